What follows belongs to an exercise in optimizing a design on an open flow for small area; a production flow would make more cautious choices.
At most, simulation tests tie the RTL to the original design; equivalence was not proved.
Runs are listed by start time; runs that overlapped did not see each other's results, and the first one shown may already differ from the original design.
Not every run is shown, and edits may drop behaviour that the tests do not exercise.
Only the layout flow was run in runs 2 to 8 and 18; the RTL was not checked for function there.
The clock cells of runs 21 and 22 come from the design's own scripts or RTL, not from TritonCTS.
The flow treats the clock pin as an ideal source. Dropping or thinning the clock tree relies on that and would not hold on a real chip.

File: flow/config.mk
export PLATFORM = sky130hd
export DESIGN_NAME = voice_synth
export DESIGN_NICKNAME = voice_synth
export VERILOG_FILES = /design/flow/design.v
export SDC_FILE = /design/flow/constraint.sdc
export NUM_CORES = 4
export LEC_CHECK = 0
export CAP_MARGIN = 20
export CORE_MARGIN = 2
export CORE_UTILIZATION = 40
export SLEW_MARGIN = 20
File: flow/design.v
module synth_osc (
    input  wire        kind,      
    input  wire [11:0] period,
    input  wire [11:0] phase,     
    output wire [11:0] next_phase,
    output wire [15:0] sample     
);
    wire [10:0] half = period[11:1];
    wire [11:0] inc  = phase + 1'b1;
    wire        wrap = (inc == period);
    assign next_phase = wrap ? 12'd0 : inc;
    wire [12:0] e     = {1'b0, phase} - {2'b0, half};
    wire        upper = !wrap && !e[12];           
    wire        at_h  = &e;                        
    reg [10:0] hi;
    reg [15:0] lo;
    always @(*) begin
        if (upper) begin
            hi = e[10:0];
            lo = ~{4'b0, phase};
        end else if (wrap) begin
            hi = 11'd0;
            lo = {5'b0, half};
        end else if (at_h) begin
            hi = 11'd0;
            lo = 16'd0;
        end else begin
            hi = inc[10:0];
            lo = {5'b0, ~e[10:0]};
        end
    end
    reg [11:0] r, a, b, t;
    reg [12:0] cy;
    reg [15:0] q;
    reg        sub;
    integer i, j;
    always @(*) begin
        r = {1'b0, hi};
        for (i = 15; i >= 0; i = i - 1) begin
            sub   = !r[11];
            a     = {r[10:0], lo[i]};
            b     = {1'b0, half} ^ {12{sub}};
            cy[0] = sub;
            for (j = 0; j < 12; j = j + 1) begin
                t[j]    = a[j] ^ b[j] ^ cy[j];
                cy[j+1] = (a[j] & b[j]) | (cy[j] & (a[j] ^ b[j]));
            end
            q[i] = !t[11];
            r    = t;
        end
    end
    assign sample = kind ? (upper ? q : ~q) : {16{upper}};
endmodule
module voice_synth (
    input  wire        clk,
    input  wire        rst,
    input  wire [15:0] cfg_divisor,
    input  wire [3:0]  cfg_kind,
    input  wire [47:0] cfg_period,
    input  wire        tx_ready,
    output reg  [7:0]  tx_data,
    output reg         tx_accept
);
    localparam [1:0] P_COMPUTE = 2'd0, P_SENDACK = 2'd1, P_IDLE = 2'd2;
    reg [1:0] ph;
    reg [1:0] k;
    reg [15:0] w;
    reg        z;
    reg [11:0] c0, c1, c2, c3;
    reg [1:0]  pos;
    reg [1:0]  step;
    reg [17:0] acc;
    wire xfer = (ph == P_SENDACK) && tx_ready;
    wire run  = xfer || (step != 2'd0);
    wire [11:0] nphase;
    wire [15:0] sample;
    synth_osc unit (
        .kind       (cfg_kind[pos]),
        .period     (cfg_period[pos*12 +: 12]),
        .phase      (c0),
        .next_phase (nphase),
        .sample     (sample)
    );
    wire [2:0] ntri = cfg_kind[0] + cfg_kind[1] + cfg_kind[2] + cfg_kind[3];
    always @(posedge clk) begin
        if (rst) begin
            c0 <= 12'd0; c1 <= 12'd0; c2 <= 12'd0; c3 <= 12'd0;
            pos       <= 2'd0;
            ph        <= P_COMPUTE;
            k         <= 2'd0;
            tx_accept <= 1'b0;
            tx_data   <= 8'd0;
            w         <= cfg_divisor;
            z         <= 1'b1;
            step      <= 2'd0;
            acc       <= {(ntri == 3'd0) ? 8'd0   :
                          (ntri == 3'd1) ? 8'd63  :
                          (ntri == 3'd2) ? 8'd127 :
                          (ntri == 3'd3) ? 8'd191 : 8'd255, 10'd0};
        end else begin
            c0 <= c1; c1 <= c2; c2 <= c3;
            c3 <= run ? nphase : c0;
            pos <= pos + 1'b1;
            z <= (w == 16'd1);
            w <= (w == 16'd1) ? cfg_divisor : w - 1'b1;
            case (ph)
                P_COMPUTE: begin
                    if (k == 2'd2) begin
                        ph <= P_SENDACK;
                        k  <= 2'd0;
                    end else
                        k <= k + 1'b1;
                end
                P_SENDACK: begin
                    if (tx_ready) begin
                        ph        <= P_IDLE;
                        tx_accept <= 1'b1;
                        tx_data   <= acc[17:10];
                    end else
                        k <= 2'd1;
                end
                default: begin
                    tx_accept <= 1'b0;
                    if (z)
                        ph <= P_COMPUTE;
                    else if (k != 2'd2)
                        k <= k + 1'b1;
                end
            endcase
            if (run) begin
                step <= step + 1'b1;
                acc  <= (xfer ? 18'd0 : acc) + sample;
            end
        end
    end
endmodule
File: flow/constraint.sdc
create_clock -name core_clock -period 90.0 [get_ports {clk}]
set_input_delay 18.0000 -clock core_clock [delete_from_list [all_inputs] [get_ports {clk}]]
set_output_delay 18.0000 -clock core_clock [all_outputs]
set_load 0.01 [all_outputs]
File: flow/run.sh
#!/bin/bash
# synth_recipe.tcl (not shown) runs the flow's synth.tcl, then flattens the netlist and writes it again
# the make line also repeats each setting of config.mk as NAME=value (left out here)
make -C /OpenROAD-flow-scripts/flow DESIGN_CONFIG=/design/flow/config.mk WORK_HOME=/design/flow/orfs CLKGATE_MAP_FILE= SYNTH_SCRIPT=/design/flow/synth_recipe.tcl finish
==> results of run 1 <==
-- Yosys cell counts (16+ instances only) --
master      n
clkbuf_1   40
inv_1     125
o21ai_0    55
xor2_1     32
nor2b_1    42
a21oi_1    50
fa_1      153
nand2_1   102
buf_2      16
xnor2_1   232
ha_1       49
dfxtp_1    92
and2_1     19
nor2_1     67
-- what timing repair did --
action | in CTS | in global routing
pin swaps | 3 | 38
hold buffers | 0 | 0
setup buffers | 6 | 43
gates resized for setup | 15 | 78
endpoints found under the setup margin | 13 | 18
gates cloned | 0 | 3
-- critical path, delay by kind of cell --
| family | cells | cell delay, ns |
|---|---|---|
| buffers and inverters | 53 | 4.56 |
| and+or+nand+nor | 8 | 1.44 |
| muxes | 9 | 2.58 |
| AOI/OAI and AO/OA | 18 | 3.27 |
| xor gates and xnor gates | 50 | 9.29 |
| adders and majority gates | 154 | 48.02 |
-- layout make-up --
| type | instances | share of cell area [%] |
|---|---|---|
| clock buffer | 9 | 1.55 |
| clock inverter | 7 | 0.466 |
| inverter | 132 | 3.41 |
| multi-input combinational | 985 | 66.4 |
| sequential | 100 | 14.3 |
| tap | 390 | 3.36 |
| timing repair buffer | 175 | 10.4 |
-- sequential cells by signal, indices dropped and copies added (netlist names), 8 cells and up --
signal and flops:
acc 18, c0 12, c1 12, c2 12, c3 12, tx_data 8
w 16
-- metrics by stage --
step           cells  worst slack [ns]  utilization [%]  hold slack (ns)  setup TNS, ns
3_3_place_gp    1730             -1.32             45.1            0.415          -6.61
5_1_grt         1798            -0.227             49.1            0.454         -0.477
4_1_cts         1752            0.0170             46.6            0.438              0
6_report        1798              2.74             49.1            0.436              0
3_5_place_dp    1730             -2.01             45.1            0.420         -14.38
2_1_floorplan   1284              1.24                -            0.414              0
-- logic make-up after synthesis --
kind of cell | after synthesis | share of synthesized area (%)
simple gates | 301 | 12.0
xor+xnor | 270 | 20.4
fa+ha+maj | 202 | 30.7
buf+inv | 200 | 6.58
compound gates | 185 | 9.52
flops | 100 | 17.4
mux | 26 | 3.47
-- worst max path at each step --
| stage | endpoint | cells after the start | slack, ns |
|---|---|---|---|
| global route | acc[17] | 294 | -0.23 |
| floorplan | acc[17] | 305 | 1.24 |
| detailed placement | acc[17] | 289 | -2.01 |
| finish | acc[17] | 292 | 2.74 |
| CTS | acc[17] | 288 | 0.02 |
| global placement | acc[17] | 288 | -1.32 |
-- routing by layer --
metal  up-vias  part of all wire [%]
met5         -                     0
met4         0                   2.0
met3        36                   5.6
met2       199                    48
met1      4520                    44
li1       4371                     -
==> results.sh, run 1 <==
export IMPL_slowest_stage="xnor3_4"
export IMPL_timing_rr_end="acc[17]"
export IMPL_synthFlopType="dfxtp_1"
export IMPL_finClkSkew_ns=0.00913
export IMPL_grt_pass1_vias=8952
export IMPL_synth_area_mm2=0.0120
export IMPL_cts_buffer_depth=2
export IMPL_drv_slew=0
export IMPL_ys_ff_latch=100
export IMPL_grt_first_pass_wirelength_um=47500
export IMPL_die_y_um=177
export IMPL_startpoint="cfg_period[37]"
export IMPL_die_w_um=177
export IMPL_min_period_ns=87.26
export IMPL_synth_area_leaders="fa_1 (26%), xnor2_1 (17%), dfxtp_1 (15%), ha_1 (5.1%), inv_1 (3.9%)"
export IMPL_initialDrtViolationCount=544
export IMPL_drive_gt1_share_pct=15.6
export IMPL_ff2ff_setup_slack_ns=19.74
export IMPL_regArea_mm2=0.00208
export IMPL_min_to="c0[7]"
export IMPL_cts_sinks=100
export IMPL_reg2regPathDepth=292
export IMPL_portBuffers=79
export IMPL_fin_crit_sh_pct=97.0
export IMPL_antenna_left=0
export IMPL_grt_max_degree=72
export IMPL_first_pass_iters=5
export IMPL_dr_total_vias=9126
export IMPL_cts_tree="built"
export IMPL_tightestPinTransition_ns=0.734
export IMPL_layout_common_cells="xnor2_1 (208), fa_1 (128), inv_1 (125), nand2_1 (102), dfxtp_1 (92)"
export IMPL_clk_latency_ns=0.35
export IMPL_ys_async_sr_fraction_pct=0
export IMPL_critPathArrivalTime_ns=87.33
export IMPL_syn_to_final_growth_pct=21.0
export IMPL_diodes=0
export IMPL_yosysSeqAreaShare_pct=17.4
export IMPL_core_mm2=0.0296
export IMPL_drc=0
export IMPL_avgSynthCellArea_um2=9.34
export IMPL_synth_area_leader_cell="fa_1"
export IMPL_clock_root_buffer="clkbuf_16"
export IMPL_top_usage_layer="met2"
export IMPL_multi_input_area_mm2=0.00964
export IMPL_synth_enable_flop_cells=8
export IMPL_stdcell_area_mm2=0.0145
export IMPL_max_slew_margin_rel_pct=51.1
export IMPL_status="finished clean"
export IMPL_final_common_cell="xnor2_1"
export IMPL_hold_violations=0
export IMPL_syn_nets=1557
export IMPL_avgViaCountPerCell=5.08
export IMPL_start_util_pct=40.6
export IMPL_rr_startpoint="pos[0]"
export IMPL_nFillCells=2763
export IMPL_min_from="c1[7]"
export IMPL_critPathLaunchType="primary input"
export IMPL_grt_use_met1_pct=25.8
export IMPL_dieArea_mm2=0.0314
export IMPL_place_gp_congestion=0.905
export IMPL_worst_setup_path_type="primary input to flip-flop"
export IMPL_boundaryPins=80
export IMPL_drt_total_wl_um=30500
export IMPL_setup_violations=0
export IMPL_place_detailed_hpwl_um=23500
export IMPL_slowest_delay_ns=0.55
export IMPL_htreeDepth=3
export IMPL_path_clk_slew_ns=0.08
export IMPL_met2_usage_pct=33.4
export IMPL_numCtsBuffers=9
export IMPL_rows=63
export IMPL_globalRouteMet3Util_pct=3.29
export IMPL_synthCells=1284
export IMPL_cp_end_kind="flip-flop"
export IMPL_path_common_cell="fa_1"
export IMPL_hold_class="flip-flop to flip-flop"
export IMPL_wl_per_cell_um=16.9
export IMPL_final_nets=1676
export IMPL_ys_types=60
export IMPL_whs_path_depth=1
export IMPL_cap_violations=0
export IMPL_yosys_warnings=2
export IMPL_antenna_found_initial=0
export IMPL_critPathRequiredTime_ns=90.07
export IMPL_crit_path_max_fanout=12
export IMPL_grtUsageTotal_pct=19.5
export IMPL_synth_top_cell_area_share_pct=25.5
export IMPL_overflow=0
export IMPL_fmax_mhz=11.5
export IMPL_dpl_cell_area_mm2=0.0133
Power of run 1 is not shown: default switching activity piles up to over one toggle a cycle in this logic, so the estimate is an artifact.
==> run 2, diff against run 1 <==
--- a/flow/design.v
+++ b/flow/design.v
@@ -4,5 +4,5 @@
     input  wire [11:0] phase,     
     output wire [11:0] next_phase,
-    output wire [15:0] sample     
+    output wire [16:0] addend
 );
     wire [10:0] half = period[11:1];
@@ -13,28 +13,13 @@
     wire        upper = !wrap && !e[12];           
     wire        at_h  = &e;                        
-    reg [10:0] hi;
-    reg [15:0] lo;
-    always @(*) begin
-        if (upper) begin
-            hi = e[10:0];
-            lo = ~{4'b0, phase};
-        end else if (wrap) begin
-            hi = 11'd0;
-            lo = {5'b0, half};
-        end else if (at_h) begin
-            hi = 11'd0;
-            lo = 16'd0;
-        end else begin
-            hi = inc[10:0];
-            lo = {5'b0, ~e[10:0]};
-        end
-    end
+    wire [10:0] y  = wrap ? 11'd0 : upper ? e[10:0] : phase[10:0];
+    wire [15:0] lo = {{5{!wrap}}, ~y & {11{!wrap}}};
     reg [11:0] r, a, b, t;
     reg [12:0] cy;
-    reg [15:0] q;
+    reg [15:0] f;
     reg        sub;
     integer i, j;
     always @(*) begin
-        r = {1'b0, hi};
+        r = {1'b0, y};
         for (i = 15; i >= 0; i = i - 1) begin
             sub   = !r[11];
@@ -46,9 +31,9 @@
                 cy[j+1] = (a[j] & b[j]) | (cy[j] & (a[j] ^ b[j]));
             end
-            q[i] = !t[11];
+            f[i] = !t[11];
             r    = t;
         end
     end
-    assign sample = kind ? (upper ? q : ~q) : {16{upper}};
+    assign addend = {kind & at_h, (kind ? f : 16'hffff) ^ {16{!upper}}};
 endmodule
 module voice_synth (
@@ -70,9 +55,10 @@
     reg [1:0]  pos;
     reg [1:0]  step;
+    reg        fresh;
     reg [17:0] acc;
     wire xfer = (ph == P_SENDACK) && tx_ready;
     wire run  = xfer || (step != 2'd0);
     wire [11:0] nphase;
-    wire [15:0] sample;
+    wire [16:0] addend;
     synth_osc unit (
         .kind       (cfg_kind[pos]),
@@ -80,11 +66,13 @@
         .phase      (c0),
         .next_phase (nphase),
-        .sample     (sample)
+        .addend     (addend)
     );
-    wire [2:0] ntri = cfg_kind[0] + cfg_kind[1] + cfg_kind[2] + cfg_kind[3];
+    wire [2:0]  ntri = cfg_kind[0] + cfg_kind[1] + cfg_kind[2] + cfg_kind[3];
+    wire [17:0] base = xfer ? -{15'd0, ntri} : acc;
     always @(posedge clk) begin
+        c0 <= c1; c1 <= c2; c2 <= c3;
+        c3 <= run ? nphase : (fresh ? 12'd0 : c0);
+        pos <= pos + 1'b1;
         if (rst) begin
-            c0 <= 12'd0; c1 <= 12'd0; c2 <= 12'd0; c3 <= 12'd0;
-            pos       <= 2'd0;
             ph        <= P_COMPUTE;
             k         <= 2'd0;
@@ -94,12 +82,12 @@
             z         <= 1'b1;
             step      <= 2'd0;
-            acc       <= {(ntri == 3'd0) ? 8'd0   :
+            fresh     <= 1'b1;
+            c3        <= 12'd0;
+            pos       <= 2'd0;
+            acc[17:10] <= (ntri == 3'd0) ? 8'd0   :
                           (ntri == 3'd1) ? 8'd63  :
                           (ntri == 3'd2) ? 8'd127 :
-                          (ntri == 3'd3) ? 8'd191 : 8'd255, 10'd0};
+                          (ntri == 3'd3) ? 8'd191 : 8'd255;
         end else begin
-            c0 <= c1; c1 <= c2; c2 <= c3;
-            c3 <= run ? nphase : c0;
-            pos <= pos + 1'b1;
             z <= (w == 16'd1);
             w <= (w == 16'd1) ? cfg_divisor : w - 1'b1;
@@ -129,6 +117,7 @@
             endcase
             if (run) begin
-                step <= step + 1'b1;
-                acc  <= (xfer ? 18'd0 : acc) + sample;
+                fresh <= 1'b0;
+                step  <= step + 1'b1;
+                acc   <= base + addend;
             end
         end
--- a/flow/config.mk
+++ b/flow/config.mk
@@ -8,4 +8,6 @@
 export CAP_MARGIN = 20
 export CORE_MARGIN = 2
-export CORE_UTILIZATION = 40
+export CORE_UTILIZATION = 80
+export CTS_BUF_LIST = sky130_fd_sc_hd__clkbuf_2 sky130_fd_sc_hd__clkbuf_4 sky130_fd_sc_hd__clkbuf_8
+export PLACE_DENSITY = 0.85
 export SLEW_MARGIN = 20
==> run 2 against run 1 <==
  * The flow now stops in 5_1_grt
  * Synthesized area fell by 2.0%
  * Synthesized cell count fell by 5.1%
==> results.sh, run 2 <==
export IMPL_status="stopped before the end"
export IMPL_failing_step="5_1_grt"
export IMPL_tool_error="[ERROR DPL-0038] Utilization greater than 100%, impossible to legalize"
export IMPL_synth_area_leaders="fa_1 (26%), xnor2_1 (16%), dfxtp_1 (14%), ha_1 (5.4%), edfxtp_1 (4.6%)"
export IMPL_syn_nets=1496
export IMPL_avgSynthCellArea_um2=9.65
export IMPL_grt_max_degree=40
export IMPL_dpl_cell_area_mm2=0.0128
export IMPL_ys_ff_latch=101
export IMPL_clock_root_buffer="clkbuf_8"
export IMPL_boundaryPins=80
export IMPL_cts_buffer_depth=2
export IMPL_place_detailed_hpwl_um=23700
export IMPL_portBuffers=79
export IMPL_rows=44
export IMPL_yosys_warnings=2
export IMPL_numCtsBuffers=9
export IMPL_synth_area_mm2=0.0118
export IMPL_ys_types=63
export IMPL_die_y_um=125
export IMPL_grt_worst_setup_endpoint="acc[16]$_DFFE_PP_/D"
export IMPL_ys_async_sr_fraction_pct=0
export IMPL_worst_path_end_type="register input"
export IMPL_synth_area_leader_cell="fa_1"
export IMPL_synth_commonest_cells="xnor2_1 (213), fa_1 (155), inv_1 (135), nand2_1 (93), dfxtp_1 (83)"
export IMPL_synth_most_common_cell="xnor2_1"
export IMPL_synth_top_cell_area_share_pct=26.4
export IMPL_place_gp_congestion=1.03
export IMPL_htreeDepth=3
export IMPL_start_util_pct=81.5
export IMPL_synthCells=1219
export IMPL_yosysSeqAreaShare_pct=18.7
export IMPL_synth_enable_flop_cells=18
export IMPL_die_w_um=125
export IMPL_cts_sinks=101
export IMPL_synthFlopType="dfxtp_1"
run 2: cell count changes after synthesis, sizes merged, moves of 6 or more:
cell / previous run / this run
a211oi: 12 / 2
and2: 19 / 6
dfxtp: 92 / 83
edfxtp: 8 / 18
inv: 131 / 141
mux2i: 9 / 15
nand2: 102 / 93
nor2b: 42 / 7
nor3: 14 / 7
o21bai: 1 / 10
o22ai: 10 / 1
xnor2: 234 / 215
xor2: 32 / 44
run 2: cells by family after synthesis:
family / Yosys count / synth area share [%]
and+or+nand+nor: 247 / 9.73
DFF: 101 / 18.7
muxes: 31 / 3.86
AOI/OAI and AO/OA: 168 / 8.91
adders and majority gates: 206 / 31.8
buffers and inverters: 205 / 6.90
xor gates and xnor gates: 261 / 20.1
run 2: repair_timing:
action,4_1_cts
hold buffers,0
setup endpoints to repair,18
setup buffers,19
resized for setup,48
pin swaps,13
run 2: worst max path at each step:
stage                   end  slack (ns)            from
CTS                 acc[16]        0.03  cfg_period[28]
global placement    acc[16]        0.23  cfg_period[42]
floorplan           acc[16]        0.70  cfg_period[25]
detailed placement  acc[16]       -3.38  cfg_period[30]
run 2: stage by stage:
stage          hold WS [ns]  util, %  setup WS [ns]  instances
3_5_place_dp          0.312     88.5          -3.38       1454
2_1_floorplan         0.310        -          0.695       1219
3_3_place_gp          0.310     88.5          0.234       1454
4_1_cts               0.326     92.8         0.0294       1489
==> run 3, diff against run 2 <==
==> flow/config.mk (replaced) <==
export PLATFORM = sky130hd
export DESIGN_NAME = voice_synth
export DESIGN_NICKNAME = voice_synth
export VERILOG_FILES = /design/flow/design.v
export SDC_FILE = /design/flow/constraint.sdc
export NUM_CORES = 4
export LEC_CHECK = 0
export CAP_MARGIN = 0
export CORE_MARGIN = 2
export CORE_UTILIZATION = 50
export SLEW_MARGIN = 0
==> run 3 against run 2 <==
  * The run now finishes clean
  * Synthesized cell count unchanged
  * Synthesized area unchanged
==> results.sh, run 3 <==
export IMPL_die_y_um=157
export IMPL_critPathArrivalTime_ns=86.97
export IMPL_synth_area_leaders="fa_1 (26%), xnor2_1 (16%), dfxtp_1 (14%), ha_1 (5.4%), edfxtp_1 (4.6%)"
export IMPL_die_w_um=157
export IMPL_dpl_cell_area_mm2=0.0130
export IMPL_fmax_mhz=11.5
export IMPL_tightestPinTransition_ns=0.895
export IMPL_ff2ff_setup_slack_ns=20.20
export IMPL_antenna_left=0
export IMPL_initialDrtViolationCount=555
export IMPL_yosysSeqAreaShare_pct=18.7
export IMPL_clk_latency_ns=0.35
export IMPL_grt_max_degree=40
export IMPL_max_slew_margin_rel_pct=40.2
export IMPL_grtUsageTotal_pct=24.1
export IMPL_drive_gt1_share_pct=15.7
export IMPL_cap_violations=0
export IMPL_path_common_cell="fa_1"
export IMPL_multi_input_area_mm2=0.00913
export IMPL_place_detailed_hpwl_um=22300
export IMPL_drv_slew=0
export IMPL_nFillCells=2051
export IMPL_path_clk_slew_ns=0.08
export IMPL_dp_cells=1602
export IMPL_slowest_delay_ns=0.53
export IMPL_core_mm2=0.0233
export IMPL_cts_tree="built"
export IMPL_final_nets=1626
export IMPL_yosys_warnings=2
export IMPL_ys_types=63
export IMPL_htreeDepth=3
export IMPL_dieArea_mm2=0.0248
export IMPL_syn_to_final_growth_pct=20.7
export IMPL_min_to="c1[2]"
export IMPL_boundaryPins=80
export IMPL_synth_top_cell_area_share_pct=26.4
export IMPL_clock_root_buffer="clkbuf_16"
export IMPL_antenna_found_initial=0
export IMPL_reg2regPathDepth=305
export IMPL_min_period_ns=86.88
export IMPL_cts_sinks=101
export IMPL_layout_common_cells="xnor2_1 (193), fa_1 (146), inv_1 (134), buf_4 (100), nand2_1 (93)"
export IMPL_final_common_cell="xnor2_1"
export IMPL_worst_setup_path_type="primary input to flip-flop"
export IMPL_synth_commonest_cells="xnor2_1 (213), fa_1 (155), inv_1 (135), nand2_1 (93), dfxtp_1 (83)"
export IMPL_avgViaCountPerCell=5.18
export IMPL_overflow=0
export IMPL_largest_reg_flops=18
export IMPL_portBuffers=79
export IMPL_critPathLaunchType="primary input"
export IMPL_cts_buffer_depth=2
export IMPL_first_pass_iters=5
export IMPL_rows=56
export IMPL_syn_nets=1496
export IMPL_numCtsBuffers=9
export IMPL_timing_rr_end="acc[16]"
export IMPL_stdcell_area_mm2=0.0142
export IMPL_drc=0
export IMPL_finalNonFillerCells=1673
export IMPL_diodes=0
export IMPL_regArea_mm2=0.00220
export IMPL_grt_first_pass_wirelength_um=45900
export IMPL_synth_area_leader_cell="fa_1"
export IMPL_drt_total_wl_um=28900
export IMPL_reg_top3="acc x18, w x16"
export IMPL_rr_startpoint="pos[1]"
export IMPL_dr_total_vias=8667
export IMPL_synthCells=1219
export IMPL_synth_enable_flop_cells=18
export IMPL_start_util_pct=50.5
export IMPL_synthFlopType="dfxtp_1"
export IMPL_finClkSkew_ns=0.0115
export IMPL_hold_violations=0
export IMPL_ys_async_sr_fraction_pct=0
export IMPL_regMostFlops="acc"
export IMPL_whs_path_depth=0
export IMPL_grt_pass1_vias=8615
export IMPL_slowest_stage="clkdlybuf4s50_1"
export IMPL_ys_ff_latch=101
export IMPL_synth_most_common_cell="xnor2_1"
export IMPL_startpoint="cfg_period[7]"
export IMPL_fin_crit_sh_pct=96.5
export IMPL_wl_per_cell_um=17.3
export IMPL_cp_end_kind="flip-flop"
export IMPL_critPathRequiredTime_ns=90.09
export IMPL_hold_class="flip-flop to flip-flop"
export IMPL_place_gp_congestion=0.927
export IMPL_setup_violations=0
export IMPL_crit_path_max_fanout=12
export IMPL_status="finished clean"
export IMPL_avgSynthCellArea_um2=9.65
export IMPL_synth_area_mm2=0.0118
export IMPL_min_from="c2[2]"
[run 3: how the worst max path moves through the flow]
stage / cells after the start / slack, ns / end
floorplan: 312 / 0.70 / acc[16]
detailed placement: 301 / -0.58 / acc[16]
finish: 303 / 3.12 / acc[16]
CTS: 301 / 0.17 / acc[16]
global placement: 300 / 0.28 / acc[16]
global route: 305 / -0.30 / acc[16]
[run 3: layer usage]
layer | up-vias | share of wire [%] | track usage [%]
met1 | 4276 | 47 | 35.1
met2 | 214 | 47 | 38.1
met4 | 0 | 0.80 | 3.29
met5 | - | 0 | 0
li1 | 4163 | - | -
met3 | 14 | 5.4 | 4.96
[run 3: worst max-delay path, delay by kind of cell]
| family | cells | cell delay, ns |
|---|---|---|
| adder cells (fa/ha/maj) | 154 | 48.11 |
| multiplexers | 3 | 0.80 |
| XOR/XNOR | 54 | 9.94 |
| AND/OR/NAND/NOR | 13 | 1.89 |
| AO/OA/AOI/OAI | 21 | 3.20 |
| buffers and inverters | 58 | 5.10 |
[run 3: timing repair]
action	CTS	global route
cloned	0	1
setup buffers	0	54
pin swaps	0	28
hold buffers	0	0
setup endpoints to repair	2	18
resized for setup	2	75
[run 3: cell families (layout without fill, tap and decap cells)]
kind of cell | count (synthesis) | after routing | synth area share [%]
fa+ha+maj | 206 | 206 | 31.8
xor+xnor | 261 | 261 | 20.1
buf+inv | 205 | 340 | 6.90
mux | 31 | 31 | 3.86
flops | 101 | 101 | 18.7
compound gates | 168 | 168 | 8.91
simple gates | 247 | 247 | 9.73
[run 3: final cells by class]
cell class                 instances  area share [%]
clock inverter                     7           0.626
clock buffer                       9            1.59
timing repair buffer             183            11.2
multi-input combinational        913            64.3
tap                              319            2.81
sequential                       101            15.5
inverter                         141            3.88
[run 3: per-stage QoR]
step	utilization [%]	worst slack, ns	setup TNS, ns	hold slack, ns
floorplan	-	0.695	0	0.310
global placement	56.1	0.278	0	0.310
detailed placement	56.1	-0.582	-0.927	0.312
CTS	57.5	0.171	0	0.326
global route	61.0	-0.302	-0.789	0.328
finish	61.0	3.12	0	0.324
Power of run 3 is left out for the same reason.
==> run 4, diff against run 3 <==
--- a/flow/config.mk
+++ b/flow/config.mk
@@ -9,3 +9,4 @@
 export CORE_MARGIN = 2
 export CORE_UTILIZATION = 50
+export CTS_BUF_LIST = sky130_fd_sc_hd__clkbuf_8
 export SLEW_MARGIN = 0
==> run 4 against run 3 <==
  * Still clean
  * First-iteration DRC count increased by 5.4%
  * Non-clock buffer count unchanged
  * Register-to-register slack got worse by 0.04 ns
==> results.sh, run 4 <==
export IMPL_status="finished clean"
export IMPL_drt_total_wl_um=28800
export IMPL_finClkSkew_ns=0.0160
export IMPL_grt_pass1_vias=8634
export IMPL_ys_types=63
export IMPL_numCtsBuffers=9
export IMPL_dr_total_vias=8635
export IMPL_place_detailed_hpwl_um=22300
export IMPL_synth_area_leaders="fa_1 (26%), xnor2_1 (16%), dfxtp_1 (14%), ha_1 (5.4%), edfxtp_1 (4.6%)"
export IMPL_ff2ff_setup_slack_ns=20.16
export IMPL_drv_slew=0
export IMPL_synth_enable_flop_cells=18
export IMPL_hold_class="flip-flop to flip-flop"
export IMPL_synthAdderAreaFrac_pct=31.8
export IMPL_grt_first_pass_wirelength_um=45900
export IMPL_synth_simple_area_share_pct=9.73
export IMPL_stdcell_area_mm2=0.0141
export IMPL_reg2regPathDepth=305
export IMPL_rr_startpoint="pos[1]"
export IMPL_whs_path_depth=0
export IMPL_critPathArrivalTime_ns=87.00
export IMPL_setup_violations=0
export IMPL_avgViaCountPerCell=5.16
export IMPL_path_clk_slew_ns=0.12
export IMPL_fin_crit_sh_pct=96.5
export IMPL_ctsHoldBuffers=0
export IMPL_regMostFlops="acc"
export IMPL_synth_comb_area_leader="adder cells"
export IMPL_worst_setup_path_type="primary input to flip-flop"
export IMPL_clk_latency_ns=0.38
export IMPL_fmax_mhz=11.5
export IMPL_tightestPinTransition_ns=0.894
export IMPL_portBuffers=79
export IMPL_synth_compound_area_share_pct=8.91
export IMPL_yosysSeqAreaShare_pct=18.7
export IMPL_crit_path_max_fanout=12
export IMPL_critPathLaunchType="primary input"
export IMPL_boundaryPins=80
export IMPL_overflow=0
export IMPL_yosys_warnings=2
export IMPL_cts_tree="built"
export IMPL_wl_per_cell_um=17.2
export IMPL_clock_root_buffer="clkbuf_8"
export IMPL_slowest_stage="clkdlybuf4s50_1"
export IMPL_synthCells=1219
export IMPL_synth_xor_area_share_pct=20.1
export IMPL_layout_common_cells="xnor2_1 (193), fa_1 (148), inv_1 (134), buf_4 (100), nand2_1 (93)"
export IMPL_synth_top_cell_area_share_pct=26.4
export IMPL_place_gp_congestion=0.927
export IMPL_drive_gt1_share_pct=15.6
export IMPL_synthMuxAreaShare_pct=3.86
export IMPL_reg_top3="acc x18, w x16"
export IMPL_min_period_ns=86.87
export IMPL_ys_ff_latch=101
export IMPL_critPathRequiredTime_ns=90.13
export IMPL_path_common_cell="fa_1"
export IMPL_cap_violations=0
export IMPL_start_util_pct=50.5
export IMPL_min_to="c1[2]"
export IMPL_grtUsageTotal_pct=24.1
export IMPL_synth_area_leader_cell="fa_1"
export IMPL_rows=56
export IMPL_timing_rr_end="acc[16]"
export IMPL_slowest_delay_ns=0.53
export IMPL_max_slew_margin_rel_pct=40.3
export IMPL_avgSynthCellArea_um2=9.65
export IMPL_drc=0
export IMPL_cp_end_kind="flip-flop"
export IMPL_core_mm2=0.0233
export IMPL_synthFlopType="dfxtp_1"
export IMPL_ys_async_sr_fraction_pct=0
export IMPL_syn_to_final_growth_pct=19.8
export IMPL_grt_max_degree=40
export IMPL_cts_buffer_depth=2
export IMPL_htreeDepth=3
export IMPL_dieArea_mm2=0.0248
export IMPL_synth_commonest_cells="xnor2_1 (213), fa_1 (155), inv_1 (135), nand2_1 (93), dfxtp_1 (83)"
export IMPL_dpl_cell_area_mm2=0.0130
export IMPL_syn_nets=1496
export IMPL_antenna_left=0
export IMPL_diodes=0
export IMPL_die_w_um=157
export IMPL_first_pass_iters=5
export IMPL_cts_sinks=101
export IMPL_hold_violations=0
export IMPL_min_from="c2[2]"
export IMPL_synth_most_common_cell="xnor2_1"
export IMPL_final_common_cell="xnor2_1"
export IMPL_final_nets=1626
export IMPL_die_y_um=157
export IMPL_initialDrtViolationCount=585
export IMPL_synth_area_mm2=0.0118
export IMPL_antenna_found_initial=0
export IMPL_largest_reg_flops=18
## run 4: cell families after synthesis
logic type | Yosys count
flops | 101
compound gates | 168
buf+inv | 205
xor+xnor | 261
mux | 31
simple gates | 247
fa+ha+maj | 206
## run 4: worst max path at each step
stage / from / endpoint / slack [ns]
finish: cfg_period[7] / acc[16] / 3.13
CTS: cfg_period[7] / acc[16] / 0.21
floorplan: cfg_period[25] / acc[16] / 0.70
global placement: cfg_period[30] / acc[16] / 0.28
global route: cfg_period[7] / acc[16] / -0.29
detailed placement: cfg_period[7] / acc[16] / -0.58
## run 4: cell type report
cell class                      count  area [um^2]
Inverter                          141          551
Fill cell                        2066         9170
Clock buffer                        9          124
Timing Repair Buffer              183         1600
Multi-Input combinational cell    913         9130
Sequential cell                   101         2200
Clock inverter                      7         88.8
Tap cell                          319          399
## run 4: worst max-delay path, delay by kind of cell
kind / cells / cell delay [ns]
mux: 3 / 0.81
buf+inv: 58 / 5.08
fa+ha+maj: 154 / 48.16
simple gates: 13 / 1.88
compound gates: 22 / 3.35
xor+xnor: 53 / 9.74
## run 4: metal layers
layer / up-vias / GRT usage (%) / wire length (um) / share of wire (%)
met5: - / 0 / 0 / 0
met4: 0 / 3.42 / 225 / 0.78
met3: 12 / 4.96 / 1480 / 5.1
met2: 194 / 38.2 / 13500 / 47
met1: 4258 / 35.0 / 13600 / 47
li1: 4171 / - / - / -
## run 4: what timing repair did
action                     in CTS  in global routing
pin swaps                       0                 25
gates cloned                    0                  1
resized for setup               2                 73
setup endpoints to repair       2                 18
setup buffers                   0                 54
## run 4: stage by stage
step	setup WS (ns)	setup TNS [ns]	instances	util [%]	hold slack, ns
final	3.13	0	1673	60.6	0.326
after CTS	0.207	0	1618	57.1	0.330
after global routing	-0.292	-0.755	1673	60.6	0.327
after detailed placement	-0.582	-0.927	1602	56.1	0.312
after global placement	0.278	0	1602	56.1	0.310
after floorplan	0.695	0	1219	-	0.310
Power of run 4 is left out for the same reason.
==> run 5, diff against run 4 <==
--- a/flow/design.v
+++ b/flow/design.v
@@ -2,17 +2,21 @@
     input  wire        kind,      
     input  wire [11:0] period,
-    input  wire [11:0] phase,     
-    output wire [11:0] next_phase,
+    input  wire        u,
+    input  wire [10:0] z,
+    output wire        next_u,
+    output wire [10:0] next_z,
     output wire [16:0] addend
 );
     wire [10:0] half = period[11:1];
-    wire [11:0] inc  = phase + 1'b1;
-    wire        wrap = (inc == period);
-    assign next_phase = wrap ? 12'd0 : inc;
-    wire [12:0] e     = {1'b0, phase} - {2'b0, half};
-    wire        upper = !wrap && !e[12];           
-    wire        at_h  = &e;                        
-    wire [10:0] y  = wrap ? 11'd0 : upper ? e[10:0] : phase[10:0];
-    wire [15:0] lo = {{5{!wrap}}, ~y & {11{!wrap}}};
+    wire [11:0] zi   = z + 1'b1;
+    wire        eq1  = (zi == {1'b0, half});       
+    wire        eq2  = (z == half);                
+    wire        wrap  = u && (period[0] ? eq2 : eq1);
+    wire        at_h  = !u && eq1;
+    wire        upper = u && !wrap;                
+    assign next_u = upper || at_h;
+    assign next_z = (wrap || at_h) ? 11'd0 : zi[10:0];
+    wire [10:0] y  = z & {11{!wrap}};
+    wire [15:0] lo = {{5{!wrap}}, ~z & {11{!wrap}}};
     reg [11:0] r, a, b, t;
     reg [12:0] cy;
@@ -54,7 +58,9 @@
     reg [11:0] c0, c1, c2, c3;
     reg [1:0]  pos;
+    reg [11:0] per;      
     reg [1:0]  step;
     reg        fresh;
     reg [17:0] acc;
+    wire [1:0] pos_next = pos + 1'b1;
     wire xfer = (ph == P_SENDACK) && tx_ready;
     wire run  = xfer || (step != 2'd0);
@@ -63,7 +69,9 @@
     synth_osc unit (
         .kind       (cfg_kind[pos]),
-        .period     (cfg_period[pos*12 +: 12]),
-        .phase      (c0),
-        .next_phase (nphase),
+        .period     (per),
+        .u          (c0[11]),
+        .z          (c0[10:0]),
+        .next_u     (nphase[11]),
+        .next_z     (nphase[10:0]),
         .addend     (addend)
     );
@@ -74,4 +82,5 @@
         c3 <= run ? nphase : (fresh ? 12'd0 : c0);
         pos <= pos + 1'b1;
+        per <= cfg_period[pos_next*12 +: 12];
         if (rst) begin
             ph        <= P_COMPUTE;
--- a/flow/config.mk
+++ b/flow/config.mk
@@ -9,4 +9,3 @@
 export CORE_MARGIN = 2
 export CORE_UTILIZATION = 50
-export CTS_BUF_LIST = sky130_fd_sc_hd__clkbuf_8
 export SLEW_MARGIN = 0
==> run 5 against run 4 <==
  * Still clean on timing, DRC and antenna
  * Global-route usage shrank 2.8 points
  * Critical path depth shrank 6
  * Count of clock-buffer cells in the layout grew 13
  * Cell area shrank 5.5%
  * Setup slack gained 14 ns
  * First-iteration DRC count shrank 35%
  * Clock skew is essentially flat
  * Hold slack lost 0.0041 ns
  * Highest routed layer unchanged
==> results.sh, run 5 <==
export IMPL_status="finished clean"
export IMPL_whs_ns=0.322
export IMPL_cts_setup_buffers=0
export IMPL_cap_violations=0
export IMPL_largest_reg_flops=18
export IMPL_fin_crit_sh_pct=81.2
export IMPL_cts_buffer_depth=2
export IMPL_grt_pass1_vias=8051
export IMPL_critPathLaunchType="flip-flop"
export IMPL_avgViaCountPerCell=5.13
export IMPL_synth_commonest_cells="xnor2_1 (182), fa_1 (154), inv_1 (122), dfxtp_1 (95), nand2_1 (77)"
export IMPL_reg_top3="acc x18, w x16"
export IMPL_stdcell_area_mm2=0.0133
export IMPL_setup_violations=0
export IMPL_portBuffers=79
export IMPL_clk_latency_ns=0.42
export IMPL_start_util_pct=51.3
export IMPL_drv_slew=0
export IMPL_syn_to_final_growth_pct=13.8
export IMPL_clock_root_buffer="clkbuf_16"
export IMPL_place_gp_congestion=0.901
export IMPL_path_clk_slew_ns=0.06
export IMPL_finClkSkew_ns=0.0165
export IMPL_boundaryPins=80
export IMPL_die_y_um=157
export IMPL_synth_enable_flop_cells=18
export IMPL_nFillCells=2056
export IMPL_synth_area_mm2=0.0117
export IMPL_slowest_delay_ns=0.89
export IMPL_drt_total_wl_um=24800
export IMPL_max_slew_margin_rel_pct=30.9
export IMPL_htreeDepth=4
export IMPL_rsz0062_at_grt="false"
export IMPL_final_nets=1492
export IMPL_synth_top_cell_area_share_pct=26.4
export IMPL_synth_area_leader_cell="fa_1"
export IMPL_critPathArrivalTime_ns=73.25
export IMPL_yosysSeqAreaShare_pct=20.9
export IMPL_overflow=0
export IMPL_synthCells=1181
export IMPL_antenna_left=0
export IMPL_ctsHoldBuffers=0
export IMPL_fmax_mhz=13.7
export IMPL_slowest_stage="dfxtp_1"
export IMPL_dieArea_mm2=0.0246
export IMPL_grt_max_degree=45
export IMPL_avgSynthCellArea_um2=9.90
export IMPL_hold_class="flip-flop to flip-flop"
export IMPL_setup_tns_ns=0
export IMPL_ys_ff_latch=113
export IMPL_numCtsBuffers=17
export IMPL_dr_total_vias=7963
export IMPL_synth_area_leaders="fa_1 (26%), dfxtp_1 (16%), xnor2_1 (14%), edfxtp_1 (4.6%), xor2_1 (4.6%)"
export IMPL_core_mm2=0.0228
export IMPL_dpl_cell_area_mm2=0.0127
export IMPL_drive_gt1_share_pct=7.59
export IMPL_grt_first_pass_wirelength_um=40800
export IMPL_critPathRequiredTime_ns=90.13
export IMPL_cts_sinks=113
export IMPL_initialDrtViolationCount=381
export IMPL_post_cts_resized=0
export IMPL_final_common_cell="xnor2_1"
export IMPL_min_period_ns=73.11
export IMPL_ys_types=71
export IMPL_worst_setup_path_type="flip-flop to flip-flop"
export IMPL_synth_most_common_cell="xnor2_1"
export IMPL_path_common_cell="fa_1"
export IMPL_regMostFlops="acc"
export IMPL_postLayoutCoreUtil_pct=58.4
export IMPL_diodes=0
export IMPL_hold_violations=0
export IMPL_tightestPinTransition_ns=1.03
export IMPL_wl_per_cell_um=16.0
export IMPL_rows=55
export IMPL_ys_async_sr_fraction_pct=0
export IMPL_layout_common_cells="xnor2_1 (182), fa_1 (154), inv_1 (122), dfxtp_1 (95), clkdlybuf4s50_1 (78)"
export IMPL_first_pass_iters=6
export IMPL_die_w_um=157
export IMPL_synthFlopType="dfxtp_1"
export IMPL_place_detailed_hpwl_um=19500
export IMPL_cp_end_kind="flip-flop"
export IMPL_antenna_found_initial=0
export IMPL_grtUsageTotal_pct=21.3
export IMPL_drc=0
export IMPL_cts_tree="built"
export IMPL_crit_path_max_fanout=18
export IMPL_yosys_warnings=2
export IMPL_syn_nets=1446
run 5: cell count changes in the layout (fill, tap and decap cells not counted), moves of 10 or more:
cell | previous run | this run
nand2_1 | 93 | 77
buf_4 | 100 | 19
nor3_1 | 6 | 18
xnor2_1 | 193 | 182
a21oi_1 | 35 | 48
a21oi_2 | 10 | 0
clkbuf_16 | 0 | 18
inv_1 | 134 | 122
xor2_1 | 34 | 61
dfxtp_1 | 83 | 95
run 5: kinds of logic after synthesis:
family / count (synthesis) / share of synthesized area, %
AO/OA/AOI/OAI: 161 / 8.52
XOR/XNOR: 258 / 20.5
adder cells (fa/ha/maj): 194 / 30.6
buffers and inverters: 199 / 6.91
flip-flops: 113 / 20.9
multiplexers: 20 / 3.12
AND/OR/NAND/NOR: 236 / 9.42
run 5: cell type report:
cell class | count | area (um^2) | share of cell area, %
multi-input cells | 869 | 8450 | 63.4
well taps | 313 | 392 | 2.94
clock inverters | 9 | 119 | 0.893
repair buffers | 98 | 928 | 6.97
inverters | 128 | 480 | 3.61
clock buffers | 22 | 505 | 3.80
flip-flops and latches | 113 | 2440 | 18.3
run 5: worst max-delay path: cells and delay by family (launching register included):
family,cells,cell delay [ns]
AO/OA/AOI/OAI,21,3.82
XOR/XNOR,55,11.26
adder cells (fa/ha/maj),154,48.24
buffers and inverters,56,5.66
flip-flops,1,0.89
multiplexers,1,0.08
AND/OR/NAND/NOR,10,2.74
run 5: worst paths after layout:
kind                            startpoint  slack (ns)  depth (start not counted)       to
worst min-delay path                 c2[9]        0.32                          0    c1[9]
worst min register to register       c2[9]        0.32                          0    c1[9]
worst max-delay path                per[8]       16.89                        297  acc[16]
worst max register to register      per[8]       16.89                        297  acc[16]
run 5: through the flow:
step / std cells / setup slack, ns
4_1_cts: 1552 / 16.56
2_1_floorplan: 1181 / 21.14
3_3_place_gp: 1521 / 17.69
3_5_place_dp: 1521 / 16.57
5_1_grt: 1552 / 12.34
6_report: 1552 / 16.89
run 5: metal layers:
layer	track usage, %	part of all wire [%]
met1	29.8	48
met2	35.3	47
met5	0	0
met3	2.97	3.8
met4	5.07	1.1
Power of run 5 is left out for the same reason.
==> run 6, diff against run 5 <==
--- a/flow/design.v
+++ b/flow/design.v
@@ -58,9 +58,7 @@
     reg [11:0] c0, c1, c2, c3;
     reg [1:0]  pos;
-    reg [11:0] per;      
     reg [1:0]  step;
     reg        fresh;
     reg [17:0] acc;
-    wire [1:0] pos_next = pos + 1'b1;
     wire xfer = (ph == P_SENDACK) && tx_ready;
     wire run  = xfer || (step != 2'd0);
@@ -69,5 +67,5 @@
     synth_osc unit (
         .kind       (cfg_kind[pos]),
-        .period     (per),
+        .period     (cfg_period[pos*12 +: 12]),
         .u          (c0[11]),
         .z          (c0[10:0]),
@@ -82,5 +80,4 @@
         c3 <= run ? nphase : (fresh ? 12'd0 : c0);
         pos <= pos + 1'b1;
-        per <= cfg_period[pos_next*12 +: 12];
         if (rst) begin
             ph        <= P_COMPUTE;
==> run 6 against run 5 <==
  * Sequential share of layout area decreased by 2.3 points
  * Critical path type is now primary input to flip-flop
  * Clock skew down 0.0063 ns
  * Critical path depth decreased by 3
==> results.sh, run 6 <==
export IMPL_critPathLaunchType="primary input"
export IMPL_htreeDepth=3
export IMPL_layout_common_cells="xnor2_1 (205), fa_1 (127), inv_1 (118), nor2_1 (92), dfxtp_1 (83)"
export IMPL_rows=55
export IMPL_cp_num_buf_inv=56
export IMPL_reg_top3="acc x18, w x16"
export IMPL_cts_buffer_depth=2
export IMPL_max_slew_margin_rel_pct=25.9
export IMPL_largest_reg_flops=18
export IMPL_synth_area_leaders="fa_1 (27%), xnor2_1 (17%), dfxtp_1 (14%), edfxtp_1 (4.7%), ha_1 (4.3%)"
export IMPL_ys_types=72
export IMPL_fin_ws_ns=2.89
export IMPL_slowest_stage="or4_4"
export IMPL_die_y_um=156
export IMPL_slowest_delay_ns=0.56
export IMPL_initialDrtViolationCount=372
export IMPL_synth_commonest_cells="xnor2_1 (226), fa_1 (154), inv_1 (118), nor2_1 (92), dfxtp_1 (83)"
export IMPL_cp_top_family="adder cells"
export IMPL_grt_max_degree=44
export IMPL_whs_path_depth=0
export IMPL_tightestPinTransition_ns=1.11
export IMPL_synth_most_common_cell="xnor2_1"
export IMPL_syn_nets=1454
export IMPL_numCtsBuffers=9
export IMPL_setup_violations=0
export IMPL_cap_violations=0
export IMPL_yosys_warnings=2
export IMPL_overflow=0
export IMPL_status="finished clean"
export IMPL_critPathArrivalTime_ns=87.20
export IMPL_antenna_found_initial=0
export IMPL_fmax_mhz=11.5
export IMPL_synth_area_mm2=0.0116
export IMPL_crit_path_max_fanout=12
export IMPL_yosysSeqAreaShare_pct=19.0
export IMPL_synth_top_cell_area_share_pct=26.7
export IMPL_drt_total_wl_um=25800
export IMPL_finClkSkew_ns=0.0102
export IMPL_wl_per_cell_um=16.4
export IMPL_worst_path_stages=294
export IMPL_cp_end_kind="flip-flop"
export IMPL_path_clk_slew_ns=0.08
export IMPL_startpoint="cfg_period[46]"
export IMPL_portBuffers=79
export IMPL_finalNonFillerCells=1574
export IMPL_final_common_cell="xnor2_1"
export IMPL_hold_class="flip-flop to flip-flop"
export IMPL_drive_gt1_share_pct=15.5
export IMPL_start_util_pct=51.1
export IMPL_ys_async_sr_fraction_pct=0
export IMPL_final_nets=1549
export IMPL_place_detailed_hpwl_um=21000
export IMPL_rr_startpoint="pos[1]"
export IMPL_min_period_ns=87.11
export IMPL_ctsHoldBuffers=0
export IMPL_antenna_left=0
export IMPL_cts_sinks=101
export IMPL_dieArea_mm2=0.0244
export IMPL_whs_ns=0.330
export IMPL_cts_tree="built"
export IMPL_first_pass_iters=4
export IMPL_clk_latency_ns=0.35
export IMPL_reg2regPathDepth=294
export IMPL_min_from="c3[6]"
export IMPL_diodes=0
export IMPL_grt_first_pass_wirelength_um=41900
export IMPL_grt_pass1_vias=8210
export IMPL_place_gp_congestion=0.874
export IMPL_synthFlopType="dfxtp_1"
export IMPL_ys_ff_latch=101
export IMPL_syn_to_final_growth_pct=18.5
export IMPL_fin_crit_sh_pct=96.8
export IMPL_die_w_um=156
export IMPL_critPathRequiredTime_ns=90.09
export IMPL_avgSynthCellArea_um2=9.73
export IMPL_avgViaCountPerCell=5.24
export IMPL_setup_tns_ns=0
export IMPL_worst_setup_path_type="primary input to flip-flop"
export IMPL_regMostFlops="acc"
export IMPL_place_worst_setup_slack_ns=-1.30
export IMPL_hold_violations=0
export IMPL_dp_cells=1531
export IMPL_drv_slew=0
export IMPL_dr_total_vias=8246
export IMPL_path_common_cell="fa_1"
export IMPL_synth_area_leader_cell="fa_1"
export IMPL_core_mm2=0.0226
export IMPL_clock_root_buffer="clkbuf_16"
export IMPL_synthCells=1189
export IMPL_synth_enable_flop_cells=18
export IMPL_grtUsageTotal_pct=22.0
export IMPL_boundaryPins=80
export IMPL_drc=0
==> run 6: changes by cell type in the layout (fill, tap and decap cells not counted), sizes merged, moves of 7 or more <==
cell	before	now
o21ai	53	42
buf	20	73
xor2	62	29
xnor2	194	229
nor2	73	92
nand2	77	67
clkbuf	22	9
mux2	2	9
dfxtp	95	83
==> run 6: worst register-to-register path, delay by kind of cell (launching register included) <==
kind,cells,cell delay [ns]
compound gates,15,2.47
xor+xnor,51,9.36
flops,1,0.71
simple gates,13,4.08
fa+ha+maj,154,47.08
mux,5,1.45
buf+inv,56,4.57
==> run 6: timing repair <==
item                                    in CTS  in global routing
gates resized for setup                      5                 83
endpoints found under the setup margin       4                 18
pin swaps                                    1                 34
setup buffers                                1                 25
gates cloned                                 0                  1
==> run 6: logic make-up (layout without fill, tap and decap cells) <==
group,Yosys count,count (layout),share of synthesized area (%)
AO/OA/AOI/OAI,145,145,7.74
flip-flops,101,101,19.0
multiplexers,28,28,3.53
buffers and inverters,196,296,6.85
adder cells (fa/ha/maj),194,194,31.0
AND/OR/NAND/NOR,263,263,11.3
XOR/XNOR,262,262,20.6
==> run 6: metal layers <==
layer  share of wire (%)  track usage (%)  vias to the layer above
li1                    -                -                     3995
met1                  46             30.6                     4095
met2                  49             37.5                      130
met3                 3.6             2.64                       26
met4                 1.5             4.15                        0
met5                   0                0                        -
==> run 6: metrics by stage <==
| stage | utilization (%) | area, um^2 |
|---|---|---|
| after floorplan | - | 11600 |
| after global placement | 56.3 | 12800 |
| after detailed placement | 56.3 | 12800 |
| after CTS | 57.9 | 13100 |
| after global routing | 60.5 | 13700 |
| final | 60.5 | 13700 |
==> run 6: layout make-up <==
| cell class | instances | area (um^2) |
|---|---|---|
| clock buffer | 9 | 225 |
| sequential | 101 | 2200 |
| timing repair buffer | 152 | 1350 |
| multi-input combinational | 892 | 8980 |
| inverter | 128 | 480 |
| clock inverter | 7 | 96.3 |
| tap | 285 | 357 |
| fill | 2004 | 8940 |
==> run 6: final timing paths <==
path,to,slack [ns]
hold reg to reg,c2[6],0.33
hold / removal,c2[6],0.33
setup reg to reg,acc[16],20.04
setup / recovery,acc[16],2.89
Power of run 6 is left out for the same reason.
==> run 7, diff against run 6 <==
--- a/flow/design.v
+++ b/flow/design.v
@@ -58,7 +58,9 @@
     reg [11:0] c0, c1, c2, c3;
     reg [1:0]  pos;
+    reg [11:0] per;      
     reg [1:0]  step;
     reg        fresh;
     reg [17:0] acc;
+    wire [1:0] pos_next = pos + 1'b1;
     wire xfer = (ph == P_SENDACK) && tx_ready;
     wire run  = xfer || (step != 2'd0);
@@ -67,5 +69,5 @@
     synth_osc unit (
         .kind       (cfg_kind[pos]),
-        .period     (cfg_period[pos*12 +: 12]),
+        .period     (per),
         .u          (c0[11]),
         .z          (c0[10:0]),
@@ -80,4 +82,5 @@
         c3 <= run ? nphase : (fresh ? 12'd0 : c0);
         pos <= pos + 1'b1;
+        per <= cfg_period[pos_next*12 +: 12];
         if (rst) begin
             ph        <= P_COMPUTE;
==> flow/flow/run.sh (new file) <==
#!/bin/bash
# The standard layout (standard.sh: standard synthesis, floorplan,
# placement, CTS, routing), with the ports buffered by the smallest buffer
# instead of the one buffer_ports picks by default.
set -euo pipefail
export BUFFER_PORTS_ARGS="-buffer_cell sky130_fd_sc_hd__buf_1"
bash standard.sh finish > standard_finish.log 2>&1
==> flow/standard.sh (new file) <==
#!/bin/bash
# synth_recipe.tcl (not shown) runs the flow's synth.tcl, then flattens the netlist and writes it again
# the make line also repeats each setting of config.mk as NAME=value (left out here)
make -C /OpenROAD-flow-scripts/flow DESIGN_CONFIG=/design/flow/config.mk WORK_HOME=/design/flow/orfs CLKGATE_MAP_FILE= SYNTH_SCRIPT=/design/flow/synth_recipe.tcl "${@:-finish}"
removed: flow/run.sh
==> run 7 against run 6 <==
  * Still clean on timing, DRC and antenna
  * Flip-flop and latch count rose by 12
  * Via count fell by 3.9%
  * Hold slack got worse by 0.0081 ns
  * Sequential share of layout area rose by 3.0 points
  * Non-clock buffer count fell by 55
  * Setup slack improved by 12 ns
  * Global-route usage fell by 1.7 points
  * Register-to-register slack got worse by 4.7 ns
  * Synthesized cell count fell by 0.67%
  * Clock skew barely moved
  * Critical path depth did not move
  * Wire length fell by 9.9%
  * Critical path type is now flip-flop to flip-flop
  * Largest cell class unchanged
==> results.sh, run 7 <==
export IMPL_synthAdderAreaFrac_pct=30.6
export IMPL_stdcell_area_mm2=0.0128
export IMPL_postLayoutCoreUtil_pct=56.2
export IMPL_nFillCells=2070
export IMPL_drv_slew=0
export IMPL_hold_violations=0
export IMPL_start_util_pct=51.3
export IMPL_avgSynthCellArea_um2=9.90
export IMPL_die_w_um=157
export IMPL_clock_root_buffer="clkbuf_16"
export IMPL_synthCells=1181
export IMPL_grt_pass1_vias=7934
export IMPL_die_y_um=157
export IMPL_antenna_left=0
export IMPL_setup_violations=0
export IMPL_htreeDepth=4
export IMPL_first_pass_iters=4
export IMPL_layout_common_cells="xnor2_1 (182), fa_1 (154), inv_1 (122), dfxtp_1 (95), buf_1 (78)"
export IMPL_synth_comb_area_leader="adder cells"
export IMPL_avgViaCountPerCell=5.11
export IMPL_path_common_cell="fa_1"
export IMPL_status="finished clean"
export IMPL_finClkSkew_ns=0.0103
export IMPL_synth_commonest_cells="xnor2_1 (182), fa_1 (154), inv_1 (122), dfxtp_1 (95), nand2_1 (77)"
export IMPL_wl_per_cell_um=15.0
export IMPL_min_period_ns=74.62
export IMPL_slowest_stage="dfxtp_1"
export IMPL_yosysSeqAreaShare_pct=20.9
export IMPL_fmax_mhz=13.4
export IMPL_cts_tree="built"
export IMPL_critPathArrivalTime_ns=74.74
export IMPL_synth_simple_area_share_pct=9.42
export IMPL_grtUsageTotal_pct=20.3
export IMPL_synth_xor_area_share_pct=20.5
export IMPL_slowest_delay_ns=1.11
export IMPL_critPathLaunchType="flip-flop"
export IMPL_grt_max_degree=45
export IMPL_wl_met1_um=11000
export IMPL_crit_path_max_fanout=18
export IMPL_routed_top_layer="met4"
export IMPL_synth_area_leaders="fa_1 (26%), dfxtp_1 (16%), xnor2_1 (14%), edfxtp_1 (4.6%), xor2_1 (4.6%)"
export IMPL_largest_reg_flops=18
export IMPL_ys_ff_latch=113
export IMPL_core_mm2=0.0228
export IMPL_diodes=0
export IMPL_yosys_warnings=2
export IMPL_cts_setup_buffers=0
export IMPL_ctsHoldBuffers=0
export IMPL_drive_gt1_share_pct=7.59
export IMPL_cap_violations=0
export IMPL_place_worst_setup_slack_ns=15.29
export IMPL_critPathRequiredTime_ns=90.12
export IMPL_place_gp_congestion=0.880
export IMPL_boundaryPins=80
export IMPL_ys_async_sr_fraction_pct=0
export IMPL_met3_length_um=687
export IMPL_drt_total_wl_um=23200
export IMPL_synth_area_leader_cell="fa_1"
export IMPL_dieArea_mm2=0.0246
export IMPL_synth_area_mm2=0.0117
export IMPL_synthFlopType="dfxtp_1"
export IMPL_ys_types=71
export IMPL_max_slew_margin_rel_pct=17.1
export IMPL_portBuffers=79
export IMPL_final_common_cell="xnor2_1"
export IMPL_cts_buffer_depth=2
export IMPL_dr_total_vias=7926
export IMPL_path_clk_slew_ns=0.06
export IMPL_syn_to_final_growth_pct=9.47
export IMPL_antenna_found_initial=0
export IMPL_grt_first_pass_wirelength_um=39200
export IMPL_tightestPinTransition_ns=1.24
export IMPL_drc=0
export IMPL_post_cts_resized=0
export IMPL_syn_nets=1446
export IMPL_initialDrtViolationCount=358
export IMPL_synth_most_common_cell="xnor2_1"
export IMPL_route_met2_wl_um=11200
export IMPL_reg_top3="acc x18, w x16"
export IMPL_synthMuxAreaShare_pct=3.12
export IMPL_setup_tns_ns=0
export IMPL_synth_top_cell_area_share_pct=26.4
export IMPL_rsz0062_at_grt="false"
export IMPL_hold_class="flip-flop to flip-flop"
export IMPL_overflow=0
export IMPL_cp_end_kind="flip-flop"
export IMPL_dpl_cell_area_mm2=0.0122
export IMPL_rows=55
export IMPL_synth_enable_flop_cells=18
export IMPL_synth_compound_area_share_pct=8.52
export IMPL_regMostFlops="acc"
export IMPL_worst_setup_path_type="flip-flop to flip-flop"
export IMPL_place_detailed_hpwl_um=18600
export IMPL_fin_ws_ns=15.38
export IMPL_clk_latency_ns=0.41
export IMPL_fin_crit_sh_pct=82.9
export IMPL_final_nets=1491
export IMPL_numCtsBuffers=17
export IMPL_cts_sinks=113
[run 7: cell count changes in the layout (fill, tap and decap cells not counted), sizes merged, moves of 12 or more]
cell,change
nor2,-19
buf,+23
clkdlybuf4s50,-79
xnor2,-35
dfxtp,+12
xor2,+33
[run 7: metal layers]
layer	vias up	track usage, %
li1	3887	-
met1	3879	28.4
met2	141	34.1
met3	19	2.31
met4	0	4.94
met5	-	0
[run 7: path summary, 6_finish.rpt]
kind	to	slack [ns]	from	cells after the start
worst min-delay path	c0[0]	0.32	c1[0]	0
worst max register to register	acc[16]	15.38	per[11]	294
worst max-delay path	acc[16]	15.38	per[11]	294
worst min register to register	c0[0]	0.32	c1[0]	0
[run 7: cell type report]
cell class	instances	area, um^2	area share, %
Clock buffer	19	475	3.71
Clock inverter	13	135	1.06
Inverter	128	480	3.75
Multi-Input combinational cell	869	8450	66.0
Sequential cell	113	2440	19.1
Tap cell	313	392	3.06
Timing Repair Buffer	97	433	3.38
[run 7: logic make-up (layout without fill, tap and decap cells)]
| family | after synthesis | after routing |
|---|---|---|
| xor+xnor | 258 | 258 |
| fa+ha+maj | 194 | 194 |
| simple gates | 236 | 236 |
| flops | 113 | 113 |
| compound gates | 161 | 161 |
| buf+inv | 199 | 257 |
| mux | 20 | 20 |
[run 7: worst max-delay path: cells and delay by family (launching register included)]
kind | cells | cell delay [ns]
AOI/OAI and AO/OA | 18 | 3.52
xor gates and xnor gates | 59 | 13.02
adders and majority gates | 154 | 48.39
buffers and inverters | 54 | 5.20
DFF | 1 | 1.11
muxes | 1 | 0.11
and+or+nand+nor | 8 | 2.75
[run 7: through the flow]
stage / hold slack, ns / instances
2_1_floorplan: 0.310 / 1181
6_report: 0.322 / 1552
3_3_place_gp: 0.310 / 1520
4_1_cts: 0.324 / 1552
5_1_grt: 0.325 / 1552
3_5_place_dp: 0.312 / 1520
Power of run 7 is left out for the same reason.
==> run 8, diff against run 7 <==
==> flow/run.sh (new file) <==
#!/bin/bash
# synth_recipe.tcl (not shown) runs the flow's synth.tcl, then flattens the netlist and writes it again
# the make line also repeats each setting of config.mk as NAME=value (left out here)
make -C /OpenROAD-flow-scripts/flow DESIGN_CONFIG=/design/flow/config.mk WORK_HOME=/design/flow/orfs CLKGATE_MAP_FILE= SYNTH_SCRIPT=/design/flow/synth_recipe.tcl finish
--- a/flow/config.mk
+++ b/flow/config.mk
@@ -9,3 +9,5 @@
 export CORE_MARGIN = 2
 export CORE_UTILIZATION = 50
+export CTS_CLUSTER_DIAMETER = 100
+export CTS_CLUSTER_SIZE = 30
 export SLEW_MARGIN = 0
removed: flow/flow/run.sh
removed: flow/standard.sh
==> run 8 against run 7 <==
  * Still clean on timing, DRC and antenna
  * Cell count unchanged
  * Count of clock-buffer cells in the layout up 3
  * Maximum frequency up 2.1%
  * Via count up 0.47%
  * Setup slack better by 1.5 ns
  * Critical path depth up 3
  * First-iteration DRC count up 6.4%
  * Wire length up 6.6%
  * Highest routed layer unchanged
==> results.sh, run 8 <==
export IMPL_reg_top3="acc x18, w x16"
export IMPL_max_slew_margin_rel_pct=30.9
export IMPL_antenna_found_initial=0
export IMPL_boundaryPins=80
export IMPL_synth_top_cell_area_share_pct=26.4
export IMPL_setup_tns_ns=0
export IMPL_final_common_cell="xnor2_1"
export IMPL_path_common_cell="fa_1"
export IMPL_ff2ff_setup_slack_ns=16.89
export IMPL_cts_tree="built"
export IMPL_die_y_um=157
export IMPL_reg2regPathDepth=297
export IMPL_grt_first_pass_wirelength_um=40800
export IMPL_regMostFlops="acc"
export IMPL_grt_max_degree=45
export IMPL_whs_ns=0.322
export IMPL_start_util_pct=51.3
export IMPL_synthCells=1181
export IMPL_antenna_left=0
export IMPL_drive_gt1_share_pct=7.59
export IMPL_dieArea_mm2=0.0246
export IMPL_whs_path_depth=0
export IMPL_ys_types=71
export IMPL_syn_nets=1446
export IMPL_crit_path_max_fanout=18
export IMPL_synth_area_leader_cell="fa_1"
export IMPL_rows=55
export IMPL_ys_async_sr_fraction_pct=0
export IMPL_fmax_mhz=13.7
export IMPL_nFillCells=2056
export IMPL_cp_end_kind="flip-flop"
export IMPL_rsz0062_at_grt="false"
export IMPL_yosys_warnings=2
export IMPL_finClkSkew_ns=0.0165
export IMPL_core_mm2=0.0228
export IMPL_place_gp_congestion=0.901
export IMPL_overflow=0
export IMPL_slowest_delay_ns=0.89
export IMPL_drt_total_wl_um=24800
export IMPL_final_nets=1492
export IMPL_portBuffers=79
export IMPL_first_pass_iters=6
export IMPL_diodes=0
export IMPL_clock_root_buffer="clkbuf_16"
export IMPL_avgSynthCellArea_um2=9.90
export IMPL_wl_per_cell_um=16.0
export IMPL_path_clk_slew_ns=0.06
export IMPL_startpoint="per[8]"
export IMPL_dr_total_vias=7963
export IMPL_min_period_ns=73.11
export IMPL_worst_setup_path_type="flip-flop to flip-flop"
export IMPL_synth_enable_flop_cells=18
export IMPL_grtUsageTotal_pct=21.3
export IMPL_status="finished clean"
export IMPL_rr_startpoint="per[8]"
export IMPL_timing_rr_end="acc[16]"
export IMPL_slowest_stage="dfxtp_1"
export IMPL_critPathArrivalTime_ns=73.25
export IMPL_hold_violations=0
export IMPL_die_w_um=157
export IMPL_critPathLaunchType="flip-flop"
export IMPL_critPathRequiredTime_ns=90.13
export IMPL_post_cts_resized=0
export IMPL_hold_class="flip-flop to flip-flop"
export IMPL_cts_buffer_depth=2
export IMPL_setup_violations=0
export IMPL_synth_most_common_cell="xnor2_1"
export IMPL_avgViaCountPerCell=5.13
export IMPL_drv_slew=0
export IMPL_initialDrtViolationCount=381
export IMPL_synth_area_leaders="fa_1 (26%), dfxtp_1 (16%), xnor2_1 (14%), edfxtp_1 (4.6%), xor2_1 (4.6%)"
export IMPL_cts_setup_buffers=0
export IMPL_clk_latency_ns=0.42
export IMPL_htreeDepth=4
export IMPL_yosysSeqAreaShare_pct=20.9
export IMPL_cts_sinks=113
export IMPL_grt_pass1_vias=8051
export IMPL_tightestPinTransition_ns=1.03
export IMPL_ctsHoldBuffers=0
export IMPL_synth_commonest_cells="xnor2_1 (182), fa_1 (154), inv_1 (122), dfxtp_1 (95), nand2_1 (77)"
export IMPL_layout_common_cells="xnor2_1 (182), fa_1 (154), inv_1 (122), dfxtp_1 (95), clkdlybuf4s50_1 (78)"
export IMPL_syn_to_final_growth_pct=13.8
export IMPL_cap_violations=0
export IMPL_place_detailed_hpwl_um=19500
export IMPL_synth_area_mm2=0.0117
export IMPL_ys_ff_latch=113
export IMPL_numCtsBuffers=17
export IMPL_drc=0
export IMPL_min_from="c2[9]"
export IMPL_min_to="c1[9]"
export IMPL_largest_reg_flops=18
export IMPL_fin_crit_sh_pct=81.2
export IMPL_synthFlopType="dfxtp_1"
[run 8: layout make-up]
cell class,instances,area [um^2],area share (%)
Clock buffer,22,505,3.80
Sequential cell,113,2440,18.3
Tap cell,313,392,2.94
Clock inverter,9,119,0.893
Inverter,128,480,3.61
Multi-Input combinational cell,869,8450,63.4
Timing Repair Buffer,98,928,6.97
[run 8: worst max-delay path, delay by kind of cell, from the launching register on]
kind / cells / cell delay, ns
AND/OR/NAND/NOR: 10 / 2.74
XOR/XNOR: 55 / 11.26
multiplexers: 1 / 0.08
flip-flops: 1 / 0.89
buffers and inverters: 56 / 5.66
AO/OA/AOI/OAI: 21 / 3.82
adder cells (fa/ha/maj): 154 / 48.24
[run 8: per-layer routing]
metal / global-route usage (%) / part of all wire [%] / vias to the layer above
li1: - / - / 3863
met1: 29.8 / 48 / 3929
met2: 35.3 / 47 / 149
met3: 2.97 / 3.8 / 22
met4: 5.07 / 1.1 / 0
met5: 0 / 0 / -
[run 8: worst max-delay path by stage]
stage / endpoint / slack [ns]
2_1_floorplan: acc[16] / 21.14
3_3_place_gp: acc[14] / 17.69
3_5_place_dp: acc[14] / 16.57
4_1_cts: acc[16] / 16.56
5_1_grt: acc[16] / 12.34
6_report: acc[16] / 16.89
[run 8: per-stage QoR]
stage	utilization, %	worst slack, ns	instances	instance area (um^2)
after global placement	55.7	17.69	1521	12700
after global routing	58.4	12.34	1552	13300
after floorplan	-	21.14	1181	11700
final	58.4	16.89	1552	13300
after CTS	58.4	16.56	1552	13300
after detailed placement	55.7	16.57	1521	12700
[run 8: logic make-up (layout without fill, tap and decap cells)]
family | after synthesis | count (layout) | share of synthesized area (%)
flip-flops | 113 | 113 | 20.9
buffers and inverters | 199 | 257 | 6.91
adder cells (fa/ha/maj) | 194 | 194 | 30.6
AND/OR/NAND/NOR | 236 | 236 | 9.42
AO/OA/AOI/OAI | 161 | 161 | 8.52
XOR/XNOR | 258 | 258 | 20.5
multiplexers | 20 | 20 | 3.12
Power of run 8 is left out for the same reason.
==> run 9, diff against run 8 <==
--- a/flow/design.v
+++ b/flow/design.v
@@ -1,3 +1,4 @@
 module synth_osc (
+    input  wire        en,        
     input  wire        kind,      
     input  wire [11:0] period,
@@ -39,5 +40,6 @@
         end
     end
-    assign addend = {kind & at_h, (kind ? f : 16'hffff) ^ {16{!upper}}};
+    wire is_tri = en && kind;
+    assign addend = {is_tri & at_h, (is_tri ? f : 16'hffff) ^ {16{!(en && upper)}}};
 endmodule
 module voice_synth (
@@ -68,4 +70,5 @@
     wire [16:0] addend;
     synth_osc unit (
+        .en         (run),
         .kind       (cfg_kind[pos]),
         .period     (per),
@@ -94,8 +97,8 @@
             c3        <= 12'd0;
             pos       <= 2'd0;
-            acc[17:10] <= (ntri == 3'd0) ? 8'd0   :
-                          (ntri == 3'd1) ? 8'd63  :
-                          (ntri == 3'd2) ? 8'd127 :
-                          (ntri == 3'd3) ? 8'd191 : 8'd255;
+            acc <= {(ntri == 3'd0) ? 8'd0   :
+                    (ntri == 3'd1) ? 8'd63  :
+                    (ntri == 3'd2) ? 8'd127 :
+                    (ntri == 3'd3) ? 8'd191 : 8'd255, 10'd0};
         end else begin
             z <= (w == 16'd1);
@@ -125,8 +128,8 @@
                 end
             endcase
+            acc <= base + addend;
             if (run) begin
                 fresh <= 1'b0;
                 step  <= step + 1'b1;
-                acc   <= base + addend;
             end
         end
--- a/flow/config.mk
+++ b/flow/config.mk
@@ -9,5 +9,3 @@
 export CORE_MARGIN = 2
 export CORE_UTILIZATION = 50
-export CTS_CLUSTER_DIAMETER = 100
-export CTS_CLUSTER_SIZE = 30
 export SLEW_MARGIN = 0
==> run 9 against run 8 <==
  * Cell area down 1.4%
  * Maximum frequency down 0.71%
  * Critical path type unchanged
  * First-iteration DRC count up 5.2%
  * Still clean
  * Count of clock-buffer cells in the layout down 4
==> results.sh, run 9 <==
export IMPL_status="finished clean"
export IMPL_grt_max_degree=59
export IMPL_syn_nets=1453
export IMPL_cp_end_kind="flip-flop"
export IMPL_ys_types=64
export IMPL_overflow=0
export IMPL_place_detailed_hpwl_um=19300
export IMPL_ctsHoldBuffers=0
export IMPL_die_w_um=156
export IMPL_min_to="c1[11]"
export IMPL_synth_simple_area_share_pct=10.1
export IMPL_numCtsBuffers=17
export IMPL_tightestPinTransition_ns=1.04
export IMPL_synth_top_cell_area_share_pct=26.8
export IMPL_drc=0
export IMPL_synthMuxAreaShare_pct=3.00
export IMPL_start_util_pct=50.9
export IMPL_portBuffers=79
export IMPL_setup_tns_ns=0
export IMPL_hold_violations=0
export IMPL_initialDrtViolationCount=401
export IMPL_synth_comb_area_leader="adder cells"
export IMPL_crit_path_max_fanout=22
export IMPL_drt_total_wl_um=25600
export IMPL_cts_setup_buffers=0
export IMPL_layout_common_cells="xnor2_1 (215), fa_1 (154), inv_1 (124), dfxtp_1 (113), nor2_1 (86)"
export IMPL_post_cts_resized=0
export IMPL_synth_area_leaders="fa_1 (27%), dfxtp_1 (20%), xnor2_1 (16%), ha_1 (4.4%), inv_1 (4.1%)"
export IMPL_clk_latency_ns=0.42
export IMPL_dieArea_mm2=0.0242
export IMPL_synthAdderAreaFrac_pct=31.2
export IMPL_cts_tree="built"
export IMPL_ys_ff_latch=113
export IMPL_synth_commonest_cells="xnor2_1 (216), fa_1 (154), inv_1 (124), dfxtp_1 (113), nor2_1 (86)"
export IMPL_cts_buffer_depth=2
export IMPL_whs_ns=0.318
export IMPL_grtUsageTotal_pct=22.9
export IMPL_whs_path_depth=0
export IMPL_place_gp_congestion=0.854
export IMPL_first_pass_iters=4
export IMPL_yosys_warnings=2
export IMPL_max_slew_margin_rel_pct=29.9
export IMPL_finClkSkew_ns=0.00833
export IMPL_boundaryPins=80
export IMPL_syn_to_final_growth_pct=14.3
export IMPL_final_common_cell="xnor2_1"
export IMPL_reg_top3="acc x18, w x16"
export IMPL_cap_violations=0
export IMPL_wl_per_cell_um=16.6
export IMPL_htreeDepth=4
export IMPL_drive_gt1_share_pct=7.40
export IMPL_critPathRequiredTime_ns=90.31
export IMPL_yosysSeqAreaShare_pct=19.7
export IMPL_fmax_mhz=13.6
export IMPL_fin_crit_sh_pct=81.8
export IMPL_final_nets=1508
export IMPL_min_from="c2[11]"
export IMPL_synth_area_leader_cell="fa_1"
export IMPL_critPathArrivalTime_ns=73.95
export IMPL_path_clk_slew_ns=0.06
export IMPL_avgSynthCellArea_um2=9.67
export IMPL_path_common_cell="fa_1"
export IMPL_synth_xor_area_share_pct=21.2
export IMPL_clock_root_buffer="clkbuf_16"
export IMPL_largest_reg_flops=18
export IMPL_grt_pass1_vias=8519
export IMPL_regMostFlops="acc"
export IMPL_synth_area_mm2=0.0115
export IMPL_synth_enable_flop_cells=0
export IMPL_dpl_cell_area_mm2=0.0125
export IMPL_ff2ff_setup_slack_ns=16.36
export IMPL_synth_compound_area_share_pct=8.28
export IMPL_die_y_um=156
export IMPL_synthCells=1188
export IMPL_grt_first_pass_wirelength_um=43500
export IMPL_setup_violations=0
export IMPL_stdcell_area_mm2=0.0131
export IMPL_antenna_found_initial=0
export IMPL_worst_setup_path_type="flip-flop to flip-flop"
export IMPL_cts_sinks=113
export IMPL_core_mm2=0.0226
export IMPL_timing_rr_end="acc[14]"
export IMPL_dr_total_vias=8026
export IMPL_min_period_ns=73.64
export IMPL_diodes=0
export IMPL_synthFlopType="dfxtp_1"
export IMPL_antenna_left=0
export IMPL_ys_async_sr_fraction_pct=0
export IMPL_avgViaCountPerCell=5.21
export IMPL_critPathLaunchType="flip-flop"
export IMPL_rr_startpoint="c0[0]"
export IMPL_slowest_delay_ns=0.85
export IMPL_hold_class="flip-flop to flip-flop"
export IMPL_synth_most_common_cell="xnor2_1"
export IMPL_reg2regPathDepth=287
export IMPL_drv_slew=0
export IMPL_rows=55
export IMPL_slowest_stage="xnor2_2"
export IMPL_rsz0062_at_grt="false"
export IMPL_nFillCells=2022
==> run 9: cell count changes after synthesis, moves of 6 or more <==
cell / change
xnor2_1: +34
xor2_1: -24
dfxtp_1: +18
edfxtp_1: -18
buf_2: -16
clkbuf_1: +15
nor2_1: +14
nor2b_1: +9
a21oi_1: -8
and2_1: -8
nor3_1: -6
o21ai_0: +6
==> run 9: kinds of logic (layout without fill, tap and decap cells) <==
kind of cell | after synthesis | count (layout)
buf+inv | 196 | 264
mux | 18 | 18
xor+xnor | 264 | 264
compound gates | 155 | 155
fa+ha+maj | 194 | 194
simple gates | 248 | 248
flops | 113 | 113
==> run 9: area by class of cell <==
class	instances	area, um^2	share of cell area, %
multi-input combinational	879	8480	64.6
sequential	113	2260	17.2
timing repair buffer	101	951	7.24
inverter	131	492	3.75
clock buffer	18	429	3.27
tap	285	357	2.72
clock inverter	14	154	1.17
==> run 9: metal layers <==
| metal | GRT usage [%] | wire (um) | vias to the layer above |
|---|---|---|---|
| li1 | - | - | 3880 |
| met1 | 29.3 | 11300 | 4002 |
| met2 | 41.6 | 13100 | 124 |
| met3 | 3.58 | 867 | 20 |
| met4 | 4.28 | 285 | 0 |
| met5 | 0 | 0 | - |
==> run 9: worst max path at each step <==
stage / startpoint / to / cells after the start
after floorplan: c0[0] / acc[14] / 293
final: c0[0] / acc[14] / 287
after global placement: c0[0] / acc[14] / 287
after CTS: c0[0] / acc[14] / 287
after detailed placement: c0[0] / acc[14] / 287
after global routing: c0[0] / acc[14] / 287
==> run 9: through the flow <==
stage / instances / worst slack [ns] / util [%]
after floorplan: 1188 / 20.91 / -
after global placement: 1509 / 17.37 / 55.6
after detailed placement: 1509 / 16.24 / 55.6
after CTS: 1541 / 16.13 / 58.2
after global routing: 1541 / 12.06 / 58.2
final: 1541 / 16.36 / 58.2
==> run 9: worst max-delay path, delay by kind of cell, from the launching register on <==
| kind | cells | cell delay, ns |
|---|---|---|
| adder cells (fa/ha/maj) | 155 | 48.58 |
| XOR/XNOR | 54 | 13.74 |
| buffers and inverters | 53 | 4.82 |
| AO/OA/AOI/OAI | 19 | 3.84 |
| AND/OR/NAND/NOR | 6 | 1.90 |
| flip-flops | 1 | 0.51 |
Power of run 9 is left out for the same reason.
==> run 10, diff against run 9 <==
==> flow/flow/run.sh (new file) <==
#!/bin/bash
# The standard layout (standard.sh: standard synthesis, floorplan,
# placement, CTS, routing) with two changes: the ports are buffered by the
# smallest buffer instead of the one buffer_ports picks by default, and the
# clock tree is built of clkbuf_8 cells without dummy loads.
set -euo pipefail
export BUFFER_PORTS_ARGS="-buffer_cell sky130_fd_sc_hd__buf_1"
export CTS_ARGS="-sink_clustering_enable -repair_clock_nets -dont_use_dummy_load -buf_list sky130_fd_sc_hd__clkbuf_8"
bash standard.sh finish > standard_finish.log 2>&1
==> flow/standard.sh (new file) <==
#!/bin/bash
# synth_recipe.tcl (not shown) runs the flow's synth.tcl, then flattens the netlist and writes it again
# the make line also repeats each setting of config.mk as NAME=value (left out here)
make -C /OpenROAD-flow-scripts/flow DESIGN_CONFIG=/design/flow/config.mk WORK_HOME=/design/flow/orfs CLKGATE_MAP_FILE= SYNTH_SCRIPT=/design/flow/synth_recipe.tcl "${@:-finish}"
removed: flow/run.sh
==> run 10 against run 9 <==
  * Still clean on timing, DRC and antenna
  * Non-clock buffer count shrank 3
  * Global-route usage shrank 0.63 points
  * Flip-flop and latch count is the same
  * Synthesized area is the same
  * Sequential share of layout area grew 1.2 points
  * Hold slack lost 0.016 ns
  * Synthesized cell count is the same
==> results.sh, run 10 <==
export IMPL_cts_tree="built"
export IMPL_place_gp_congestion=0.859
export IMPL_core_mm2=0.0226
export IMPL_wl_per_cell_um=16.3
export IMPL_reg2regPathDepth=283
export IMPL_synth_enable_flop_cells=0
export IMPL_synthFlopType="dfxtp_1"
export IMPL_cp_end_kind="flip-flop"
export IMPL_die_y_um=156
export IMPL_first_pass_iters=4
export IMPL_drv_slew=0
export IMPL_synth_top_cell_area_share_pct=26.8
export IMPL_setup_tns_ns=0
export IMPL_hold_violations=0
export IMPL_synth_area_leader_cell="fa_1"
export IMPL_hold_class="flip-flop to flip-flop"
export IMPL_layout_common_cells="xnor2_1 (215), fa_1 (154), inv_1 (124), dfxtp_1 (113), nor2_1 (86)"
export IMPL_min_from="c1[1]"
export IMPL_timing_rr_end="acc[14]"
export IMPL_antenna_left=0
export IMPL_whs_path_depth=0
export IMPL_min_period_ns=75.11
export IMPL_cts_sinks=113
export IMPL_critPathLaunchType="flip-flop"
export IMPL_slowest_delay_ns=1.03
export IMPL_cts_buffer_depth=2
export IMPL_rsz0062_at_grt="false"
export IMPL_worst_setup_path_type="flip-flop to flip-flop"
export IMPL_avgViaCountPerCell=5.20
export IMPL_path_clk_slew_ns=0.09
export IMPL_syn_nets=1453
export IMPL_yosys_warnings=2
export IMPL_final_nets=1505
export IMPL_fin_crit_sh_pct=83.5
export IMPL_synth_area_mm2=0.0115
export IMPL_dr_total_vias=7927
export IMPL_regMostFlops="acc"
export IMPL_overflow=0
export IMPL_synthCells=1188
export IMPL_cts_setup_buffers=0
export IMPL_initialDrtViolationCount=277
export IMPL_min_to="c0[1]"
export IMPL_drc=0
export IMPL_boundaryPins=80
export IMPL_ys_async_sr_fraction_pct=0
export IMPL_finClkSkew_ns=0.0406
export IMPL_grt_max_degree=58
export IMPL_nFillCells=2119
export IMPL_fmax_mhz=13.3
export IMPL_portBuffers=79
export IMPL_clk_latency_ns=0.44
export IMPL_ctsHoldBuffers=0
export IMPL_finalNonFillerCells=1523
export IMPL_clock_root_buffer="clkbuf_8"
export IMPL_post_cts_resized=0
export IMPL_numCtsBuffers=17
export IMPL_drt_total_wl_um=24800
export IMPL_grtUsageTotal_pct=22.3
export IMPL_setup_violations=0
export IMPL_ys_types=64
export IMPL_grt_pass1_vias=8396
export IMPL_whs_ns=0.302
export IMPL_start_util_pct=50.9
export IMPL_final_common_cell="xnor2_1"
export IMPL_synth_area_leaders="fa_1 (27%), dfxtp_1 (20%), xnor2_1 (16%), ha_1 (4.4%), inv_1 (4.1%)"
export IMPL_rows=55
export IMPL_max_slew_margin_rel_pct=13.9
export IMPL_status="finished clean"
export IMPL_dp_cells=1506
export IMPL_critPathArrivalTime_ns=75.43
export IMPL_tightestPinTransition_ns=1.29
export IMPL_diodes=0
export IMPL_drive_gt1_share_pct=6.06
export IMPL_yosysSeqAreaShare_pct=19.7
export IMPL_largest_reg_flops=18
export IMPL_ff2ff_setup_slack_ns=14.89
export IMPL_antenna_found_initial=0
export IMPL_synth_commonest_cells="xnor2_1 (216), fa_1 (154), inv_1 (124), dfxtp_1 (113), nor2_1 (86)"
export IMPL_reg_top3="acc x18, w x16"
export IMPL_grt_first_pass_wirelength_um=42600
export IMPL_slowest_stage="xor2_1"
export IMPL_path_common_cell="fa_1"
export IMPL_crit_path_max_fanout=22
export IMPL_dieArea_mm2=0.0242
export IMPL_critPathRequiredTime_ns=90.32
export IMPL_htreeDepth=4
export IMPL_die_w_um=156
export IMPL_synth_most_common_cell="xnor2_1"
export IMPL_syn_to_final_growth_pct=6.75
export IMPL_ys_ff_latch=113
export IMPL_place_detailed_hpwl_um=19000
export IMPL_avgSynthCellArea_um2=9.67
export IMPL_cap_violations=0
export IMPL_rr_startpoint="c0[0]"
## run 10: worst max path at each step
stage                      from  endpoint  slack [ns]
final                     c0[0]   acc[14]       14.89
after global routing      c0[0]   acc[14]       10.30
after CTS                 c0[0]   acc[14]       14.68
after detailed placement  c0[0]   acc[14]       14.85
after global placement    c0[0]   acc[14]       15.98
after floorplan           c0[0]   acc[14]       20.91
## run 10: worst max-delay path: cells and delay by family (launching register included)
kind	cells	cell delay (ns)
DFF	1	0.53
adders and majority gates	155	48.82
AOI/OAI and AO/OA	21	4.36
and+or+nand+nor	6	1.96
buffers and inverters	49	3.89
xor gates and xnor gates	52	15.37
## run 10: area by class of cell
type	count	area (um^2)	area share, %
flip-flops and latches	113	2260	18.4
repair buffers	98	440	3.59
clock buffers	17	234	1.91
multi-input cells	879	8480	69.1
inverters	131	492	4.01
well taps	285	357	2.91
## run 10: metal layers
layer | part of all wire (%) | GRT usage (%) | up-vias
met4 | 1.6 | 5.94 | 0
met2 | 51 | 39.6 | 108
met1 | 45 | 28.5 | 3930
met5 | 0 | 0 | -
met3 | 2.8 | 3.44 | 29
li1 | - | - | 3860
## run 10: logic make-up (layout without fill, tap and decap cells)
group                    after synthesis  in the layout  share of synthesized area [%]
XOR/XNOR                             264            264                           21.2
AND/OR/NAND/NOR                      248            248                           10.1
buffers and inverters                196            246                           6.57
adder cells (fa/ha/maj)              194            194                           31.2
AO/OA/AOI/OAI                        155            155                           8.28
flip-flops                           113            113                           19.7
multiplexers                          18             18                           3.00
## run 10: stage by stage
step	setup slack (ns)	util (%)	instance area, um^2
floorplan	20.91	-	11500
global placement	15.98	53.3	12000
detailed placement	14.85	53.3	12000
CTS	14.68	54.3	12300
global route	10.30	54.3	12300
finish	14.89	54.3	12300
Power of run 10 is left out for the same reason.
==> run 11, diff against run 10 <==
--- a/flow/config.mk
+++ b/flow/config.mk
@@ -9,3 +9,4 @@
 export CORE_MARGIN = 2
 export CORE_UTILIZATION = 50
+export GPL_TIMING_DRIVEN = 0
 export SLEW_MARGIN = 0
==> run 11 against run 10 <==
  * Cell area grew 0.91%
  * Highest routed layer unchanged
  * Die area stayed put
  * Hold slack better by 0.0041 ns
  * Via count is 4.8% higher
  * Count of clock-buffer cells in the layout did not move
  * Critical endpoint unchanged
==> results.sh, run 11 <==
export IMPL_htreeDepth=4
export IMPL_fin_crit_sh_pct=86.2
export IMPL_synth_most_common_cell="xnor2_1"
export IMPL_finalNonFillerCells=1569
export IMPL_cts_setup_buffers=0
export IMPL_multi_input_area_mm2=0.00847
export IMPL_clk_latency_ns=0.44
export IMPL_reg_top3="acc x18, w x16"
export IMPL_crit_path_max_fanout=10
export IMPL_rows=55
export IMPL_synth_commonest_cells="xnor2_1 (216), fa_1 (154), inv_1 (124), dfxtp_1 (113), nor2_1 (86)"
export IMPL_regArea_mm2=0.00226
export IMPL_place_worst_setup_slack_ns=12.42
export IMPL_reg2regPathDepth=293
export IMPL_critPathRequiredTime_ns=90.32
export IMPL_portBuffers=79
export IMPL_status="finished clean"
export IMPL_dieArea_mm2=0.0242
export IMPL_start_util_pct=50.9
export IMPL_boundaryPins=80
export IMPL_min_period_ns=77.60
export IMPL_synth_enable_flop_cells=0
export IMPL_dr_total_vias=8307
export IMPL_synth_area_leader_cell="fa_1"
export IMPL_ys_ff_latch=113
export IMPL_worst_setup_path_type="flip-flop to flip-flop"
export IMPL_antenna_left=0
export IMPL_synth_area_leaders="fa_1 (27%), dfxtp_1 (20%), xnor2_1 (16%), ha_1 (4.4%), inv_1 (4.1%)"
export IMPL_layout_common_cells="xnor2_1 (216), fa_1 (154), inv_1 (124), dfxtp_1 (113), nor2_1 (86)"
export IMPL_setup_violations=0
export IMPL_slowest_delay_ns=0.63
export IMPL_post_cts_resized=0
export IMPL_path_common_cell="fa_1"
export IMPL_syn_to_final_growth_pct=7.72
export IMPL_hold_class="flip-flop to flip-flop"
export IMPL_fmax_mhz=12.9
export IMPL_synthCells=1188
export IMPL_synth_top_cell_area_share_pct=26.8
export IMPL_cp_end_kind="flip-flop"
export IMPL_top_usage_layer="met2"
export IMPL_core_mm2=0.0226
export IMPL_grt_pass1_vias=8765
export IMPL_critPathArrivalTime_ns=77.91
export IMPL_place_gp_congestion=0.861
export IMPL_avgSynthCellArea_um2=9.67
export IMPL_clock_root_buffer="clkbuf_8"
export IMPL_yosysSeqAreaShare_pct=19.7
export IMPL_critPathLaunchType="flip-flop"
export IMPL_initialDrtViolationCount=367
export IMPL_avgViaCountPerCell=5.29
export IMPL_slowest_stage="clkbuf_1"
export IMPL_cts_sinks=113
export IMPL_yosys_warnings=2
export IMPL_die_y_um=156
export IMPL_numCtsBuffers=17
export IMPL_rsz0062_at_grt="false"
export IMPL_overflow=0
export IMPL_place_detailed_hpwl_um=21500
export IMPL_ys_async_sr_fraction_pct=0
export IMPL_regMostFlops="acc"
export IMPL_whs_path_depth=0
export IMPL_fin_ws_ns=12.40
export IMPL_final_nets=1551
export IMPL_drt_total_wl_um=26900
export IMPL_drv_slew=0
export IMPL_ys_types=64
export IMPL_cap_violations=0
export IMPL_syn_nets=1453
export IMPL_tightestPinTransition_ns=1.07
export IMPL_met2_usage_pct=43.0
export IMPL_drive_gt1_share_pct=5.22
export IMPL_grt_use_met1_pct=30.6
export IMPL_grt_max_degree=17
export IMPL_first_pass_iters=5
export IMPL_grt_first_pass_wirelength_um=45000
export IMPL_drc=0
export IMPL_diodes=0
export IMPL_finClkSkew_ns=0.0446
export IMPL_path_clk_slew_ns=0.08
export IMPL_final_common_cell="xnor2_1"
export IMPL_grtUsageTotal_pct=23.9
export IMPL_die_w_um=156
export IMPL_nFillCells=2161
export IMPL_setup_tns_ns=0
export IMPL_dp_cells=1552
export IMPL_synthFlopType="dfxtp_1"
export IMPL_cts_buffer_depth=2
export IMPL_antenna_found_initial=0
export IMPL_max_slew_margin_rel_pct=28.6
export IMPL_hold_violations=0
export IMPL_largest_reg_flops=18
export IMPL_synth_area_mm2=0.0115
export IMPL_cts_tree="built"
export IMPL_postLayoutCoreUtil_pct=54.8
export IMPL_ctsHoldBuffers=0
export IMPL_wl_per_cell_um=17.2
export IMPL_globalRouteMet3Util_pct=2.89
==> run 11: cell counts after synthesis <==
No cell type changed its count.
==> run 11: cell families (layout without fill, tap and decap cells) <==
| family | after synthesis | count (layout) | share of synthesized area, % |
|---|---|---|---|
| flip-flops | 113 | 113 | 19.7 |
| XOR/XNOR | 264 | 264 | 21.2 |
| AO/OA/AOI/OAI | 155 | 155 | 8.28 |
| multiplexers | 18 | 18 | 3.00 |
| buffers and inverters | 196 | 292 | 6.57 |
| adder cells (fa/ha/maj) | 194 | 194 | 31.2 |
| AND/OR/NAND/NOR | 248 | 248 | 10.1 |
==> run 11: final timing paths <==
check	from	to	slack, ns
max	c0[1]	acc[14]	12.40
min	c2[0]	c1[0]	0.31
max reg2reg	c0[1]	acc[14]	12.40
min reg2reg	c2[0]	c1[0]	0.31
==> run 11: metal layers <==
layer / routed length [um] / share of wire [%] / vias up
met3: 851 / 3.2 / 33
li1: - / - / 3947
met5: 0 / 0 / -
met2: 13700 / 51 / 153
met1: 12000 / 44 / 4174
met4: 413 / 1.5 / 0
==> run 11: critical path, delay by kind of cell (launching register included) <==
kind / cells / cell delay [ns]
XOR/XNOR: 51 / 13.76
AND/OR/NAND/NOR: 6 / 1.71
buffers and inverters: 59 / 8.75
adder cells (fa/ha/maj): 155 / 48.53
multiplexers: 1 / 0.20
AO/OA/AOI/OAI: 21 / 3.95
flip-flops: 1 / 0.50
==> run 11: final cells by class <==
type,count,share of cell area [%]
multi-input combinational,879,68.4
clock buffer,17,1.89
inverter,131,3.97
timing repair buffer,79,2.40
sequential,113,18.3
tap,285,2.88
buffer,65,2.12
==> run 11: per-stage QoR <==
step / area (um^2) / hold WS [ns]
final: 12400 / 0.307
after CTS: 12400 / 0.303
after global routing: 12400 / 0.309
after detailed placement: 12100 / 0.312
after floorplan: 11500 / 0.310
after global placement: 12100 / 0.310
Power of run 11 is left out for the same reason.
==> run 12, diff against run 11 <==
==> flow/flow/run.sh (replaced) <==
#!/bin/bash
# The standard layout (standard.sh) with these changes:
#  - synthesis maps the logic for area (flow/synth_area.tcl);
#  - the ports are buffered by the smallest buffer instead of the one
#    buffer_ports picks by default;
#  - the clock tree is built of clkbuf_8 cells, without dummy loads.
set -euo pipefail
W=$(pwd)
export AREA_ABC_SCRIPT=$W/flow/abc_area.script
export FLOW_SYNTH_TCL=$W/synth_recipe.tcl
export BUFFER_PORTS_ARGS="-buffer_cell sky130_fd_sc_hd__buf_1"
export CTS_ARGS="-sink_clustering_enable -repair_clock_nets -dont_use_dummy_load -buf_list sky130_fd_sc_hd__clkbuf_8"
sed "s#SYNTH_SCRIPT=[^ ]*#SYNTH_SCRIPT=$W/flow/synth_area.tcl#" standard.sh > standard_area.sh
grep -q "SYNTH_SCRIPT=$W/flow/synth_area.tcl" standard_area.sh
bash standard_area.sh finish > standard_finish.log 2>&1
==> flow/flow/abc_area.script (new file) <==
strash
dc2
dch -f
amap
topo
==> flow/flow/synth_area.tcl (new file) <==
# The standard synthesis (synth_recipe.tcl: ORFS synthesis without the fsm
# and share passes, then flatten and rename) with two changes to the mapping
# of the logic between the registers: no full-adder extraction, and ABC maps
# with an area-oriented script (flow/abc_area.script) instead of ORFS's speed
# script.  Registers are mapped before both, so they are the same.
set ::area_abc_script $::env(AREA_ABC_SCRIPT)
proc extract_fa {args} { }
proc abc {args} {
  set i [lsearch -exact $args -script]
  if { $i >= 0 } { lset args [expr { $i + 1 }] $::area_abc_script }
  yosys abc {*}$args
}
source $::env(FLOW_SYNTH_TCL)
--- a/flow/config.mk
+++ b/flow/config.mk
@@ -9,4 +9,3 @@
 export CORE_MARGIN = 2
 export CORE_UTILIZATION = 50
-export GPL_TIMING_DRIVEN = 0
 export SLEW_MARGIN = 0
==> run 12 against run 11 <==
  * Register-to-register slack better by 19 ns
  * Flip-flop and latch count stayed put
  * Global-route usage is 5.9 points higher
  * Via count is 47% higher
  * Synthesized cell count is 39% higher
  * Clock skew is 0.016 ns lower
  * Cell count is 31% higher
  * Critical path depth is 168 higher
  * Maximum frequency is 33% higher
  * Synthesized area is 14% lower
  * Hold slack worse by 0.0012 ns
==> results.sh, run 12 <==
export IMPL_boundaryPins=80
export IMPL_diodes=0
export IMPL_wl_per_cell_um=15.3
export IMPL_cts_sinks=113
export IMPL_start_util_pct=50.8
export IMPL_status="finished clean"
export IMPL_portBuffers=79
export IMPL_synth_xor_area_share_pct=0
export IMPL_antenna_found_initial=0
export IMPL_path_clk_slew_ns=0.06
export IMPL_dieArea_mm2=0.0209
export IMPL_setup_tns_ns=0
export IMPL_synthFlopType="dfxtp_1"
export IMPL_fmax_mhz=17.2
export IMPL_first_pass_iters=6
export IMPL_synth_top_cell_area_share_pct=22.9
export IMPL_grt_pass1_vias=10400
export IMPL_final_common_cell="o21ai_0"
export IMPL_synth_compound_area_share_pct=51.1
export IMPL_final_nets=1858
export IMPL_yosysSeqAreaShare_pct=22.9
export IMPL_place_gp_congestion=0.869
export IMPL_clock_root_buffer="clkbuf_8"
export IMPL_finClkSkew_ns=0.0283
export IMPL_synthMuxAreaShare_pct=0
export IMPL_cts_tree="built"
export IMPL_critPathArrivalTime_ns=58.57
export IMPL_critPathLaunchType="flip-flop"
export IMPL_grt_first_pass_wirelength_um=50100
export IMPL_avgSynthCellArea_um2=5.99
export IMPL_overflow=0
export IMPL_ys_ff_latch=113
export IMPL_cap_violations=0
export IMPL_core_mm2=0.0195
export IMPL_cts_buffer_depth=2
export IMPL_worst_setup_path_type="flip-flop to flip-flop"
export IMPL_synth_comb_area_leader="compound AO/OA/AOI/OAI gates"
export IMPL_regMostFlops="acc"
export IMPL_synth_simple_area_share_pct=22.6
export IMPL_largest_reg_flops=18
export IMPL_antenna_left=0
export IMPL_synth_most_common_cell="o21ai_0"
export IMPL_critPathRequiredTime_ns=90.29
export IMPL_cp_end_kind="flip-flop"
export IMPL_reg_top3="acc x18, w x16"
export IMPL_crit_path_max_fanout=23
export IMPL_synthAdderAreaFrac_pct=0
export IMPL_tightestPinTransition_ns=0.881
export IMPL_rows=51
export IMPL_setup_violations=0
export IMPL_path_common_cell="nand2_1"
export IMPL_die_w_um=145
export IMPL_drive_gt1_share_pct=3.19
export IMPL_grt_max_degree=38
export IMPL_hold_class="flip-flop to flip-flop"
export IMPL_synthCells=1651
export IMPL_dr_total_vias=12200
export IMPL_hold_violations=0
export IMPL_synth_area_leader_cell="dfxtp_1"
export IMPL_max_slew_margin_rel_pct=41.0
export IMPL_grtUsageTotal_pct=29.8
export IMPL_drc=0
export IMPL_syn_to_final_growth_pct=11.6
export IMPL_drv_slew=0
export IMPL_initialDrtViolationCount=824
export IMPL_die_y_um=145
export IMPL_htreeDepth=4
export IMPL_nFillCells=2001
export IMPL_clk_latency_ns=0.43
export IMPL_ys_async_sr_fraction_pct=0
export IMPL_slowest_stage="a21oi_1"
export IMPL_numCtsBuffers=17
export IMPL_slowest_delay_ns=0.59
export IMPL_cp_num_buf_inv=39
export IMPL_avgViaCountPerCell=5.96
export IMPL_fin_crit_sh_pct=64.8
export IMPL_min_period_ns=58.28
export IMPL_layout_common_cells="o21ai_0 (370), nor2_1 (281), nand2_1 (238), a21oi_1 (194), o22ai_1 (188)"
export IMPL_drt_total_wl_um=31400
export IMPL_place_detailed_hpwl_um=22500
export IMPL_ctsHoldBuffers=0
export IMPL_synth_area_mm2=0.00989
export IMPL_syn_nets=1722
export IMPL_synth_enable_flop_cells=0
export IMPL_post_cts_resized=0
export IMPL_yosys_warnings=2
export IMPL_rsz0062_at_grt="false"
export IMPL_synth_area_leaders="dfxtp_1 (23%), o21ai_0 (19%), o22ai_1 (12%), nor2_1 (11%), a21oi_1 (9.8%)"
export IMPL_ys_types=40
export IMPL_cts_setup_buffers=0
export IMPL_synth_commonest_cells="o21ai_0 (371), nor2_1 (282), nand2_1 (238), a21oi_1 (194), o22ai_1 (188)"
export IMPL_cp_top_family="compound AO/OA/AOI/OAI gates"
[run 12: path summary, 6_finish.rpt]
| check | cells after the start | slack [ns] | start | end |
|---|---|---|---|---|
| setup / recovery | 461 | 31.72 | c0[0] | acc[16] |
| hold / removal | 0 | 0.31 | c2[0] | c1[0] |
| setup reg to reg | 461 | 31.72 | c0[0] | acc[16] |
| hold reg to reg | 0 | 0.31 | c2[0] | c1[0] |
[run 12: metal layers]
| layer | part of all wire, % | vias up | global-route usage [%] |
|---|---|---|---|
| met1 | 47 | 5344 | 39.0 |
| li1 | - | 6473 | - |
| met2 | 45 | 337 | 50.5 |
| met3 | 5.2 | 66 | 3.59 |
| met4 | 2.6 | 0 | 11.2 |
| met5 | 0 | - | 0 |
[run 12: cells by family after synthesis]
logic type             Yosys count
and+or+nand+nor                566
AOI/OAI and AO/OA              881
buffers and inverters           91
DFF                            113
[run 12: worst reg2reg max path, delay by kind of cell, from the launching register on]
family	cells	cell delay (ns)
buf+inv	39	10.05
compound gates	208	27.59
simple gates	214	20.18
flops	1	0.43
[run 12: metrics by stage]
stage	std cells	area [um^2]	setup WS, ns	hold WS, ns	util [%]
3_3_place_gp	2033	10800	34.75	0.311	55.6
2_1_floorplan	1651	9890	33.64	0.310	-
5_1_grt	2050	11000	21.14	0.318	56.8
6_report	2050	11000	31.72	0.305	56.8
3_5_place_dp	2033	10800	33.06	0.312	55.6
4_1_cts	2050	11000	32.70	0.309	56.8
[run 12: area by class of cell]
class                   count  area, um^2  area share [%]
multi-input cells        1447        7290            66.0
inverters                  91         342            3.09
flip-flops and latches    113        2260            20.5
clock buffers              17         234            2.12
repair buffers            117         583            5.28
well taps                 265         332            3.00
Power of run 12 is left out for the same reason.
==> run 13, diff against run 12 <==
--- a/flow/design.v
+++ b/flow/design.v
@@ -81,4 +81,15 @@
     wire [2:0]  ntri = cfg_kind[0] + cfg_kind[1] + cfg_kind[2] + cfg_kind[3];
     wire [17:0] base = xfer ? -{15'd0, ntri} : acc;
+    wire [17:0] add18 = {1'b0, addend};
+    reg  [17:0] acc_sum;
+    reg  [18:0] acy;
+    integer n;
+    always @(*) begin
+        acy[0] = 1'b0;
+        for (n = 0; n < 18; n = n + 1) begin
+            acc_sum[n] = base[n] ^ add18[n] ^ acy[n];
+            acy[n+1]   = (base[n] & add18[n]) | (acy[n] & (base[n] ^ add18[n]));
+        end
+    end
     always @(posedge clk) begin
         c0 <= c1; c1 <= c2; c2 <= c3;
@@ -128,5 +139,5 @@
                 end
             endcase
-            acc <= base + addend;
+            acc <= acc_sum;
             if (run) begin
                 fresh <= 1'b0;
--- a/flow/flow/synth_area.tcl
+++ b/flow/flow/synth_area.tcl
@@ -3,5 +3,7 @@
 # of the logic between the registers: no full-adder extraction, and ABC maps
 # with an area-oriented script (flow/abc_area.script) instead of ORFS's speed
-# script.  Registers are mapped before both, so they are the same.
+# script.  Registers are mapped before both, so they are the same.  ABC also
+# leaves out the _0 cells: each has a _1 cell of the same area that drives
+# harder.
 set ::area_abc_script $::env(AREA_ABC_SCRIPT)
 proc extract_fa {args} { }
@@ -9,4 +11,7 @@
   set i [lsearch -exact $args -script]
   if { $i >= 0 } { lset args [expr { $i + 1 }] $::area_abc_script }
+  foreach c {o21ai_0 a21boi_0 and2_0 or2_0 o311ai_0 a2111oi_0} {
+    lappend args -dont_use sky130_fd_sc_hd__$c
+  }
   yosys abc {*}$args
 }
==> run 13 against run 12 <==
  * First-iteration DRC count is 14% higher
  * Die area is 1.1% lower
  * Still clean on timing, DRC and antenna
  * Via count is 1.3% lower
  * Synthesized area is 1.1% lower
  * Global-route usage is 0.73 points lower
  * Synthesized cell count is 1.0% lower
==> results.sh, run 13 <==
export IMPL_synthCells=1634
export IMPL_portBuffers=79
export IMPL_clk_latency_ns=0.42
export IMPL_ctsHoldBuffers=0
export IMPL_initialDrtViolationCount=941
export IMPL_avgSynthCellArea_um2=5.99
export IMPL_ys_async_sr_fraction_pct=0
export IMPL_place_gp_congestion=0.902
export IMPL_cts_buffer_depth=2
export IMPL_core_mm2=0.0193
export IMPL_wl_per_cell_um=15.0
export IMPL_critPathLaunchType="flip-flop"
export IMPL_critPathRequiredTime_ns=90.28
export IMPL_multi_input_area_mm2=0.00723
export IMPL_synth_area_leaders="dfxtp_1 (23%), o21ai_1 (19%), o22ai_1 (12%), nand2_1 (10%), nor2_1 (10%)"
export IMPL_grt_max_degree=36
export IMPL_synth_area_leader_cell="dfxtp_1"
export IMPL_synth_most_common_cell="o21ai_1"
export IMPL_slowest_delay_ns=0.80
export IMPL_grtUsageTotal_pct=29.1
export IMPL_layout_common_cells="o21ai_1 (363), nand2_1 (271), nor2_1 (269), a21oi_1 (192), o22ai_1 (181)"
export IMPL_tightestPinTransition_ns=1.04
export IMPL_synth_top_cell_area_share_pct=23.1
export IMPL_largest_reg_flops=18
export IMPL_hold_class="flip-flop to flip-flop"
export IMPL_nFillCells=2058
export IMPL_place_detailed_hpwl_um=21900
export IMPL_cts_sinks=113
export IMPL_setup_tns_ns=0
export IMPL_post_cts_resized=0
export IMPL_synth_area_mm2=0.00978
export IMPL_clock_root_buffer="clkbuf_8"
export IMPL_grt_pass1_vias=10200
export IMPL_synth_enable_flop_cells=0
export IMPL_reg_top3="acc x18, w x16"
export IMPL_cp_end_kind="flip-flop"
export IMPL_yosys_warnings=2
export IMPL_fmax_mhz=16.5
export IMPL_antenna_found_initial=0
export IMPL_cts_setup_buffers=0
export IMPL_finClkSkew_ns=0.0223
export IMPL_dieArea_mm2=0.0207
export IMPL_die_y_um=144
export IMPL_rows=51
export IMPL_synth_commonest_cells="o21ai_1 (363), nand2_1 (271), nor2_1 (269), a21oi_1 (192), o22ai_1 (181)"
export IMPL_crit_path_max_fanout=24
export IMPL_drt_total_wl_um=30400
export IMPL_overflow=0
export IMPL_hold_violations=0
export IMPL_fin_crit_sh_pct=67.2
export IMPL_first_pass_iters=6
export IMPL_critPathArrivalTime_ns=60.74
export IMPL_syn_to_final_growth_pct=11.1
export IMPL_path_common_cell="nand2_1"
export IMPL_min_period_ns=60.46
export IMPL_final_nets=1832
export IMPL_regMostFlops="acc"
export IMPL_avgViaCountPerCell=5.96
export IMPL_ys_types=33
export IMPL_drive_gt1_share_pct=2.67
export IMPL_htreeDepth=4
export IMPL_max_slew_margin_rel_pct=30.4
export IMPL_boundaryPins=80
export IMPL_diodes=0
export IMPL_antenna_left=0
export IMPL_drv_slew=0
export IMPL_dr_total_vias=12100
export IMPL_setup_violations=0
export IMPL_cts_tree="built"
export IMPL_rsz0062_at_grt="false"
export IMPL_drc=0
export IMPL_status="finished clean"
export IMPL_worst_setup_path_type="flip-flop to flip-flop"
export IMPL_start_util_pct=50.6
export IMPL_die_w_um=144
export IMPL_slowest_stage="a21oi_1"
export IMPL_whs_ns=0.312
export IMPL_yosysSeqAreaShare_pct=23.1
export IMPL_numCtsBuffers=17
export IMPL_regArea_mm2=0.00226
export IMPL_path_clk_slew_ns=0.06
export IMPL_syn_nets=1705
export IMPL_final_common_cell="o21ai_1"
export IMPL_cap_violations=0
export IMPL_synthFlopType="dfxtp_1"
export IMPL_grt_first_pass_wirelength_um=48800
export IMPL_ys_ff_latch=113
[run 13: cell count changes after synthesis, moves of 5 or more]
cell | before | now
a21o_1 | 1 | 6
nand3_1 | 1 | 6
clkinv_1 | 91 | 78
o22ai_1 | 188 | 181
o21a_1 | 30 | 22
o21ai_1 | 0 | 363
nor2_1 | 282 | 269
nor2b_1 | 20 | 6
a31o_1 | 0 | 6
o21ai_0 | 371 | 0
nand2_1 | 238 | 271
o22a_1 | 1 | 6
or2_1 | 0 | 6
[run 13: path summary, 6_finish.rpt]
path,cells after the start,end,slack (ns),startpoint
hold / removal,0,c2[1],0.31,c3[1]
setup / recovery,469,acc[17],29.54,c0[1]
hold reg to reg,0,c2[1],0.31,c3[1]
setup reg to reg,469,acc[17],29.54,c0[1]
[run 13: critical path, delay by kind of cell, from the launching register on]
| kind | cells | cell delay (ns) |
|---|---|---|
| AO/OA/AOI/OAI | 213 | 29.33 |
| buffers and inverters | 35 | 9.75 |
| flip-flops | 1 | 0.44 |
| AND/OR/NAND/NOR | 221 | 20.53 |
[run 13: area by class of cell]
cell class	instances	share of cell area [%]
Clock buffer	17	2.15
Inverter	78	2.70
Multi-Input combinational cell	1443	66.5
Sequential cell	113	20.8
Tap cell	265	3.05
Timing Repair Buffer	108	4.75
[run 13: kinds of logic (layout without fill, tap and decap cells)]
family | Yosys count | after routing | synth area share [%]
buffers and inverters | 78 | 203 | 2.99
and+or+nand+nor | 580 | 580 | 23.2
DFF | 113 | 113 | 23.1
AOI/OAI and AO/OA | 863 | 863 | 50.7
[run 13: through the flow]
step	worst slack (ns)	util, %	area (um^2)	cells
4_1_cts	30.63	56.2	10900	2024
5_1_grt	20.20	56.2	10900	2024
6_report	29.54	56.2	10900	2024
3_5_place_dp	30.92	55.0	10600	2007
2_1_floorplan	33.79	-	9780	1634
3_3_place_gp	32.05	55.0	10600	2007
[run 13: routing by layer]
metal | up-vias | global-route usage [%] | routed length [um] | share of wire, %
met5 | - | 0 | 0 | 0
met4 | 0 | 11.3 | 885 | 2.9
met3 | 65 | 3.50 | 1660 | 5.5
met2 | 325 | 49.7 | 13900 | 46
met1 | 5245 | 37.4 | 13900 | 46
li1 | 6422 | - | - | -
Power of run 13 is left out for the same reason.
==> run 14, diff against run 13 <==
--- a/flow/flow/run.sh
+++ b/flow/flow/run.sh
@@ -4,5 +4,11 @@
 #  - the ports are buffered by the smallest buffer instead of the one
 #    buffer_ports picks by default;
-#  - the clock tree is built of clkbuf_8 cells, without dummy loads.
+#  - the clock tree is built of clkbuf_8 cells, without dummy loads, and
+#    after CTS each of them that can drive its clock pins with a slew of at
+#    most 100 ps becomes a clkbuf_4 (flow/post_cts.tcl);
+#  - after global routing, repair_timing -recover_power downsizes gates off
+#    the critical paths.
+# Every step's full log is in orfs/logs/ as ORFS writes it; make's own output
+# is in standard_finish.log.
 set -euo pipefail
 W=$(pwd)
@@ -11,4 +17,6 @@
 export BUFFER_PORTS_ARGS="-buffer_cell sky130_fd_sc_hd__buf_1"
 export CTS_ARGS="-sink_clustering_enable -repair_clock_nets -dont_use_dummy_load -buf_list sky130_fd_sc_hd__clkbuf_8"
+export POST_CTS_TCL=$W/flow/post_cts.tcl
+export RECOVER_POWER=100
 sed "s#SYNTH_SCRIPT=[^ ]*#SYNTH_SCRIPT=$W/flow/synth_area.tcl#" standard.sh > standard_area.sh
 grep -q "SYNTH_SCRIPT=$W/flow/synth_area.tcl" standard_area.sh
==> flow/flow/post_cts.tcl (new file) <==
estimate_parasitics -placement
set limit 0.100
set n_small 0
foreach inst [get_cells * -filter "ref_name == sky130_fd_sc_hd__clkbuf_8"] {
  set name [get_full_name $inst]
  if { ![string match "clkbuf_*" $name] } { continue }
  set out [get_nets -of_objects [get_pins $name/X]]
  set loads [get_pins -of_objects $out -filter "direction == input"]
  replace_cell $name sky130_fd_sc_hd__clkbuf_4
  set worst 0
  foreach p $loads {
    set s [get_property $p slew_max]
    if { $s > $worst } { set worst $s }
  }
  if { $worst > $limit } {
    replace_cell $name sky130_fd_sc_hd__clkbuf_8
  } else {
    incr n_small
  }
}
set worst 0
foreach p [get_pins -hierarchical */CLK] {
  set s [get_property $p slew_max]
  if { $s > $worst } { set worst $s }
}
puts "post_cts: $n_small clock buffers now clkbuf_4; worst clock pin slew $worst"
detailed_placement
check_placement -verbose
==> run 14 against run 13 <==
  * Now fails the layout checks on max-capacitance violations, max-slew violations
  * Non-clock buffer count is the same
  * Cell area down 1.4%
  * Maximum frequency decreased by 11%
==> results.sh, run 14 <==
export IMPL_slowest_stage="o21ai_0"
export IMPL_synth_area_leaders="dfxtp_1 (23%), o21ai_1 (19%), o22ai_1 (12%), nand2_1 (10%), nor2_1 (10%)"
export IMPL_avgViaCountPerCell=5.99
export IMPL_synthFlopType="dfxtp_1"
export IMPL_path_clk_slew_ns=0.09
export IMPL_grt_first_pass_wirelength_um=48800
export IMPL_critPathLaunchType="flip-flop"
export IMPL_globalRouteMet3Util_pct=3.47
export IMPL_overflow=0
export IMPL_initialDrtViolationCount=862
export IMPL_status="failed layout checks"
export IMPL_place_detailed_hpwl_um=21900
export IMPL_synthCells=1634
export IMPL_final_common_cell="o21ai_1"
export IMPL_start_util_pct=50.6
export IMPL_first_pass_iters=5
export IMPL_drc=0
export IMPL_path_common_cell="nand2_1"
export IMPL_min_period_ns=67.73
export IMPL_layout_common_cells="o21ai_1 (336), nand2_1 (271), nor2_1 (269), a21oi_1 (192), o22ai_1 (181)"
export IMPL_die_y_um=144
export IMPL_final_nets=1832
export IMPL_setup_tns_ns=0
export IMPL_ys_ff_latch=113
export IMPL_synth_area_leader_cell="dfxtp_1"
export IMPL_syn_to_final_growth_pct=9.50
export IMPL_grtUsageTotal_pct=29.0
export IMPL_cp_num_buf_inv=34
export IMPL_yosysSeqAreaShare_pct=23.1
export IMPL_synth_commonest_cells="o21ai_1 (363), nand2_1 (271), nor2_1 (269), a21oi_1 (192), o22ai_1 (181)"
export IMPL_stdcell_area_mm2=0.0107
export IMPL_violations="max-capacitance violations, max-slew violations"
export IMPL_diodes=0
export IMPL_cp_end_kind="flip-flop"
export IMPL_crit_path_max_fanout=24
export IMPL_critPathRequiredTime_ns=90.26
export IMPL_grt_pass1_vias=10200
export IMPL_boundaryPins=80
export IMPL_reg_top3="acc x18, w x16"
export IMPL_place_worst_setup_slack_ns=30.92
export IMPL_cap_violations=2
export IMPL_met2_usage_pct=49.7
export IMPL_fin_crit_sh_pct=75.3
export IMPL_antenna_left=0
export IMPL_finClkSkew_ns=0.0254
export IMPL_place_gp_congestion=0.902
export IMPL_portBuffers=79
export IMPL_synth_simple_area_share_pct=23.2
export IMPL_tightestPinTransition_ns=1.74
export IMPL_syn_nets=1705
export IMPL_yosys_warnings=2
export IMPL_whs_ns=0.307
export IMPL_drv_slew=37
export IMPL_rows=51
export IMPL_synthMuxAreaShare_pct=0
export IMPL_drive_gt1_share_pct=1.82
export IMPL_critPathArrivalTime_ns=67.99
export IMPL_ys_types=33
export IMPL_drt_total_wl_um=30400
export IMPL_die_w_um=144
export IMPL_hold_class="flip-flop to flip-flop"
export IMPL_cp_top_family="compound AO/OA/AOI/OAI gates"
export IMPL_grt_max_degree=36
export IMPL_synth_most_common_cell="o21ai_1"
export IMPL_synthAdderAreaFrac_pct=0
export IMPL_regMostFlops="acc"
export IMPL_dr_total_vias=12100
export IMPL_synth_compound_area_share_pct=50.7
export IMPL_synth_xor_area_share_pct=0
export IMPL_top_usage_layer="met2"
export IMPL_avgSynthCellArea_um2=5.99
export IMPL_dpl_cell_area_mm2=0.0106
export IMPL_nFillCells=2097
export IMPL_fmax_mhz=14.8
export IMPL_synth_area_mm2=0.00978
export IMPL_synth_top_cell_area_share_pct=23.1
export IMPL_core_mm2=0.0193
export IMPL_cts_tree="built"
export IMPL_max_slew_margin_rel_pct=-15.8
export IMPL_ys_async_sr_fraction_pct=0
export IMPL_cts_sinks=113
export IMPL_grt_use_met1_pct=37.3
export IMPL_dieArea_mm2=0.0207
export IMPL_rsz0062_at_grt="false"
export IMPL_largest_reg_flops=18
export IMPL_worst_setup_path_type="flip-flop to flip-flop"
export IMPL_setup_violations=0
export IMPL_synth_comb_area_leader="compound AO/OA/AOI/OAI gates"
export IMPL_synth_enable_flop_cells=0
export IMPL_antenna_found_initial=0
export IMPL_slowest_delay_ns=1.16
export IMPL_clk_latency_ns=0.39
export IMPL_wl_per_cell_um=15.0
export IMPL_fin_ws_ns=22.27
export IMPL_hold_violations=0
run 14: path summary, 6_finish.rpt:
path | to | startpoint | cells past startpoint | slack, ns
worst min register to register | c2[1] | c3[1] | 0 | 0.31
worst max register to register | acc[17] | c0[1] | 466 | 22.27
worst max-delay path | acc[17] | c0[1] | 466 | 22.27
worst min-delay path | c2[1] | c3[1] | 0 | 0.31
run 14: worst register-to-register path, delay by kind of cell (launching register included):
family	cells	cell delay [ns]
and+or+nand+nor	220	21.09
AOI/OAI and AO/OA	212	29.92
buffers and inverters	34	16.14
DFF	1	0.46
run 14: cells by family (layout without fill, tap and decap cells):
logic type,after synthesis,in the layout
AOI/OAI and AO/OA,863,863
and+or+nand+nor,580,580
DFF,113,113
buffers and inverters,78,203
run 14: per-layer routing:
| layer | share of wire, % | wire, um |
|---|---|---|
| met2 | 46 | 13900 |
| met1 | 46 | 13900 |
| met4 | 3.1 | 932 |
| met3 | 5.5 | 1670 |
| met5 | 0 | 0 |
run 14: stage by stage:
stage	instances	util [%]
floorplan	1634	-
global placement	2007	55.0
detailed placement	2007	55.0
finish	2024	55.4
global route	2024	55.4
run 14: cell type report:
class / instances / area [um^2] / area share, %
multi-input cells: 1443 / 7230 / 67.5
clock buffers: 17 / 140 / 1.31
repair buffers: 108 / 459 / 4.29
well taps: 265 / 332 / 3.10
flip-flops and latches: 113 / 2260 / 21.1
inverters: 78 / 293 / 2.73
Power of run 14 is left out for the same reason.
==> run 15, diff against run 14 <==
--- a/flow/flow/run.sh
+++ b/flow/flow/run.sh
@@ -6,6 +6,5 @@
 #  - the clock tree is built of clkbuf_8 cells, without dummy loads, and
 #    after CTS each of them that can drive its clock pins with a slew of at
-#    most 100 ps becomes a clkbuf_4 (flow/post_cts.tcl);
-#  - after global routing, repair_timing -recover_power downsizes gates off
+#    most 100 ps becomes a clkbuf_4 (flow/post_cts.tcl).
 #    the critical paths.
 # Every step's full log is in orfs/logs/ as ORFS writes it; make's own output
@@ -18,5 +17,4 @@
 export CTS_ARGS="-sink_clustering_enable -repair_clock_nets -dont_use_dummy_load -buf_list sky130_fd_sc_hd__clkbuf_8"
 export POST_CTS_TCL=$W/flow/post_cts.tcl
-export RECOVER_POWER=100
 sed "s#SYNTH_SCRIPT=[^ ]*#SYNTH_SCRIPT=$W/flow/synth_area.tcl#" standard.sh > standard_area.sh
 grep -q "SYNTH_SCRIPT=$W/flow/synth_area.tcl" standard_area.sh
--- a/flow/config.mk
+++ b/flow/config.mk
@@ -9,3 +9,4 @@
 export CORE_MARGIN = 2
 export CORE_UTILIZATION = 50
+export GPL_TIMING_DRIVEN = 0
 export SLEW_MARGIN = 0
==> run 15 against run 14 <==
  * Now clean on timing, DRC and antenna
  * Register-to-register slack got worse by 4.6 ns
  * Count of clock-buffer cells in the layout unchanged
  * Setup slack got worse by 4.6 ns
  * Critical path type unchanged
  * Largest cell class unchanged
==> results.sh, run 15 <==
export IMPL_status="finished clean"
export IMPL_place_detailed_hpwl_um=21400
export IMPL_tightestPinTransition_ns=1.33
export IMPL_synth_enable_flop_cells=0
export IMPL_drive_gt1_share_pct=1.16
export IMPL_start_util_pct=50.6
export IMPL_max_slew_margin_rel_pct=10.9
export IMPL_boundaryPins=80
export IMPL_reg_top3="acc x18, w x16"
export IMPL_path_clk_slew_ns=0.09
export IMPL_drc=0
export IMPL_synth_area_leader_cell="dfxtp_1"
export IMPL_met2_usage_pct=47.6
export IMPL_fin_crit_sh_pct=80.3
export IMPL_fmax_mhz=13.8
export IMPL_syn_to_final_growth_pct=7.92
export IMPL_grtUsageTotal_pct=27.5
export IMPL_clk_latency_ns=0.40
export IMPL_place_gp_congestion=0.902
export IMPL_overflow=0
export IMPL_cts_tree="built"
export IMPL_drv_slew=0
export IMPL_largest_reg_flops=18
export IMPL_synthCells=1634
export IMPL_dieArea_mm2=0.0207
export IMPL_dpl_cell_area_mm2=0.0104
export IMPL_rows=51
export IMPL_grt_pass1_vias=9849
export IMPL_cts_sinks=113
export IMPL_synthFlopType="dfxtp_1"
export IMPL_synth_commonest_cells="o21ai_1 (363), nand2_1 (271), nor2_1 (269), a21oi_1 (192), o22ai_1 (181)"
export IMPL_grt_max_degree=36
export IMPL_regMostFlops="acc"
export IMPL_portBuffers=79
export IMPL_critPathRequiredTime_ns=90.27
export IMPL_antenna_left=0
export IMPL_synth_area_leaders="dfxtp_1 (23%), o21ai_1 (19%), o22ai_1 (12%), nand2_1 (10%), nor2_1 (10%)"
export IMPL_worst_setup_path_type="flip-flop to flip-flop"
export IMPL_layout_common_cells="o21ai_1 (363), nand2_1 (271), nor2_1 (268), a21oi_1 (192), o22ai_1 (181)"
export IMPL_final_common_cell="o21ai_1"
export IMPL_setup_tns_ns=0
export IMPL_min_period_ns=72.28
export IMPL_cap_violations=0
export IMPL_path_common_cell="nand2_1"
export IMPL_first_pass_iters=7
export IMPL_synth_area_mm2=0.00978
export IMPL_avgSynthCellArea_um2=5.99
export IMPL_dr_total_vias=12000
export IMPL_top_usage_layer="met2"
export IMPL_grt_first_pass_wirelength_um=46500
export IMPL_globalRouteMet3Util_pct=3.13
export IMPL_slowest_stage="a21oi_1"
export IMPL_drt_total_wl_um=29000
export IMPL_grt_use_met1_pct=35.5
export IMPL_rsz0062_at_grt="false"
export IMPL_stdcell_area_mm2=0.0106
export IMPL_avgViaCountPerCell=6.00
export IMPL_yosys_warnings=2
export IMPL_ys_async_sr_fraction_pct=0
export IMPL_final_nets=1803
export IMPL_finClkSkew_ns=0.0383
export IMPL_hold_class="flip-flop to flip-flop"
export IMPL_ys_types=33
export IMPL_syn_nets=1705
export IMPL_ys_ff_latch=113
export IMPL_diodes=0
export IMPL_hold_violations=0
export IMPL_core_mm2=0.0193
export IMPL_antenna_found_initial=0
export IMPL_synth_top_cell_area_share_pct=23.1
export IMPL_setup_violations=0
export IMPL_wl_per_cell_um=14.5
export IMPL_crit_path_max_fanout=24
export IMPL_synth_most_common_cell="o21ai_1"
export IMPL_die_y_um=144
export IMPL_die_w_um=144
export IMPL_critPathLaunchType="flip-flop"
export IMPL_critPathArrivalTime_ns=72.55
export IMPL_initialDrtViolationCount=696
export IMPL_cp_end_kind="flip-flop"
export IMPL_yosysSeqAreaShare_pct=23.1
export IMPL_slowest_delay_ns=0.90
-- run 15: cell families (layout without fill, tap and decap cells) --
kind of cell	after synthesis	in the layout	synth area share, %
AND/OR/NAND/NOR	580	580	23.2
buffers and inverters	78	174	2.99
AO/OA/AOI/OAI	863	863	50.7
flip-flops	113	113	23.1
-- run 15: critical path: cells and delay by family (launching register included) --
family | cells | cell delay [ns]
AOI/OAI and AO/OA | 216 | 40.15
and+or+nand+nor | 214 | 20.09
DFF | 1 | 0.88
buffers and inverters | 16 | 10.88
-- run 15: routing by layer --
metal	wire (um)	vias up	share of wire (%)
li1	-	6375	-
met1	13400	5279	46
met2	13600	268	47
met3	1350	47	4.7
met4	650	0	2.2
met5	0	-	0
-- run 15: path summary, 6_finish.rpt --
| path | from | to | slack, ns | cells past startpoint |
|---|---|---|---|---|
| min reg2reg | c3[11] | c2[11] | 0.30 | 0 |
| min | c3[11] | c2[11] | 0.30 | 0 |
| max reg2reg | per[2] | acc[17] | 17.72 | 446 |
| max | per[2] | acc[17] | 17.72 | 446 |
-- run 15: final cells by class --
class / instances / area (um^2)
repair buffers: 79 / 298
well taps: 265 / 332
flip-flops and latches: 113 / 2260
clock buffers: 17 / 140
fillers: 2045 / 8780
inverters: 78 / 293
multi-input cells: 1443 / 7230
-- run 15: metrics by stage --
stage	utilization [%]	setup slack, ns	std cells	hold WS, ns
floorplan	-	33.79	1634	0.310
global placement	53.8	19.54	1978	0.310
detailed placement	53.9	19.26	1978	0.312
global route	54.6	7.50	1995	0.293
finish	54.6	17.72	1995	0.301
Power of run 15 is left out for the same reason.
==> run 16, diff against run 15 <==
--- a/flow/config.mk
+++ b/flow/config.mk
@@ -9,4 +9,3 @@
 export CORE_MARGIN = 2
 export CORE_UTILIZATION = 50
-export GPL_TIMING_DRIVEN = 0
 export SLEW_MARGIN = 0
==> run 16 against run 15 <==
  * Via count up 1.2%
  * Cell area up 2.0%
  * Maximum frequency is 20% higher
  * Count of clock-buffer cells in the layout is the same
  * Largest cell class unchanged
==> results.sh, run 16 <==
export IMPL_avgSynthCellArea_um2=5.99
export IMPL_overflow=0
export IMPL_grt_first_pass_wirelength_um=48800
export IMPL_nFillCells=2077
export IMPL_yosys_warnings=2
export IMPL_fin_crit_sh_pct=67.0
export IMPL_wl_per_cell_um=15.0
export IMPL_critPathLaunchType="flip-flop"
export IMPL_syn_nets=1705
export IMPL_routed_top_layer="met4"
export IMPL_hold_class="flip-flop to flip-flop"
export IMPL_grtUsageTotal_pct=29.0
export IMPL_portBuffers=79
export IMPL_ys_async_sr_fraction_pct=0
export IMPL_cts_sinks=113
export IMPL_setup_violations=0
export IMPL_slowest_stage="a21oi_1"
export IMPL_drive_gt1_share_pct=2.67
export IMPL_core_mm2=0.0193
export IMPL_place_gp_congestion=0.902
export IMPL_largest_reg_flops=18
export IMPL_first_pass_iters=8
export IMPL_synth_area_mm2=0.00978
export IMPL_rows=51
export IMPL_fmax_mhz=16.6
export IMPL_ys_ff_latch=113
export IMPL_route_met2_wl_um=13800
export IMPL_worst_setup_path_type="flip-flop to flip-flop"
export IMPL_crit_path_max_fanout=24
export IMPL_synth_compound_area_share_pct=50.7
export IMPL_hold_violations=0
export IMPL_grt_max_degree=36
export IMPL_drt_total_wl_um=30300
export IMPL_regMostFlops="acc"
export IMPL_setup_tns_ns=0
export IMPL_initialDrtViolationCount=860
export IMPL_start_util_pct=50.6
export IMPL_cp_top_family="compound AO/OA/AOI/OAI gates"
export IMPL_met3_length_um=1680
export IMPL_die_y_um=144
export IMPL_antenna_left=0
export IMPL_ys_types=33
export IMPL_synth_commonest_cells="o21ai_1 (363), nand2_1 (271), nor2_1 (269), a21oi_1 (192), o22ai_1 (181)"
export IMPL_clk_latency_ns=0.39
export IMPL_cap_violations=0
export IMPL_synth_top_cell_area_share_pct=23.1
export IMPL_dieArea_mm2=0.0207
export IMPL_wl_met1_um=13800
export IMPL_synth_simple_area_share_pct=23.2
export IMPL_drc=0
export IMPL_synth_most_common_cell="o21ai_1"
export IMPL_yosysSeqAreaShare_pct=23.1
export IMPL_final_nets=1832
export IMPL_min_period_ns=60.33
export IMPL_synthMuxAreaShare_pct=0
export IMPL_cp_num_buf_inv=35
export IMPL_synth_comb_area_leader="compound AO/OA/AOI/OAI gates"
export IMPL_cp_end_kind="flip-flop"
export IMPL_critPathRequiredTime_ns=90.27
export IMPL_synth_enable_flop_cells=0
export IMPL_die_w_um=144
export IMPL_slowest_delay_ns=0.74
export IMPL_syn_to_final_growth_pct=10.1
export IMPL_synthAdderAreaFrac_pct=0
export IMPL_status="finished clean"
export IMPL_synth_area_leader_cell="dfxtp_1"
export IMPL_finClkSkew_ns=0.0239
export IMPL_dr_total_vias=12100
export IMPL_max_slew_margin_rel_pct=35.6
export IMPL_final_common_cell="o21ai_1"
export IMPL_synthFlopType="dfxtp_1"
export IMPL_tightestPinTransition_ns=0.959
export IMPL_synthCells=1634
export IMPL_cts_tree="built"
export IMPL_place_detailed_hpwl_um=21900
export IMPL_ff2ff_setup_slack_ns=29.67
export IMPL_path_clk_slew_ns=0.09
export IMPL_diodes=0
export IMPL_drv_slew=0
export IMPL_synth_xor_area_share_pct=0
export IMPL_critPathArrivalTime_ns=60.59
export IMPL_grt_pass1_vias=10200
export IMPL_reg_top3="acc x18, w x16"
export IMPL_path_common_cell="nand2_1"
export IMPL_layout_common_cells="o21ai_1 (363), nand2_1 (271), nor2_1 (269), a21oi_1 (192), o22ai_1 (181)"
export IMPL_avgViaCountPerCell=5.98
export IMPL_boundaryPins=80
export IMPL_rsz0062_at_grt="false"
export IMPL_antenna_found_initial=0
export IMPL_synth_area_leaders="dfxtp_1 (23%), o21ai_1 (19%), o22ai_1 (12%), nand2_1 (10%), nor2_1 (10%)"
-- run 16: cell counts after synthesis --
Identical to the previous run, type by type.
-- run 16: per-layer routing --
layer  vias to the layer above  track usage, %
met3                        78            3.47
li1                       6432               -
met5                         -               0
met2                       354            49.7
met1                      5248            37.3
met4                         0            11.1
-- run 16: area by class of cell --
class | instances | area (um^2) | area share [%]
repair buffers | 108 | 515 | 4.79
flip-flops and latches | 113 | 2260 | 21.0
multi-input cells | 1443 | 7230 | 67.1
inverters | 78 | 293 | 2.72
well taps | 265 | 332 | 3.08
clock buffers | 17 | 140 | 1.30
-- run 16: cells by family (layout without fill, tap and decap cells) --
logic type / Yosys count / in the layout
AO/OA/AOI/OAI: 863 / 863
AND/OR/NAND/NOR: 580 / 580
flip-flops: 113 / 113
buffers and inverters: 78 / 203
-- run 16: final timing paths --
check	from	end	depth (start not counted)
setup / recovery	c0[1]	acc[17]	469
hold / removal	c3[1]	c2[1]	0
setup reg to reg	c0[1]	acc[17]	469
hold reg to reg	c3[1]	c2[1]	0
-- run 16: metrics by stage --
| stage | cell area, um^2 | util (%) | worst slack [ns] | std cells | hold slack, ns |
|---|---|---|---|---|---|
| 5_1_grt | 10800 | 55.7 | 20.19 | 2024 | 0.323 |
| 3_5_place_dp | 10600 | 55.0 | 30.92 | 2007 | 0.312 |
| 2_1_floorplan | 9780 | - | 33.79 | 1634 | 0.310 |
| 3_3_place_gp | 10600 | 55.0 | 32.05 | 2007 | 0.310 |
| 6_report | 10800 | 55.7 | 29.67 | 2024 | 0.307 |
-- run 16: worst reg2reg max path: cells and delay by family, from the launching register on --
family	cells	cell delay, ns
AOI/OAI and AO/OA	213	29.26
and+or+nand+nor	221	20.60
DFF	1	0.45
buffers and inverters	35	9.83
Power of run 16 is left out for the same reason.
==> run 17, diff against run 16 <==
--- a/flow/flow/run.sh
+++ b/flow/flow/run.sh
@@ -7,5 +7,4 @@
 #    after CTS each of them that can drive its clock pins with a slew of at
 #    most 100 ps becomes a clkbuf_4 (flow/post_cts.tcl).
-#    the critical paths.
 # Every step's full log is in orfs/logs/ as ORFS writes it; make's own output
 # is in standard_finish.log.
--- a/flow/config.mk
+++ b/flow/config.mk
@@ -9,3 +9,4 @@
 export CORE_MARGIN = 2
 export CORE_UTILIZATION = 50
+export GPL_TIMING_DRIVEN = 0
 export SLEW_MARGIN = 0
==> run 17 against run 16 <==
  * Still clean
  * Synthesized area stayed put
  * Die area stayed put
  * Cell area is 2.0% lower
  * Global-route usage is 1.5 points lower
  * Flip-flop and latch count stayed put
  * Register-to-register slack worse by 12 ns
==> results.sh, run 17 <==
export IMPL_status="finished clean"
export IMPL_synthMuxAreaShare_pct=0
export IMPL_place_gp_congestion=0.902
export IMPL_synth_comb_area_leader="compound AO/OA/AOI/OAI gates"
export IMPL_avgSynthCellArea_um2=5.99
export IMPL_critPathRequiredTime_ns=90.27
export IMPL_synth_area_leaders="dfxtp_1 (23%), o21ai_1 (19%), o22ai_1 (12%), nand2_1 (10%), nor2_1 (10%)"
export IMPL_setup_tns_ns=0
export IMPL_layout_common_cells="o21ai_1 (363), nand2_1 (271), nor2_1 (268), a21oi_1 (192), o22ai_1 (181)"
export IMPL_finClkSkew_ns=0.0383
export IMPL_path_common_cell="nand2_1"
export IMPL_drv_slew=0
export IMPL_hold_violations=0
export IMPL_hold_class="flip-flop to flip-flop"
export IMPL_fin_ws_ns=17.72
export IMPL_die_y_um=144
export IMPL_final_nets=1803
export IMPL_max_slew_margin_rel_pct=10.9
export IMPL_initialDrtViolationCount=696
export IMPL_slowest_stage="a21oi_1"
export IMPL_drt_total_wl_um=29000
export IMPL_grt_pass1_vias=9849
export IMPL_boundaryPins=80
export IMPL_grt_first_pass_wirelength_um=46500
export IMPL_syn_nets=1705
export IMPL_antenna_found_initial=0
export IMPL_min_period_ns=72.28
export IMPL_tightestPinTransition_ns=1.33
export IMPL_cts_sinks=113
export IMPL_postLayoutCoreUtil_pct=54.6
export IMPL_cap_violations=0
export IMPL_setup_violations=0
export IMPL_synth_enable_flop_cells=0
export IMPL_regMostFlops="acc"
export IMPL_grt_max_degree=36
export IMPL_ys_types=33
export IMPL_critPathLaunchType="flip-flop"
export IMPL_diodes=0
export IMPL_synth_top_cell_area_share_pct=23.1
export IMPL_rsz0062_at_grt="false"
export IMPL_avgViaCountPerCell=6.00
export IMPL_worst_setup_path_type="flip-flop to flip-flop"
export IMPL_drc=0
export IMPL_synth_most_common_cell="o21ai_1"
export IMPL_dieArea_mm2=0.0207
export IMPL_syn_to_final_growth_pct=7.92
export IMPL_synth_area_leader_cell="dfxtp_1"
export IMPL_synth_commonest_cells="o21ai_1 (363), nand2_1 (271), nor2_1 (269), a21oi_1 (192), o22ai_1 (181)"
export IMPL_first_pass_iters=7
export IMPL_rows=51
export IMPL_synth_compound_area_share_pct=50.7
export IMPL_synth_xor_area_share_pct=0
export IMPL_ys_async_sr_fraction_pct=0
export IMPL_synthFlopType="dfxtp_1"
export IMPL_overflow=0
export IMPL_start_util_pct=50.6
export IMPL_yosysSeqAreaShare_pct=23.1
export IMPL_ff2ff_setup_slack_ns=17.72
export IMPL_synth_simple_area_share_pct=23.2
export IMPL_slowest_delay_ns=0.90
export IMPL_fmax_mhz=13.8
export IMPL_critPathArrivalTime_ns=72.55
export IMPL_synthCells=1634
export IMPL_yosys_warnings=2
export IMPL_final_common_cell="o21ai_1"
export IMPL_core_mm2=0.0193
export IMPL_cp_top_family="compound AO/OA/AOI/OAI gates"
export IMPL_ys_ff_latch=113
export IMPL_synthAdderAreaFrac_pct=0
export IMPL_wl_per_cell_um=14.5
export IMPL_crit_path_max_fanout=24
export IMPL_antenna_left=0
export IMPL_grtUsageTotal_pct=27.5
export IMPL_cts_tree="built"
export IMPL_place_detailed_hpwl_um=21400
export IMPL_die_w_um=144
export IMPL_fin_crit_sh_pct=80.3
export IMPL_portBuffers=79
export IMPL_reg_top3="acc x18, w x16"
export IMPL_dr_total_vias=12000
export IMPL_synth_area_mm2=0.00978
export IMPL_path_clk_slew_ns=0.09
export IMPL_drive_gt1_share_pct=1.16
export IMPL_largest_reg_flops=18
export IMPL_cp_end_kind="flip-flop"
export IMPL_clk_latency_ns=0.40
export IMPL_cp_num_buf_inv=16
export IMPL_place_worst_setup_slack_ns=19.26
## run 17: cell types whose count changed in the layout (fill, tap and decap cells not counted)
cell,change
buf_4,-29
nor2b_1,-1
clkbuf_2,-1
nor2_2,+1
nor2b_2,+1
nor2_1,-1
buf_2,+1
## run 17: logic make-up after synthesis
logic type / count (synthesis)
AO/OA/AOI/OAI: 863
AND/OR/NAND/NOR: 580
flip-flops: 113
buffers and inverters: 78
## run 17: cell type report
cell class / count / area (um^2)
clock buffers: 17 / 140
fillers: 2045 / 8780
inverters: 78 / 293
multi-input cells: 1443 / 7230
flip-flops and latches: 113 / 2260
well taps: 265 / 332
repair buffers: 79 / 298
## run 17: worst paths after layout
kind              depth (start not counted)       to  startpoint
setup reg to reg                        446  acc[17]      per[2]
hold / removal                            0   c2[11]      c3[11]
setup / recovery                        446  acc[17]      per[2]
hold reg to reg                           0   c2[11]      c3[11]
## run 17: layer usage
| metal | vias up | global-route usage (%) | routed length, um |
|---|---|---|---|
| met4 | 0 | 9.29 | 650 |
| met5 | - | 0 | 0 |
| met3 | 47 | 3.13 | 1350 |
| met1 | 5279 | 35.5 | 13400 |
| met2 | 268 | 47.6 | 13600 |
| li1 | 6375 | - | - |
## run 17: metrics by stage
stage / std cells / area, um^2 / hold WS (ns)
detailed placement: 1978 / 10400 / 0.312
global route: 1995 / 10600 / 0.293
finish: 1995 / 10600 / 0.301
floorplan: 1634 / 9780 / 0.310
global placement: 1978 / 10400 / 0.310
Power of run 17 is left out for the same reason.
==> run 18, diff against run 17 <==
--- a/flow/design.v
+++ b/flow/design.v
@@ -60,9 +60,7 @@
     reg [11:0] c0, c1, c2, c3;
     reg [1:0]  pos;
-    reg [11:0] per;      
     reg [1:0]  step;
     reg        fresh;
     reg [17:0] acc;
-    wire [1:0] pos_next = pos + 1'b1;
     wire xfer = (ph == P_SENDACK) && tx_ready;
     wire run  = xfer || (step != 2'd0);
@@ -72,5 +70,5 @@
         .en         (run),
         .kind       (cfg_kind[pos]),
-        .period     (per),
+        .period     (cfg_period[pos*12 +: 12]),
         .u          (c0[11]),
         .z          (c0[10:0]),
@@ -96,5 +94,4 @@
         c3 <= run ? nphase : (fresh ? 12'd0 : c0);
         pos <= pos + 1'b1;
-        per <= cfg_period[pos_next*12 +: 12];
         if (rst) begin
             ph        <= P_COMPUTE;
==> run 18 against run 17 <==
  * Critical path depth down 5
  * Cell area up 4.0%
  * Maximum frequency down 10%
  * Non-clock buffer count up 19
==> results.sh, run 18 <==
export IMPL_synth_commonest_cells="o21ai_1 (347), nor2_1 (279), nand2_1 (268), a21oi_1 (212), o22ai_1 (164)"
export IMPL_finalNonFillerCells=2025
export IMPL_first_pass_iters=7
export IMPL_rsz0062_at_grt="false"
export IMPL_synthFlopType="dfxtp_1"
export IMPL_path_clk_slew_ns=0.11
export IMPL_final_common_cell="o21ai_1"
export IMPL_die_w_um=144
export IMPL_start_util_pct=50.5
export IMPL_place_gp_congestion=0.919
export IMPL_rows=51
export IMPL_dieArea_mm2=0.0206
export IMPL_status="finished clean"
export IMPL_slowest_stage="o32ai_2"
export IMPL_fin_crit_sh_pct=89.5
export IMPL_antenna_left=0
export IMPL_fin_ws_ns=9.48
export IMPL_die_y_um=144
export IMPL_portBuffers=79
export IMPL_yosysSeqAreaShare_pct=20.8
export IMPL_antenna_found_initial=0
export IMPL_ys_async_sr_fraction_pct=0
export IMPL_synth_most_common_cell="o21ai_1"
export IMPL_setup_violations=0
export IMPL_slowest_delay_ns=0.68
export IMPL_drive_gt1_share_pct=3.52
export IMPL_boundaryPins=80
export IMPL_final_nets=1833
export IMPL_whs_ns=0.314
export IMPL_tightestPinTransition_ns=1.17
export IMPL_synth_top_cell_area_share_pct=20.8
export IMPL_ys_ff_latch=101
export IMPL_drc=0
export IMPL_hold_violations=0
export IMPL_diodes=0
export IMPL_hold_class="flip-flop to flip-flop"
export IMPL_min_period_ns=80.52
export IMPL_overflow=0
export IMPL_finClkSkew_ns=0.0238
export IMPL_core_mm2=0.0193
export IMPL_wl_per_cell_um=15.3
export IMPL_syn_nets=1722
export IMPL_dp_cells=2005
export IMPL_regMostFlops="acc"
export IMPL_yosys_warnings=2
export IMPL_grt_max_degree=36
export IMPL_place_worst_setup_slack_ns=2.37
export IMPL_dr_total_vias=12100
export IMPL_reg_top3="acc x18, w x16"
export IMPL_synth_enable_flop_cells=0
export IMPL_place_detailed_hpwl_um=23300
export IMPL_synthCells=1651
export IMPL_avgSynthCellArea_um2=5.89
export IMPL_max_slew_margin_rel_pct=22.0
export IMPL_drv_slew=0
export IMPL_clk_latency_ns=0.37
export IMPL_synth_area_leader_cell="dfxtp_1"
export IMPL_ys_types=38
export IMPL_cts_sinks=101
export IMPL_grtUsageTotal_pct=29.1
export IMPL_grt_first_pass_wirelength_um=49100
export IMPL_synth_area_mm2=0.00973
export IMPL_cts_tree="built"
export IMPL_largest_reg_flops=18
export IMPL_critPathRequiredTime_ns=90.24
export IMPL_initialDrtViolationCount=825
export IMPL_critPathArrivalTime_ns=80.76
export IMPL_drt_total_wl_um=30900
export IMPL_fmax_mhz=12.4
export IMPL_cap_violations=0
export IMPL_path_common_cell="nand2_1"
export IMPL_postLayoutCoreUtil_pct=56.9
export IMPL_worst_setup_path_type="primary input to flip-flop"
export IMPL_grt_pass1_vias=10000
export IMPL_crit_path_max_fanout=21
export IMPL_cp_end_kind="flip-flop"
export IMPL_avgViaCountPerCell=5.96
export IMPL_layout_common_cells="o21ai_1 (345), nor2_1 (279), nand2_1 (268), a21oi_1 (203), o22ai_1 (164)"
export IMPL_synth_area_leaders="dfxtp_1 (21%), o21ai_1 (18%), a21oi_1 (11%), nor2_1 (11%), o22ai_1 (11%)"
export IMPL_critPathLaunchType="primary input"
export IMPL_syn_to_final_growth_pct=12.8
## run 18: cell count changes after synthesis, sizes merged, moves of 3 or more
cell / before / now
dfxtp: 113 / 101
nand2: 271 / 268
a22o: 0 / 11
o32ai: 1 / 12
nor2: 269 / 279
a22oi: 37 / 9
o22ai: 181 / 164
or3: 1 / 7
nor3: 8 / 12
a21oi: 192 / 212
o21ai: 363 / 347
nor2b: 6 / 29
a31oi: 3 / 6
a221oi: 0 / 3
## run 18: cell type report
type	instances	area, um^2
Clock buffer	9	111
Fill cell	2043	8300
Inverter	78	312
Multi-Input combinational cell	1472	7660
Sequential cell	101	2020
Tap cell	265	332
Timing Repair Buffer	98	529
Timing Repair inverter	2	10.0
## run 18: cells by family after synthesis
logic type / after synthesis / synth area share (%)
compound gates: 850 / 50.3
simple gates: 622 / 25.9
buf+inv: 78 / 3.01
flops: 101 / 20.8
## run 18: critical path: cells and delay by family
kind / cells / cell delay (ns)
compound gates: 214 / 34.73
simple gates: 206 / 19.72
buf+inv: 21 / 8.05
## run 18: final timing paths
path,cells after the start,to,slack [ns],startpoint
max,441,acc[17],9.48,cfg_period[26]
min,0,c1[3],0.31,c2[3]
max reg2reg,440,acc[17],24.92,pos[1]
min reg2reg,0,c1[3],0.31,c2[3]
## run 18: per-layer routing
layer	up-vias	GRT usage [%]	part of all wire, %
li1	6456	-	-
met1	5306	39.9	47
met2	261	49.0	46
met3	41	3.20	4.8
met4	0	7.12	1.6
met5	-	0	0
## run 18: through the flow
step	instance area, um^2	TNS [ns]
detailed placement	10700	0
floorplan	9730	0
global placement	10400	-7.85
finish	11000	0
global route	11000	0
Power of run 18 is left out for the same reason.
==> run 19, diff against run 18 <==
--- a/flow/design.v
+++ b/flow/design.v
@@ -60,7 +60,9 @@
     reg [11:0] c0, c1, c2, c3;
     reg [1:0]  pos;
+    reg [11:0] per;      
     reg [1:0]  step;
     reg        fresh;
     reg [17:0] acc;
+    wire [1:0] pos_next = pos + 1'b1;
     wire xfer = (ph == P_SENDACK) && tx_ready;
     wire run  = xfer || (step != 2'd0);
@@ -70,5 +72,5 @@
         .en         (run),
         .kind       (cfg_kind[pos]),
-        .period     (cfg_period[pos*12 +: 12]),
+        .period     (per),
         .u          (c0[11]),
         .z          (c0[10:0]),
@@ -94,4 +96,5 @@
         c3 <= run ? nphase : (fresh ? 12'd0 : c0);
         pos <= pos + 1'b1;
+        per <= cfg_period[pos_next*12 +: 12];
         if (rst) begin
             ph        <= P_COMPUTE;
==> flow/flow/abc_area.script (replaced) <==
strash
ifraig
dc2
dch -f
amap
topo
==> run 19 against run 18 <==
  * Still clean on timing, DRC and antenna
  * Critical path depth rose by 3
  * First-iteration DRC count down 6.5%
  * Synthesized cell count hardly changed
  * Flip-flop and latch count grew 12
  * Utilization decreased by 1.3 points
  * Wire length decreased by 5.7%
  * Maximum frequency up 13%
  * Via count shrank 2.0%
  * Critical path type is now flip-flop to flip-flop
==> results.sh, run 19 <==
export IMPL_grt_pass1_vias=10100
export IMPL_first_pass_iters=5
export IMPL_worst_setup_path_type="flip-flop to flip-flop"
export IMPL_syn_nets=1721
export IMPL_synth_area_leader_cell="dfxtp_1"
export IMPL_yosys_warnings=2
export IMPL_ff2ff_setup_slack_ns=18.43
export IMPL_wl_per_cell_um=14.5
export IMPL_grt_max_degree=45
export IMPL_path_clk_slew_ns=0.07
export IMPL_drt_total_wl_um=29200
export IMPL_cts_tree="built"
export IMPL_place_gp_congestion=0.897
export IMPL_path_common_cell="nand2_1"
export IMPL_cts_sinks=113
export IMPL_timing_rr_end="acc[17]"
export IMPL_layout_common_cells="o21ai_1 (381), nor2_1 (294), nand2_1 (257), a21oi_1 (212), o22ai_1 (184)"
export IMPL_regMostFlops="acc"
export IMPL_synth_area_leaders="dfxtp_1 (23%), o21ai_1 (20%), o22ai_1 (12%), nor2_1 (11%), a21oi_1 (11%)"
export IMPL_min_from="c1[6]"
export IMPL_core_mm2=0.0189
export IMPL_diodes=0
export IMPL_critPathRequiredTime_ns=90.29
export IMPL_synthCells=1650
export IMPL_finClkSkew_ns=0.0240
export IMPL_synth_most_common_cell="o21ai_1"
export IMPL_yosysSeqAreaShare_pct=23.3
export IMPL_fin_crit_sh_pct=79.5
export IMPL_whs_path_depth=0
export IMPL_place_detailed_hpwl_um=21400
export IMPL_synth_commonest_cells="o21ai_1 (382), nor2_1 (295), nand2_1 (257), a21oi_1 (212), o22ai_1 (184)"
export IMPL_cp_end_kind="flip-flop"
export IMPL_antenna_left=0
export IMPL_synth_top_cell_area_share_pct=23.3
export IMPL_synthFlopType="dfxtp_1"
export IMPL_reg2regPathDepth=444
export IMPL_die_y_um=143
export IMPL_boundaryPins=80
export IMPL_largest_reg_flops=18
export IMPL_final_common_cell="o21ai_1"
export IMPL_tightestPinTransition_ns=1.40
export IMPL_synth_area_mm2=0.00970
export IMPL_rows=50
export IMPL_start_util_pct=51.4
export IMPL_min_period_ns=71.57
export IMPL_rsz0062_at_grt="false"
export IMPL_avgSynthCellArea_um2=5.88
export IMPL_avgViaCountPerCell=5.89
export IMPL_setup_violations=0
export IMPL_cap_violations=0
export IMPL_ys_types=34
export IMPL_status="finished clean"
export IMPL_clk_latency_ns=0.41
export IMPL_final_nets=1820
export IMPL_antenna_found_initial=0
export IMPL_portBuffers=79
export IMPL_overflow=0
export IMPL_critPathArrivalTime_ns=71.86
export IMPL_grt_first_pass_wirelength_um=48100
export IMPL_crit_path_max_fanout=24
export IMPL_dr_total_vias=11800
export IMPL_slowest_stage="a21oi_1"
export IMPL_reg_top3="acc x18, w x16"
export IMPL_fmax_mhz=14.0
export IMPL_slowest_delay_ns=1.05
export IMPL_min_to="c0[6]"
export IMPL_critPathLaunchType="flip-flop"
export IMPL_grtUsageTotal_pct=28.6
export IMPL_hold_violations=0
export IMPL_setup_tns_ns=0
export IMPL_ys_async_sr_fraction_pct=0
export IMPL_die_w_um=143
export IMPL_dieArea_mm2=0.0205
export IMPL_rr_startpoint="per[8]"
export IMPL_initialDrtViolationCount=771
export IMPL_drv_slew=0
export IMPL_hold_class="flip-flop to flip-flop"
export IMPL_synth_enable_flop_cells=0
export IMPL_drc=0
export IMPL_syn_to_final_growth_pct=8.26
export IMPL_max_slew_margin_rel_pct=6.97
export IMPL_ys_ff_latch=113
export IMPL_drive_gt1_share_pct=1.20
## run 19: changes by cell type after synthesis, moves of 16 or more
cell	delta
nor2_1	+16
o22ai_1	+20
o21a_1	-20
a22oi_1	+33
nor2b_1	-25
o21ai_1	+35
## run 19: kinds of logic (layout without fill, tap and decap cells)
group	after synthesis	count (layout)	synth area share (%)
buf+inv	79	176	3.06
compound gates	867	867	49.9
simple gates	591	591	23.7
flops	113	113	23.3
## run 19: final cells by class
type | count | area [um^2]
sequential | 113 | 2260
inverter | 79 | 297
clock buffer | 17 | 153
fill | 2005 | 8390
multi-input combinational | 1458 | 7150
timing repair buffer | 80 | 318
tap | 260 | 325
## run 19: metal layers
layer / part of all wire [%] / global-route usage, % / wire length, um / vias up
li1: - / - / - / 6384
met1: 47 / 37.5 / 13600 / 5062
met2: 46 / 49.7 / 13300 / 324
met3: 5.9 / 3.80 / 1710 / 51
met4: 2.0 / 7.17 / 571 / 0
met5: 0 / 0 / 0 / -
## run 19: worst max path at each step
stage	from	endpoint	slack, ns
after global placement	per[8]	acc[17]	21.24
final	per[8]	acc[17]	18.43
after detailed placement	per[8]	acc[17]	20.15
after global routing	c0[0]	acc[17]	8.41
after floorplan	c0[0]	acc[17]	34.56
## run 19: metrics by stage
stage	util, %	setup slack [ns]	hold WS, ns	std cells	cell area (um^2)
global placement	54.7	21.24	0.310	1989	10300
global route	55.6	8.41	0.321	2007	10500
finish	55.6	18.43	0.311	2007	10500
floorplan	-	34.56	0.310	1650	9700
detailed placement	54.8	20.15	0.312	1990	10300
## run 19: critical path, delay by kind of cell, from the launching register on
| family | cells | cell delay [ns] |
|---|---|---|
| flip-flops | 1 | 0.96 |
| AO/OA/AOI/OAI | 222 | 39.95 |
| buffers and inverters | 17 | 11.35 |
| AND/OR/NAND/NOR | 205 | 19.17 |
Power of run 19 is left out for the same reason.
==> run 20, diff against run 19 <==
--- a/flow/design.v
+++ b/flow/design.v
@@ -18,6 +18,6 @@
     assign next_u = upper || at_h;
     assign next_z = (wrap || at_h) ? 11'd0 : zi[10:0];
-    wire [10:0] y  = z & {11{!wrap}};
-    wire [15:0] lo = {{5{!wrap}}, ~z & {11{!wrap}}};
+    wire [10:0] y  = z;
+    wire [15:0] lo = {5'b11111, ~z};
     reg [11:0] r, a, b, t;
     reg [12:0] cy;
@@ -41,5 +41,6 @@
     end
     wire is_tri = en && kind;
-    assign addend = {is_tri & at_h, (is_tri ? f : 16'hffff) ^ {16{!(en && upper)}}};
+    assign addend = {is_tri & at_h,
+                     (is_tri ? (f & {16{!wrap}}) : 16'hffff) ^ {16{!(en && upper)}}};
 endmodule
 module voice_synth (
@@ -84,10 +85,12 @@
     reg  [17:0] acc_sum;
     reg  [18:0] acy;
+    reg         ap;
     integer n;
     always @(*) begin
         acy[0] = 1'b0;
         for (n = 0; n < 18; n = n + 1) begin
-            acc_sum[n] = base[n] ^ add18[n] ^ acy[n];
-            acy[n+1]   = (base[n] & add18[n]) | (acy[n] & (base[n] ^ add18[n]));
+            ap         = base[n] ^ add18[n];
+            acc_sum[n] = ap ^ acy[n];
+            acy[n+1]   = ap ? acy[n] : base[n];
         end
     end
==> run 20 against run 19 <==
  * Critical path depth decreased by 34
  * Non-clock buffer count increased by 2
  * Wire length decreased by 4.0%
  * Cell area decreased by 1.4%
  * Cell count decreased by 3.9%
  * Count of clock-buffer cells in the layout unchanged
  * Utilization decreased by 0.44 points
  * Setup slack improved by 7.7 ns
  * First-iteration DRC count increased by 3.8%
==> results.sh, run 20 <==
export IMPL_drt_total_wl_um=28000
export IMPL_boundaryPins=80
export IMPL_worst_setup_path_type="flip-flop to flip-flop"
export IMPL_start_util_pct=51.0
export IMPL_synth_most_common_cell="o21ai_1"
export IMPL_synthCells=1595
export IMPL_synth_simple_area_share_pct=21.9
export IMPL_drive_gt1_share_pct=1.30
export IMPL_grt_pass1_vias=9701
export IMPL_crit_path_max_fanout=21
export IMPL_regMostFlops="acc"
export IMPL_overflow=0
export IMPL_cts_sinks=113
export IMPL_rsz0062_at_grt="false"
export IMPL_synth_commonest_cells="o21ai_1 (372), nand2_1 (261), nor2_1 (240), a21oi_1 (195), o22ai_1 (181)"
export IMPL_antenna_left=0
export IMPL_slowest_stage="a21oi_1"
export IMPL_synth_xor_area_share_pct=0
export IMPL_synth_top_cell_area_share_pct=23.6
export IMPL_stdcell_area_mm2=0.0104
export IMPL_final_nets=1767
export IMPL_drv_slew=0
export IMPL_critPathLaunchType="flip-flop"
export IMPL_synthAdderAreaFrac_pct=0
export IMPL_path_common_cell="nand2_1"
export IMPL_dr_total_vias=11500
export IMPL_nFillCells=1982
export IMPL_whs_ns=0.315
export IMPL_ys_ff_latch=113
export IMPL_setup_violations=0
export IMPL_die_w_um=142
export IMPL_dpl_cell_area_mm2=0.0102
export IMPL_grt_max_degree=46
export IMPL_fmax_mhz=15.7
export IMPL_place_detailed_hpwl_um=20400
export IMPL_diodes=0
export IMPL_critPathRequiredTime_ns=90.28
export IMPL_cap_violations=0
export IMPL_portBuffers=79
export IMPL_drc=0
export IMPL_dieArea_mm2=0.0203
export IMPL_synthFlopType="dfxtp_1"
export IMPL_ys_types=35
export IMPL_synth_compound_area_share_pct=51.4
export IMPL_yosysSeqAreaShare_pct=23.6
export IMPL_wl_per_cell_um=14.5
export IMPL_ys_async_sr_fraction_pct=0
export IMPL_yosys_warnings=2
export IMPL_reg_top3="acc x18, w x16"
export IMPL_status="finished clean"
export IMPL_cts_tree="built"
export IMPL_initialDrtViolationCount=800
export IMPL_avgSynthCellArea_um2=6.00
export IMPL_synth_area_leader_cell="dfxtp_1"
export IMPL_grtUsageTotal_pct=27.3
export IMPL_rows=50
export IMPL_clk_latency_ns=0.40
export IMPL_synth_enable_flop_cells=0
export IMPL_die_y_um=142
export IMPL_hold_class="flip-flop to flip-flop"
export IMPL_antenna_found_initial=0
export IMPL_hold_violations=0
export IMPL_syn_to_final_growth_pct=8.15
export IMPL_synth_area_mm2=0.00957
export IMPL_setup_tns_ns=0
export IMPL_synthMuxAreaShare_pct=0
export IMPL_min_period_ns=63.86
export IMPL_core_mm2=0.0188
export IMPL_synth_comb_area_leader="compound AO/OA/AOI/OAI gates"
export IMPL_final_common_cell="o21ai_1"
export IMPL_largest_reg_flops=18
export IMPL_avgViaCountPerCell=5.98
export IMPL_fin_crit_sh_pct=71.0
export IMPL_reg2regPathDepth=410
export IMPL_place_gp_congestion=0.952
export IMPL_first_pass_iters=5
export IMPL_slowest_delay_ns=1.04
export IMPL_critPathArrivalTime_ns=64.14
export IMPL_synth_area_leaders="dfxtp_1 (24%), o21ai_1 (19%), o22ai_1 (12%), nand2_1 (10%), a21oi_1 (10%)"
export IMPL_grt_first_pass_wirelength_um=45800
export IMPL_syn_nets=1666
export IMPL_whs_path_depth=0
export IMPL_layout_common_cells="o21ai_1 (372), nand2_1 (261), nor2_1 (240), a21oi_1 (195), o22ai_1 (181)"
export IMPL_finClkSkew_ns=0.0370
export IMPL_path_clk_slew_ns=0.09
export IMPL_max_slew_margin_rel_pct=7.48
export IMPL_tightestPinTransition_ns=1.39
export IMPL_cp_end_kind="flip-flop"
-- run 20: cells by family after synthesis --
family          after synthesis
flops                       113
simple gates                535
buf+inv                      79
compound gates              868
-- run 20: final cells by class --
class / instances / area, um^2 / area share, %
Clock buffer: 17 / 153 / 1.47
Inverter: 79 / 297 / 2.86
Multi-Input combinational cell: 1403 / 7020 / 67.8
Sequential cell: 113 / 2260 / 21.8
Tap cell: 234 / 293 / 2.83
Timing Repair Buffer: 82 / 333 / 3.21
-- run 20: worst paths after layout --
kind / start / slack [ns] / endpoint
max: per[3] / 26.14 / acc[17]
min: c2[0] / 0.31 / c1[0]
max reg2reg: per[3] / 26.14 / acc[17]
min reg2reg: c2[0] / 0.31 / c1[0]
-- run 20: worst max-delay path: cells and delay by family, from the launching register on --
family	cells	cell delay, ns
DFF	1	0.89
AOI/OAI and AO/OA	191	35.01
buffers and inverters	19	10.38
and+or+nand+nor	200	17.32
-- run 20: metal layers --
metal	global-route usage, %	vias to the layer above	part of all wire (%)
met4	6.51	0	1.6
met5	0	-	0
li1	-	6248	-
met3	3.23	25	4.9
met1	37.8	5001	49
met2	45.5	262	44
-- run 20: stage by stage --
stage,setup slack (ns),util (%),cells
after floorplan,39.82,-,1595
after global placement,26.24,54.2,1908
final,26.14,55.2,1928
after global routing,17.57,55.2,1928
after detailed placement,26.22,54.3,1910
Power of run 20 is left out for the same reason.
==> run 21, diff against run 20 <==
==> flow/flow/run.sh (replaced) <==
#!/bin/bash
# The standard layout (standard.sh) with these changes:
#  - synthesis maps the logic for area (flow/synth_area.tcl);
#  - the ports are buffered by the smallest buffer instead of the one
#    buffer_ports picks by default;
#  - the clock tree is a balanced two-level tree of clkbuf_8 cells built by
#    flow/manual_cts.tcl in place of TritonCTS, and after CTS each leaf buffer
#    that can drive its clock pins with a slew of at most 80 ps (estimated)
#    becomes a clkbuf_4 (flow/post_cts.tcl).
# Every step's full log is in orfs/logs/ as ORFS writes it; make's own output
# is in standard_finish.log.
set -euo pipefail
W=$(pwd)
export AREA_ABC_SCRIPT=$W/flow/abc_area.script
export FLOW_SYNTH_TCL=$W/synth_recipe.tcl
export BUFFER_PORTS_ARGS="-buffer_cell sky130_fd_sc_hd__buf_1"
export PRE_CTS_TCL=$W/flow/manual_cts.tcl
export POST_CTS_TCL=$W/flow/post_cts.tcl
sed "s#SYNTH_SCRIPT=[^ ]*#SYNTH_SCRIPT=$W/flow/synth_area.tcl#" standard.sh > standard_area.sh
grep -q "SYNTH_SCRIPT=$W/flow/synth_area.tcl" standard_area.sh
bash standard_area.sh finish > standard_finish.log 2>&1
==> flow/flow/manual_cts.tcl (new file) <==
# Sourced before CTS (PRE_CTS_TCL): a clock tree built here replaces
# TritonCTS's, which for this design is 17 buffers.  The clock pins are split
# into 8 groups of nearly equal size by position (recursive halving, along x,
# then y, then x, at the median), each group is driven by a clkbuf_8 placed at
# its centroid, and the 8 buffers by one clkbuf_8 placed at the middle of
# them, which the clock port drives.  Every register's clock goes through
# exactly two buffers.  flow/post_cts.tcl then gives each leaf buffer that
# can do with it a clkbuf_4.
proc cts_split { items axis depth } {
  # items: list of {iterm x y}; returns a list of groups
  if { $depth == 0 } { return [list $items] }
  set idx [expr { $axis == 0 ? 1 : 2 }]
  set sorted [lsort -integer -index $idx $items]
  set half [expr { [llength $sorted] / 2 }]
  set a [lrange $sorted 0 [expr { $half - 1 }]]
  set b [lrange $sorted $half end]
  return [concat [cts_split $a [expr { 1 - $axis }] [expr { $depth - 1 }]] \
                 [cts_split $b [expr { 1 - $axis }] [expr { $depth - 1 }]]]
}
proc clock_tree_synthesis { args } {
  set db [ord::get_db]
  set block [ord::get_db_block]
  set buf [$db findMaster sky130_fd_sc_hd__clkbuf_8]
  set clk_port_net [[$block findBTerm clk] getNet]
  set items {}
  foreach it [$clk_port_net getITerms] {
    set box [[$it getInst] getBBox]
    lappend items [list $it [expr { ([$box xMin] + [$box xMax]) / 2 }] \
                            [expr { ([$box yMin] + [$box yMax]) / 2 }]]
  }
  set groups [cts_split $items 0 3]
  set root_net [odb::dbNet_create $block clknet_root]
  $root_net setSigType CLOCK
  set lx {}; set ly {}
  set c 0
  foreach g $groups {
    set sx 0; set sy 0
    foreach item $g { incr sx [lindex $item 1]; incr sy [lindex $item 2] }
    set gx [expr { $sx / [llength $g] }]; set gy [expr { $sy / [llength $g] }]
    lappend lx $gx; lappend ly $gy
    set net [odb::dbNet_create $block clknet_leaf_$c]
    $net setSigType CLOCK
    set b [odb::dbInst_create $block $buf clkbuf_leaf_$c]
    $b setLocation $gx $gy
    $b setPlacementStatus PLACED
    [$b findITerm A] connect $root_net
    [$b findITerm X] connect $net
    foreach item $g {
      set it [lindex $item 0]
      $it disconnect
      $it connect $net
    }
    incr c
  }
  set root [odb::dbInst_create $block $buf clkbuf_root]
  set rx [expr { ([tcl::mathfunc::min {*}$lx] + [tcl::mathfunc::max {*}$lx]) / 2 }]
  set ry [expr { ([tcl::mathfunc::min {*}$ly] + [tcl::mathfunc::max {*}$ly]) / 2 }]
  $root setLocation $rx $ry
  $root setPlacementStatus PLACED
  [$root findITerm A] connect $clk_port_net
  [$root findITerm X] connect $root_net
  puts "manual_cts: [llength $items] clock pins in groups of [lmap g $groups { llength $g }]"
}
--- a/flow/flow/post_cts.tcl
+++ b/flow/flow/post_cts.tcl
@@ -1,8 +1,9 @@
 estimate_parasitics -placement
-set limit 0.100
+set limit 0.080
 set n_small 0
 foreach inst [get_cells * -filter "ref_name == sky130_fd_sc_hd__clkbuf_8"] {
   set name [get_full_name $inst]
-  if { ![string match "clkbuf_*" $name] } { continue }
+  # only the buffers that drive registers; the root keeps its clkbuf_8
+  if { ![string match "clkbuf_leaf_*" $name] } { continue }
   set out [get_nets -of_objects [get_pins $name/X]]
   set loads [get_pins -of_objects $out -filter "direction == input"]
==> run 21 against run 20 <==
  * Maximum frequency about the same
  * Cell area down 0.28%
  * Cell count down 0.41%
  * Register-to-register slack worse by 0.02 ns
  * Still clean
  * Critical path depth unchanged
  * Critical path type unchanged
  * Hold slack worse by 0.0048 ns
  * Global-route usage down 0.82 points
  * Clock skew down 0.015 ns
==> results.sh, run 21 <==
export IMPL_status="finished clean"
export IMPL_grt_first_pass_wirelength_um=45500
export IMPL_multi_input_area_mm2=0.00702
export IMPL_regMostFlops="acc"
export IMPL_drc=0
export IMPL_hold_violations=0
export IMPL_ys_ff_latch=113
export IMPL_cap_violations=0
export IMPL_diodes=0
export IMPL_ys_async_sr_fraction_pct=0
export IMPL_avgSynthCellArea_um2=6.00
export IMPL_dpl_cell_area_mm2=0.0102
export IMPL_drive_gt1_share_pct=0.830
export IMPL_final_common_cell="o21ai_1"
export IMPL_layout_common_cells="o21ai_1 (372), nand2_1 (261), nor2_1 (240), a21oi_1 (195), o22ai_1 (181)"
export IMPL_worst_setup_path_type="flip-flop to flip-flop"
export IMPL_min_period_ns=63.88
export IMPL_path_clk_slew_ns=0.11
export IMPL_syn_nets=1666
export IMPL_dp_cells=1910
export IMPL_synth_enable_flop_cells=0
export IMPL_crit_path_max_fanout=21
export IMPL_critPathRequiredTime_ns=90.29
export IMPL_die_w_um=142
export IMPL_place_gp_congestion=0.952
export IMPL_ff2ff_setup_slack_ns=26.12
export IMPL_synthCells=1595
export IMPL_synth_commonest_cells="o21ai_1 (372), nand2_1 (261), nor2_1 (240), a21oi_1 (195), o22ai_1 (181)"
export IMPL_fin_crit_sh_pct=71.0
export IMPL_nFillCells=1980
export IMPL_yosysSeqAreaShare_pct=23.6
export IMPL_synth_area_leaders="dfxtp_1 (24%), o21ai_1 (19%), o22ai_1 (12%), nand2_1 (10%), a21oi_1 (10%)"
export IMPL_setup_violations=0
export IMPL_overflow=0
export IMPL_clk_latency_ns=0.39
export IMPL_synth_area_mm2=0.00957
export IMPL_synth_area_leader_cell="dfxtp_1"
export IMPL_boundaryPins=80
export IMPL_grtUsageTotal_pct=26.5
export IMPL_slowest_stage="a21oi_1"
export IMPL_antenna_found_initial=0
export IMPL_ys_types=35
export IMPL_initialDrtViolationCount=809
export IMPL_rr_startpoint="per[3]"
export IMPL_portBuffers=79
export IMPL_start_util_pct=51.0
export IMPL_place_detailed_hpwl_um=20400
export IMPL_syn_to_final_growth_pct=7.85
export IMPL_critPathArrivalTime_ns=64.17
export IMPL_critPathLaunchType="flip-flop"
export IMPL_wl_per_cell_um=14.6
export IMPL_dieArea_mm2=0.0203
export IMPL_avgViaCountPerCell=5.99
export IMPL_slowest_delay_ns=1.07
export IMPL_fmax_mhz=15.7
export IMPL_whs_ns=0.310
export IMPL_largest_reg_flops=18
export IMPL_reg2regPathDepth=410
export IMPL_core_mm2=0.0188
export IMPL_cp_end_kind="flip-flop"
export IMPL_first_pass_iters=5
export IMPL_synth_most_common_cell="o21ai_1"
export IMPL_stdcell_area_mm2=0.0103
export IMPL_rsz0062_at_grt="false"
export IMPL_startpoint="per[3]"
export IMPL_setup_tns_ns=0
export IMPL_rows=50
export IMPL_finalNonFillerCells=1920
export IMPL_max_slew_margin_rel_pct=5.43
export IMPL_final_nets=1759
export IMPL_cp_endpoint="acc[17]"
export IMPL_drt_total_wl_um=28000
export IMPL_regArea_mm2=0.00226
export IMPL_finClkSkew_ns=0.0216
export IMPL_die_y_um=142
export IMPL_grt_pass1_vias=9624
export IMPL_grt_max_degree=46
export IMPL_yosys_warnings=2
export IMPL_dr_total_vias=11500
export IMPL_drv_slew=0
export IMPL_reg_top3="acc x18, w x16"
export IMPL_tightestPinTransition_ns=1.42
export IMPL_antenna_left=0
export IMPL_timing_rr_end="acc[17]"
export IMPL_hold_class="flip-flop to flip-flop"
export IMPL_synth_top_cell_area_share_pct=23.6
export IMPL_synthFlopType="dfxtp_1"
export IMPL_path_common_cell="nand2_1"
run 21: changes by cell type in the layout (fill, tap and decap cells not counted), sizes merged:
cell | before | now
clkbuf | 17 | 9
run 21: kinds of logic after synthesis:
logic type | synth area share, %
AO/OA/AOI/OAI | 51.4
AND/OR/NAND/NOR | 21.9
flip-flops | 23.6
buffers and inverters | 3.10
run 21: how the worst min path moves through the flow:
stage | endpoint | slack (ns) | cells past startpoint | start
3_5_place_dp | c0[4] | 0.31 | 0 | c1[4]
6_report | c0[6] | 0.31 | 0 | c1[6]
3_3_place_gp | c1[2] | 0.31 | 0 | c2[2]
5_1_grt | c0[6] | 0.32 | 0 | c1[6]
2_1_floorplan | c0[0] | 0.31 | 0 | c1[0]
run 21: worst max-delay path: cells and delay by family, from the launching register on:
kind	cells	cell delay [ns]
compound gates	191	35.10
buf+inv	19	10.40
flops	1	0.90
simple gates	200	17.26
run 21: through the flow:
step | utilization (%) | setup slack (ns)
after floorplan | - | 39.82
after global routing | 55.0 | 17.61
after detailed placement | 54.3 | 26.22
after global placement | 54.2 | 26.24
final | 55.0 | 26.12
run 21: metal layers:
layer / wire [um] / track usage [%]
met1: 13600 / 37.3
met3: 1380 / 1.18
met5: 0 / 0
met2: 12300 / 45.3
met4: 688 / 5.42
run 21: final cells by class:
type                       instances  share of cell area, %
buffer                             9                   1.20
inverter                          79                   2.87
multi-input combinational       1403                   68.0
sequential                       113                   21.9
tap                              234                   2.84
timing repair buffer              82                   3.22
Power of run 21 is left out for the same reason.
==> run 22, diff against run 21 <==
--- a/flow/design.v
+++ b/flow/design.v
@@ -12,10 +12,11 @@
     wire [11:0] zi   = z + 1'b1;
     wire        eq1  = (zi == {1'b0, half});       
-    wire        eq2  = (z == half);                
-    wire        wrap  = u && (period[0] ? eq2 : eq1);
+    wire        odd_last = !u && (&z);
+    wire        to_last  = u && eq1 && period[0];
+    wire        wrap  = odd_last || (u && eq1 && !period[0]);
     wire        at_h  = !u && eq1;
     wire        upper = u && !wrap;                
-    assign next_u = upper || at_h;
-    assign next_z = (wrap || at_h) ? 11'd0 : zi[10:0];
+    assign next_u = (upper && !to_last) || at_h;
+    assign next_z = (wrap || at_h) ? 11'd0 : to_last ? 11'h7ff : zi[10:0];
     wire [10:0] y  = z;
     wire [15:0] lo = {5'b11111, ~z};
==> run 22 against run 21 <==
  * Still clean
  * Critical endpoint unchanged
  * Via count is 1.9% lower
  * Maximum frequency is 0.89% lower
  * Register-to-register slack worse by 0.57 ns
  * Clock skew is 0.013 ns lower
  * Hold slack better by 0.016 ns
  * Cell area is 0.68% lower
  * Flip-flop and latch count stayed put
  * Global-route usage is 0.27 points lower
  * Utilization is 0.19 points lower
==> results.sh, run 22 <==
export IMPL_regMostFlops="acc"
export IMPL_diodes=0
export IMPL_overflow=0
export IMPL_initialDrtViolationCount=707
export IMPL_path_common_cell="nand2_1"
export IMPL_drc=0
export IMPL_setup_violations=0
export IMPL_start_util_pct=50.8
export IMPL_rsz0062_at_grt="false"
export IMPL_reg2regPathDepth=417
export IMPL_setup_tns_ns=0
export IMPL_tightestPinTransition_ns=1.41
export IMPL_rr_startpoint="per[3]"
export IMPL_die_y_um=142
export IMPL_antenna_left=0
export IMPL_synthFlopType="dfxtp_1"
export IMPL_syn_nets=1657
export IMPL_dpl_cell_area_mm2=0.0101
export IMPL_cap_violations=0
export IMPL_synth_most_common_cell="o21ai_1"
export IMPL_critPathArrivalTime_ns=64.75
export IMPL_stdcell_area_mm2=0.0103
export IMPL_yosys_warnings=2
export IMPL_synth_area_mm2=0.00950
export IMPL_fmax_mhz=15.5
export IMPL_synth_commonest_cells="o21ai_1 (381), nand2_1 (255), nor2_1 (228), a21oi_1 (197), o22ai_1 (177)"
export IMPL_grt_use_met1_pct=36.9
export IMPL_max_slew_margin_rel_pct=6.02
export IMPL_worst_setup_path_type="flip-flop to flip-flop"
export IMPL_fin_crit_sh_pct=71.6
export IMPL_hold_violations=0
export IMPL_drv_slew=0
export IMPL_grt_first_pass_wirelength_um=44700
export IMPL_portBuffers=79
export IMPL_globalRouteMet3Util_pct=1.32
export IMPL_met2_usage_pct=45.2
export IMPL_ff2ff_setup_slack_ns=25.55
export IMPL_whs_ns=0.326
export IMPL_drt_total_wl_um=27100
export IMPL_cp_endpoint="acc[17]"
export IMPL_yosysSeqAreaShare_pct=23.8
export IMPL_synth_area_leader_cell="dfxtp_1"
export IMPL_startpoint="per[3]"
export IMPL_cp_end_kind="flip-flop"
export IMPL_first_pass_iters=5
export IMPL_core_mm2=0.0187
export IMPL_path_clk_slew_ns=0.09
export IMPL_critPathRequiredTime_ns=90.30
export IMPL_dr_total_vias=11300
export IMPL_die_w_um=142
export IMPL_ys_ff_latch=113
export IMPL_status="finished clean"
export IMPL_dieArea_mm2=0.0201
export IMPL_ys_async_sr_fraction_pct=0
export IMPL_grt_max_degree=50
export IMPL_min_period_ns=64.45
export IMPL_grtUsageTotal_pct=26.2
export IMPL_ys_types=31
export IMPL_syn_to_final_growth_pct=7.95
export IMPL_synth_area_leaders="dfxtp_1 (24%), o21ai_1 (20%), o22ai_1 (12%), a21oi_1 (10%), nand2_1 (10%)"
export IMPL_drive_gt1_share_pct=0.835
export IMPL_crit_path_max_fanout=19
export IMPL_synth_top_cell_area_share_pct=23.8
export IMPL_wl_per_cell_um=14.2
export IMPL_top_usage_layer="met2"
export IMPL_avgSynthCellArea_um2=5.99
export IMPL_place_gp_congestion=0.885
export IMPL_slowest_delay_ns=1.06
export IMPL_grt_pass1_vias=9461
export IMPL_largest_reg_flops=18
export IMPL_final_common_cell="o21ai_1"
export IMPL_antenna_found_initial=0
export IMPL_slowest_stage="a21oi_1"
export IMPL_rows=50
export IMPL_critPathLaunchType="flip-flop"
export IMPL_finClkSkew_ns=0.00856
export IMPL_reg_top3="acc x18, w x16"
export IMPL_final_nets=1750
export IMPL_synthCells=1586
export IMPL_boundaryPins=80
export IMPL_hold_class="flip-flop to flip-flop"
export IMPL_timing_rr_end="acc[17]"
export IMPL_layout_common_cells="o21ai_1 (381), nand2_1 (255), nor2_1 (228), a21oi_1 (197), o22ai_1 (177)"
export IMPL_place_detailed_hpwl_um=19900
export IMPL_clk_latency_ns=0.39
export IMPL_synth_enable_flop_cells=0
export IMPL_avgViaCountPerCell=5.91
-- run 22: cell count changes in the layout (fill, tap and decap cells not counted), sizes merged, moves of 5 or more --
cell,previous run,this run
o21ai,372,381
or2,4,9
o32a,10,0
nand2,261,255
o21a,41,51
nor2,240,228
-- run 22: how the worst min path moves through the flow --
stage	slack, ns	from	depth (start not counted)	end
final	0.33	c1[4]	0	c0[4]
after floorplan	0.31	c1[0]	0	c0[0]
after global placement	0.31	c2[7]	0	c1[7]
after global routing	0.33	c1[2]	0	c0[2]
after detailed placement	0.31	c2[10]	0	c1[10]
-- run 22: logic make-up after synthesis --
kind of cell	synth area share, %
simple gates	21.2
flops	23.8
compound gates	51.7
buf+inv	3.24
-- run 22: layout make-up --
cell class                      count  area (um^2)
Tap cell                          234          293
Fill cell                        1974         8450
Timing Repair Buffer               82          337
Inverter                           82          308
Sequential cell                   113         2260
Multi-Input combinational cell   1391         6930
Buffer                              9          124
-- run 22: per-stage QoR --
stage,utilization [%],std cells,setup slack [ns]
floorplan,-,1586,39.55
global route,54.8,1911,16.36
finish,54.8,1911,25.55
detailed placement,54.1,1901,25.71
global placement,53.9,1899,25.49
-- run 22: metal layers --
metal | vias up | routed length (um)
met3 | 30 | 1280
met4 | 0 | 509
met1 | 4859 | 13400
li1 | 6159 | -
met2 | 238 | 11900
met5 | - | 0
-- run 22: critical path: cells and delay by family (launching register included) --
family,cells,cell delay [ns]
AO/OA/AOI/OAI,195,35.57
buffers and inverters,18,10.10
flip-flops,1,0.84
AND/OR/NAND/NOR,204,17.81
Power of run 22 is left out for the same reason.

afterwards: timing with drivers on the ports:
How much do the figures lean on ideal ports? The routed layouts below were timed once more, with nothing changed but the port constraints.
Step 1, drivers: a clkbuf_16 drives clk and a buf_2 each remaining input, both assumed.
Step 2 also shifts input and output timing later by t, the mid clock arrival at the registers, as if the neighbouring blocks saw the same clock.
Three values: no drivers, after step 1, after step 2; two values: the first two.
run	shift t [ns]	setup slack, ns	worst slew at a driven data input, ns
run 1	0.381	2.744 / 2.751 / 2.370	0.04
run 3	0.387	3.124 / 3.109 / 2.722	0.06
run 4	0.408	3.130 / 3.113 / 2.705	0.06
run 5	0.455	16.887 / 16.887 / 16.887	0.04
run 6	0.383	2.890 / 2.907 / 2.524	0.04
run 7	0.449	15.383 / 15.383 / 15.383	0.03
run 8	0.455	16.887 / 16.887 / 16.887	0.04
run 9	0.455	16.362 / 16.362 / 16.362	0.06
run 10	0.461	14.890 / 14.890 / 14.890	0.05
run 11	0.458	12.403 / 12.403 / 12.403	0.05
run 12	0.457	31.720 / 31.720 / 31.720	0.04
run 13	0.448	29.540 / 29.540 / 29.540	0.06
run 14	0.420	22.273 / 22.273 / 22.273	0.06
run 15	0.422	17.721 / 17.721 / 17.721	0.05
run 16	0.419	29.673 / 29.673 / 29.673	0.06
run 17	0.422	17.721 / 17.721 / 17.721	0.05
run 18	0.399	9.482 / 9.498 / 9.099	0.04
run 19	0.429	18.433 / 18.433 / 18.433	0.05
run 20	0.419	26.142 / 26.142 / 26.142	0.04
run 21	0.414	26.120 / 26.120 / 26.120	0.04
run 22	0.420	25.549 / 25.549 / 25.549	0.03
The setup slack of run 4, which loses most, moves by -0.017 ns with the drivers and by -0.425 ns with both steps.
